Source: an optimization exercise on an open RTL-to-GDS flow (aim: small area, a short achievable clock period and few clock cycles per item). Production flows keep margins and buffers that such runs may drop.
RTL that was checked went through simulation tests only; none was proved equivalent to the original.
Runs are listed by start time; runs that overlapped did not see each other's results, and the first one shown may already differ from the original design.
Some runs may be left out. An edit can pass the tests and still lose a function that they never use.
No functional check of the RTL was part of runs 2, 3, 5, 6, 8 to 10, 15, 17 and 18.

$ cat flow/constraint.sdc
create_clock -name core_clock -period 20.0 [get_ports {clk}]
set_input_delay 4.0000 -clock core_clock [delete_from_list [all_inputs] [get_ports {clk}]]
set_output_delay 4.0000 -clock core_clock [all_outputs]
set_load 0.01 [all_outputs]
$ cat flow/design.v
module fp_round #(
    parameter W = 28
) (
    input  wire              sign,
    input  wire signed [11:0] exp,
    input  wire [W-1:0]      sig,
    input  wire              sticky,
    output wire [31:0]       res
);
    reg [6:0] lzc;
    integer i;
    always @(*) begin
        lzc = W[6:0];
        for (i = 0; i < W; i = i + 1)
            if (sig[i]) lzc = W[6:0] - 1 - i[6:0];
    end
    wire signed [12:0] be_norm = {exp[11], exp} + 13'sd127 - {6'd0, lzc};
    wire signed [12:0] sh_sub  = {exp[11], exp} + 13'sd126;  
    reg [W+1:0] shifted;    
    reg         st_sh;
    reg [7:0]   be_out;
    reg         ovf;
    integer     rsh;
    always @(*) begin
        st_sh   = 1'b0;
        rsh     = 0;
        ovf     = 1'b0;
        shifted = {sig, 2'b00};
        if (be_norm >= 13'sd1) begin
            shifted = {sig, 2'b00} << lzc;
            be_out  = be_norm[7:0];
            ovf     = (be_norm > 13'sd254);
        end else begin
            be_out = 8'd0;
            if (sh_sub >= 13'sd0) begin
                shifted = {sig, 2'b00} << sh_sub[6:0];
            end else begin
                rsh = -sh_sub;
                if (rsh > W + 2) rsh = W + 2;
                shifted = {sig, 2'b00} >> rsh;
                st_sh   = |({sig, 2'b00} & ~({(W+2){1'b1}} << rsh));
            end
        end
    end
    wire [23:0] mant  = shifted[W+1:W-22];
    wire        guard = shifted[W-23];
    wire        rest  = |shifted[W-24:0] | st_sh | sticky;
    wire        rup   = guard & (rest | mant[0]);
    wire [30:0] mag   = {be_out, mant[22:0]} + {30'd0, rup};
    assign res = ovf ? {sign, 8'hFF, 23'd0} : {sign, mag};
endmodule
module fp_add (
    input  wire [31:0] a,
    input  wire [31:0] b,
    output reg  [31:0] y
);
    wire a_nan = (a[30:23] == 8'hFF) && (a[22:0] != 0);
    wire b_nan = (b[30:23] == 8'hFF) && (b[22:0] != 0);
    wire a_inf = (a[30:23] == 8'hFF) && (a[22:0] == 0);
    wire b_inf = (b[30:23] == 8'hFF) && (b[22:0] == 0);
    wire        swap = (b[30:0] > a[30:0]);
    wire [31:0] x    = swap ? b : a;
    wire [31:0] z    = swap ? a : b;
    wire [7:0]  ex   = (x[30:23] == 0) ? 8'd1 : x[30:23];
    wire [7:0]  ez   = (z[30:23] == 0) ? 8'd1 : z[30:23];
    wire [23:0] mx   = {x[30:23] != 0, x[22:0]};
    wire [23:0] mz   = {z[30:23] != 0, z[22:0]};
    wire [7:0]  d    = ex - ez;
    wire [4:0]  dsh  = (d > 8'd27) ? 5'd27 : d[4:0];
    wire [26:0] zx     = {mz, 3'b000};
    wire [26:0] zal    = zx >> dsh;
    wire        zst    = |(zx & ~({27{1'b1}} << dsh));
    wire [26:0] zal_s  = {zal[26:1], zal[0] | zst};
    wire [26:0] xal    = {mx, 3'b000};
    wire        sub    = x[31] ^ z[31];
    wire [27:0] sum    = sub ? ({1'b0, xal} - {1'b0, zal_s}) : ({1'b0, xal} + {1'b0, zal_s});
    wire [31:0] rnd;
    fp_round #(.W(28)) u_round (
        .sign  (x[31]),
        .exp   ($signed({4'd0, ex}) - 12'sd127 + 12'sd1),
        .sig   (sum),
        .sticky(1'b0),
        .res   (rnd)
    );
    always @(*) begin
        if (a_nan || b_nan || (a_inf && b_inf && (a[31] != b[31])))
            y = 32'h7FC00000;
        else if (a_inf)
            y = a;
        else if (b_inf)
            y = b;
        else if (sum == 28'd0)
            y = {a[31] & b[31], 31'd0};
        else
            y = rnd;
    end
endmodule
module fp_mul (
    input  wire [31:0] a,
    input  wire [31:0] b,
    output reg  [31:0] y
);
    wire a_nan  = (a[30:23] == 8'hFF) && (a[22:0] != 0);
    wire b_nan  = (b[30:23] == 8'hFF) && (b[22:0] != 0);
    wire a_inf  = (a[30:23] == 8'hFF) && (a[22:0] == 0);
    wire b_inf  = (b[30:23] == 8'hFF) && (b[22:0] == 0);
    wire a_zero = (a[30:0] == 0);
    wire b_zero = (b[30:0] == 0);
    wire sgn    = a[31] ^ b[31];
    wire [7:0]  ea = (a[30:23] == 0) ? 8'd1 : a[30:23];
    wire [7:0]  eb = (b[30:23] == 0) ? 8'd1 : b[30:23];
    wire [23:0] ma = {a[30:23] != 0, a[22:0]};
    wire [23:0] mb = {b[30:23] != 0, b[22:0]};
    wire [47:0] prod = ma * mb;
    wire [31:0] rnd;
    fp_round #(.W(48)) u_round (
        .sign  (sgn),
        .exp   ($signed({4'd0, ea}) + $signed({4'd0, eb}) - 12'sd253),
        .sig   (prod),
        .sticky(1'b0),
        .res   (rnd)
    );
    always @(*) begin
        if (a_nan || b_nan || (a_zero && b_inf) || (a_inf && b_zero))
            y = 32'h7FC00000;
        else if (a_inf || b_inf)
            y = {sgn, 8'hFF, 23'd0};
        else if (a_zero || b_zero)
            y = {sgn, 31'd0};
        else
            y = rnd;
    end
endmodule
module fp_div (
    input  wire        clk,
    input  wire        rst,
    input  wire        start,
    input  wire [31:0] a,
    input  wire [31:0] b,
    output reg         done,
    output wire [31:0] y
);
    wire a_nan  = (a[30:23] == 8'hFF) && (a[22:0] != 0);
    wire b_nan  = (b[30:23] == 8'hFF) && (b[22:0] != 0);
    wire a_inf  = (a[30:23] == 8'hFF) && (a[22:0] == 0);
    wire b_inf  = (b[30:23] == 8'hFF) && (b[22:0] == 0);
    wire a_zero = (a[30:0] == 0);
    wire b_zero = (b[30:0] == 0);
    wire sgn    = a[31] ^ b[31];
    wire [7:0]  ea = (a[30:23] == 0) ? 8'd1 : a[30:23];
    wire [7:0]  eb = (b[30:23] == 0) ? 8'd1 : b[30:23];
    wire [23:0] ma = {a[30:23] != 0, a[22:0]};
    wire [23:0] mb = {b[30:23] != 0, b[22:0]};
    reg [4:0] lza, lzb;
    integer i;
    always @(*) begin
        lza = 5'd0;
        lzb = 5'd0;
        for (i = 0; i < 24; i = i + 1) begin
            if (ma[i]) lza = 5'd23 - i[4:0];
            if (mb[i]) lzb = 5'd23 - i[4:0];
        end
    end
    reg        special;
    reg [31:0] spec_val;
    always @(*) begin
        special  = 1'b1;
        spec_val = 32'h7FC00000;
        if (a_nan || b_nan || (a_zero && b_zero) || (a_inf && b_inf))
            spec_val = 32'h7FC00000;
        else if (a_inf || b_zero)
            spec_val = {sgn, 8'hFF, 23'd0};
        else if (a_zero || b_inf)
            spec_val = {sgn, 31'd0};
        else
            special = 1'b0;
    end
    reg               q_sign;
    reg signed [11:0] q_exp;
    reg        [24:0] rem;
    reg        [23:0] dvs;
    reg        [26:0] quo;
    reg        [4:0]  cnt;
    reg               busy;
    reg               q_special;
    reg        [31:0] q_spec_val;
    wire [24:0] diff = rem - {1'b0, dvs};
    wire        ge   = (rem >= {1'b0, dvs});
    always @(posedge clk) begin
        done <= 1'b0;
        if (rst) begin
            busy <= 1'b0;
        end else if (start) begin
            q_sign     <= sgn;
            q_exp      <= $signed({4'd0, ea}) - $signed({7'd0, lza})
                        - $signed({4'd0, eb}) + $signed({7'd0, lzb});
            rem        <= {1'b0, ma << lza};
            dvs        <= mb << lzb;
            quo        <= 27'd0;
            cnt        <= 5'd26;
            busy       <= 1'b1;
            q_special  <= special;
            q_spec_val <= spec_val;
        end else if (busy) begin
            quo <= {quo[25:0], ge};
            rem <= (ge ? diff : rem) << 1;
            cnt <= cnt - 5'd1;
            if (cnt == 5'd0) begin
                busy <= 1'b0;
                done <= 1'b1;
            end
        end
    end
    wire [31:0] rnd;
    fp_round #(.W(27)) u_round (
        .sign  (q_sign),
        .exp   (q_exp),
        .sig   (quo),
        .sticky(rem != 25'd0),
        .res   (rnd)
    );
    assign y = q_special ? q_spec_val : rnd;
endmodule
module pid_eval (
    input  wire        clk,
    input  wire        rst,
    input  wire        start,
    input  wire [31:0] sp,
    input  wire [31:0] meas,
    input  wire [31:0] kp,
    input  wire [31:0] ki,
    input  wire [31:0] kd,
    input  wire [31:0] bias,
    input  wire [31:0] dt,
    output wire        ready,
    output reg         done,
    output reg  [31:0] out,
    output wire [31:0] integral,
    output wire [31:0] prev_err
);
    localparam S_IDLE  = 4'd0,
               S_ERR   = 4'd1,    
               S_EDT   = 4'd2,    
               S_INT   = 4'd3,    
               S_DE    = 4'd4,    
               S_DIV   = 4'd5,    
               S_P     = 4'd6,    
               S_I     = 4'd7,    
               S_PI    = 4'd8,    
               S_D     = 4'd9,    
               S_PID   = 4'd10,   
               S_OUT   = 4'd11;   
    reg [3:0]  state;
    reg [31:0] r_sp, r_meas, r_kp, r_ki, r_kd, r_bias, r_dt;
    reg [31:0] r_int, r_prev;
    reg [31:0] r_err, r_t, r_de, r_p, r_acc;
    reg  [31:0] add_a, add_b;
    wire [31:0] add_y;
    fp_add u_add (.a(add_a), .b(add_b), .y(add_y));
    reg  [31:0] mul_a, mul_b;
    wire [31:0] mul_y;
    fp_mul u_mul (.a(mul_a), .b(mul_b), .y(mul_y));
    wire        div_start = (state == S_DE);
    wire        div_done;
    wire [31:0] div_y;
    fp_div u_div (
        .clk  (clk),
        .rst  (rst),
        .start(div_start),
        .a    (add_y),
        .b    (r_dt),
        .done (div_done),
        .y    (div_y)
    );
    function [31:0] negate;
        input [31:0] v;
        negate = ((v[30:23] == 8'hFF) && (v[22:0] != 0)) ? v : {~v[31], v[30:0]};
    endfunction
    always @(*) begin
        add_a = r_acc;
        add_b = r_bias;
        mul_a = r_err;
        mul_b = r_dt;
        case (state)
            S_ERR: begin add_a = r_sp;  add_b = negate(r_meas); end
            S_INT: begin add_a = r_int; add_b = r_t;            end
            S_DE:  begin add_a = r_err; add_b = negate(r_prev); end
            S_PI:  begin add_a = r_p;   add_b = r_t;            end
            S_PID: begin add_a = r_acc; add_b = r_t;            end
            default: ;
        endcase
        case (state)
            S_P: begin mul_a = r_kp; mul_b = r_err; end
            S_I: begin mul_a = r_ki; mul_b = r_int; end
            S_D: begin mul_a = r_kd; mul_b = r_de;  end
            default: ;
        endcase
    end
    assign ready    = (state == S_IDLE);
    assign integral = r_int;
    assign prev_err = r_prev;
    always @(posedge clk) begin
        done <= 1'b0;
        if (rst) begin
            state  <= S_IDLE;
            r_int  <= 32'd0;
            r_prev <= 32'd0;
        end else begin
            case (state)
                S_IDLE: if (start) begin
                    r_sp   <= sp;
                    r_meas <= meas;
                    r_kp   <= kp;
                    r_ki   <= ki;
                    r_kd   <= kd;
                    r_bias <= bias;
                    r_dt   <= dt;
                    state  <= S_ERR;
                end
                S_ERR: begin r_err <= add_y; state <= S_EDT; end
                S_EDT: begin r_t   <= mul_y; state <= S_INT; end
                S_INT: begin r_int <= add_y; state <= S_DE;  end
                S_DE:  begin r_de  <= add_y; state <= S_DIV; end
                S_DIV: if (div_done) begin r_de <= div_y; state <= S_P; end
                S_P:   begin r_p   <= mul_y; state <= S_I;   end
                S_I:   begin r_t   <= mul_y; state <= S_PI;  end
                S_PI:  begin r_acc <= add_y; state <= S_D;   end
                S_D:   begin r_t   <= mul_y; state <= S_PID; end
                S_PID: begin r_acc <= add_y; state <= S_OUT; end
                S_OUT: begin
                    out    <= add_y;
                    r_prev <= r_err;
                    done   <= 1'b1;
                    state  <= S_IDLE;
                end
                default: state <= S_IDLE;
            endcase
        end
    end
endmodule
$ cat flow/config.mk
export PLATFORM = sky130hd
export DESIGN_NAME = pid_eval
export DESIGN_NICKNAME = pid_eval
export VERILOG_FILES = /design/flow/design.v
export SDC_FILE = /design/flow/constraint.sdc
export NUM_CORES = 4
export LEC_CHECK = 0
export CAP_MARGIN = 20
export CORE_MARGIN = 2
export CORE_UTILIZATION = 40
export SLEW_MARGIN = 20
$ cat flow/run.sh
#!/bin/bash
# synth_recipe.tcl (not shown) runs the flow's synth.tcl, then flattens the netlist and writes it again
# the make line also repeats each setting of config.mk as NAME=value (left out here)
make -C /OpenROAD-flow-scripts/flow DESIGN_CONFIG=/design/flow/config.mk WORK_HOME=/design/flow/orfs CLKGATE_MAP_FILE= SYNTH_SCRIPT=/design/flow/synth_recipe.tcl finish
==> summary.md, run 1 <==
| Metric | Value |
|---|---|
| Setup Crit Path Kind | flop to flop |
| Worst slew margin | 16.99% |
| Clk sinks | 585 |
| Clock Skews | 0.05759 ns |
| Clk root buf | clkbuf_16 |
| Placed Instances | 13.05k |
| Hold Crit Class | flop to flop |
| Worst-path clk slew | 0.06 ns |
| Drt drc | 0 |
| Fill cells | 19.83k |
| Family with the most delay on the worst path | compound AO/OA/AOI/OAI gates |
| DR iter-0 viols | 10.29k |
| Site Rows | 164 |
| Die height | 452.2 um |
| Drt wl/cell | 32.24 um |
| Slew at the pin with the worst max-slew slack | between 1 and 1.5 ns |
| TritonCTS Buffers | 73 |
| Required time of the worst setup path | between 20 and 25 ns |
| CP Max Fanout | 23 |
| Cell count after synthesis | 10.10k |
| Fin cells | ~13k |
| Synth area leaders | edfxtp_1 (19%), fa_1 (12%), nor2_1 (6.2%) |
| Commonest cells after routing, fill and taps aside | nor2_1 (1306), nand2_1 (1036), inv_1 (792) |
| WP data arrival | 19.60 ns |
| Initial antenna violation count | 19 |
| Share of Yosys cell area claimed by the top area cell type | between 10% and 20% |
| Worst setup EP type | flop |
| Most used cell, CP | a21oi_1 |
| Status | timing/DRC/antenna clean |
| Share of cells above drive strength 1 | between 10% and 20% |
| Avg Cell Area, Syn | 7.956 um^2 |
| Worst setup SP type | flop |
| Tot GR Track Use | about 40% |
| First-pass GRT wire length | 604300 um |
| Synth-to-Final Area Change | 15.72% |
| Cell Area, Synth | 80340 um^2 |
| Final net count | 11.59k |
| Register area share after synthesis | 20.98% |
| Avg Vias per Cell | between 6 and 7 |
| Final antenna-violating net count | 0 |
| Via count | 85.48k |
| F_max | 0.05227 GHz |
| Buffers on Ports | 324 |
| Number of max-cap violations | 0 |
| Crit path buffers/inverters | 13 |
| Std-Cell Core Area | about 200000 um^2 |
| Vias in the first global route | 83.08k |
| DR pass1 iterations | 9 |
| Distinct cell type count after synthesis | 127 |
| Num ports | 325 |
| Hpwl dp | 338300 um |
| Die area | ~200000 um^2 |
| GPL Wtd Cong | roughly 1.1 |
| CTS tree | built |
| Final cycle utilization of the critical path | a little over nine tenths |
| Initial Util | 40.24% |
| Max Transition Viols Final | 0 |
| Slowest CP cell | or4_4 |
| Ys flop type | edfxtp_1 |
| Ys async rst share | 0% |
| Hold path start | r_prev[31] |
| Fin crit period | about 19 ns |
| Leading cell type in the layout, fill and taps excluded | nor2_1 |
| Final Hold Viols | 0 |
| Post-synthesis register bit count | ~590 |
| Yosys warnings | 7 |
| Clock Path Buffers | 3 |
| Yosys top cell by area | edfxtp_1 |
| Routed Wire Length | 425900 um |
| Post-synth EDFFs | 514 |
| Clk latency of the worst-skew pair | 0.73 ns |
| Total grt overflow | 0 |
| CP peak stage delay | 0.51 ns |
| Largest net degree at the start of global routing | 74 |
| H-tree levels | 3 |
| Hold Buf Count CTS | 0 |
| Die Wd | roughly 450 um |
| Final setup viols | 0 |
| Crit path launch | state[0] |
| Worst flop-to-flop path startpoint | state[0] |
==> final cells by class <==
type	count	area (um^2)	share of cell area, %
clock inverters	44	673.1	0.7241
flip-flops and latches	585	16870	18.14
well taps	2656	3323	3.575
diodes	9	22.52	0.02423
inverters	813	3052	3.283
clock buffers	90	1984	2.135
multi-input cells	8041	58830	63.28
repair buffers	972	8220	8.842
==> synth_stat cells (all sizes together) (45+ instances only) <==
library cell and count:
inv 801, o31ai 80, ha 380, nand4 107, nor2b 78, a211oi 177, nor4 104, nor2 1328
xnor2 160, and2 57, buf 116, nand2 1042, nand3 216, edfxtp 514, mux2 100, a31oi 84
a222oi 67, or3 60, o211ai 146, nand2b 111, xor2 89, a22oi 120, and3 68, mux2i 377
nor3 223, dfxtp 71, a21o 96, fa 495, o21bai 45, a21oi 663, or2 69, o22ai 120
a221oi 74, o21a 69, o21ai 612, clkbuf 545
==> path summary, 6_finish.rpt <==
check | slack [ns] | cells after the start | endpoint
max | 0.87 | 91 | u_div.q_exp[10]
max reg2reg | 0.87 | 91 | u_div.q_exp[10]
min reg2reg | 0.53 | 2 | r_prev[31]
min | 0.53 | 2 | r_prev[31]
==> worst register-to-register path: cells and delay by family, from the launching register on <==
family | cells | cell delay, ns
and+or+nand+nor | 22 | 4.68
AOI/OAI and AO/OA | 40 | 7.38
buffers and inverters | 13 | 1.99
xor gates and xnor gates | 2 | 0.35
DFF | 1 | 0.42
adders and majority gates | 10 | 3.34
muxes | 4 | 0.73
==> cell families (layout without fill, tap and decap cells) <==
family / Yosys count / after routing / synth area share [%]
XOR/XNOR: 251 / 251 / 2.783
multiplexers: 507 / 507 / 6.954
flip-flops: 585 / 585 / 20.98
AND/OR/NAND/NOR: 3573 / 3573 / 20.32
other: 1 / 12 / 0.004668
buffers and inverters: 1474 / 1919 / 7.021
adder cells (fa/ha/maj): 876 / 876 / 18.26
AO/OA/AOI/OAI: 2831 / 2831 / 23.67
==> routing by layer <==
metal / GRT usage [%] / up-vias / part of all wire (%)
li1: - / 37206 / -
met1: 47.34 / 41917 / 36
met2: 66.38 / 4974 / 46
met3: 7.137 / 1375 / 8.1
met4: 29.46 / 10 / 9.0
met5: 0 / - / 0.018
==> stage by stage <==
| stage | setup WS (ns) | cell area [um^2] | setup TNS [ns] | utilization, % | hold slack (ns) |
|---|---|---|---|---|---|
| 2_1_floorplan | 0.04672 | 80400 | 0 | - | 0.4910 |
| 3_3_place_gp | 0.1033 | 89890 | 0 | 45.02 | 0.5263 |
| 3_5_place_dp | -0.08381 | 89930 | -0.2584 | 45.04 | 0.5244 |
| 4_1_cts | 0.06666 | 92590 | 0 | 46.37 | 0.5247 |
| 5_1_grt | -0.04639 | 92950 | -0.07094 | 46.56 | 0.5489 |
| 6_report | 0.8700 | 92970 | 0 | 46.56 | 0.5280 |
==> timing repair <==
item | in CTS | in global routing
setup buffers | 0 | 13
pin swaps | 0 | 14
endpoints found under the setup margin | 5 | 37
resized for setup | 3 | 56
Testbench counts, summed over its fixed seeds: cycles 187,200, items 4,800.
Power of run 1 is left out: the tool's default activity adds up to more than one toggle a clock period on the data nets, which glitch-free logic cannot reach.
==> inputs of run 2 (changes only) <==
==> flow/design.v (replaced) <==
module fp_round (
    input  wire              sign,
    input  wire signed [9:0] e,
    input  wire [25:0]       sig,
    input  wire              sticky,
    output wire [31:0]       res
);
    wire        sub  = (e <= 10'sd0);
    wire [9:0]  rsh  = 10'sd1 - e;                      
    wire        big  = (rsh > 10'd26);
    wire [25:0] ssh  = big ? 26'd0 : (sig >> rsh[4:0]);
    wire        slo  = big ? 1'b1 : ((sig & ~({26{1'b1}} << rsh[4:0])) != 0);
    wire [25:0] s    = sub ? ssh : sig;
    wire        st   = sticky | (sub & slo);
    wire [7:0]  eo   = sub ? 8'd0 : e[7:0];
    wire        rup  = s[1] & (s[0] | st | s[2]);
    wire [30:0] mag  = {eo, s[24:2]} + {30'd0, rup};
    wire        ovf  = (e >= 10'sd255);
    assign res = ovf ? {sign, 8'hFF, 23'd0} : {sign, mag};
endmodule
module fp_add (
    input  wire [31:0] a,
    input  wire [31:0] b,
    output reg  [31:0] y
);
    wire a_max = (a[30:23] == 8'hFF);
    wire b_max = (b[30:23] == 8'hFF);
    wire a_nan = a_max && (a[22:0] != 0);
    wire b_nan = b_max && (b[22:0] != 0);
    wire a_inf = a_max && (a[22:0] == 0);
    wire b_inf = b_max && (b[22:0] == 0);
    wire        swap = (b[30:0] > a[30:0]);
    wire [31:0] x    = swap ? b : a;
    wire [31:0] z    = swap ? a : b;
    wire        xn   = (x[30:23] != 0);
    wire        zn   = (z[30:23] != 0);
    wire [7:0]  ex   = {x[30:24], x[23] | ~xn};
    wire [7:0]  ez   = {z[30:24], z[23] | ~zn};
    wire [7:0]  d    = ex - ez;
    wire [26:0] zx   = {zn, z[22:0], 3'b000};
    wire [26:0] zal  = (d > 8'd26) ? 27'd0 : (zx >> d[4:0]);
    wire        zst  = (d > 8'd26) ? (zx != 0) : ((zx & ~({27{1'b1}} << d[4:0])) != 0);
    wire        sub  = x[31] ^ z[31];
    wire [26:0] xal  = {xn, x[22:0], 3'b000};
    wire [27:0] sum  = sub ? ({1'b0, xal} - {1'b0, zal[26:1], zal[0] | zst})
                           : ({1'b0, xal} + {1'b0, zal[26:1], zal[0] | zst});
    reg [4:0] lz;
    integer i;
    always @(*) begin
        lz = 5'd27;
        for (i = 0; i < 27; i = i + 1)
            if (sum[i]) lz = 5'd26 - i[4:0];
    end
    wire [7:0]  exm1 = ex - 8'd1;
    wire [4:0]  sh   = ({3'd0, lz} > exm1) ? exm1[4:0] : lz;
    wire [26:0] nl   = sum[26:0] << sh;
    wire [26:0] nrm  = sum[27] ? {sum[27:2], sum[1] | sum[0]} : nl;
    wire [7:0]  eo   = sum[27] ? ex + 8'd1 : (nrm[26] ? ex - {3'd0, sh} : 8'd0);
    wire        g    = nrm[2];
    wire        rup  = g & (nrm[1] | nrm[0] | nrm[3]);
    wire [30:0] mag  = {eo, nrm[25:3]} + {30'd0, rup};
    wire        ovf  = sum[27] && (ex == 8'd254);
    always @(*) begin
        if (a_nan || b_nan || (a_inf && b_inf && (a[31] != b[31])))
            y = 32'h7FC00000;
        else if (a_inf)
            y = a;
        else if (b_inf)
            y = b;
        else if (sum == 28'd0)
            y = {a[31] & b[31], 31'd0};
        else if (ovf)
            y = {x[31], 8'hFF, 23'd0};
        else
            y = {x[31], mag};
    end
endmodule
module fp_mul (
    input  wire [31:0] a,
    input  wire [31:0] b,
    output reg  [31:0] y
);
    wire a_max  = (a[30:23] == 8'hFF);
    wire b_max  = (b[30:23] == 8'hFF);
    wire a_nan  = a_max && (a[22:0] != 0);
    wire b_nan  = b_max && (b[22:0] != 0);
    wire a_inf  = a_max && (a[22:0] == 0);
    wire b_inf  = b_max && (b[22:0] == 0);
    wire a_zero = (a[30:0] == 0);
    wire b_zero = (b[30:0] == 0);
    wire sgn    = a[31] ^ b[31];
    wire a_n    = (a[30:23] != 0);
    wire b_n    = (b[30:23] != 0);
    reg [4:0] lza, lzb;
    integer i;
    always @(*) begin
        lza = 5'd0;
        lzb = 5'd0;
        for (i = 0; i < 23; i = i + 1) begin
            if (a[i]) lza = 5'd23 - i[4:0];
            if (b[i]) lzb = 5'd23 - i[4:0];
        end
        if (a_n) lza = 5'd0;
        if (b_n) lzb = 5'd0;
    end
    wire [23:0] ma = {a_n, a[22:0]} << lza;
    wire [23:0] mb = {b_n, b[22:0]} << lzb;
    wire [47:0] prod = ma * mb;
    wire signed [9:0] e0 = $signed({2'd0, a[30:24], a[23] | ~a_n}) + $signed({2'd0, b[30:24], b[23] | ~b_n})
                         - $signed({5'd0, lza}) - $signed({5'd0, lzb}) - 10'sd127;
    wire        hi  = prod[47];
    wire [25:0] sig = hi ? prod[47:22] : prod[46:21];
    wire        st  = hi ? (prod[21:0] != 0) : (prod[20:0] != 0);
    wire signed [9:0] e = hi ? e0 + 10'sd1 : e0;
    wire [31:0] rnd;
    fp_round u_round (.sign(sgn), .e(e), .sig(sig), .sticky(st), .res(rnd));
    always @(*) begin
        if (a_nan || b_nan || (a_zero && b_inf) || (a_inf && b_zero))
            y = 32'h7FC00000;
        else if (a_inf || b_inf)
            y = {sgn, 8'hFF, 23'd0};
        else if (a_zero || b_zero)
            y = {sgn, 31'd0};
        else
            y = rnd;
    end
endmodule
module fp_div #(
    parameter K  = 6,
    parameter NB = 30           
) (
    input  wire        clk,
    input  wire        rst,
    input  wire        start,
    input  wire [31:0] a,
    input  wire [31:0] b,
    output wire        done,
    output wire [31:0] y
);
    wire a_max  = (a[30:23] == 8'hFF);
    wire b_max  = (b[30:23] == 8'hFF);
    wire a_nan  = a_max && (a[22:0] != 0);
    wire b_nan  = b_max && (b[22:0] != 0);
    wire a_inf  = a_max && (a[22:0] == 0);
    wire b_inf  = b_max && (b[22:0] == 0);
    wire a_zero = (a[30:0] == 0);
    wire b_zero = (b[30:0] == 0);
    wire a_n    = (a[30:23] != 0);
    wire b_n    = (b[30:23] != 0);
    reg        special;
    reg [31:0] spec_val;
    always @(*) begin
        special  = 1'b1;
        spec_val = 32'h7FC00000;
        if (a_nan || b_nan || (a_zero && b_zero) || (a_inf && b_inf))
            spec_val = 32'h7FC00000;
        else if (a_inf || b_zero)
            spec_val = {a[31] ^ b[31], 8'hFF, 23'd0};
        else if (a_zero || b_inf)
            spec_val = {a[31] ^ b[31], 31'd0};
        else
            special = 1'b0;
    end
    reg               q_special;
    reg        [31:0] q_spec_val;
    reg               q_sign;
    reg signed [9:0]  q_exp;
    reg        [27:0] ws, wc;       
    reg        [23:0] dvs;          
    reg      [NB-1:0] qp, qn;       
    reg        [5:0]  cnt;
    reg               busy;
    wire        first = (cnt == NB / K);
    wire        nrm   = ~first | (ws[23] & dvs[23]);
    wire [27:0] dd    = {3'b000, dvs, 1'b0};
    function [1:0] qsel;
        input [3:0] s4, c4;
        begin
            case ({s4, c4})
                8'd0: qsel = 2'b10;
                8'd1: qsel = 2'b10;
                8'd2: qsel = 2'b10;
                8'd3: qsel = 2'b10;
                8'd4: qsel = 2'b10;
                8'd5: qsel = 2'b10;
                8'd6: qsel = 2'b10;
                8'd7: qsel = 2'b10;
                8'd8: qsel = 2'b01;
                8'd9: qsel = 2'b01;
                8'd10: qsel = 2'b01;
                8'd11: qsel = 2'b01;
                8'd12: qsel = 2'b01;
                8'd13: qsel = 2'b01;
                8'd14: qsel = 2'b01;
                8'd15: qsel = 2'b00;
                8'd16: qsel = 2'b10;
                8'd17: qsel = 2'b10;
                8'd18: qsel = 2'b10;
                8'd19: qsel = 2'b10;
                8'd20: qsel = 2'b10;
                8'd21: qsel = 2'b10;
                8'd22: qsel = 2'b10;
                8'd23: qsel = 2'b01;
                8'd24: qsel = 2'b01;
                8'd25: qsel = 2'b01;
                8'd26: qsel = 2'b01;
                8'd27: qsel = 2'b01;
                8'd28: qsel = 2'b01;
                8'd29: qsel = 2'b01;
                8'd30: qsel = 2'b00;
                8'd31: qsel = 2'b10;
                8'd32: qsel = 2'b10;
                8'd33: qsel = 2'b10;
                8'd34: qsel = 2'b10;
                8'd35: qsel = 2'b10;
                8'd36: qsel = 2'b10;
                8'd37: qsel = 2'b10;
                8'd38: qsel = 2'b01;
                8'd39: qsel = 2'b01;
                8'd40: qsel = 2'b01;
                8'd41: qsel = 2'b01;
                8'd42: qsel = 2'b01;
                8'd43: qsel = 2'b01;
                8'd44: qsel = 2'b01;
                8'd45: qsel = 2'b00;
                8'd46: qsel = 2'b10;
                8'd47: qsel = 2'b10;
                8'd48: qsel = 2'b10;
                8'd49: qsel = 2'b10;
                8'd50: qsel = 2'b10;
                8'd51: qsel = 2'b10;
                8'd52: qsel = 2'b10;
                8'd53: qsel = 2'b01;
                8'd54: qsel = 2'b01;
                8'd55: qsel = 2'b01;
                8'd56: qsel = 2'b01;
                8'd57: qsel = 2'b01;
                8'd58: qsel = 2'b01;
                8'd59: qsel = 2'b01;
                8'd60: qsel = 2'b00;
                8'd61: qsel = 2'b10;
                8'd62: qsel = 2'b10;
                8'd63: qsel = 2'b10;
                8'd64: qsel = 2'b10;
                8'd65: qsel = 2'b10;
                8'd66: qsel = 2'b10;
                8'd67: qsel = 2'b10;
                8'd68: qsel = 2'b01;
                8'd69: qsel = 2'b01;
                8'd70: qsel = 2'b01;
                8'd71: qsel = 2'b01;
                8'd72: qsel = 2'b01;
                8'd73: qsel = 2'b01;
                8'd74: qsel = 2'b01;
                8'd75: qsel = 2'b00;
                8'd76: qsel = 2'b10;
                8'd77: qsel = 2'b10;
                8'd78: qsel = 2'b10;
                8'd79: qsel = 2'b10;
                8'd80: qsel = 2'b10;
                8'd81: qsel = 2'b10;
                8'd82: qsel = 2'b10;
                8'd83: qsel = 2'b01;
                8'd84: qsel = 2'b01;
                8'd85: qsel = 2'b01;
                8'd86: qsel = 2'b01;
                8'd87: qsel = 2'b01;
                8'd88: qsel = 2'b01;
                8'd89: qsel = 2'b01;
                8'd90: qsel = 2'b00;
                8'd91: qsel = 2'b10;
                8'd92: qsel = 2'b10;
                8'd93: qsel = 2'b10;
                8'd94: qsel = 2'b10;
                8'd95: qsel = 2'b10;
                8'd96: qsel = 2'b10;
                8'd97: qsel = 2'b10;
                8'd98: qsel = 2'b01;
                8'd99: qsel = 2'b01;
                8'd100: qsel = 2'b01;
                8'd101: qsel = 2'b01;
                8'd102: qsel = 2'b01;
                8'd103: qsel = 2'b01;
                8'd104: qsel = 2'b01;
                8'd105: qsel = 2'b00;
                8'd106: qsel = 2'b10;
                8'd107: qsel = 2'b10;
                8'd108: qsel = 2'b10;
                8'd109: qsel = 2'b10;
                8'd110: qsel = 2'b10;
                8'd111: qsel = 2'b10;
                8'd112: qsel = 2'b10;
                8'd113: qsel = 2'b01;
                8'd114: qsel = 2'b01;
                8'd115: qsel = 2'b01;
                8'd116: qsel = 2'b01;
                8'd117: qsel = 2'b01;
                8'd118: qsel = 2'b01;
                8'd119: qsel = 2'b01;
                8'd120: qsel = 2'b00;
                8'd121: qsel = 2'b10;
                8'd122: qsel = 2'b10;
                8'd123: qsel = 2'b10;
                8'd124: qsel = 2'b10;
                8'd125: qsel = 2'b10;
                8'd126: qsel = 2'b10;
                8'd127: qsel = 2'b10;
                8'd128: qsel = 2'b01;
                8'd129: qsel = 2'b01;
                8'd130: qsel = 2'b01;
                8'd131: qsel = 2'b01;
                8'd132: qsel = 2'b01;
                8'd133: qsel = 2'b01;
                8'd134: qsel = 2'b01;
                8'd135: qsel = 2'b00;
                8'd136: qsel = 2'b10;
                8'd137: qsel = 2'b10;
                8'd138: qsel = 2'b10;
                8'd139: qsel = 2'b10;
                8'd140: qsel = 2'b10;
                8'd141: qsel = 2'b10;
                8'd142: qsel = 2'b10;
                8'd143: qsel = 2'b10;
                8'd144: qsel = 2'b01;
                8'd145: qsel = 2'b01;
                8'd146: qsel = 2'b01;
                8'd147: qsel = 2'b01;
                8'd148: qsel = 2'b01;
                8'd149: qsel = 2'b01;
                8'd150: qsel = 2'b00;
                8'd151: qsel = 2'b10;
                8'd152: qsel = 2'b10;
                8'd153: qsel = 2'b10;
                8'd154: qsel = 2'b10;
                8'd155: qsel = 2'b10;
                8'd156: qsel = 2'b10;
                8'd157: qsel = 2'b10;
                8'd158: qsel = 2'b10;
                8'd159: qsel = 2'b01;
                8'd160: qsel = 2'b01;
                8'd161: qsel = 2'b01;
                8'd162: qsel = 2'b01;
                8'd163: qsel = 2'b01;
                8'd164: qsel = 2'b01;
                8'd165: qsel = 2'b00;
                8'd166: qsel = 2'b10;
                8'd167: qsel = 2'b10;
                8'd168: qsel = 2'b10;
                8'd169: qsel = 2'b10;
                8'd170: qsel = 2'b10;
                8'd171: qsel = 2'b10;
                8'd172: qsel = 2'b10;
                8'd173: qsel = 2'b10;
                8'd174: qsel = 2'b01;
                8'd175: qsel = 2'b01;
                8'd176: qsel = 2'b01;
                8'd177: qsel = 2'b01;
                8'd178: qsel = 2'b01;
                8'd179: qsel = 2'b01;
                8'd180: qsel = 2'b00;
                8'd181: qsel = 2'b10;
                8'd182: qsel = 2'b10;
                8'd183: qsel = 2'b10;
                8'd184: qsel = 2'b10;
                8'd185: qsel = 2'b10;
                8'd186: qsel = 2'b10;
                8'd187: qsel = 2'b10;
                8'd188: qsel = 2'b10;
                8'd189: qsel = 2'b01;
                8'd190: qsel = 2'b01;
                8'd191: qsel = 2'b01;
                8'd192: qsel = 2'b01;
                8'd193: qsel = 2'b01;
                8'd194: qsel = 2'b01;
                8'd195: qsel = 2'b00;
                8'd196: qsel = 2'b10;
                8'd197: qsel = 2'b10;
                8'd198: qsel = 2'b10;
                8'd199: qsel = 2'b10;
                8'd200: qsel = 2'b10;
                8'd201: qsel = 2'b10;
                8'd202: qsel = 2'b10;
                8'd203: qsel = 2'b10;
                8'd204: qsel = 2'b01;
                8'd205: qsel = 2'b01;
                8'd206: qsel = 2'b01;
                8'd207: qsel = 2'b01;
                8'd208: qsel = 2'b01;
                8'd209: qsel = 2'b01;
                8'd210: qsel = 2'b00;
                8'd211: qsel = 2'b10;
                8'd212: qsel = 2'b10;
                8'd213: qsel = 2'b10;
                8'd214: qsel = 2'b10;
                8'd215: qsel = 2'b10;
                8'd216: qsel = 2'b10;
                8'd217: qsel = 2'b10;
                8'd218: qsel = 2'b10;
                8'd219: qsel = 2'b01;
                8'd220: qsel = 2'b01;
                8'd221: qsel = 2'b01;
                8'd222: qsel = 2'b01;
                8'd223: qsel = 2'b01;
                8'd224: qsel = 2'b01;
                8'd225: qsel = 2'b00;
                8'd226: qsel = 2'b10;
                8'd227: qsel = 2'b10;
                8'd228: qsel = 2'b10;
                8'd229: qsel = 2'b10;
                8'd230: qsel = 2'b10;
                8'd231: qsel = 2'b10;
                8'd232: qsel = 2'b10;
                8'd233: qsel = 2'b10;
                8'd234: qsel = 2'b01;
                8'd235: qsel = 2'b01;
                8'd236: qsel = 2'b01;
                8'd237: qsel = 2'b01;
                8'd238: qsel = 2'b01;
                8'd239: qsel = 2'b01;
                8'd240: qsel = 2'b00;
                8'd241: qsel = 2'b10;
                8'd242: qsel = 2'b10;
                8'd243: qsel = 2'b10;
                8'd244: qsel = 2'b10;
                8'd245: qsel = 2'b10;
                8'd246: qsel = 2'b10;
                8'd247: qsel = 2'b10;
                8'd248: qsel = 2'b10;
                8'd249: qsel = 2'b01;
                8'd250: qsel = 2'b01;
                8'd251: qsel = 2'b01;
                8'd252: qsel = 2'b01;
                8'd253: qsel = 2'b01;
                8'd254: qsel = 2'b01;
                8'd255: qsel = 2'b01;
            endcase
        end
    endfunction
    reg [27:0]   s, c, x, s2, c2;
    reg [NB-1:0] p, n;
    reg          qpos, qneg;
    integer j;
    always @(*) begin
        s = ws;
        c = wc;
        p = qp;
        n = qn;
        for (j = 0; j < K; j = j + 1) begin
            s2   = {s[26:0], 1'b0};
            c2   = {c[26:0], 1'b0};
            {qpos, qneg} = qsel(s2[27:24], c2[27:24]);
            x    = qpos ? ~dd : (qneg ? dd : 28'd0);
            s    = s2 ^ c2 ^ x;
            c    = {((s2 & c2) | (s2 & x) | (c2 & x)), 1'b0} | {27'd0, qpos};
            p    = {p[NB-2:0], qpos};
            n    = {n[NB-2:0], qneg};
        end
    end
    always @(posedge clk) begin
        if (rst) begin
            busy <= 1'b0;
        end else if (start) begin
            q_sign     <= a[31] ^ b[31];
            q_exp      <= $signed({2'd0, a[30:24], a[23] | ~a_n}) - $signed({2'd0, b[30:24], b[23] | ~b_n}) + 10'sd127;
            ws         <= {4'd0, a_n, a[22:0]};
            wc         <= 28'd0;
            dvs        <= {b_n, b[22:0]};
            qp         <= {NB{1'b0}};
            qn         <= {NB{1'b0}};
            cnt        <= NB / K;
            busy       <= ~special;
            q_special  <= special;
            q_spec_val <= spec_val;
        end else if (busy) begin
            if (!nrm) begin
                if (!ws[23])
                    ws <= ws << 1;
                if (!dvs[23])
                    dvs <= dvs << 1;
                q_exp <= q_exp - {9'd0, ~ws[23]} + {9'd0, ~dvs[23]};
            end else begin
                ws  <= s;
                wc  <= c;
                qp  <= p;
                qn  <= n;
                cnt <= cnt - 6'd1;
                if (cnt == 6'd1)
                    busy <= 1'b0;
            end
        end
    end
    assign done = ~busy;
    wire [27:0]   w    = ws + wc;
    wire          neg  = w[27];
    wire [NB-1:0] quo  = qp - qn - {{(NB-1){1'b0}}, neg};
    wire          rz   = (w == 28'd0) | (neg & (w == ~dd + 28'd1));
    wire          hi   = quo[NB-1];
    wire [25:0]   sig  = hi ? quo[NB-1:NB-26] : {quo[NB-2:NB-26], 1'b0};
    wire          stk  = ~rz | (NB > 26 ? |(quo << 26) : 1'b0);
    wire [31:0]   rnd;
    fp_round u_round (
        .sign  (q_sign),
        .e     (hi ? q_exp : q_exp - 10'sd1),
        .sig   (sig),
        .sticky(stk),
        .res   (rnd)
    );
    assign y = q_special ? q_spec_val : rnd;
endmodule
module pid_eval (
    input  wire        clk,
    input  wire        rst,
    input  wire        start,
    input  wire [31:0] sp,
    input  wire [31:0] meas,
    input  wire [31:0] kp,
    input  wire [31:0] ki,
    input  wire [31:0] kd,
    input  wire [31:0] bias,
    input  wire [31:0] dt,
    output wire        ready,
    output reg         done,
    output wire [31:0] out,
    output wire [31:0] integral,
    output wire [31:0] prev_err
);
    localparam S_IDLE = 4'd0,
               S_ERR  = 4'd1,    
               S_DE   = 4'd2,    
               S_INT  = 4'd3,    
               S_I    = 4'd4,    
               S_PI   = 4'd5,    
               S_RND  = 4'd6,    
               S_D    = 4'd7,    
               S_PID  = 4'd8,    
               S_OUT  = 4'd9;   
    reg [3:0]  state;
    reg [31:0] r_kp, r_ki, r_kd, r_bias, r_dt;
    reg [31:0] ra, rb;           
    reg [31:0] r_int, r_prev;
    reg  [31:0] add_a, add_b;
    wire [31:0] add_y;
    fp_add u_add (.a(add_a), .b(add_b), .y(add_y));
    reg  [31:0] mul_a, mul_b;
    wire [31:0] mul_y;
    fp_mul u_mul (.a(mul_a), .b(mul_b), .y(mul_y));
    wire        div_done;
    wire [31:0] div_y;
    fp_div u_div (
        .clk  (clk),
        .rst  (rst),
        .start(state == S_DE),
        .a    (add_y),
        .b    (r_dt),
        .done (div_done),
        .y    (div_y)
    );
    always @(*) begin
        add_a = ra;
        add_b = rb;
        case (state)
            S_ERR: begin add_a = {~rb[31], rb[30:0]}; add_b = ra; end
            S_DE:  begin add_a = ra; add_b = {~r_prev[31], r_prev[30:0]}; end
            S_INT: begin add_a = r_int; add_b = rb; end
            S_OUT: begin add_a = ra; add_b = r_bias; end
            default: ;
        endcase
        mul_a = r_kd;
        mul_b = rb;
        case (state)
            S_DE:  begin mul_a = r_dt; mul_b = ra;     end
            S_INT: begin mul_a = r_kp; mul_b = r_prev; end
            S_I:   begin mul_a = r_ki; mul_b = r_int;  end
            default: ;
        endcase
    end
    assign ready    = (state == S_IDLE);
    assign out      = rb;
    assign integral = r_int;
    assign prev_err = r_prev;
    always @(posedge clk) begin
        done <= 1'b0;
        if (rst) begin
            state  <= S_IDLE;
            r_int  <= 32'd0;
            r_prev <= 32'd0;
        end else begin
            case (state)
                S_IDLE: if (start) begin
                    ra     <= sp;
                    rb     <= meas;
                    r_kp   <= kp;
                    r_ki   <= ki;
                    r_kd   <= kd;
                    r_bias <= bias;
                    r_dt   <= dt;
                    state  <= S_ERR;
                end
                S_ERR:  begin ra <= add_y; state <= S_DE; end
                S_DE:   begin rb <= mul_y; r_prev <= ra; state <= S_INT; end
                S_INT:  begin r_int <= add_y; ra <= mul_y; state <= S_I; end
                S_I:    begin rb <= mul_y; state <= S_PI; end
                S_PI:   begin ra <= add_y; state <= S_RND; end
                S_RND:  if (div_done) begin rb <= div_y; state <= S_D; end
                S_D:    begin rb <= mul_y; state <= S_PID; end
                S_PID:  begin ra <= add_y; state <= S_OUT; end
                S_OUT:  begin rb <= add_y; done <= 1'b1; state <= S_IDLE; end
                default: state <= S_IDLE;
            endcase
        end
    end
endmodule
==> run 2 against run 1 <==
- global-route usage shrank 4.4 points
- still clean
- worst setup slack improved by 0.098 ns
- count of clock-buffer cells in the layout is 20 lower
- non-clock buffer count is 268 lower
- maximum frequency increased by 0.52%
- flip-flop and latch count shrank 133
==> summary.md, run 2 <==
| Metric | Value |
|---|---|
| Status | timing/DRC/antenna clean |
| Die Wd | roughly 430 um |
| Site Rows | between 150 and 200 |
| H-tree levels | 2 |
| Clk root buf | clkbuf_16 |
| Distinct cell type count after synthesis | 142 |
| Register area share after synthesis | around 17% |
| Synth area leaders | fa_1 (17%), edfxtp_1 (16%), ha_1 (7.6%) |
| Worst setup SP type | flop |
| Ys flop type | edfxtp_1 |
| Final setup viols | 0 |
| Num ports | 325 |
| Yosys warnings | 4 |
| First-pass GRT wire length | 496600 um |
| Clk sinks | roughly 450 |
| Die height | 432.9 um |
| Max Transition Viols Final | 0 |
| Required time of the worst setup path | 20.46 ns |
| CP Max Fanout | 25 |
| Worst-path clk slew | 0.07 ns |
| Worst flop-to-flop path startpoint | state[2] |
| Post-synthesis register bit count | between 400 and 500 |
| Ys async rst share | 0% |
| Routed Wire Length | 344900 um |
| Clock Path Buffers | 3 |
| Most used cell, CP | a21o_1 |
| Final cycle utilization of the critical path | between 90% and 100% |
| Post-synth EDFFs | 382 |
| Hold Buf Count CTS | 0 |
| Die area | 187400 um^2 |
| Final net count | 10.68k |
| Hold path start | r_prev[3] |
| Yosys top cell by area | fa_1 |
| Setup Crit Path Kind | flop to flop |
| GPL Wtd Cong | 1.085 |
| Avg Cell Area, Syn | 8.035 um^2 |
| Share of Yosys cell area claimed by the top area cell type | 17.25% |
| CP peak stage delay | roughly 0.60 ns |
| Commonest cells after routing, fill and taps aside | nand2_1 (1147), inv_1 (932), nor2_1 (882) |
| Post-DP Area | 80920 um^2 |
| Share of cells above drive strength 1 | 8.501% |
| DR pass1 iterations | 8 |
| Tot GR Track Use | 36.01% |
| Initial antenna violation count | 23 |
| Unrepaired setup endpoints after global routing | yes |
| Fin Hold WS | 0.5300 ns |
| Clock Skews | between 0.07 and 0.08 ns |
| Leading cell type in the layout, fill and taps excluded | nand2_1 |
| Crit path launch | state[2] |
| Number of max-cap violations | 0 |
| Hpwl dp | 279400 um |
| Drt drc | 0 |
| Largest net degree at the start of global routing | 90 |
| Total grt overflow | 0 |
| Fin crit period | between 15 and 20 ns |
| Initial Util | 40.23% |
| Worst slew margin | 7.380% |
| Slowest CP cell | or3b_2 |
| Slew at the pin with the worst max-slew slack | between 1 and 1.5 ns |
| Hold Crit Class | flop to flop |
| Final Hold Viols | 0 |
| Cell count after synthesis | 9157 |
| Synth-to-Final Area Change | 12.76% |
| Worst setup EP type | flop |
| CTS tree | built |
| Most instantiated cells after synthesis | nand2_1 (1148), inv_1 (932), nor2_1 (887) |
| F_max | 0.05254 GHz |
| TritonCTS Buffers | 54 |
| Avg Vias per Cell | ~6.1 |
| Drt wl/cell | between 20 and 30 um |
| Count leader, synth | nand2_1 |
| Final antenna-violating net count | 0 |
| Cell Area, Synth | 73580 um^2 |
| DR iter-0 viols | 8582 |
| WP data arrival | ~19 ns |
| Std-Cell Core Area | 182900 um^2 |
| Clk latency of the worst-skew pair | 0.73 ns |
| Buffers on Ports | 324 |
| Via count | 73.12k |
| Final Instance Area | 82970 um^2 |
| Vias in the first global route | roughly 70k |
run 2: worst max-delay path, delay by kind of cell (launching register included):
family | cells | cell delay [ns]
and+or+nand+nor | 27 | 6.66
AOI/OAI and AO/OA | 27 | 6.41
adders and majority gates | 6 | 1.80
buffers and inverters | 9 | 1.56
muxes | 4 | 1.46
DFF | 1 | 0.44
xor gates and xnor gates | 2 | 0.36
run 2: final cells by class:
cell class	instances	area, um^2
flip-flops and latches	452	12880
well taps	2464	3083
inverters	947	3557
clock buffers	70	1463
clock inverters	28	289.0
repair buffers	704	6191
multi-input cells	7210	55460
diodes	18	45.04
fillers	18299	99920
run 2: worst paths after layout:
path,slack [ns],end,depth (start not counted)
max,0.97,u_div.q_exp[7],75
min reg2reg,0.53,r_prev[3],2
min,0.53,r_prev[3],2
max reg2reg,0.97,u_div.q_exp[7],75
run 2: cell families after synthesis:
family	after synthesis	share of synthesized area (%)
and+or+nand+nor	3243	20.76
AOI/OAI and AO/OA	2281	20.86
buffers and inverters	1495	7.848
adders and majority gates	1082	24.86
DFF	452	17.49
xor gates and xnor gates	318	3.867
muxes	286	4.311
run 2: what timing repair did:
action	4_1_cts	5_1_grt
hold endpoints to repair	0	0
setup buffers	0	6
setup endpoints to repair	0	38
resized for setup	0	40
run 2: metal layers:
metal,vias up,GRT usage (%),wire length (um)
met1,36299,46.86,138500
li1,32528,-,-
met2,3561,57.09,156300
met5,-,0,26
met3,723,4.691,25250
met4,4,21.44,24810
run 2: per-stage QoR:
step | worst slack, ns | TNS [ns] | utilization (%) | std cells
2_1_floorplan | 1.566 | 0 | - | 9157
3_3_place_gp | 0.8928 | 0 | 44.24 | 11769
3_5_place_dp | 0.7328 | 0 | 44.25 | 11769
4_1_cts | 0.7234 | 0 | 45.20 | 11867
5_1_grt | -0.007931 | -0.007931 | 45.36 | 11885
6_report | 0.9680 | 0 | 45.37 | 11893
Power of run 2 is left out for the same reason.
==> inputs of run 3 (changes only) <==
--- a/flow/design.v
+++ b/flow/design.v
@@ -30,37 +30,61 @@
     wire a_inf = a_max && (a[22:0] == 0);
     wire b_inf = b_max && (b[22:0] == 0);
+    wire       a_n = (a[30:23] != 0);
+    wire       b_n = (b[30:23] != 0);
+    wire [7:0] ea  = {a[30:24], a[23] | ~a_n};
+    wire [7:0] eb  = {b[30:24], b[23] | ~b_n};
+    wire [8:0] dab = {1'b0, ea} - {1'b0, eb};
+    wire [8:0] dba = {1'b0, eb} - {1'b0, ea};
     wire        swap = (b[30:0] > a[30:0]);
-    wire [31:0] x    = swap ? b : a;
-    wire [31:0] z    = swap ? a : b;
-    wire        xn   = (x[30:23] != 0);
-    wire        zn   = (z[30:23] != 0);
-    wire [7:0]  ex   = {x[30:24], x[23] | ~xn};
-    wire [7:0]  ez   = {z[30:24], z[23] | ~zn};
-    wire [7:0]  d    = ex - ez;
-    wire [26:0] zx   = {zn, z[22:0], 3'b000};
-    wire [26:0] zal  = (d > 8'd26) ? 27'd0 : (zx >> d[4:0]);
-    wire        zst  = (d > 8'd26) ? (zx != 0) : ((zx & ~({27{1'b1}} << d[4:0])) != 0);
-    wire        sub  = x[31] ^ z[31];
-    wire [26:0] xal  = {xn, x[22:0], 3'b000};
-    wire [27:0] sum  = sub ? ({1'b0, xal} - {1'b0, zal[26:1], zal[0] | zst})
-                           : ({1'b0, xal} + {1'b0, zal[26:1], zal[0] | zst});
-    reg [4:0] lz;
+    wire        sx   = swap ? b[31] : a[31];
+    wire        sub  = a[31] ^ b[31];
+    wire [7:0]  ex   = swap ? eb : ea;
+    wire [23:0] mx   = swap ? {b_n, b[22:0]} : {a_n, a[22:0]};
+    wire [23:0] mz   = swap ? {a_n, a[22:0]} : {b_n, b[22:0]};
+    wire [7:0]  d    = swap ? dba[7:0] : dab[7:0];
+    wire        d01  = swap ? (dba[7:1] == 0) : (dab[7:1] == 0);
+    wire [26:0] zx   = {mz, 3'b000};
+    wire        dbig = (d > 8'd26);
+    wire [26:0] zal  = dbig ? 27'd0 : (zx >> d[4:0]);
+    wire        zst  = dbig ? (mz != 0) : ((zx & ~({27{1'b1}} << d[4:0])) != 0);
+    wire [26:0] zas  = {zal[26:1], zal[0] | zst};
+    wire [26:0] xal  = {mx, 3'b000};
+    wire [27:0] sum  = sub ? ({1'b0, xal} - {1'b0, zas}) : ({1'b0, xal} + {1'b0, zas});
+    reg [26:0] fn;
+    reg [7:0]  fe;
+    always @(*) begin
+        if (sum[27]) begin
+            fn = {sum[27:2], sum[1] | sum[0]};
+            fe = ex + 8'd1;
+        end else if (sum[26]) begin
+            fn = sum[26:0];
+            fe = ex;
+        end else if (sub) begin
+            fn = {sum[25:0], 1'b0};
+            fe = ex - 8'd1;
+        end else begin
+            fn = sum[26:0];           
+            fe = 8'd0;
+        end
+    end
+    wire        rup  = fn[2] & (fn[1] | fn[0] | fn[3]);
+    wire [30:0] fmag = {fe, fn[25:3]} + {30'd0, rup};
+    wire        fovf = sum[27] && (ex == 8'd254);
+    wire [24:0] zn   = (d[0] ? {1'b0, mz} : {mz, 1'b0});
+    wire [24:0] dn   = {mx, 1'b0} - zn;
+    reg  [4:0]  lz;
     integer i;
     always @(*) begin
-        lz = 5'd27;
-        for (i = 0; i < 27; i = i + 1)
-            if (sum[i]) lz = 5'd26 - i[4:0];
+        lz = 5'd25;
+        for (i = 0; i < 25; i = i + 1)
+            if (dn[i]) lz = 5'd24 - i[4:0];
     end
     wire [7:0]  exm1 = ex - 8'd1;
     wire [4:0]  sh   = ({3'd0, lz} > exm1) ? exm1[4:0] : lz;
-    wire [26:0] nl   = sum[26:0] << sh;
-    wire [26:0] nrm  = sum[27] ? {sum[27:2], sum[1] | sum[0]} : nl;
-    wire [7:0]  eo   = sum[27] ? ex + 8'd1 : (nrm[26] ? ex - {3'd0, sh} : 8'd0);
-    wire        g    = nrm[2];
-    wire        rup  = g & (nrm[1] | nrm[0] | nrm[3]);
-    wire [30:0] mag  = {eo, nrm[25:3]} + {30'd0, rup};
-    wire        ovf  = sum[27] && (ex == 8'd254);
+    wire [24:0] nn   = dn << sh;
+    wire [7:0]  ne   = nn[24] ? ex - {3'd0, sh} : 8'd0;
+    wire        near = sub & d01 & ~dn[24];
     always @(*) begin
-        if (a_nan || b_nan || (a_inf && b_inf && (a[31] != b[31])))
+        if (a_nan || b_nan || (a_inf && b_inf && sub))
             y = 32'h7FC00000;
         else if (a_inf)
@@ -68,10 +92,13 @@
         else if (b_inf)
             y = b;
-        else if (sum == 28'd0)
-            y = {a[31] & b[31], 31'd0};
-        else if (ovf)
-            y = {x[31], 8'hFF, 23'd0};
+        else if (near) begin
+            if (dn == 25'd0)
+                y = {a[31] & b[31], 31'd0};
+            else
+                y = {sx, ne, nn[23:1]};
+        end else if (fovf)
+            y = {sx, 8'hFF, 23'd0};
         else
-            y = {x[31], mag};
+            y = {sx, fmag};
     end
 endmodule
@@ -79,4 +106,8 @@
     input  wire [31:0] a,
     input  wire [31:0] b,
+    input  wire        na,
+    input  wire        nb,
+    input  wire [23:0] nm,
+    input  wire [4:0]  nlz,
     output reg  [31:0] y
 );
@@ -87,26 +118,15 @@
     wire a_inf  = a_max && (a[22:0] == 0);
     wire b_inf  = b_max && (b[22:0] == 0);
-    wire a_zero = (a[30:0] == 0);
-    wire b_zero = (b[30:0] == 0);
-    wire sgn    = a[31] ^ b[31];
     wire a_n    = (a[30:23] != 0);
     wire b_n    = (b[30:23] != 0);
-    reg [4:0] lza, lzb;
-    integer i;
-    always @(*) begin
-        lza = 5'd0;
-        lzb = 5'd0;
-        for (i = 0; i < 23; i = i + 1) begin
-            if (a[i]) lza = 5'd23 - i[4:0];
-            if (b[i]) lzb = 5'd23 - i[4:0];
-        end
-        if (a_n) lza = 5'd0;
-        if (b_n) lzb = 5'd0;
-    end
-    wire [23:0] ma = {a_n, a[22:0]} << lza;
-    wire [23:0] mb = {b_n, b[22:0]} << lzb;
+    wire a_zero = ~a_n && (a[22:0] == 0);
+    wire b_zero = ~b_n && (b[22:0] == 0);
+    wire tiny   = ~a_n && ~b_n;        
+    wire sgn    = a[31] ^ b[31];
+    wire [23:0] ma   = na ? nm : {a_n, a[22:0]};
+    wire [23:0] mb   = nb ? nm : {b_n, b[22:0]};
     wire [47:0] prod = ma * mb;
     wire signed [9:0] e0 = $signed({2'd0, a[30:24], a[23] | ~a_n}) + $signed({2'd0, b[30:24], b[23] | ~b_n})
-                         - $signed({5'd0, lza}) - $signed({5'd0, lzb}) - 10'sd127;
+                         - $signed({5'd0, nlz}) - 10'sd127;
     wire        hi  = prod[47];
     wire [25:0] sig = hi ? prod[47:22] : prod[46:21];
@@ -120,5 +140,5 @@
         else if (a_inf || b_inf)
             y = {sgn, 8'hFF, 23'd0};
-        else if (a_zero || b_zero)
+        else if (a_zero || b_zero || tiny)
             y = {sgn, 31'd0};
         else
@@ -127,6 +147,6 @@
 endmodule
 module fp_div #(
-    parameter K  = 6,
-    parameter NB = 30           
+    parameter K  = 7,
+    parameter NB = 28           
 ) (
     input  wire        clk,
@@ -138,40 +158,4 @@
     output wire [31:0] y
 );
-    wire a_max  = (a[30:23] == 8'hFF);
-    wire b_max  = (b[30:23] == 8'hFF);
-    wire a_nan  = a_max && (a[22:0] != 0);
-    wire b_nan  = b_max && (b[22:0] != 0);
-    wire a_inf  = a_max && (a[22:0] == 0);
-    wire b_inf  = b_max && (b[22:0] == 0);
-    wire a_zero = (a[30:0] == 0);
-    wire b_zero = (b[30:0] == 0);
-    wire a_n    = (a[30:23] != 0);
-    wire b_n    = (b[30:23] != 0);
-    reg        special;
-    reg [31:0] spec_val;
-    always @(*) begin
-        special  = 1'b1;
-        spec_val = 32'h7FC00000;
-        if (a_nan || b_nan || (a_zero && b_zero) || (a_inf && b_inf))
-            spec_val = 32'h7FC00000;
-        else if (a_inf || b_zero)
-            spec_val = {a[31] ^ b[31], 8'hFF, 23'd0};
-        else if (a_zero || b_inf)
-            spec_val = {a[31] ^ b[31], 31'd0};
-        else
-            special = 1'b0;
-    end
-    reg               q_special;
-    reg        [31:0] q_spec_val;
-    reg               q_sign;
-    reg signed [9:0]  q_exp;
-    reg        [27:0] ws, wc;       
-    reg        [23:0] dvs;          
-    reg      [NB-1:0] qp, qn;       
-    reg        [5:0]  cnt;
-    reg               busy;
-    wire        first = (cnt == NB / K);
-    wire        nrm   = ~first | (ws[23] & dvs[23]);
-    wire [27:0] dd    = {3'b000, dvs, 1'b0};
     function [1:0] qsel;
         input [3:0] s4, c4;
@@ -437,4 +421,37 @@
         end
     endfunction
+    reg               a_sign;
+    reg        [7:0]  a_exp;
+    reg        [1:0]  spec;         
+    reg signed [9:0]  adj;          
+    reg        [27:0] ws, wc;       
+    reg        [23:0] dvs;          
+    reg      [NB-1:0] qp, qn;       
+    reg        [5:0]  cnt;
+    reg               first;
+    reg               busy;
+    wire b_n    = (b[30:23] != 0);
+    wire a_max  = (a_exp == 8'hFF);
+    wire b_max  = (b[30:23] == 8'hFF);
+    wire a_mz   = (ws[22:0] == 0);
+    wire a_nan  = a_max && !a_mz;
+    wire b_nan  = b_max && (b[22:0] != 0);
+    wire a_inf  = a_max && a_mz;
+    wire b_inf  = b_max && (b[22:0] == 0);
+    wire a_zero = (a_exp == 0) && a_mz;
+    wire b_zero = (b[30:0] == 0);
+    reg [1:0] spec_now;
+    always @(*) begin
+        if (a_nan || b_nan || (a_zero && b_zero) || (a_inf && b_inf))
+            spec_now = 2'd1;
+        else if (a_inf || b_zero)
+            spec_now = 2'd2;
+        else if (a_zero || b_inf)
+            spec_now = 2'd3;
+        else
+            spec_now = 2'd0;
+    end
+    wire        nrm = ws[23] & dvs[23];
+    wire [27:0] dd  = {3'b000, dvs, 1'b0};
     reg [27:0]   s, c, x, s2, c2;
     reg [NB-1:0] p, n;
@@ -461,22 +478,28 @@
             busy <= 1'b0;
         end else if (start) begin
-            q_sign     <= a[31] ^ b[31];
-            q_exp      <= $signed({2'd0, a[30:24], a[23] | ~a_n}) - $signed({2'd0, b[30:24], b[23] | ~b_n}) + 10'sd127;
-            ws         <= {4'd0, a_n, a[22:0]};
-            wc         <= 28'd0;
-            dvs        <= {b_n, b[22:0]};
-            qp         <= {NB{1'b0}};
-            qn         <= {NB{1'b0}};
-            cnt        <= NB / K;
-            busy       <= ~special;
-            q_special  <= special;
-            q_spec_val <= spec_val;
+            a_sign <= a[31];
+            a_exp  <= a[30:23];
+            ws     <= {4'd0, a[30:23] != 0, a[22:0]};
+            wc     <= 28'd0;
+            dvs    <= {b_n, b[22:0]};
+            qp     <= {NB{1'b0}};
+            qn     <= {NB{1'b0}};
+            adj    <= 10'sd0;
+            cnt    <= NB / K;
+            first  <= 1'b1;
+            busy   <= 1'b1;
         end else if (busy) begin
-            if (!nrm) begin
+            if (first) begin
+                first <= 1'b0;
+                spec  <= spec_now;
+                if (spec_now != 2'd0)
+                    busy <= 1'b0;
+            end
+            if (!nrm && cnt == NB / K) begin
                 if (!ws[23])
                     ws <= ws << 1;
                 if (!dvs[23])
                     dvs <= dvs << 1;
-                q_exp <= q_exp - {9'd0, ~ws[23]} + {9'd0, ~dvs[23]};
+                adj <= adj - {9'd0, ~ws[23]} + {9'd0, ~dvs[23]};
             end else begin
                 ws  <= s;
@@ -498,13 +521,18 @@
     wire [25:0]   sig  = hi ? quo[NB-1:NB-26] : {quo[NB-2:NB-26], 1'b0};
     wire          stk  = ~rz | (NB > 26 ? |(quo << 26) : 1'b0);
+    wire signed [9:0] e = $signed({2'd0, a_exp[7:1], a_exp[0] | (a_exp == 0)})
+                        - $signed({2'd0, b[30:24], b[23] | ~b_n}) + adj
+                        + (hi ? 10'sd127 : 10'sd126);
     wire [31:0]   rnd;
     fp_round u_round (
-        .sign  (q_sign),
-        .e     (hi ? q_exp : q_exp - 10'sd1),
+        .sign  (a_sign ^ b[31]),
+        .e     (e),
         .sig   (sig),
         .sticky(stk),
         .res   (rnd)
     );
-    assign y = q_special ? q_spec_val : rnd;
+    assign y = (spec == 2'd1) ? 32'h7FC00000 :
+               (spec == 2'd2) ? {a_sign ^ b[31], 8'hFF, 23'd0} :
+               (spec == 2'd3) ? {a_sign ^ b[31], 31'd0} : rnd;
 endmodule
 module pid_eval (
@@ -525,24 +553,47 @@
     output wire [31:0] prev_err
 );
-    localparam S_IDLE = 4'd0,
-               S_ERR  = 4'd1,    
-               S_DE   = 4'd2,    
-               S_INT  = 4'd3,    
-               S_I    = 4'd4,    
-               S_PI   = 4'd5,    
-               S_RND  = 4'd6,    
-               S_D    = 4'd7,    
-               S_PID  = 4'd8,    
-               S_OUT  = 4'd9;   
-    reg [3:0]  state;
+    localparam IDLE = 0,
+               ERR  = 1,    
+               DE   = 2,    
+               INT  = 3,    
+               I    = 4,    
+               PI   = 5,    
+               RND  = 6,    
+               D    = 7,    
+               PID  = 8,    
+               OUT  = 9;    
+    reg [9:0]  st;
     reg [31:0] r_kp, r_ki, r_kd, r_bias, r_dt;
     reg [31:0] ra, rb;           
     reg [31:0] r_int, r_prev;
-    reg  [31:0] add_a, add_b;
+    wire [31:0] add_a = st[ERR] ? {~rb[31], rb[30:0]} :
+                        st[INT] ? r_int : ra;
+    wire [31:0] add_b = st[DE]  ? {~r_prev[31], r_prev[30:0]} :
+                        st[OUT] ? r_bias :
+                        st[ERR] ? ra : rb;
     wire [31:0] add_y;
     fp_add u_add (.a(add_a), .b(add_b), .y(add_y));
-    reg  [31:0] mul_a, mul_b;
+    wire [31:0] mul_a = st[DE]  ? r_dt :
+                        st[INT] ? r_kp :
+                        st[I]   ? r_ki : r_kd;
+    wire [31:0] mul_b = st[DE]  ? ra :
+                        st[INT] ? r_prev :
+                        st[I]   ? r_int : rb;
+    reg         nsa, nsb;
+    reg  [23:0] nm;
+    reg  [4:0]  nlz;
     wire [31:0] mul_y;
-    fp_mul u_mul (.a(mul_a), .b(mul_b), .y(mul_y));
+    fp_mul u_mul (.a(mul_a), .b(mul_b), .na(nsa), .nb(nsb), .nm(nm), .nlz(nlz), .y(mul_y));
+    wire a_sub = (mul_a[30:23] == 8'd0) && (mul_a[22:0] != 23'd0);
+    wire b_sub = (mul_b[30:23] == 8'd0) && (mul_b[22:0] != 23'd0);
+    wire stall = (st[DE] | st[INT] | st[I] | st[D]) & (a_sub ^ b_sub) & ~(nsa | nsb);
+    wire [22:0] sm = a_sub ? mul_a[22:0] : mul_b[22:0];
+    reg  [4:0]  slz;
+    integer i;
+    always @(*) begin
+        slz = 5'd0;
+        for (i = 0; i < 23; i = i + 1)
+            if (sm[i]) slz = 5'd23 - i[4:0];
+    end
     wire        div_done;
     wire [31:0] div_y;
@@ -550,5 +601,5 @@
         .clk  (clk),
         .rst  (rst),
-        .start(state == S_DE),
+        .start(st[DE] & ~stall),
         .a    (add_y),
         .b    (r_dt),
@@ -556,56 +607,53 @@
         .y    (div_y)
     );
-    always @(*) begin
-        add_a = ra;
-        add_b = rb;
-        case (state)
-            S_ERR: begin add_a = {~rb[31], rb[30:0]}; add_b = ra; end
-            S_DE:  begin add_a = ra; add_b = {~r_prev[31], r_prev[30:0]}; end
-            S_INT: begin add_a = r_int; add_b = rb; end
-            S_OUT: begin add_a = ra; add_b = r_bias; end
-            default: ;
-        endcase
-        mul_a = r_kd;
-        mul_b = rb;
-        case (state)
-            S_DE:  begin mul_a = r_dt; mul_b = ra;     end
-            S_INT: begin mul_a = r_kp; mul_b = r_prev; end
-            S_I:   begin mul_a = r_ki; mul_b = r_int;  end
-            default: ;
-        endcase
-    end
-    assign ready    = (state == S_IDLE);
+    assign ready    = st[IDLE];
     assign out      = rb;
     assign integral = r_int;
     assign prev_err = r_prev;
+    wire adv = ~stall & (~st[RND] | div_done);
     always @(posedge clk) begin
         done <= 1'b0;
         if (rst) begin
-            state  <= S_IDLE;
+            st     <= 10'd1 << IDLE;
             r_int  <= 32'd0;
             r_prev <= 32'd0;
+            nsa    <= 1'b0;
+            nsb    <= 1'b0;
         end else begin
-            case (state)
-                S_IDLE: if (start) begin
-                    ra     <= sp;
-                    rb     <= meas;
-                    r_kp   <= kp;
-                    r_ki   <= ki;
-                    r_kd   <= kd;
-                    r_bias <= bias;
-                    r_dt   <= dt;
-                    state  <= S_ERR;
-                end
-                S_ERR:  begin ra <= add_y; state <= S_DE; end
-                S_DE:   begin rb <= mul_y; r_prev <= ra; state <= S_INT; end
-                S_INT:  begin r_int <= add_y; ra <= mul_y; state <= S_I; end
-                S_I:    begin rb <= mul_y; state <= S_PI; end
-                S_PI:   begin ra <= add_y; state <= S_RND; end
-                S_RND:  if (div_done) begin rb <= div_y; state <= S_D; end
-                S_D:    begin rb <= mul_y; state <= S_PID; end
-                S_PID:  begin ra <= add_y; state <= S_OUT; end
-                S_OUT:  begin rb <= add_y; done <= 1'b1; state <= S_IDLE; end
-                default: state <= S_IDLE;
-            endcase
+            if (stall) begin
+                nm  <= {1'b0, sm} << slz;
+                nlz <= slz;
+                nsa <= a_sub;
+                nsb <= b_sub;
+            end else begin
+                nsa <= 1'b0;
+                nsb <= 1'b0;
+                nlz <= 5'd0;
+            end
+            if (st[IDLE] & start) begin
+                ra     <= sp;
+                rb     <= meas;
+                r_kp   <= kp;
+                r_ki   <= ki;
+                r_kd   <= kd;
+                r_bias <= bias;
+                r_dt   <= dt;
+            end
+            if (adv) begin
+                if (st[ERR] | st[PI] | st[PID]) ra <= add_y;
+                if (st[INT])                    ra <= mul_y;
+                if (st[DE] | st[I] | st[D])     rb <= mul_y;
+                if (st[RND])                    rb <= div_y;
+                if (st[OUT])                    rb <= add_y;
+                if (st[INT])                    r_int <= add_y;
+                if (st[DE])                     r_prev <= ra;
+                if (st[OUT])                    done <= 1'b1;
+                if (st[IDLE])
+                    st <= start ? (10'd1 << ERR) : (10'd1 << IDLE);
+                else if (st[OUT])
+                    st <= 10'd1 << IDLE;
+                else
+                    st <= st << 1;
+            end
         end
     end
==> run 3 against run 2 <==
- largest cell class unchanged
- routed wire length up 11%
- final cell count up 6.9%
- still clean
- sequential share of layout area up 0.17 points
- non-clock buffer count down 93
==> summary.md, run 3 <==
| Metric | Value |
|---|---|
| Status | timing/DRC/antenna clean |
| Total grt overflow | 0 |
| Vias in the first global route | 77.21k |
| Final net count | 11.36k |
| Post-DP Area | 87000 um^2 |
| Num ports | 325 |
| Post-synthesis register bit count | 493 |
| Share of cells above drive strength 1 | 8.229% |
| Worst slew margin | 16.36% |
| Worst setup EP type | flop |
| Initial Util | 40.27% |
| Initial antenna violation count | 34 |
| Synth area leaders | fa_1 (16%), edfxtp_1 (15%), ha_1 (7.4%) |
| Count leader, synth | nand2_1 |
| XOR/XNOR Fraction of Synth Area | around 4% |
| Final Hold Viols | 0 |
| Final Instance Area | between 80000 and 90000 um^2 |
| Storage cell area | 14040 um^2 |
| Worst setup SP type | flop |
| Cell count after synthesis | approximately 9.9k |
| Yosys warnings | 4 |
| Die height | 452.6 um |
| Post-synthesis mux area share | a little under a tenth |
| Avg Cell Area, Syn | 8.125 um^2 |
| Fill cells | 20.01k |
| CP peak stage delay | 0.60 ns |
| Clk sinks | 493 |
| Ys async rst share | 0% |
| Largest net degree at the start of global routing | 93 |
| Required time of the worst setup path | about 20 ns |
| Cell Area, Synth | 80490 um^2 |
| Fin Hold WS | 0.4942 ns |
| F_max | 0.05282 GHz |
| Buffers on Ports | 324 |
| Die Wd | between 400 and 500 um |
| Hpwl dp | around 300000 um |
| Fin util | between 40 and 50% |
| CTS tree | built |
| Via count | 79.48k |
| Leading cell type in the layout, fill and taps excluded | nand2_1 |
| Share of Yosys cell area claimed by the top area cell type | ~16% |
| Routed Wire Length | 381600 um |
| Die area | between 200000 and 250000 um^2 |
| Tot GR Track Use | 36.25% |
| Clk root buf | clkbuf_16 |
| Slowest CP cell | fa_2 |
| Clock Path Buffers | 3 |
| H-tree levels | 2 |
| First-pass GRT wire length | approximately 550000 um |
| Yosys top cell by area | fa_1 |
| Max Transition Viols Final | 0 |
| Setup Crit Path Kind | flop to flop |
| Avg Vias per Cell | 6.249 |
| Hold Crit Class | flop to flop |
| Fin crit period | 18.93 ns |
| WP data arrival | roughly 19 ns |
| GPL Wtd Cong | 1.086 |
| Final cycle utilization of the critical path | 94.66% |
| Most instantiated cells after synthesis | nand2_1 (1281), inv_1 (976), nor2_1 (917) |
| DR iter-0 viols | 9416 |
| Register area share after synthesis | around 17% |
| Distinct cell type count after synthesis | 138 |
| Slew at the pin with the worst max-slew slack | 1.246 ns |
| Ys flop type | edfxtp_1 |
| Synth-to-Final Area Change | 11.15% |
| Final setup viols | 0 |
| Worst-path clk slew | 0.06 ns |
| Site Rows | 164 |
| Commonest cells after routing, fill and taps aside | nand2_1 (1279), inv_1 (975), nor2_1 (909) |
| Setup_tns | 0 ns |
| Number of max-cap violations | 0 |
| Multi-input gate area | 60740 um^2 |
| Std-Cell Core Area | 199900 um^2 |
| DR pass1 iterations | 8 |
| TritonCTS Buffers | 61 |
| Simple-Gate Fraction of Synth Area | 18.74% |
| Post-synthesis compound-gate area fraction | around a fifth |
| Clock Skews | a little over 0.08 ns |
| Largest family of logic cells by synthesized area | adder cells |
| CP Max Fanout | 24 |
| Adder and majority gate portion of the synthesized area | 23.84% |
| Drt wl/cell | 30.01 um |
| Drt drc | 0 |
| Post-synth EDFFs | 415 |
| Clk latency of the worst-skew pair | 0.76 ns |
| Final antenna-violating net count | 0 |
[run 3: what timing repair did]
item / 4_1_cts / 5_1_grt
setup buffers: 0 / 17
setup endpoints to repair: 0 / 52
hold buffers: 0 / 0
hold endpoints to repair: 0 / 0
gates resized for setup: 0 / 32
[run 3: area by class of cell]
| cell class | instances | share of cell area [%] |
|---|---|---|
| diodes | 13 | 0.03636 |
| well taps | 2656 | 3.715 |
| inverters | 993 | 4.171 |
| repair buffers | 611 | 6.137 |
| clock inverters | 31 | 0.4168 |
| clock buffers | 82 | 1.940 |
| multi-input cells | 7840 | 67.89 |
| flip-flops and latches | 493 | 15.69 |
[run 3: per-layer routing]
metal	part of all wire [%]	global-route usage (%)
met1	38	43.82
met2	43	54.68
met3	9.4	8.406
met4	10	30.36
met5	0.042	0
[run 3: critical path, delay by kind of cell (launching register included)]
family | cells | cell delay, ns
simple gates | 31 | 6.59
fa+ha+maj | 11 | 4.91
flops | 1 | 0.37
compound gates | 23 | 4.09
mux | 4 | 1.06
xor+xnor | 1 | 0.12
buf+inv | 8 | 1.49
[run 3: kinds of logic (layout without fill, tap and decap cells)]
group,Yosys count,after routing
other,1,14
adders and majority gates,1141,1141
buffers and inverters,1574,1717
and+or+nand+nor,3320,3320
DFF,493,493
muxes,656,657
AOI/OAI and AO/OA,2372,2372
xor gates and xnor gates,349,349
[run 3: through the flow]
stage | std cells | setup WS, ns
floorplan | 9906 | 0.05331
global placement | 12570 | 0.3112
detailed placement | 12572 | 0.1993
CTS | 12685 | 0.1372
global route | 12711 | -0.04384
finish | 12719 | 1.067
[run 3: worst paths after layout]
check,start,endpoint,slack [ns],cells past startpoint
setup reg to reg,u_div.wc[25],u_div.ws[4],1.07,78
setup / recovery,u_div.wc[25],u_div.ws[4],1.07,78
hold reg to reg,st[5],st[5],0.49,2
hold / removal,st[5],st[5],0.49,2
Power of run 3 is left out for the same reason.
==> inputs of run 4 (changes only) <==
--- a/flow/design.v
+++ b/flow/design.v
@@ -30,61 +30,37 @@
     wire a_inf = a_max && (a[22:0] == 0);
     wire b_inf = b_max && (b[22:0] == 0);
-    wire       a_n = (a[30:23] != 0);
-    wire       b_n = (b[30:23] != 0);
-    wire [7:0] ea  = {a[30:24], a[23] | ~a_n};
-    wire [7:0] eb  = {b[30:24], b[23] | ~b_n};
-    wire [8:0] dab = {1'b0, ea} - {1'b0, eb};
-    wire [8:0] dba = {1'b0, eb} - {1'b0, ea};
     wire        swap = (b[30:0] > a[30:0]);
-    wire        sx   = swap ? b[31] : a[31];
-    wire        sub  = a[31] ^ b[31];
-    wire [7:0]  ex   = swap ? eb : ea;
-    wire [23:0] mx   = swap ? {b_n, b[22:0]} : {a_n, a[22:0]};
-    wire [23:0] mz   = swap ? {a_n, a[22:0]} : {b_n, b[22:0]};
-    wire [7:0]  d    = swap ? dba[7:0] : dab[7:0];
-    wire        d01  = swap ? (dba[7:1] == 0) : (dab[7:1] == 0);
-    wire [26:0] zx   = {mz, 3'b000};
-    wire        dbig = (d > 8'd26);
-    wire [26:0] zal  = dbig ? 27'd0 : (zx >> d[4:0]);
-    wire        zst  = dbig ? (mz != 0) : ((zx & ~({27{1'b1}} << d[4:0])) != 0);
-    wire [26:0] zas  = {zal[26:1], zal[0] | zst};
-    wire [26:0] xal  = {mx, 3'b000};
-    wire [27:0] sum  = sub ? ({1'b0, xal} - {1'b0, zas}) : ({1'b0, xal} + {1'b0, zas});
-    reg [26:0] fn;
-    reg [7:0]  fe;
-    always @(*) begin
-        if (sum[27]) begin
-            fn = {sum[27:2], sum[1] | sum[0]};
-            fe = ex + 8'd1;
-        end else if (sum[26]) begin
-            fn = sum[26:0];
-            fe = ex;
-        end else if (sub) begin
-            fn = {sum[25:0], 1'b0};
-            fe = ex - 8'd1;
-        end else begin
-            fn = sum[26:0];           
-            fe = 8'd0;
-        end
-    end
-    wire        rup  = fn[2] & (fn[1] | fn[0] | fn[3]);
-    wire [30:0] fmag = {fe, fn[25:3]} + {30'd0, rup};
-    wire        fovf = sum[27] && (ex == 8'd254);
-    wire [24:0] zn   = (d[0] ? {1'b0, mz} : {mz, 1'b0});
-    wire [24:0] dn   = {mx, 1'b0} - zn;
-    reg  [4:0]  lz;
+    wire [31:0] x    = swap ? b : a;
+    wire [31:0] z    = swap ? a : b;
+    wire        xn   = (x[30:23] != 0);
+    wire        zn   = (z[30:23] != 0);
+    wire [7:0]  ex   = {x[30:24], x[23] | ~xn};
+    wire [7:0]  ez   = {z[30:24], z[23] | ~zn};
+    wire [7:0]  d    = ex - ez;
+    wire [26:0] zx   = {zn, z[22:0], 3'b000};
+    wire [26:0] zal  = (d > 8'd26) ? 27'd0 : (zx >> d[4:0]);
+    wire        zst  = (d > 8'd26) ? (zx != 0) : ((zx & ~({27{1'b1}} << d[4:0])) != 0);
+    wire        sub  = x[31] ^ z[31];
+    wire [26:0] xal  = {xn, x[22:0], 3'b000};
+    wire [27:0] sum  = sub ? ({1'b0, xal} - {1'b0, zal[26:1], zal[0] | zst})
+                           : ({1'b0, xal} + {1'b0, zal[26:1], zal[0] | zst});
+    reg [4:0] lz;
     integer i;
     always @(*) begin
-        lz = 5'd25;
-        for (i = 0; i < 25; i = i + 1)
-            if (dn[i]) lz = 5'd24 - i[4:0];
+        lz = 5'd27;
+        for (i = 0; i < 27; i = i + 1)
+            if (sum[i]) lz = 5'd26 - i[4:0];
     end
     wire [7:0]  exm1 = ex - 8'd1;
     wire [4:0]  sh   = ({3'd0, lz} > exm1) ? exm1[4:0] : lz;
-    wire [24:0] nn   = dn << sh;
-    wire [7:0]  ne   = nn[24] ? ex - {3'd0, sh} : 8'd0;
-    wire        near = sub & d01 & ~dn[24];
+    wire [26:0] nl   = sum[26:0] << sh;
+    wire [26:0] nrm  = sum[27] ? {sum[27:2], sum[1] | sum[0]} : nl;
+    wire [7:0]  eo   = sum[27] ? ex + 8'd1 : (nrm[26] ? ex - {3'd0, sh} : 8'd0);
+    wire        g    = nrm[2];
+    wire        rup  = g & (nrm[1] | nrm[0] | nrm[3]);
+    wire [30:0] mag  = {eo, nrm[25:3]} + {30'd0, rup};
+    wire        ovf  = sum[27] && (ex == 8'd254);
     always @(*) begin
-        if (a_nan || b_nan || (a_inf && b_inf && sub))
+        if (a_nan || b_nan || (a_inf && b_inf && (a[31] != b[31])))
             y = 32'h7FC00000;
         else if (a_inf)
@@ -92,13 +68,10 @@
         else if (b_inf)
             y = b;
-        else if (near) begin
-            if (dn == 25'd0)
-                y = {a[31] & b[31], 31'd0};
-            else
-                y = {sx, ne, nn[23:1]};
-        end else if (fovf)
-            y = {sx, 8'hFF, 23'd0};
+        else if (sum == 28'd0)
+            y = {a[31] & b[31], 31'd0};
+        else if (ovf)
+            y = {x[31], 8'hFF, 23'd0};
         else
-            y = {sx, fmag};
+            y = {x[31], mag};
     end
 endmodule
@@ -106,8 +79,4 @@
     input  wire [31:0] a,
     input  wire [31:0] b,
-    input  wire        na,
-    input  wire        nb,
-    input  wire [23:0] nm,
-    input  wire [4:0]  nlz,
     output reg  [31:0] y
 );
@@ -118,15 +87,26 @@
     wire a_inf  = a_max && (a[22:0] == 0);
     wire b_inf  = b_max && (b[22:0] == 0);
+    wire a_zero = (a[30:0] == 0);
+    wire b_zero = (b[30:0] == 0);
+    wire sgn    = a[31] ^ b[31];
     wire a_n    = (a[30:23] != 0);
     wire b_n    = (b[30:23] != 0);
-    wire a_zero = ~a_n && (a[22:0] == 0);
-    wire b_zero = ~b_n && (b[22:0] == 0);
-    wire tiny   = ~a_n && ~b_n;        
-    wire sgn    = a[31] ^ b[31];
-    wire [23:0] ma   = na ? nm : {a_n, a[22:0]};
-    wire [23:0] mb   = nb ? nm : {b_n, b[22:0]};
+    reg [4:0] lza, lzb;
+    integer i;
+    always @(*) begin
+        lza = 5'd0;
+        lzb = 5'd0;
+        for (i = 0; i < 23; i = i + 1) begin
+            if (a[i]) lza = 5'd23 - i[4:0];
+            if (b[i]) lzb = 5'd23 - i[4:0];
+        end
+        if (a_n) lza = 5'd0;
+        if (b_n) lzb = 5'd0;
+    end
+    wire [23:0] ma = {a_n, a[22:0]} << lza;
+    wire [23:0] mb = {b_n, b[22:0]} << lzb;
     wire [47:0] prod = ma * mb;
     wire signed [9:0] e0 = $signed({2'd0, a[30:24], a[23] | ~a_n}) + $signed({2'd0, b[30:24], b[23] | ~b_n})
-                         - $signed({5'd0, nlz}) - 10'sd127;
+                         - $signed({5'd0, lza}) - $signed({5'd0, lzb}) - 10'sd127;
     wire        hi  = prod[47];
     wire [25:0] sig = hi ? prod[47:22] : prod[46:21];
@@ -140,5 +120,5 @@
         else if (a_inf || b_inf)
             y = {sgn, 8'hFF, 23'd0};
-        else if (a_zero || b_zero || tiny)
+        else if (a_zero || b_zero)
             y = {sgn, 31'd0};
         else
@@ -158,4 +138,40 @@
     output wire [31:0] y
 );
+    wire a_max  = (a[30:23] == 8'hFF);
+    wire b_max  = (b[30:23] == 8'hFF);
+    wire a_nan  = a_max && (a[22:0] != 0);
+    wire b_nan  = b_max && (b[22:0] != 0);
+    wire a_inf  = a_max && (a[22:0] == 0);
+    wire b_inf  = b_max && (b[22:0] == 0);
+    wire a_zero = (a[30:0] == 0);
+    wire b_zero = (b[30:0] == 0);
+    wire a_n    = (a[30:23] != 0);
+    wire b_n    = (b[30:23] != 0);
+    reg        special;
+    reg [31:0] spec_val;
+    always @(*) begin
+        special  = 1'b1;
+        spec_val = 32'h7FC00000;
+        if (a_nan || b_nan || (a_zero && b_zero) || (a_inf && b_inf))
+            spec_val = 32'h7FC00000;
+        else if (a_inf || b_zero)
+            spec_val = {a[31] ^ b[31], 8'hFF, 23'd0};
+        else if (a_zero || b_inf)
+            spec_val = {a[31] ^ b[31], 31'd0};
+        else
+            special = 1'b0;
+    end
+    reg               q_special;
+    reg        [31:0] q_spec_val;
+    reg               q_sign;
+    reg signed [9:0]  q_exp;
+    reg        [27:0] ws, wc;       
+    reg        [23:0] dvs;          
+    reg      [NB-1:0] qp, qn;       
+    reg        [5:0]  cnt;
+    reg               busy;
+    wire        first = (cnt == NB / K);
+    wire        nrm   = ~first | (ws[23] & dvs[23]);
+    wire [27:0] dd    = {3'b000, dvs, 1'b0};
     function [1:0] qsel;
         input [3:0] s4, c4;
@@ -421,37 +437,4 @@
         end
     endfunction
-    reg               a_sign;
-    reg        [7:0]  a_exp;
-    reg        [1:0]  spec;         
-    reg signed [9:0]  adj;          
-    reg        [27:0] ws, wc;       
-    reg        [23:0] dvs;          
-    reg      [NB-1:0] qp, qn;       
-    reg        [5:0]  cnt;
-    reg               first;
-    reg               busy;
-    wire b_n    = (b[30:23] != 0);
-    wire a_max  = (a_exp == 8'hFF);
-    wire b_max  = (b[30:23] == 8'hFF);
-    wire a_mz   = (ws[22:0] == 0);
-    wire a_nan  = a_max && !a_mz;
-    wire b_nan  = b_max && (b[22:0] != 0);
-    wire a_inf  = a_max && a_mz;
-    wire b_inf  = b_max && (b[22:0] == 0);
-    wire a_zero = (a_exp == 0) && a_mz;
-    wire b_zero = (b[30:0] == 0);
-    reg [1:0] spec_now;
-    always @(*) begin
-        if (a_nan || b_nan || (a_zero && b_zero) || (a_inf && b_inf))
-            spec_now = 2'd1;
-        else if (a_inf || b_zero)
-            spec_now = 2'd2;
-        else if (a_zero || b_inf)
-            spec_now = 2'd3;
-        else
-            spec_now = 2'd0;
-    end
-    wire        nrm = ws[23] & dvs[23];
-    wire [27:0] dd  = {3'b000, dvs, 1'b0};
     reg [27:0]   s, c, x, s2, c2;
     reg [NB-1:0] p, n;
@@ -478,28 +461,22 @@
             busy <= 1'b0;
         end else if (start) begin
-            a_sign <= a[31];
-            a_exp  <= a[30:23];
-            ws     <= {4'd0, a[30:23] != 0, a[22:0]};
-            wc     <= 28'd0;
-            dvs    <= {b_n, b[22:0]};
-            qp     <= {NB{1'b0}};
-            qn     <= {NB{1'b0}};
-            adj    <= 10'sd0;
-            cnt    <= NB / K;
-            first  <= 1'b1;
-            busy   <= 1'b1;
+            q_sign     <= a[31] ^ b[31];
+            q_exp      <= $signed({2'd0, a[30:24], a[23] | ~a_n}) - $signed({2'd0, b[30:24], b[23] | ~b_n}) + 10'sd127;
+            ws         <= {4'd0, a_n, a[22:0]};
+            wc         <= 28'd0;
+            dvs        <= {b_n, b[22:0]};
+            qp         <= {NB{1'b0}};
+            qn         <= {NB{1'b0}};
+            cnt        <= NB / K;
+            busy       <= ~special;
+            q_special  <= special;
+            q_spec_val <= spec_val;
         end else if (busy) begin
-            if (first) begin
-                first <= 1'b0;
-                spec  <= spec_now;
-                if (spec_now != 2'd0)
-                    busy <= 1'b0;
-            end
-            if (!nrm && cnt == NB / K) begin
+            if (!nrm) begin
                 if (!ws[23])
                     ws <= ws << 1;
                 if (!dvs[23])
                     dvs <= dvs << 1;
-                adj <= adj - {9'd0, ~ws[23]} + {9'd0, ~dvs[23]};
+                q_exp <= q_exp - {9'd0, ~ws[23]} + {9'd0, ~dvs[23]};
             end else begin
                 ws  <= s;
@@ -521,18 +498,13 @@
     wire [25:0]   sig  = hi ? quo[NB-1:NB-26] : {quo[NB-2:NB-26], 1'b0};
     wire          stk  = ~rz | (NB > 26 ? |(quo << 26) : 1'b0);
-    wire signed [9:0] e = $signed({2'd0, a_exp[7:1], a_exp[0] | (a_exp == 0)})
-                        - $signed({2'd0, b[30:24], b[23] | ~b_n}) + adj
-                        + (hi ? 10'sd127 : 10'sd126);
     wire [31:0]   rnd;
     fp_round u_round (
-        .sign  (a_sign ^ b[31]),
-        .e     (e),
+        .sign  (q_sign),
+        .e     (hi ? q_exp : q_exp - 10'sd1),
         .sig   (sig),
         .sticky(stk),
         .res   (rnd)
     );
-    assign y = (spec == 2'd1) ? 32'h7FC00000 :
-               (spec == 2'd2) ? {a_sign ^ b[31], 8'hFF, 23'd0} :
-               (spec == 2'd3) ? {a_sign ^ b[31], 31'd0} : rnd;
+    assign y = q_special ? q_spec_val : rnd;
 endmodule
 module pid_eval (
@@ -553,47 +525,24 @@
     output wire [31:0] prev_err
 );
-    localparam IDLE = 0,
-               ERR  = 1,    
-               DE   = 2,    
-               INT  = 3,    
-               I    = 4,    
-               PI   = 5,    
-               RND  = 6,    
-               D    = 7,    
-               PID  = 8,    
-               OUT  = 9;    
-    reg [9:0]  st;
+    localparam S_IDLE = 4'd0,
+               S_ERR  = 4'd1,    
+               S_DE   = 4'd2,    
+               S_INT  = 4'd3,    
+               S_I    = 4'd4,    
+               S_PI   = 4'd5,    
+               S_RND  = 4'd6,    
+               S_D    = 4'd7,    
+               S_PID  = 4'd8,    
+               S_OUT  = 4'd9;   
+    reg [3:0]  state;
     reg [31:0] r_kp, r_ki, r_kd, r_bias, r_dt;
     reg [31:0] ra, rb;           
     reg [31:0] r_int, r_prev;
-    wire [31:0] add_a = st[ERR] ? {~rb[31], rb[30:0]} :
-                        st[INT] ? r_int : ra;
-    wire [31:0] add_b = st[DE]  ? {~r_prev[31], r_prev[30:0]} :
-                        st[OUT] ? r_bias :
-                        st[ERR] ? ra : rb;
+    reg  [31:0] add_a, add_b;
     wire [31:0] add_y;
     fp_add u_add (.a(add_a), .b(add_b), .y(add_y));
-    wire [31:0] mul_a = st[DE]  ? r_dt :
-                        st[INT] ? r_kp :
-                        st[I]   ? r_ki : r_kd;
-    wire [31:0] mul_b = st[DE]  ? ra :
-                        st[INT] ? r_prev :
-                        st[I]   ? r_int : rb;
-    reg         nsa, nsb;
-    reg  [23:0] nm;
-    reg  [4:0]  nlz;
+    reg  [31:0] mul_a, mul_b;
     wire [31:0] mul_y;
-    fp_mul u_mul (.a(mul_a), .b(mul_b), .na(nsa), .nb(nsb), .nm(nm), .nlz(nlz), .y(mul_y));
-    wire a_sub = (mul_a[30:23] == 8'd0) && (mul_a[22:0] != 23'd0);
-    wire b_sub = (mul_b[30:23] == 8'd0) && (mul_b[22:0] != 23'd0);
-    wire stall = (st[DE] | st[INT] | st[I] | st[D]) & (a_sub ^ b_sub) & ~(nsa | nsb);
-    wire [22:0] sm = a_sub ? mul_a[22:0] : mul_b[22:0];
-    reg  [4:0]  slz;
-    integer i;
-    always @(*) begin
-        slz = 5'd0;
-        for (i = 0; i < 23; i = i + 1)
-            if (sm[i]) slz = 5'd23 - i[4:0];
-    end
+    fp_mul u_mul (.a(mul_a), .b(mul_b), .y(mul_y));
     wire        div_done;
     wire [31:0] div_y;
@@ -601,5 +550,5 @@
         .clk  (clk),
         .rst  (rst),
-        .start(st[DE] & ~stall),
+        .start(state == S_DE),
         .a    (add_y),
         .b    (r_dt),
@@ -607,53 +556,56 @@
         .y    (div_y)
     );
-    assign ready    = st[IDLE];
+    always @(*) begin
+        add_a = ra;
+        add_b = rb;
+        case (state)
+            S_ERR: begin add_a = {~rb[31], rb[30:0]}; add_b = ra; end
+            S_DE:  begin add_a = ra; add_b = {~r_prev[31], r_prev[30:0]}; end
+            S_INT: begin add_a = r_int; add_b = rb; end
+            S_OUT: begin add_a = ra; add_b = r_bias; end
+            default: ;
+        endcase
+        mul_a = r_kd;
+        mul_b = rb;
+        case (state)
+            S_DE:  begin mul_a = r_dt; mul_b = ra;     end
+            S_INT: begin mul_a = r_kp; mul_b = r_prev; end
+            S_I:   begin mul_a = r_ki; mul_b = r_int;  end
+            default: ;
+        endcase
+    end
+    assign ready    = (state == S_IDLE);
     assign out      = rb;
     assign integral = r_int;
     assign prev_err = r_prev;
-    wire adv = ~stall & (~st[RND] | div_done);
     always @(posedge clk) begin
         done <= 1'b0;
         if (rst) begin
-            st     <= 10'd1 << IDLE;
+            state  <= S_IDLE;
             r_int  <= 32'd0;
             r_prev <= 32'd0;
-            nsa    <= 1'b0;
-            nsb    <= 1'b0;
         end else begin
-            if (stall) begin
-                nm  <= {1'b0, sm} << slz;
-                nlz <= slz;
-                nsa <= a_sub;
-                nsb <= b_sub;
-            end else begin
-                nsa <= 1'b0;
-                nsb <= 1'b0;
-                nlz <= 5'd0;
-            end
-            if (st[IDLE] & start) begin
-                ra     <= sp;
-                rb     <= meas;
-                r_kp   <= kp;
-                r_ki   <= ki;
-                r_kd   <= kd;
-                r_bias <= bias;
-                r_dt   <= dt;
-            end
-            if (adv) begin
-                if (st[ERR] | st[PI] | st[PID]) ra <= add_y;
-                if (st[INT])                    ra <= mul_y;
-                if (st[DE] | st[I] | st[D])     rb <= mul_y;
-                if (st[RND])                    rb <= div_y;
-                if (st[OUT])                    rb <= add_y;
-                if (st[INT])                    r_int <= add_y;
-                if (st[DE])                     r_prev <= ra;
-                if (st[OUT])                    done <= 1'b1;
-                if (st[IDLE])
-                    st <= start ? (10'd1 << ERR) : (10'd1 << IDLE);
-                else if (st[OUT])
-                    st <= 10'd1 << IDLE;
-                else
-                    st <= st << 1;
-            end
+            case (state)
+                S_IDLE: if (start) begin
+                    ra     <= sp;
+                    rb     <= meas;
+                    r_kp   <= kp;
+                    r_ki   <= ki;
+                    r_kd   <= kd;
+                    r_bias <= bias;
+                    r_dt   <= dt;
+                    state  <= S_ERR;
+                end
+                S_ERR:  begin ra <= add_y; state <= S_DE; end
+                S_DE:   begin rb <= mul_y; r_prev <= ra; state <= S_INT; end
+                S_INT:  begin r_int <= add_y; ra <= mul_y; state <= S_I; end
+                S_I:    begin rb <= mul_y; state <= S_PI; end
+                S_PI:   begin ra <= add_y; state <= S_RND; end
+                S_RND:  if (div_done) begin rb <= div_y; state <= S_D; end
+                S_D:    begin rb <= mul_y; state <= S_PID; end
+                S_PID:  begin ra <= add_y; state <= S_OUT; end
+                S_OUT:  begin rb <= add_y; done <= 1'b1; state <= S_IDLE; end
+                default: state <= S_IDLE;
+            endcase
         end
     end
==> run 4 against run 3 <==
- largest cell class unchanged
- clock skew grew 0.016 ns
- via count down 6.0%
- routed wire length fell by 5.2%
- global-route usage grew 0.80 points
- design area is 6.3% lower
- still clean on timing, DRC and antenna
- die area decreased by 7.3%
- register-to-register slack worse by 0.24 ns
- non-clock buffer count rose by 68
- area after synthesis down 7.4%
- worst setup slack lost 0.24 ns
- synthesized cell count fell by 4.7%
==> summary.md, run 4 <==
| Metric | Value |
|---|---|
| Crit path buffers/inverters | 12 |
| Fin crit period | 19.18 ns |
| Hpwl dp | 291800 um |
| Ys flop type | edfxtp_1 |
| Initial antenna violation count | 21 |
| Initial Util | 40.23% |
| Worst setup EP type | flop |
| Worst slack, placed | -0.06353 ns |
| Max Transition Viols Final | 0 |
| Drt drc | 0 |
| CP peak stage delay | 1.00 ns |
| Ys async rst share | 0% |
| Worst slew margin | 15.57% |
| Share of Yosys cell area claimed by the top area cell type | 17.65% |
| Post-synthesis register bit count | 448 |
| Worst-path clk slew | 0.06 ns |
| Drt wl/cell | 29.79 um |
| Buffers on Ports | 324 |
| DR pass1 iterations | 9 |
| Reg2Reg Setup Slack | between 0.8 and 0.9 ns |
| Clock Path Buffers | 3 |
| Vias in the first global route | between 70k and 80k |
| CP Max Fanout | between 70 and 80 |
| Cell Area, Synth | 74530 um^2 |
| Met3 WL post-DR | about 26000 um |
| GPL Wtd Cong | about 1.1 |
| Worst r2r dst | ra[22] |
| Clk sinks | 448 |
| Synth-to-Final Area Change | 12.53% |
| Slowest CP cell | a221oi_1 |
| Hold path start | r_prev[5] |
| Final cycle utilization of the critical path | 95.88% |
| TritonCTS Buffers | 55 |
| Clk root buf | clkbuf_16 |
| Hold Crit Class | flop to flop |
| DR iter-0 viols | between 7k and 8k |
| Die height | 435.6 um |
| Number of max-cap violations | 0 |
| Commonest cells after routing, fill and taps aside | nand2_1 (1380), inv_1 (960), nor2_1 (802) |
| Hold path cells | 2 |
| Most used cell, CP | nand2_1 |
| Final Instance Area | 83860 um^2 |
| WP data arrival | 19.71 ns |
| Total grt overflow | 0 |
| Setup_tns | 0 ns |
| Final net count | 10.93k |
| Yosys top cell by area | fa_1 |
| Register area share after synthesis | approximately 17% |
| Distinct cell type count after synthesis | 131 |
| Final setup viols | 0 |
| Required time of the worst setup path | around 21 ns |
| Most instantiated cells after synthesis | nand2_1 (1381), inv_1 (961), nor2_1 (808) |
| Count leader, synth | nand2_1 |
| F_max | 0.05215 GHz |
| Synth area leaders | fa_1 (18%), edfxtp_1 (15%), ha_1 (7.5%) |
| Std-Cell Core Area | 185200 um^2 |
| Worst flop-to-flop path startpoint | state[1] |
| Via count | 74.72k |
| Routed Wire Length | 361700 um |
| Share of cells above drive strength 1 | 7.846% |
| Clk latency of the worst-skew pair | 0.77 ns |
| H-tree levels | 2 |
| Setup Crit Path Kind | flop to flop |
| CTS tree | built |
| Yosys warnings | 4 |
| Tot GR Track Use | 37.05% |
| Depth of the most critical reg-to-reg path | between 60 and 70 |
| Setup ws final | 0.8232 ns |
| Largest net degree at the start of global routing | 97 |
| DR WL met2 | 162200 um |
| Worst hold endpoint | r_prev[5] |
| Slew at the pin with the worst max-slew slack | 1.266 ns |
| Clock Skews | approximately 0.099 ns |
| Leading cell type in the layout, fill and taps excluded | nand2_1 |
| DR top layer | met5 |
| Avg Vias per Cell | 6.155 |
| Avg Cell Area, Syn | 7.898 um^2 |
| Post-synth EDFFs | 378 |
| Final antenna-violating net count | 0 |
| Family with the most delay on the worst path | compound AO/OA/AOI/OAI gates |
| Status | timing/DRC/antenna clean |
| Cell count after synthesis | around 9.4k |
| Final Hold Viols | 0 |
| Worst setup SP type | flop |
| Die area | roughly 190000 um^2 |
| Die Wd | 435.6 um |
| Met1 Wirelength | 140000 um |
| Num ports | 325 |
| Post-DP Area | 81600 um^2 |
| First-pass GRT wire length | 518900 um |
| Fill cells | between 15k and 20k |
| Unrepaired setup endpoints after global routing | no |
| Site Rows | 158 |
run 4: what timing repair did:
item	CTS	global route
resized for setup	1	53
setup buffers	0	8
pin swaps	0	3
endpoints found under the setup margin	2	101
hold buffers	0	0
hold endpoints to repair	0	0
run 4: layer usage:
layer  global-route usage, %  vias up
met5                       0        -
met4                   27.49       14
met3                   5.702      881
met2                   58.55     3643
met1                   45.77    36974
li1                        -    33205
run 4: kinds of logic (layout without fill, tap and decap cells):
kind of cell	count (synthesis)	after routing	synth area share, %
adders and majority gates	1109	1109	25.22
muxes	292	292	4.431
AOI/OAI and AO/OA	2350	2350	20.68
DFF	448	448	17.11
other	0	12	0
buffers and inverters	1548	1760	7.943
xor gates and xnor gates	321	321	3.819
and+or+nand+nor	3368	3368	20.79
run 4: worst reg2reg max path: cells and delay by family, from the launching register on:
kind	cells	cell delay [ns]
compound gates	23	6.57
buf+inv	12	2.29
mux	2	0.52
flops	1	0.43
xor+xnor	2	0.28
simple gates	19	4.39
fa+ha+maj	10	4.56
run 4: worst max-delay path by stage:
stage / from / end / slack [ns] / depth (start not counted)
final: state[1] / ra[22] / 0.82 / 68
after global routing: state[1] / u_div.q_exp[7] / 0.007 / 86
after CTS: state[1] / rb[28] / 0.15 / 72
after detailed placement: state[1] / ra[22] / -0.06 / 72
after global placement: state[1] / ra[22] / -0.27 / 68
after floorplan: u_div.wc[24] / u_div.ws[16] / 0.63 / 90
run 4: metrics by stage:
stage	std cells	util, %	hold slack (ns)
finish	12140	45.27	0.4969
global route	12129	45.26	0.5243
CTS	12119	45.11	0.4965
global placement	12014	44.04	0.4753
floorplan	9436	-	0.5037
detailed placement	12015	44.05	0.4884
run 4: layout make-up:
| class | count | area, um^2 | share of cell area [%] |
|---|---|---|---|
| diodes | 12 | 30.03 | 0.03581 |
| clock buffers | 61 | 1409 | 1.680 |
| clock inverters | 43 | 535.5 | 0.6386 |
| inverters | 977 | 3675 | 4.382 |
| multi-input cells | 7440 | 56330 | 67.17 |
| flip-flops and latches | 448 | 12760 | 15.21 |
| well taps | 2480 | 3103 | 3.700 |
| repair buffers | 679 | 6026 | 7.185 |
Testbench counts for the RTL of run 4, summed over its fixed seeds: cycles 52,800, items 4,800.
Power of run 4 is left out for the same reason.
==> inputs of run 5 (changes only) <==
==> flow/design.v: back to that of run 3 <==
--- a/flow/config.mk
+++ b/flow/config.mk
@@ -9,3 +9,4 @@
 export CORE_MARGIN = 2
 export CORE_UTILIZATION = 40
+export SETUP_SLACK_MARGIN = 4
 export SLEW_MARGIN = 20
==> run 5 against run 4 <==
- still clean
- synthesized cell count rose by 5.0%
- die area rose by 7.9%
- design area rose by 11%
- routed wire length rose by 8.7%
- via count rose by 8.0%
- sequential share of layout area fell by 0.075 points
- critical path depth rose by 10
- critical path type unchanged
==> summary.md, run 5 <==
| Metric | Value |
|---|---|
| Drt wl/cell | roughly 30 um |
| Cell Area, Synth | 80490 um^2 |
| Final Hold Viols | 0 |
| Vias in the first global route | 78.77k |
| Hpwl dp | 305100 um |
| Slew at the pin with the worst max-slew slack | 1.285 ns |
| Worst r2r dst | u_div.ws[17] |
| Drt drc | 0 |
| Buffers on Ports | roughly 320 |
| Post-synth EDFFs | 415 |
| Fin Hold WS | 0.4685 ns |
| Max Transition Viols Final | 0 |
| Final cycle utilization of the critical path | 82.34% |
| Hold Buf Count CTS | 0 |
| Num ports | 325 |
| DR iter-0 viols | 8946 |
| Worst setup SP type | flop |
| Std-Cell Core Area | 199900 um^2 |
| Setup_tns | 0 ns |
| Final antenna-violating net count | 0 |
| Worst flop-to-flop path startpoint | u_div.wc[25] |
| Hold Crit Class | flop to flop |
| Post-synthesis register bit count | 493 |
| F_max | around 0.061 GHz |
| Distinct cell type count after synthesis | 138 |
| Tot GR Track Use | 37.52% |
| Die Wd | 452.6 um |
| Clk sinks | 493 |
| Leading cell type in the layout, fill and taps excluded | nand2_1 |
| Fin cells | 12.91k |
| DR pass1 iterations | 7 |
| Final net count | approximately 12k |
| Ys async rst share | 0% |
| Register area share after synthesis | 17.42% |
| WP data arrival | 16.89 ns |
| Crit path to | u_div.ws[17] |
| Avg Vias per Cell | 6.252 |
| Fin crit period | 16.47 ns |
| TritonCTS Buffers | 66 |
| Count leader, synth | nand2_1 |
| Die height | 452.6 um |
| Routed Wire Length | 393200 um |
| H-tree levels | 3 |
| Setup Crit Path Kind | flop to flop |
| Yosys warnings | 4 |
| Worst slew margin | 13.73% |
| First-pass GRT wire length | 562100 um |
| Slowest CP cell | fa_2 |
| CTS tree | built |
| CP Max Fanout | 8 |
| Synth area leaders | fa_1 (16%), edfxtp_1 (15%), ha_1 (7.4%) |
| Most instantiated cells after synthesis | nand2_1 (1281), inv_1 (976), nor2_1 (917) |
| Clock Skews | about 0.068 ns |
| CP peak stage delay | 0.59 ns |
| Site Rows | 164 |
| Required time of the worst setup path | about 20 ns |
| Fin util | between 40% and 50% |
| Status | timing/DRC/antenna clean |
| Most used cell, CP | fa_2 |
| GPL Wtd Cong | 1.053 |
| Clock Path Buffers | 3 |
| Clk root buf | clkbuf_16 |
| Depth of the most critical reg-to-reg path | 78 |
| Clk latency of the worst-skew pair | 0.73 ns |
| Avg Cell Area, Syn | slightly above 8 um^2 |
| Die area | 204800 um^2 |
| Reg2Reg Setup Slack | ~3.5 ns |
| Final setup viols | 0 |
| Initial Util | 40.27% |
| Storage cell area | 14040 um^2 |
| Cell count after synthesis | 9906 |
| Largest net degree at the start of global routing | 94 |
| Crit path launch | u_div.wc[25] |
| Share of Yosys cell area claimed by the top area cell type | 16.37% |
| Initial antenna violation count | 26 |
| Synth-to-Final Area Change | 15.26% |
| Worst-path clk slew | 0.06 ns |
| Share of cells above drive strength 1 | 12.18% |
| Unrepaired setup endpoints after global routing | yes |
| Ys flop type | edfxtp_1 |
| Yosys top cell by area | fa_1 |
| Multi-input gate area | 62190 um^2 |
| Fill cells | 19.83k |
| Worst setup EP type | flop |
| Commonest cells after routing, fill and taps aside | nand2_1 (1264), inv_1 (969), nor2_1 (894) |
| Total grt overflow | 0 |
| Number of max-cap violations | 0 |
| Via count | approximately 81k |
| Placed Instances | between 10k and 15k |
==> run 5: logic make-up after synthesis <==
family          synth area share, %
simple gates                  18.74
buf+inv                       7.598
fa+ha+maj                     23.84
mux                           9.114
flops                         17.42
compound gates                19.34
xor+xnor                      3.936
other cells                0.004659
==> run 5: how the worst min path moves through the flow <==
stage / from / depth (start not counted) / to / slack (ns)
after floorplan: st[8] / 2 / st[8] / 0.45
final: r_int[13] / 2 / r_int[13] / 0.47
after global routing: r_int[13] / 2 / r_int[13] / 0.49
after CTS: r_int[13] / 2 / r_int[13] / 0.47
after detailed placement: r_int[13] / 2 / r_int[13] / 0.46
after global placement: r_int[13] / 2 / r_int[13] / 0.44
==> run 5: layout make-up <==
type                    instances  area share, %
repair inverters                1       0.005395
well taps                    2656          3.582
inverters                     993          4.050
flip-flops and latches        493          15.14
repair buffers                791          7.778
diodes                         14        0.03776
multi-input cells            7846          67.04
clock inverters                41         0.5084
clock buffers                  78          1.862
==> run 5: what timing repair did <==
action	4_1_cts	5_1_grt
pin swaps	99	72
setup buffers	144	51
cloned	10	1
endpoints found under the setup margin	95	141
resized for setup	151	184
==> run 5: stage by stage <==
step | setup slack (ns) | cell area [um^2]
after floorplan | 2.419 | 81170
after global placement | 0.6496 | 87300
after detailed placement | 0.6333 | 87320
after CTS | 3.616 | 91400
after global routing | 2.854 | 92740
final | 3.532 | 92770
==> run 5: worst max-delay path: cells and delay by family, from the launching register on <==
family,cells,cell delay (ns)
simple gates,25,4.82
buf+inv,10,1.25
compound gates,27,4.35
xor+xnor,1,0.14
flops,1,0.44
mux,4,0.73
fa+ha+maj,11,4.42
==> run 5: routing by layer <==
layer  wire, um  up-vias  global-route usage (%)
met2     171400     4464                   57.39
met3      37170     1219                   9.743
met5        140        -                       0
met1     144200    39724                   44.14
li1           -    35300                       -
met4      40310       22                   31.18
Power of run 5 is left out for the same reason.
==> inputs of run 6 (changes only) <==
==> flow/design.v (replaced) <==
module fp_round (
    input  wire              sign,
    input  wire signed [9:0] e,
    input  wire [25:0]       sig,
    input  wire              sticky,
    output wire [31:0]       res
);
    wire        sub  = (e <= 10'sd0);
    wire [9:0]  rsh  = 10'sd1 - e;                      
    wire        big  = (rsh > 10'd26);
    wire [25:0] ssh  = big ? 26'd0 : (sig >> rsh[4:0]);
    wire        slo  = big ? 1'b1 : ((sig & ~({26{1'b1}} << rsh[4:0])) != 0);
    wire [25:0] s    = sub ? ssh : sig;
    wire        st   = sticky | (sub & slo);
    wire [7:0]  eo   = sub ? 8'd0 : e[7:0];
    wire        rup  = s[1] & (s[0] | st | s[2]);
    wire [30:0] mag  = {eo, s[24:2]} + {30'd0, rup};
    wire        ovf  = (e >= 10'sd255);
    assign res = ovf ? {sign, 8'hFF, 23'd0} : {sign, mag};
endmodule
module fp_add (
    input  wire [31:0] a,
    input  wire [31:0] b,
    output reg  [31:0] y
);
    wire a_max = (a[30:23] == 8'hFF);
    wire b_max = (b[30:23] == 8'hFF);
    wire a_nan = a_max && (a[22:0] != 0);
    wire b_nan = b_max && (b[22:0] != 0);
    wire a_inf = a_max && (a[22:0] == 0);
    wire b_inf = b_max && (b[22:0] == 0);
    wire       a_n = (a[30:23] != 0);
    wire       b_n = (b[30:23] != 0);
    wire [7:0] ea  = {a[30:24], a[23] | ~a_n};
    wire [7:0] eb  = {b[30:24], b[23] | ~b_n};
    wire [8:0] dab = {1'b0, ea} - {1'b0, eb};
    wire [8:0] dba = {1'b0, eb} - {1'b0, ea};
    wire        swap = (b[30:0] > a[30:0]);
    wire        sx   = swap ? b[31] : a[31];
    wire        sub  = a[31] ^ b[31];
    wire [7:0]  ex   = swap ? eb : ea;
    wire [23:0] mx   = swap ? {b_n, b[22:0]} : {a_n, a[22:0]};
    wire [23:0] mz   = swap ? {a_n, a[22:0]} : {b_n, b[22:0]};
    wire [7:0]  d    = swap ? dba[7:0] : dab[7:0];
    wire        d01  = swap ? (dba[7:1] == 0) : (dab[7:1] == 0);
    wire [26:0] zx   = {mz, 3'b000};
    wire        dbig = (d > 8'd26);
    wire [26:0] zal  = dbig ? 27'd0 : (zx >> d[4:0]);
    wire        zst  = dbig ? (mz != 0) : ((zx & ~({27{1'b1}} << d[4:0])) != 0);
    wire [26:0] zas  = {zal[26:1], zal[0] | zst};
    wire [26:0] xal  = {mx, 3'b000};
    wire [27:0] sum  = sub ? ({1'b0, xal} - {1'b0, zas}) : ({1'b0, xal} + {1'b0, zas});
    reg [26:0] fn;
    reg [7:0]  fe;
    always @(*) begin
        if (sum[27]) begin
            fn = {sum[27:2], sum[1] | sum[0]};
            fe = ex + 8'd1;
        end else if (sum[26]) begin
            fn = sum[26:0];
            fe = ex;
        end else if (sub) begin
            fn = {sum[25:0], 1'b0};
            fe = ex - 8'd1;
        end else begin
            fn = sum[26:0];           
            fe = 8'd0;
        end
    end
    wire        rup  = fn[2] & (fn[1] | fn[0] | fn[3]);
    wire [30:0] fmag = {fe, fn[25:3]} + {30'd0, rup};
    wire        fovf = sum[27] && (ex == 8'd254);
    wire [24:0] zn   = (d[0] ? {1'b0, mz} : {mz, 1'b0});
    wire [24:0] dn   = {mx, 1'b0} - zn;
    reg  [4:0]  lz;
    integer i;
    always @(*) begin
        lz = 5'd25;
        for (i = 0; i < 25; i = i + 1)
            if (dn[i]) lz = 5'd24 - i[4:0];
    end
    wire [7:0]  exm1 = ex - 8'd1;
    wire [4:0]  sh   = ({3'd0, lz} > exm1) ? exm1[4:0] : lz;
    wire [24:0] nn   = dn << sh;
    wire [7:0]  ne   = nn[24] ? ex - {3'd0, sh} : 8'd0;
    wire        near = sub & d01 & ~dn[24];
    always @(*) begin
        if (a_nan || b_nan || (a_inf && b_inf && sub))
            y = 32'h7FC00000;
        else if (a_inf)
            y = a;
        else if (b_inf)
            y = b;
        else if (near) begin
            if (dn == 25'd0)
                y = {a[31] & b[31], 31'd0};
            else
                y = {sx, ne, nn[23:1]};
        end else if (fovf)
            y = {sx, 8'hFF, 23'd0};
        else
            y = {sx, fmag};
    end
endmodule
module fp_mul (
    input  wire [31:0] a,
    input  wire [31:0] b,
    input  wire        na,
    input  wire        nb,
    input  wire [23:0] nm,
    input  wire [4:0]  nlz,
    output reg  [31:0] y
);
    wire a_max  = (a[30:23] == 8'hFF);
    wire b_max  = (b[30:23] == 8'hFF);
    wire a_nan  = a_max && (a[22:0] != 0);
    wire b_nan  = b_max && (b[22:0] != 0);
    wire a_inf  = a_max && (a[22:0] == 0);
    wire b_inf  = b_max && (b[22:0] == 0);
    wire a_n    = (a[30:23] != 0);
    wire b_n    = (b[30:23] != 0);
    wire a_zero = ~a_n && (a[22:0] == 0);
    wire b_zero = ~b_n && (b[22:0] == 0);
    wire tiny   = ~a_n && ~b_n;        
    wire sgn    = a[31] ^ b[31];
    wire [23:0] ma   = na ? nm : {a_n, a[22:0]};
    wire [23:0] mb   = nb ? nm : {b_n, b[22:0]};
    wire [47:0] prod = ma * mb;
    wire signed [9:0] e0 = $signed({2'd0, a[30:24], a[23] | ~a_n}) + $signed({2'd0, b[30:24], b[23] | ~b_n})
                         - $signed({5'd0, nlz}) - 10'sd127;
    wire        hi  = prod[47];
    wire [25:0] sig = hi ? prod[47:22] : prod[46:21];
    wire        st  = hi ? (prod[21:0] != 0) : (prod[20:0] != 0);
    wire signed [9:0] e = hi ? e0 + 10'sd1 : e0;
    wire [31:0] rnd;
    fp_round u_round (.sign(sgn), .e(e), .sig(sig), .sticky(st), .res(rnd));
    always @(*) begin
        if (a_nan || b_nan || (a_zero && b_inf) || (a_inf && b_zero))
            y = 32'h7FC00000;
        else if (a_inf || b_inf)
            y = {sgn, 8'hFF, 23'd0};
        else if (a_zero || b_zero || tiny)
            y = {sgn, 31'd0};
        else
            y = rnd;
    end
endmodule
module fp_div #(
    parameter K = 5,
    parameter N = 15            
) (
    input  wire        clk,
    input  wire        rst,
    input  wire        start,
    input  wire [31:0] a,
    input  wire [31:0] b,
    output wire        done,
    output wire [31:0] y
);
    reg               a_sign;
    reg        [7:0]  a_exp;
    reg        [1:0]  spec;         
    reg signed [9:0]  adj;          
    reg        [29:0] ws, wc;       
    reg        [23:0] dvs;          
    reg     [2*N-1:0] qp, qn;       
    reg        [4:0]  cnt;
    reg               first;
    reg               busy;
    wire b_n    = (b[30:23] != 0);
    wire a_max  = (a_exp == 8'hFF);
    wire b_max  = (b[30:23] == 8'hFF);
    wire a_mz   = (ws[22:0] == 0);
    wire a_nan  = a_max && !a_mz;
    wire b_nan  = b_max && (b[22:0] != 0);
    wire a_inf  = a_max && a_mz;
    wire b_inf  = b_max && (b[22:0] == 0);
    wire a_zero = (a_exp == 0) && a_mz;
    wire b_zero = (b[30:0] == 0);
    reg [1:0] spec_now;
    always @(*) begin
        if (a_nan || b_nan || (a_zero && b_zero) || (a_inf && b_inf))
            spec_now = 2'd1;
        else if (a_inf || b_zero)
            spec_now = 2'd2;
        else if (a_zero || b_inf)
            spec_now = 2'd3;
        else
            spec_now = 2'd0;
    end
    wire        nrm = ws[23] & dvs[23];
    wire [29:0] d1  = {4'd0, dvs, 2'b00};       
    wire [29:0] d2  = {3'd0, dvs, 3'b000};      
    reg signed [6:0] m2, m1, m0, mn1;
    always @(*) begin
        case (dvs[22:20])
            3'd0: begin m2 = 12; m1 = 3; m0 = -5; mn1 = -13; end
            3'd1: begin m2 = 14; m1 = 4; m0 = -6; mn1 = -15; end
            3'd2: begin m2 = 15; m1 = 4; m0 = -6; mn1 = -16; end
            3'd3: begin m2 = 16; m1 = 4; m0 = -7; mn1 = -18; end
            3'd4: begin m2 = 18; m1 = 5; m0 = -8; mn1 = -20; end
            3'd5: begin m2 = 19; m1 = 5; m0 = -8; mn1 = -21; end
            3'd6: begin m2 = 20; m1 = 5; m0 = -9; mn1 = -23; end
            3'd7: begin m2 = 22; m1 = 6; m0 = -10; mn1 = -25; end
            default: begin m2 = 0; m1 = 0; m0 = 0; mn1 = 0; end
        endcase
    end
    reg        [29:0]   s, c, x, s4, c4;
    reg     [2*N-1:0]   p, n;
    reg signed [6:0]    est;
    reg                 qp2, qp1, qn1, qn2;
    integer j;
    always @(*) begin
        s = ws;
        c = wc;
        p = qp;
        n = qn;
        for (j = 0; j < K; j = j + 1) begin
            s4  = {s[27:0], 2'b00};
            c4  = {c[27:0], 2'b00};
            est = s4[28:22] + c4[28:22];
            qp2 = (est >= m2);
            qp1 = ~qp2 & (est >= m1);
            qn2 = (est < mn1);
            qn1 = ~qn2 & (est < m0);
            x   = qp2 ? ~d2 : qp1 ? ~d1 : qn1 ? d1 : qn2 ? d2 : 30'd0;
            s   = s4 ^ c4 ^ x;
            c   = {((s4 & c4) | (s4 & x) | (c4 & x)), 1'b0} | {29'd0, qp2 | qp1};
            p   = {p[2*N-3:0], qp2, qp1};
            n   = {n[2*N-3:0], qn2, qn1};
        end
    end
    always @(posedge clk) begin
        if (rst) begin
            busy <= 1'b0;
        end else if (start) begin
            a_sign <= a[31];
            a_exp  <= a[30:23];
            ws     <= {6'd0, a[30:23] != 0, a[22:0]};
            wc     <= 30'd0;
            dvs    <= {b_n, b[22:0]};
            qp     <= {2*N{1'b0}};
            qn     <= {2*N{1'b0}};
            adj    <= 10'sd0;
            cnt    <= N / K;
            first  <= 1'b1;
            busy   <= 1'b1;
        end else if (busy) begin
            if (first) begin
                first <= 1'b0;
                spec  <= spec_now;
                if (spec_now != 2'd0)
                    busy <= 1'b0;
            end
            if (!nrm && cnt == N / K) begin
                if (!ws[23])
                    ws <= ws << 1;
                if (!dvs[23])
                    dvs <= dvs << 1;
                adj <= adj - {9'd0, ~ws[23]} + {9'd0, ~dvs[23]};
            end else begin
                ws  <= s;
                wc  <= c;
                qp  <= p;
                qn  <= n;
                cnt <= cnt - 5'd1;
                if (cnt == 5'd1)
                    busy <= 1'b0;
            end
        end
    end
    assign done = ~busy;
    wire [29:0]    w   = ws + wc;
    wire           neg = w[29];
    wire [2*N-1:0] quo = qp - qn - {{(2*N-1){1'b0}}, neg};
    wire           rz  = (w == 30'd0) | (neg & (w == ~d1 + 30'd1));
    wire           hi  = quo[2*N-2];
    wire [25:0]    sig = hi ? quo[2*N-2:2*N-27] : quo[2*N-3:2*N-28];
    wire           stk = ~rz | (hi ? |(quo << 27) : |(quo << 28));
    wire signed [9:0] e = $signed({2'd0, a_exp[7:1], a_exp[0] | (a_exp == 0)})
                        - $signed({2'd0, b[30:24], b[23] | ~b_n}) + adj
                        + (hi ? 10'sd127 : 10'sd126);
    wire [31:0]    rnd;
    fp_round u_round (
        .sign  (a_sign ^ b[31]),
        .e     (e),
        .sig   (sig),
        .sticky(stk),
        .res   (rnd)
    );
    assign y = (spec == 2'd1) ? 32'h7FC00000 :
               (spec == 2'd2) ? {a_sign ^ b[31], 8'hFF, 23'd0} :
               (spec == 2'd3) ? {a_sign ^ b[31], 31'd0} : rnd;
endmodule
module pid_eval (
    input  wire        clk,
    input  wire        rst,
    input  wire        start,
    input  wire [31:0] sp,
    input  wire [31:0] meas,
    input  wire [31:0] kp,
    input  wire [31:0] ki,
    input  wire [31:0] kd,
    input  wire [31:0] bias,
    input  wire [31:0] dt,
    output wire        ready,
    output reg         done,
    output wire [31:0] out,
    output wire [31:0] integral,
    output wire [31:0] prev_err
);
    localparam IDLE = 0,
               ERR  = 1,    
               DE   = 2,    
               INT  = 3,    
               I    = 4,    
               PI   = 5,    
               RND  = 6,    
               D    = 7,    
               PID  = 8,    
               OUT  = 9;    
    reg [9:0]  st;
    reg [31:0] r_kp, r_ki, r_kd, r_bias, r_dt;
    reg [31:0] ra, rb;           
    reg [31:0] r_int, r_prev;
    wire [31:0] add_a = st[ERR] ? {~rb[31], rb[30:0]} :
                        st[INT] ? r_int : ra;
    wire [31:0] add_b = st[DE]  ? {~r_prev[31], r_prev[30:0]} :
                        st[OUT] ? r_bias :
                        st[ERR] ? ra : rb;
    wire [31:0] add_y;
    fp_add u_add (.a(add_a), .b(add_b), .y(add_y));
    wire [31:0] mul_a = st[DE]  ? r_dt :
                        st[INT] ? r_kp :
                        st[I]   ? r_ki : r_kd;
    wire [31:0] mul_b = st[DE]  ? ra :
                        st[INT] ? r_prev :
                        st[I]   ? r_int : rb;
    reg         nsa, nsb;
    reg  [23:0] nm;
    reg  [4:0]  nlz;
    wire [31:0] mul_y;
    fp_mul u_mul (.a(mul_a), .b(mul_b), .na(nsa), .nb(nsb), .nm(nm), .nlz(nlz), .y(mul_y));
    wire a_sub = (mul_a[30:23] == 8'd0) && (mul_a[22:0] != 23'd0);
    wire b_sub = (mul_b[30:23] == 8'd0) && (mul_b[22:0] != 23'd0);
    wire stall = (st[DE] | st[INT] | st[I] | st[D]) & (a_sub ^ b_sub) & ~(nsa | nsb);
    wire [22:0] sm = a_sub ? mul_a[22:0] : mul_b[22:0];
    reg  [4:0]  slz;
    integer i;
    always @(*) begin
        slz = 5'd0;
        for (i = 0; i < 23; i = i + 1)
            if (sm[i]) slz = 5'd23 - i[4:0];
    end
    wire        div_done;
    wire [31:0] div_y;
    fp_div u_div (
        .clk  (clk),
        .rst  (rst),
        .start(st[DE] & ~stall),
        .a    (add_y),
        .b    (r_dt),
        .done (div_done),
        .y    (div_y)
    );
    assign ready    = st[IDLE];
    assign out      = rb;
    assign integral = r_int;
    assign prev_err = r_prev;
    wire adv = ~stall & (~st[RND] | div_done);
    always @(posedge clk) begin
        done <= 1'b0;
        if (rst) begin
            st     <= 10'd1 << IDLE;
            r_int  <= 32'd0;
            r_prev <= 32'd0;
            nsa    <= 1'b0;
            nsb    <= 1'b0;
        end else begin
            if (stall) begin
                nm  <= {1'b0, sm} << slz;
                nlz <= slz;
                nsa <= a_sub;
                nsb <= b_sub;
            end else begin
                nsa <= 1'b0;
                nsb <= 1'b0;
                nlz <= 5'd0;
            end
            if (st[IDLE] & start) begin
                ra     <= sp;
                rb     <= meas;
                r_kp   <= kp;
                r_ki   <= ki;
                r_kd   <= kd;
                r_bias <= bias;
                r_dt   <= dt;
            end
            if (adv) begin
                if (st[ERR] | st[PI] | st[PID]) ra <= add_y;
                if (st[INT])                    ra <= mul_y;
                if (st[DE] | st[I] | st[D])     rb <= mul_y;
                if (st[RND])                    rb <= div_y;
                if (st[OUT])                    rb <= add_y;
                if (st[INT])                    r_int <= add_y;
                if (st[DE])                     r_prev <= ra;
                if (st[OUT])                    done <= 1'b1;
                if (st[IDLE])
                    st <= start ? (10'd1 << ERR) : (10'd1 << IDLE);
                else if (st[OUT])
                    st <= 10'd1 << IDLE;
                else
                    st <= st << 1;
            end
        end
    end
endmodule
--- a/flow/config.mk
+++ b/flow/config.mk
@@ -9,4 +9,3 @@
 export CORE_MARGIN = 2
 export CORE_UTILIZATION = 40
-export SETUP_SLACK_MARGIN = 4
 export SLEW_MARGIN = 20
==> run 6 against run 5 <==
- worst setup slack lost 2.0 ns
- sequential share of layout area up 0.43 points
- global-route usage fell by 0.81 points
- critical endpoint is now u_div.ws[7]
- highest routed layer unchanged
- first-iteration DRC count grew 17%
- still clean
- flip-flop and latch count is 20 higher
==> summary.md, run 6 <==
| Metric | Value |
|---|---|
| Largest net degree at the start of global routing | 86 |
| Largest family of logic cells by synthesized area | adder cells |
| Synth-to-Final Area Change | 10.59% |
| Post-synthesis mux area share | a little over 8% |
| Avg Vias per Cell | between 6 and 7 |
| Final setup viols | 0 |
| Hold Buf Count CTS | 0 |
| Total grt overflow | 0 |
| Share of cells above drive strength 1 | 7.783% |
| Adder and majority gate portion of the synthesized area | 23.06% |
| Worst slew margin | 16.81% |
| Leading cell type in the layout, fill and taps excluded | nand2_1 |
| Yosys top cell by area | edfxtp_1 |
| Std-Cell Core Area | roughly 210000 um^2 |
| Synth area leaders | edfxtp_1 (15%), fa_1 (15%), ha_1 (8.5%) |
| Distinct cell type count after synthesis | 124 |
| Clk root buf | clkbuf_16 |
| Final net count | 11.93k |
| Setup Crit Path Kind | flop to flop |
| Clk latency of the worst-skew pair | 0.74 ns |
| Final Hold Viols | 0 |
| GPL Wtd Cong | 1.068 |
| Unrepaired setup endpoints after global routing | no |
| Register area share after synthesis | between 10% and 20% |
| Ys flop type | edfxtp_1 |
| Cell Area, Synth | 84160 um^2 |
| Status | timing/DRC/antenna clean |
| Initial Util | 40.20% |
| Clock Skews | 0.05797 ns |
| DR pass1 iterations | 7 |
| Max Transition Viols Final | 0 |
| Slowest CP cell | fa_1 |
| Vias in the first global route | slightly above 80k |
| CP peak stage delay | between 0.5 and 0.6 ns |
| Fin crit period | around 18 ns |
| DR iter-0 viols | around 10k |
| Post-CTS setup repair buffer count | 0 |
| Die Wd | 462.7 um |
| Most instantiated cells after synthesis | nand2_1 (1263), inv_1 (996), nor2_1 (901) |
| Yosys warnings | 4 |
| H-tree levels | 3 |
| Slew at the pin with the worst max-slew slack | between 1 and 1.5 ns |
| Required time of the worst setup path | 20.43 ns |
| Num ports | between 300 and 400 |
| CTS tree | built |
| Die area | between 200000 and 250000 um^2 |
| Clk sinks | 513 |
| Worst setup SP type | flop |
| Setup_tns | 0 ns |
| Simple-Gate Fraction of Synth Area | 18.78% |
| Worst-path clk slew | 0.07 ns |
| Site Rows | 168 |
| Final cycle utilization of the critical path | 92.49% |
| Hpwl dp | 321800 um |
| XOR/XNOR Fraction of Synth Area | 3.715% |
| Most used cell, CP | o21ai_0 |
| Post-synthesis register bit count | 513 |
| First-pass GRT wire length | 581100 um |
| Drt drc | 0 |
| Clock Path Buffers | 3 |
| Count leader, synth | nand2_1 |
| Share of Yosys cell area claimed by the top area cell type | 14.99% |
| TritonCTS Buffers | 67 |
| Fin Hold WS | between 0.4 and 0.5 ns |
| Tot GR Track Use | 36.71% |
| Avg Cell Area, Syn | 8.012 um^2 |
| Worst setup EP type | flop |
| Routed Wire Length | about 410000 um |
| Die height | ~460 um |
| Drt wl/cell | about 30 um |
| Via count | between 80k and 90k |
| Post_cts resized | 0 |
| Final antenna-violating net count | 0 |
| Cell count after synthesis | 10.50k |
| Initial antenna violation count | 14 |
| Hold Crit Class | flop to flop |
| Commonest cells after routing, fill and taps aside | nand2_1 (1260), inv_1 (995), nor2_1 (891) |
| CP Max Fanout | 23 |
| Post-synthesis compound-gate area fraction | roughly 22% |
| Ys async rst share | 0% |
| F_max | 0.05406 GHz |
| Number of max-cap violations | 0 |
| Buffers on Ports | 324 |
| Post-synth EDFFs | 420 |
| WP data arrival | 18.93 ns |
[run 6: cell types whose count changed after synthesis, moves of 52 or more]
| cell | before | now |
|---|---|---|
| clkbuf_1 | 431 | 532 |
| mux2i_1 | 452 | 382 |
| ha_1 | 473 | 572 |
| a221oi_1 | 43 | 108 |
| mux2_2 | 143 | 195 |
| a21oi_1 | 662 | 736 |
[run 6: path summary, 6_finish.rpt]
check               startpoint     endpoint  slack, ns  cells past startpoint
setup / recovery  u_div.wc[20]  u_div.ws[7]       1.50                     77
hold / removal       r_prev[0]    r_prev[0]       0.49                      2
setup reg to reg  u_div.wc[20]  u_div.ws[7]       1.50                     77
hold reg to reg      r_prev[0]    r_prev[0]       0.49                      2
[run 6: metrics by stage]
stage	instances	utilization [%]	area [um^2]	setup WS, ns
floorplan	10504	-	84160	2.587
global placement	13256	43.33	90720	1.590
detailed placement	13256	43.35	90760	1.509
CTS	13378	44.42	92990	1.393
global route	13380	44.45	93050	0.1352
finish	13387	44.45	93070	1.502
[run 6: critical path: cells and delay by family, from the launching register on]
family,cells,cell delay (ns)
XOR/XNOR,5,2.09
multiplexers,1,0.30
flip-flops,1,0.40
AO/OA/AOI/OAI,28,4.41
adder cells (fa/ha/maj),20,7.43
AND/OR/NAND/NOR,16,2.76
buffers and inverters,7,0.73
[run 6: per-layer routing]
| metal | global-route usage (%) | up-vias | share of wire [%] | wire [um] |
|---|---|---|---|---|
| li1 | - | 37307 | - | - |
| met3 | 7.150 | 1038 | 9.2 | 37260 |
| met5 | 0 | - | 0.022 | 89 |
| met1 | 47.00 | 41728 | 39 | 160200 |
| met2 | 56.00 | 4725 | 43 | 176400 |
| met4 | 24.74 | 16 | 8.1 | 32760 |
[run 6: final cells by class]
class                      instances  area (um^2)
multi-input combinational       8329        63750
timing repair buffer             591         5245
tap                             2805         3510
clock buffer                      80         1749
sequential                       513        14490
antenna                            8        20.02
fill                           21136       116300
inverter                        1019         3829
clock inverter                    42        481.7
[run 6: logic make-up after synthesis]
family                   Yosys count
AO/OA/AOI/OAI                   2745
flip-flops                       513
buffers and inverters           1662
AND/OR/NAND/NOR                 3424
adder cells (fa/ha/maj)         1186
other                              1
multiplexers                     620
XOR/XNOR                         353
Power of run 6 is left out for the same reason.
==> inputs of run 7 (changes only) <==
--- a/flow/design.v
+++ b/flow/design.v
@@ -50,5 +50,5 @@
     wire [26:0] zas  = {zal[26:1], zal[0] | zst};
     wire [26:0] xal  = {mx, 3'b000};
-    wire [27:0] sum  = sub ? ({1'b0, xal} - {1'b0, zas}) : ({1'b0, xal} + {1'b0, zas});
+    wire [27:0] sum  = {1'b0, xal} + ({1'b0, zas} ^ {28{sub}}) + {27'd0, sub};
     reg [26:0] fn;
     reg [7:0]  fe;
@@ -334,7 +334,6 @@
                         st[INT] ? r_kp :
                         st[I]   ? r_ki : r_kd;
-    wire [31:0] mul_b = st[DE]  ? ra :
-                        st[INT] ? r_prev :
-                        st[I]   ? r_int : rb;
+    wire [31:0] mul_b = (st[DE] | st[INT]) ? ra :
+                        st[I]                ? r_int : rb;
     reg         nsa, nsb;
     reg  [23:0] nm;
--- a/flow/config.mk
+++ b/flow/config.mk
@@ -9,3 +9,4 @@
 export CORE_MARGIN = 2
 export CORE_UTILIZATION = 40
+export SETUP_SLACK_MARGIN = 5
 export SLEW_MARGIN = 20
==> run 7 against run 6 <==
- first-iteration DRC count down 11%
- design area about the same
- routed wire length down 7.2%
- worst setup slack better by 2.3 ns
==> summary.md, run 7 <==
| Metric | Value |
|---|---|
| Required time of the worst setup path | ~20 ns |
| Number of max-cap violations | 0 |
| TritonCTS Buffers | 68 |
| H-tree levels | 3 |
| Final cycle utilization of the critical path | 81.13% |
| Site Rows | 164 |
| Worst slew margin | a little over a fifth |
| Post-synth EDFFs | 420 |
| Unrepaired setup endpoints after global routing | yes |
| Hold Crit Class | flop to flop |
| Slew at the pin with the worst max-slew slack | 1.180 ns |
| CP peak stage delay | between 0.6 and 0.7 ns |
| Cell count after synthesis | roughly 10k |
| Count leader, synth | nand2_1 |
| Die area | 205400 um^2 |
| Synth-to-Final Area Change | 15.25% |
| Fin crit period | 16.23 ns |
| Setup_tns | 0 ns |
| Final setup viols | 0 |
| Share of cells above drive strength 1 | between 10% and 20% |
| First-pass GRT wire length | 539200 um |
| Clock Skews | 0.06013 ns |
| Avg Vias per Cell | 6.218 |
| Routed Wire Length | 377500 um |
| Final net count | ~12k |
| Std-Cell Core Area | around 200000 um^2 |
| Most used cell, CP | ha_4 |
| DR pass1 iterations | 9 |
| Tot GR Track Use | 35.63% |
| Clk latency of the worst-skew pair | 0.74 ns |
| Clock Path Buffers | 3 |
| GPL Wtd Cong | just over 1 |
| Commonest cells after routing, fill and taps aside | nand2_1 (1290), inv_1 (939), nor2_1 (890) |
| WP data arrival | roughly 17 ns |
| Max Transition Viols Final | 0 |
| Register area share after synthesis | roughly 18% |
| Die height | 453.2 um |
| CP Max Fanout | 7 |
| Slowest CP cell | fa_2 |
| Drt drc | 0 |
| Status | timing/DRC/antenna clean |
| Avg Cell Area, Syn | 8.100 um^2 |
| Die Wd | 453.2 um |
| Clk sinks | ~510 |
| Worst-path clk slew | 0.06 ns |
| Initial Util | between 40% and 50% |
| Leading cell type in the layout, fill and taps excluded | nand2_1 |
| Vias in the first global route | 76.61k |
| Setup ws final | 3.774 ns |
| Worst setup EP type | flop |
| Yosys top cell by area | edfxtp_1 |
| CTS tree | built |
| Drt wl/cell | between 20 and 30 um |
| Synth area leaders | edfxtp_1 (16%), fa_1 (15%), ha_1 (8.5%) |
| Hpwl dp | approximately 290000 um |
| Distinct cell type count after synthesis | 136 |
| Hold Buf Count CTS | 0 |
| Total grt overflow | 0 |
| Worst slack, placed | approximately 1.6 ns |
| Final Hold Viols | 0 |
| Cell Area, Synth | slightly above 80000 um^2 |
| Setup Crit Path Kind | flop to flop |
| Final antenna-violating net count | 0 |
| Num ports | around 330 |
| Yosys warnings | 4 |
| Most instantiated cells after synthesis | nand2_1 (1293), inv_1 (953), nor2_1 (906) |
| Largest net degree at the start of global routing | 92 |
| F_max | 0.06163 GHz |
| Share of Yosys cell area claimed by the top area cell type | 15.63% |
| Initial antenna violation count | 17 |
| Ys async rst share | 0% |
| Buffers on Ports | 324 |
| Via count | 80.24k |
| Post-synthesis register bit count | 513 |
| DR iter-0 viols | 9334 |
| Worst setup SP type | flop |
| Ys flop type | edfxtp_1 |
| Clk root buf | clkbuf_16 |
run 7: cell count changes in the layout (fill, tap and decap cells not counted), moves of 34 or more:
| cell | before | now |
|---|---|---|
| a211oi_1 | 133 | 83 |
| a21oi_1 | 732 | 684 |
| a21oi_2 | 4 | 40 |
| buf_4 | 268 | 351 |
| fa_1 | 610 | 575 |
| fa_2 | 0 | 34 |
| ha_1 | 569 | 526 |
| inv_1 | 995 | 939 |
| mux2_2 | 195 | 108 |
| nand3_1 | 210 | 167 |
| nor3_1 | 212 | 169 |
| o21ai_0 | 540 | 436 |
run 7: critical path, delay by kind of cell, from the launching register on:
family                   cells  cell delay [ns]
adder cells (fa/ha/maj)     20             7.23
flip-flops                   1             0.44
multiplexers                 1             0.22
buffers and inverters       17             1.55
AO/OA/AOI/OAI               34             5.35
AND/OR/NAND/NOR             12             1.10
run 7: final cells by class:
cell class | count | area (um^2)
Fill cell | 19665 | 107000
Clock inverter | 41 | 574.3
Inverter | 968 | 3677
Sequential cell | 513 | 14490
Timing Repair Buffer | 745 | 6965
Tap cell | 2656 | 3323
Antenna cell | 9 | 22.52
Clock buffer | 83 | 1819
Multi-Input combinational cell | 7890 | 62150
run 7: timing repair:
action	4_1_cts	5_1_grt
gates cloned	11	3
endpoints found under the setup margin	159	159
setup buffers	83	55
pin swaps	110	58
gates resized for setup	227	146
run 7: path summary, 6_finish.rpt:
check / slack (ns) / from / endpoint / cells past startpoint
setup / recovery: 3.77 / u_div.wc[20] / u_div.ws[16] / 84
hold reg to reg: 0.48 / r_prev[3] / r_prev[3] / 2
hold / removal: 0.48 / r_prev[3] / r_prev[3] / 2
setup reg to reg: 3.77 / u_div.wc[20] / u_div.ws[16] / 84
run 7: cells by family (layout without fill, tap and decap cells):
family                   Yosys count  after routing  share of synthesized area [%]
AO/OA/AOI/OAI                   2473           2476                          20.24
XOR/XNOR                         364            364                          3.985
adder cells (fa/ha/maj)         1160           1160                          23.64
buffers and inverters           1568           1837                          7.618
flip-flops                       513            513                          17.93
multiplexers                     541            541                          7.537
other                              1             10                       0.004646
AND/OR/NAND/NOR                 3345           3348                          19.04
run 7: per-stage QoR:
step	utilization [%]	cell area, um^2	cells	hold WS (ns)
2_1_floorplan	-	81260	9965	0.4524
3_3_place_gp	43.73	87490	12617	0.4614
3_5_place_dp	43.75	87530	12618	0.4668
4_1_cts	45.88	91780	12836	0.4753
5_1_grt	46.48	93000	12897	0.4910
6_report	46.49	93020	12905	0.4752
run 7: routing by layer:
layer / part of all wire, % / vias up / wire (um) / track usage, %
li1: - / 35482 / - / -
met1: 38 / 39397 / 142400 / 43.91
met2: 44 / 4323 / 166500 / 55.04
met3: 9.3 / 1026 / 35290 / 7.482
met4: 8.8 / 12 / 33160 / 25.91
met5: 0.043 / - / 162 / 0.5131
Testbench counts for the RTL of run 7, summed over its fixed seeds: cycles 48,000, items 4,800.
Power of run 7 is left out for the same reason.
==> inputs of run 8 (changes only) <==
--- a/flow/design.v
+++ b/flow/design.v
@@ -192,21 +192,30 @@
     wire [29:0] d1  = {4'd0, dvs, 2'b00};       
     wire [29:0] d2  = {3'd0, dvs, 3'b000};      
-    reg signed [6:0] m2, m1, m0, mn1;
+    reg [7:0] k2, k1, k0, kn1;
     always @(*) begin
         case (dvs[22:20])
-            3'd0: begin m2 = 12; m1 = 3; m0 = -5; mn1 = -13; end
-            3'd1: begin m2 = 14; m1 = 4; m0 = -6; mn1 = -15; end
-            3'd2: begin m2 = 15; m1 = 4; m0 = -6; mn1 = -16; end
-            3'd3: begin m2 = 16; m1 = 4; m0 = -7; mn1 = -18; end
-            3'd4: begin m2 = 18; m1 = 5; m0 = -8; mn1 = -20; end
-            3'd5: begin m2 = 19; m1 = 5; m0 = -8; mn1 = -21; end
-            3'd6: begin m2 = 20; m1 = 5; m0 = -9; mn1 = -23; end
-            3'd7: begin m2 = 22; m1 = 6; m0 = -10; mn1 = -25; end
-            default: begin m2 = 0; m1 = 0; m0 = 0; mn1 = 0; end
+            3'd0: begin k2 = 8'd244; k1 = 8'd253; k0 = 8'd5; kn1 = 8'd13; end
+            3'd1: begin k2 = 8'd242; k1 = 8'd252; k0 = 8'd6; kn1 = 8'd15; end
+            3'd2: begin k2 = 8'd241; k1 = 8'd252; k0 = 8'd6; kn1 = 8'd16; end
+            3'd3: begin k2 = 8'd240; k1 = 8'd252; k0 = 8'd7; kn1 = 8'd18; end
+            3'd4: begin k2 = 8'd238; k1 = 8'd251; k0 = 8'd8; kn1 = 8'd20; end
+            3'd5: begin k2 = 8'd237; k1 = 8'd251; k0 = 8'd8; kn1 = 8'd21; end
+            3'd6: begin k2 = 8'd236; k1 = 8'd251; k0 = 8'd9; kn1 = 8'd23; end
+            3'd7: begin k2 = 8'd234; k1 = 8'd250; k0 = 8'd10; kn1 = 8'd25; end
+            default: begin k2 = 8'd0; k1 = 8'd0; k0 = 8'd0; kn1 = 8'd0; end
         endcase
     end
+    function ge;
+        input [7:0] s8, c8, k;
+        reg [7:0] u, v, t;
+        begin
+            u  = s8 ^ c8 ^ k;
+            v  = {(s8[6:0] & c8[6:0]) | (s8[6:0] & k[6:0]) | (c8[6:0] & k[6:0]), 1'b0};
+            t  = u + v;
+            ge = ~t[7];
+        end
+    endfunction
     reg        [29:0]   s, c, x, s4, c4;
     reg     [2*N-1:0]   p, n;
-    reg signed [6:0]    est;
     reg                 qp2, qp1, qn1, qn2;
     integer j;
@@ -219,9 +228,8 @@
             s4  = {s[27:0], 2'b00};
             c4  = {c[27:0], 2'b00};
-            est = s4[28:22] + c4[28:22];
-            qp2 = (est >= m2);
-            qp1 = ~qp2 & (est >= m1);
-            qn2 = (est < mn1);
-            qn1 = ~qn2 & (est < m0);
+            qp2 = ge(s4[29:22], c4[29:22], k2);
+            qp1 = ~qp2 & ge(s4[29:22], c4[29:22], k1);
+            qn2 = ~ge(s4[29:22], c4[29:22], kn1);
+            qn1 = ~qn2 & ~ge(s4[29:22], c4[29:22], k0);
             x   = qp2 ? ~d2 : qp1 ? ~d1 : qn1 ? d1 : qn2 ? d2 : 30'd0;
             s   = s4 ^ c4 ^ x;
==> run 8 against run 7 <==
- hold slack better by 0.019 ns
- register-to-register slack got worse by 0.15 ns
- count of clock-buffer cells in the layout is 6 higher
- critical path depth is 9 higher
- non-clock buffer count grew 39
- flip-flop and latch count decreased by 3
- synthesized cell count grew 2.2%
- design area is 2.7% higher
- worst setup slack got worse by 0.15 ns
- maximum frequency decreased by 0.93%
- critical endpoint is now u_div.ws[8]
- largest cell class unchanged
==> summary.md, run 8 <==
| Metric | Value |
|---|---|
| Status | timing/DRC/antenna clean |
| Count leader, synth | nand2_1 |
| Yosys warnings | 4 |
| Ys async rst share | 0% |
| Vias in the first global route | 79.83k |
| Share of Yosys cell area claimed by the top area cell type | 16.12% |
| CP peak stage delay | between 0.6 and 0.7 ns |
| Commonest cells after routing, fill and taps aside | nand2_1 (1195), inv_1 (1026), nor2_1 (874) |
| Leading cell type in the layout, fill and taps excluded | nand2_1 |
| XOR/XNOR Fraction of Synth Area | 4.034% |
| Worst setup SP type | flop |
| Slowest CP cell | fa_2 |
| Post-synth EDFFs | 420 |
| Clk root buf | clkbuf_16 |
| Number of max-cap violations | 0 |
| Worst setup EP type | flop |
| Post-synthesis register bit count | 510 |
| Max Transition Viols Final | 0 |
| Yosys top cell by area | fa_1 |
| Final cycle utilization of the critical path | around four fifths |
| Site Rows | 166 |
| Die height | 458.4 um |
| Die Wd | 458.4 um |
| Cell Area, Synth | 82600 um^2 |
| CP Max Fanout | 9 |
| Final Hold Viols | 0 |
| Drt drc | 0 |
| Ys flop type | edfxtp_1 |
| Largest family of logic cells by synthesized area | adder cells |
| DR iter-0 viols | 10.24k |
| Tot GR Track Use | 36.21% |
| Total grt overflow | 0 |
| Drt wl/cell | 29.78 um |
| Worst-path clk slew | roughly 0.070 ns |
| Fin crit period | approximately 16 ns |
| Clock Path Buffers | 3 |
| Avg Cell Area, Syn | 8.113 um^2 |
| F_max | 0.06106 GHz |
| Clk latency of the worst-skew pair | 0.74 ns |
| Worst slew margin | 13.52% |
| GPL Wtd Cong | around 1.1 |
| Clk sinks | roughly 500 |
| Hold Buf Count CTS | 0 |
| Hold Crit Class | flop to flop |
| Register area share after synthesis | 17.45% |
| Final net count | approximately 12k |
| Share of cells above drive strength 1 | 11.88% |
| Setup_tns | 0 ns |
| Std-Cell Core Area | 205000 um^2 |
| H-tree levels | 3 |
| Clock Skews | 0.05901 ns |
| Via count | 83.47k |
| Unrepaired setup endpoints after global routing | yes |
| Final setup viols | 0 |
| First-pass GRT wire length | 561900 um |
| Die area | 210100 um^2 |
| Final antenna-violating net count | 0 |
| Post-synthesis mux area share | 7.535% |
| Post-synthesis compound-gate area fraction | 20.33% |
| Buffers on Ports | 324 |
| DR pass1 iterations | 8 |
| Slew at the pin with the worst max-slew slack | 1.292 ns |
| Synth area leaders | fa_1 (16%), edfxtp_1 (15%), ha_1 (8.8%) |
| Adder and majority gate portion of the synthesized area | 24.91% |
| Required time of the worst setup path | 20.45 ns |
| Distinct cell type count after synthesis | 120 |
| Num ports | 325 |
| Simple-Gate Fraction of Synth Area | 18.00% |
| TritonCTS Buffers | 70 |
| Largest net degree at the start of global routing | 80 |
| CTS tree | built |
| Initial antenna violation count | 24 |
| Most instantiated cells after synthesis | nand2_1 (1202), inv_1 (1045), nor2_1 (890) |
| Avg Vias per Cell | ~6.3 |
| WP data arrival | 16.83 ns |
| Setup Crit Path Kind | flop to flop |
| Initial Util | 40.29% |
| Hpwl dp | 303200 um |
| Routed Wire Length | about 390000 um |
| Cell count after synthesis | 10.18k |
| Synth-to-Final Area Change | 15.63% |
[run 8: cell count changes in the layout (fill, tap and decap cells not counted), sizes merged, moves of 32 or more]
| cell | before | now |
|---|---|---|
| a21o | 163 | 130 |
| a21oi | 737 | 791 |
| a31oi | 69 | 101 |
| buf | 419 | 452 |
| fa | 609 | 665 |
| inv | 967 | 1057 |
| mux2 | 128 | 160 |
| nand2 | 1296 | 1204 |
| nand3 | 173 | 209 |
[run 8: logic make-up after synthesis]
| family | count (synthesis) |
|---|---|
| DFF | 510 |
| and+or+nand+nor | 3250 |
| muxes | 563 |
| xor gates and xnor gates | 371 |
| other | 1 |
| AOI/OAI and AO/OA | 2572 |
| buffers and inverters | 1668 |
| adders and majority gates | 1246 |
[run 8: layout make-up]
cell class	count	area (um^2)
antenna	18	45.04
clock buffer	89	1959
clock inverter	39	465.4
fill	20086	109500
inverter	1058	4034
multi-input combinational	8015	63770
sequential	510	14440
tap	2688	3363
timing repair buffer	784	7406
timing repair inverter	3	26.28
[run 8: layer usage]
metal / vias to the layer above / track usage, % / routed length, um
met5: - / 0 / 137
met2: 5012 / 55.28 / 170600
met3: 1224 / 8.318 / 37990
met1: 40805 / 44.06 / 146900
met4: 16 / 28.38 / 37500
li1: 36414 / - / -
[run 8: worst paths after layout]
| kind | start | end | slack (ns) | depth (start not counted) |
|---|---|---|---|---|
| setup / recovery | u_div.ws[22] | u_div.ws[8] | 3.62 | 93 |
| hold / removal | st[8] | st[9] | 0.49 | 2 |
| setup reg to reg | u_div.ws[22] | u_div.ws[8] | 3.62 | 93 |
| hold reg to reg | st[8] | st[9] | 0.49 | 2 |
[run 8: timing repair]
item,CTS,global route
setup endpoints to repair,162,160
gates cloned,24,5
setup buffers,106,81
pin swaps,85,76
resized for setup,234,155
[run 8: worst max-delay path, delay by kind of cell, from the launching register on]
kind                     cells  cell delay, ns
AO/OA/AOI/OAI               34            4.45
XOR/XNOR                     2            0.30
adder cells (fa/ha/maj)     15            6.41
buffers and inverters       15            1.76
flip-flops                   1            0.49
multiplexers                 2            0.38
AND/OR/NAND/NOR             25            2.24
[run 8: through the flow]
| stage | cell area [um^2] | cells | util [%] | worst slack (ns) | hold slack (ns) |
|---|---|---|---|---|---|
| 2_1_floorplan | 83000 | 10181 | - | 4.661 | 0.4524 |
| 3_3_place_gp | 89300 | 12839 | 43.56 | 1.945 | 0.4688 |
| 3_5_place_dp | 89350 | 12841 | 43.58 | 1.804 | 0.4810 |
| 4_1_cts | 93990 | 13099 | 45.85 | 3.778 | 0.4893 |
| 5_1_grt | 95470 | 13189 | 46.57 | 2.769 | 0.5087 |
| 6_report | 95510 | 13204 | 46.59 | 3.622 | 0.4940 |
Power of run 8 is left out for the same reason.
==> inputs of run 9 (changes only) <==
--- a/flow/design.v
+++ b/flow/design.v
@@ -19,8 +19,8 @@
     assign res = ovf ? {sign, 8'hFF, 23'd0} : {sign, mag};
 endmodule
-module fp_add (
+module fp_add_h1 (
     input  wire [31:0] a,
     input  wire [31:0] b,
-    output reg  [31:0] y
+    output wire [65:0] m
 );
     wire a_max = (a[30:23] == 8'hFF);
@@ -30,4 +30,8 @@
     wire a_inf = a_max && (a[22:0] == 0);
     wire b_inf = b_max && (b[22:0] == 0);
+    wire sub   = a[31] ^ b[31];
+    wire [1:0] spec = (a_nan || b_nan || (a_inf && b_inf && sub)) ? 2'd1 :
+                      (a_inf || b_inf) ? 2'd2 : 2'd0;
+    wire       ssgn = a_inf ? a[31] : b[31];
     wire       a_n = (a[30:23] != 0);
     wire       b_n = (b[30:23] != 0);
@@ -38,5 +42,4 @@
     wire        swap = (b[30:0] > a[30:0]);
     wire        sx   = swap ? b[31] : a[31];
-    wire        sub  = a[31] ^ b[31];
     wire [7:0]  ex   = swap ? eb : ea;
     wire [23:0] mx   = swap ? {b_n, b[22:0]} : {a_n, a[22:0]};
@@ -48,5 +51,19 @@
     wire [26:0] zal  = dbig ? 27'd0 : (zx >> d[4:0]);
     wire        zst  = dbig ? (mz != 0) : ((zx & ~({27{1'b1}} << d[4:0])) != 0);
-    wire [26:0] zas  = {zal[26:1], zal[0] | zst};
+    assign m = {spec, ssgn, a[31] & b[31], sx, sub, d01, ex, mx, zal[26:1], zal[0] | zst};
+endmodule
+module fp_add_h2 (
+    input  wire [65:0] m,
+    output reg  [31:0] y
+);
+    wire [1:0]  spec = m[65:64];
+    wire        ssgn = m[63];
+    wire        zsgn = m[62];
+    wire        sx   = m[61];
+    wire        sub  = m[60];
+    wire        d01  = m[59];
+    wire [7:0]  ex   = m[58:51];
+    wire [23:0] mx   = m[50:27];
+    wire [26:0] zas  = m[26:0];
     wire [26:0] xal  = {mx, 3'b000};
     wire [27:0] sum  = {1'b0, xal} + ({1'b0, zas} ^ {28{sub}}) + {27'd0, sub};
@@ -71,6 +88,5 @@
     wire [30:0] fmag = {fe, fn[25:3]} + {30'd0, rup};
     wire        fovf = sum[27] && (ex == 8'd254);
-    wire [24:0] zn   = (d[0] ? {1'b0, mz} : {mz, 1'b0});
-    wire [24:0] dn   = {mx, 1'b0} - zn;
+    wire [24:0] dn   = {mx, 1'b0} - zas[26:2];
     reg  [4:0]  lz;
     integer i;
@@ -86,13 +102,11 @@
     wire        near = sub & d01 & ~dn[24];
     always @(*) begin
-        if (a_nan || b_nan || (a_inf && b_inf && sub))
+        if (spec == 2'd1)
             y = 32'h7FC00000;
-        else if (a_inf)
-            y = a;
-        else if (b_inf)
-            y = b;
+        else if (spec == 2'd2)
+            y = {ssgn, 8'hFF, 23'd0};
         else if (near) begin
             if (dn == 25'd0)
-                y = {a[31] & b[31], 31'd0};
+                y = {zsgn, 31'd0};
             else
                 y = {sx, ne, nn[23:1]};
@@ -146,10 +160,9 @@
     end
 endmodule
-module fp_div #(
-    parameter K = 5,
-    parameter N = 15            
-) (
+module fp_div (
     input  wire        clk,
     input  wire        rst,
+    input  wire        pre,
+    input  wire [31:0] bin,
     input  wire        start,
     input  wire [31:0] a,
@@ -160,10 +173,12 @@
     reg               a_sign;
     reg        [7:0]  a_exp;
+    reg               a_mz;         
     reg        [1:0]  spec;         
     reg signed [9:0]  adj;          
     reg        [29:0] ws, wc;       
     reg        [23:0] dvs;          
-    reg     [2*N-1:0] qp, qn;       
-    reg        [4:0]  cnt;
+    reg        [23:0] qp, qn;       
+    reg               cnt;          
+    reg               norm;         
     reg               first;
     reg               busy;
@@ -171,5 +186,4 @@
     wire a_max  = (a_exp == 8'hFF);
     wire b_max  = (b[30:23] == 8'hFF);
-    wire a_mz   = (ws[22:0] == 0);
     wire a_nan  = a_max && !a_mz;
     wire b_nan  = b_max && (b[22:0] != 0);
@@ -189,4 +203,5 @@
             spec_now = 2'd0;
     end
+    wire        a_n = (a[30:23] != 0);
     wire        nrm = ws[23] & dvs[23];
     wire [29:0] d1  = {4'd0, dvs, 2'b00};       
@@ -216,14 +231,21 @@
         end
     endfunction
-    reg        [29:0]   s, c, x, s4, c4;
-    reg     [2*N-1:0]   p, n;
-    reg                 qp2, qp1, qn1, qn2;
+    wire        fast = a_n & dvs[23];           
+    wire [29:0] w0   = start ? {6'd0, 1'b1, a[22:0]} : ws;
+    wire [29:0] c0   = start ? 30'd0 : wc;
+    wire [23:0] p0   = start ? 24'd0 : qp;
+    wire [23:0] n0   = start ? 24'd0 : qn;
+    reg  [29:0] s, c, x, s4, c4, s_2, c_2;
+    reg  [33:0] p, n;
+    reg  [27:0] p_2, n_2;
+    reg         qp2, qp1, qn1, qn2;
     integer j;
     always @(*) begin
-        s = ws;
-        c = wc;
-        p = qp;
-        n = qn;
-        for (j = 0; j < K; j = j + 1) begin
+        s = w0;
+        c = c0;
+        p = {10'd0, p0};
+        n = {10'd0, n0};
+        s_2 = 30'd0; c_2 = 30'd0; p_2 = 28'd0; n_2 = 28'd0;
+        for (j = 0; j < 5; j = j + 1) begin
             s4  = {s[27:0], 2'b00};
             c4  = {c[27:0], 2'b00};
@@ -235,9 +257,14 @@
             s   = s4 ^ c4 ^ x;
             c   = {((s4 & c4) | (s4 & x) | (c4 & x)), 1'b0} | {29'd0, qp2 | qp1};
-            p   = {p[2*N-3:0], qp2, qp1};
-            n   = {n[2*N-3:0], qn2, qn1};
+            p   = {p[31:0], qp2, qp1};
+            n   = {n[31:0], qn2, qn1};
+            if (j == 1) begin
+                s_2 = s; c_2 = c; p_2 = p[27:0]; n_2 = n[27:0];
+            end
         end
     end
     always @(posedge clk) begin
+        if (pre)
+            dvs <= {bin[30:23] != 0, bin[22:0]};
         if (rst) begin
             busy <= 1'b0;
@@ -245,13 +272,21 @@
             a_sign <= a[31];
             a_exp  <= a[30:23];
-            ws     <= {6'd0, a[30:23] != 0, a[22:0]};
-            wc     <= 30'd0;
-            dvs    <= {b_n, b[22:0]};
-            qp     <= {2*N{1'b0}};
-            qn     <= {2*N{1'b0}};
+            a_mz   <= (a[22:0] == 23'd0);
             adj    <= 10'sd0;
-            cnt    <= N / K;
             first  <= 1'b1;
             busy   <= 1'b1;
+            cnt    <= 1'b0;
+            norm   <= ~fast;
+            if (fast) begin
+                ws <= s_2;
+                wc <= c_2;
+                qp <= p_2[23:0];
+                qn <= n_2[23:0];
+            end else begin
+                ws <= {6'd0, a_n, a[22:0]};
+                wc <= 30'd0;
+                qp <= 24'd0;
+                qn <= 24'd0;
+            end
         end else if (busy) begin
             if (first) begin
@@ -261,17 +296,25 @@
                     busy <= 1'b0;
             end
-            if (!nrm && cnt == N / K) begin
-                if (!ws[23])
-                    ws <= ws << 1;
-                if (!dvs[23])
-                    dvs <= dvs << 1;
-                adj <= adj - {9'd0, ~ws[23]} + {9'd0, ~dvs[23]};
+            if (norm) begin
+                if (!nrm) begin
+                    if (!ws[23])
+                        ws <= ws << 1;
+                    if (!dvs[23])
+                        dvs <= dvs << 1;
+                    adj <= adj - {9'd0, ~ws[23]} + {9'd0, ~dvs[23]};
+                end else begin
+                    ws   <= s_2;
+                    wc   <= c_2;
+                    qp   <= p_2[23:0];
+                    qn   <= n_2[23:0];
+                    norm <= 1'b0;
+                end
             end else begin
                 ws  <= s;
                 wc  <= c;
-                qp  <= p;
-                qn  <= n;
-                cnt <= cnt - 5'd1;
-                if (cnt == 5'd1)
+                qp  <= p[23:0];
+                qn  <= n[23:0];
+                cnt <= 1'b1;
+                if (cnt)
                     busy <= 1'b0;
             end
@@ -279,15 +322,15 @@
     end
     assign done = ~busy;
-    wire [29:0]    w   = ws + wc;
-    wire           neg = w[29];
-    wire [2*N-1:0] quo = qp - qn - {{(2*N-1){1'b0}}, neg};
-    wire           rz  = (w == 30'd0) | (neg & (w == ~d1 + 30'd1));
-    wire           hi  = quo[2*N-2];
-    wire [25:0]    sig = hi ? quo[2*N-2:2*N-27] : quo[2*N-3:2*N-28];
-    wire           stk = ~rz | (hi ? |(quo << 27) : |(quo << 28));
+    wire [29:0] w   = s_2 + c_2;
+    wire        neg = w[29];
+    wire [27:0] quo = p_2 - n_2 - {27'd0, neg};
+    wire        rz  = (w == 30'd0) | (neg & (w == ~d1 + 30'd1));
+    wire        hi  = quo[26];
+    wire [25:0] sig = hi ? quo[26:1] : quo[25:0];
+    wire        stk = ~rz | (hi & quo[0]);
     wire signed [9:0] e = $signed({2'd0, a_exp[7:1], a_exp[0] | (a_exp == 0)})
                         - $signed({2'd0, b[30:24], b[23] | ~b_n}) + adj
                         + (hi ? 10'sd127 : 10'sd126);
-    wire [31:0]    rnd;
+    wire [31:0] rnd;
     fp_round u_round (
         .sign  (a_sign ^ b[31]),
@@ -318,5 +361,5 @@
     output wire [31:0] prev_err
 );
-    localparam IDLE = 0,
+    localparam IDLE = 0,    
                ERR  = 1,    
                DE   = 2,    
@@ -324,24 +367,28 @@
                I    = 4,    
                PI   = 5,    
-               RND  = 6,    
-               D    = 7,    
-               PID  = 8,    
-               OUT  = 9;    
-    reg [9:0]  st;
+               D    = 6,    
+               PID  = 7,    
+               OUT  = 8;    
+    reg [8:0]  st;
     reg [31:0] r_kp, r_ki, r_kd, r_bias, r_dt;
-    reg [31:0] ra, rb;           
+    reg [31:0] ra, rb;
     reg [31:0] r_int, r_prev;
-    wire [31:0] add_a = st[ERR] ? {~rb[31], rb[30:0]} :
-                        st[INT] ? r_int : ra;
-    wire [31:0] add_b = st[DE]  ? {~r_prev[31], r_prev[30:0]} :
-                        st[OUT] ? r_bias :
-                        st[ERR] ? ra : rb;
+    reg [65:0] mid;
     wire [31:0] add_y;
-    fp_add u_add (.a(add_a), .b(add_b), .y(add_y));
+    wire [31:0] h1_a = st[IDLE] ? sp :
+                       st[INT]  ? r_int :
+                       st[D]    ? ra : add_y;
+    wire [31:0] h1_b = st[IDLE] ? {~meas[31], meas[30:0]} :
+                       st[ERR]  ? {~r_prev[31], r_prev[30:0]} :
+                       st[PID]  ? r_kp :
+                       st[OUT]  ? r_bias : rb;
+    wire [65:0] h1_m;
+    fp_add_h1 u_add1 (.a(h1_a), .b(h1_b), .m(h1_m));
+    fp_add_h2 u_add2 (.m(mid), .y(add_y));
     wire [31:0] mul_a = st[DE]  ? r_dt :
                         st[INT] ? r_kp :
-                        st[I]   ? r_ki : r_kd;
+                        st[PI]  ? r_ki : r_kd;
     wire [31:0] mul_b = (st[DE] | st[INT]) ? ra :
-                        st[I]                ? r_int : rb;
+                        st[PI]               ? r_int : r_kp;
     reg         nsa, nsb;
     reg  [23:0] nm;
@@ -351,5 +398,5 @@
     wire a_sub = (mul_a[30:23] == 8'd0) && (mul_a[22:0] != 23'd0);
     wire b_sub = (mul_b[30:23] == 8'd0) && (mul_b[22:0] != 23'd0);
-    wire stall = (st[DE] | st[INT] | st[I] | st[D]) & (a_sub ^ b_sub) & ~(nsa | nsb);
+    wire stall = (st[DE] | st[INT] | st[PI] | st[D]) & (a_sub ^ b_sub) & ~(nsa | nsb);
     wire [22:0] sm = a_sub ? mul_a[22:0] : mul_b[22:0];
     reg  [4:0]  slz;
@@ -365,4 +412,6 @@
         .clk  (clk),
         .rst  (rst),
+        .pre  (st[IDLE] & start),
+        .bin  (dt),
         .start(st[DE] & ~stall),
         .a    (add_y),
@@ -372,12 +421,14 @@
     );
     assign ready    = st[IDLE];
-    assign out      = rb;
+    assign out      = add_y;
     assign integral = r_int;
     assign prev_err = r_prev;
-    wire adv = ~stall & (~st[RND] | div_done);
+    wire adv = ~stall & (~st[PI] | div_done);
     always @(posedge clk) begin
         done <= 1'b0;
+        if (!stall)
+            mid <= h1_m;
         if (rst) begin
-            st     <= 10'd1 << IDLE;
+            st     <= 9'd1 << IDLE;
             r_int  <= 32'd0;
             r_prev <= 32'd0;
@@ -396,6 +447,4 @@
             end
             if (st[IDLE] & start) begin
-                ra     <= sp;
-                rb     <= meas;
                 r_kp   <= kp;
                 r_ki   <= ki;
@@ -405,16 +454,16 @@
             end
             if (adv) begin
-                if (st[ERR] | st[PI] | st[PID]) ra <= add_y;
-                if (st[INT])                    ra <= mul_y;
-                if (st[DE] | st[I] | st[D])     rb <= mul_y;
-                if (st[RND])                    rb <= div_y;
-                if (st[OUT])                    rb <= add_y;
-                if (st[INT])                    r_int <= add_y;
-                if (st[DE])                     r_prev <= ra;
-                if (st[OUT])                    done <= 1'b1;
+                if (st[ERR])           ra <= add_y;
+                if (st[INT])           ra <= mul_y;
+                if (st[DE] | st[PI])   rb <= mul_y;
+                if (st[PI])            r_kp <= div_y;
+                if (st[D])             r_kp <= mul_y;
+                if (st[I])             r_int <= add_y;
+                if (st[DE])            r_prev <= ra;
+                if (st[OUT])           done <= 1'b1;
                 if (st[IDLE])
-                    st <= start ? (10'd1 << ERR) : (10'd1 << IDLE);
+                    st <= start ? (9'd1 << ERR) : (9'd1 << IDLE);
                 else if (st[OUT])
-                    st <= 10'd1 << IDLE;
+                    st <= 9'd1 << IDLE;
                 else
                     st <= st << 1;
==> run 9 against run 8 <==
- the layout now fails its checks (negative setup slack)
- first-iteration DRC count down 2.9%
- synthesized cell count up 5.7%
- hold slack worse by 0.014 ns
- via count up 12%
- worst setup slack worse by 6.6 ns
- register-to-register slack worse by 6.6 ns
- non-clock buffer count up 1528
- utilization up 5.6 points
- die area up 3.1%
- maximum frequency down 29%
- sequential share of layout area down 1.0 points
==> summary.md, run 9 <==
| Metric | Value |
|---|---|
| Routed Wire Length | 441500 um |
| Buffers on Ports | between 300 and 400 |
| Yosys warnings | 4 |
| DR pass1 iterations | 9 |
| Post-synth EDFFs | 444 |
| Synth area leaders | edfxtp_1 (16%), fa_1 (16%), ha_1 (8.3%) |
| Final net count | approximately 14k |
| Hpwl dp | 355400 um |
| GPL Wtd Cong | approximately 1.1 |
| Worst flop-to-flop path startpoint | mid[3] |
| Clock Skews | 0.06888 ns |
| Clock Path Buffers | 3 |
| Cell Area, Synth | about 85000 um^2 |
| Setup Crit Path Kind | flop to flop |
| Vias in the first global route | ~91k |
| Clk sinks | 556 |
| Leading cell type in the layout, fill and taps excluded | buf_4 |
| Synth-to-Final Area Change | 29.75% |
| Multi-input gate area | roughly 66000 um^2 |
| Hold Buf Count CTS | 0 |
| Most instantiated cells after synthesis | nand2_1 (1454), inv_1 (1054), nor2_1 (944) |
| Yosys top cell by area | edfxtp_1 |
| Final Hold Viols | 0 |
| Clk latency of the worst-skew pair | 0.76 ns |
| F_max | 0.04356 GHz |
| First-pass GRT wire length | 632100 um |
| CP Max Fanout | 7 |
| Initial Util | roughly two fifths |
| Worst-path clk slew | 0.07 ns |
| Final setup viols | 88 |
| Avg Vias per Cell | 6.061 |
| Avg Cell Area, Syn | 7.916 um^2 |
| Register area share after synthesis | a little under a fifth |
| Distinct cell type count after synthesis | 119 |
| Setup ws final | -2.959 ns |
| Post-synthesis register bit count | 556 |
| Ys flop type | edfxtp_1 |
| Drt wl/cell | 28.69 um |
| Final Instance Area | 110600 um^2 |
| Required time of the worst setup path | 20.50 ns |
| Met1 GRT Util | 49.55% |
| Site Rows | about 170 |
| Post-DP Area | ~100000 um^2 |
| Worst setup EP type | flop |
| Max FFs per register | 66 |
| Worst slew margin | 14.76% |
| Count leader, synth | nand2_1 |
| Clk root buf | clkbuf_16 |
| Violated checks | negative setup slack |
| Num ports | 325 |
| DR iter-0 viols | 9945 |
| Fin Hold WS | about 0.48 ns |
| WP data arrival | 23.46 ns |
| Storage cell area | 15600 um^2 |
| Slowest CP cell | fa_1 |
| Commonest cells after routing, fill and taps aside | buf_4 (1885), nand2_1 (1433), inv_1 (1030) |
| Final antenna-violating net count | 0 |
| Unrepaired setup endpoints after global routing | yes |
| Crit path launch | mid[3] |
| Ys async rst share | 0% |
| Share of cells above drive strength 1 | 22.69% |
| Final cycle utilization of the critical path | 114.8% |
| Max Transition Viols Final | 0 |
| Hold path start | r_prev[12] |
| Slew at the pin with the worst max-slew slack | around 1.3 ns |
| Status | finished with violations |
| Fin crit period | 22.96 ns |
| H-tree levels | 3 |
| Via count | 93.27k |
| Initial antenna violation count | 49 |
| Fin cells | 15.39k |
| Tot GR Track Use | 39.62% |
| Worst setup SP type | flop |
| Met2 usage | 60.89% |
| Die Wd | 465.6 um |
| Die area | ~220000 um^2 |
| Largest Register | mid |
| CP peak stage delay | 0.62 ns |
| M3 GR Usage | 9.391% |
| CTS tree | built |
| Most Used Layer, Global Route | met2 |
| Share of Yosys cell area claimed by the top area cell type | 15.65% |
| Largest net degree at the start of global routing | 74 |
| Die height | 465.6 um |
| Number of max-cap violations | 0 |
| Total grt overflow | 0 |
| Placed Instances | 15.04k |
| Drt drc | 0 |
| Cell count after synthesis | approximately 11k |
| Hold Crit Class | flop to flop |
| Most used cell, CP | buf_4 |
| Fill cells | 20.39k |
| Std-Cell Core Area | 211900 um^2 |
| TritonCTS Buffers | 73 |
-- run 9: cell types whose count changed after synthesis, sizes merged, moves of 38 or more --
cell,previous run,this run
nand2,1203,1454
clkbuf,489,599
mux2i,372,282
o21ai,540,603
o211ai,78,133
nor2,893,945
buf,121,77
and2,141,100
a211o,14,53
nor2b,64,103
a21oi,791,829
-- run 9: final cells by class --
class / instances / area share (%)
clock inverters: 43 / 0.3927
diodes: 29 / 0.06563
inverters: 1069 / 3.644
well taps: 2821 / 3.192
flip-flops and latches: 556 / 14.10
repair buffers: 2312 / 17.24
clock buffers: 92 / 1.820
multi-input cells: 8467 / 59.54
-- run 9: what timing repair did --
item,CTS,global route
setup buffers,132,39
gates cloned,13,1
endpoints found under the setup margin,143,183
gates resized for setup,338,143
hold endpoints to repair,0,0
pin swaps,202,103
-- run 9: logic make-up (layout without fill, tap and decap cells) --
logic type | after synthesis | count (layout) | share of synthesized area [%]
xor gates and xnor gates | 373 | 375 | 3.833
muxes | 430 | 430 | 5.378
DFF | 556 | 556 | 18.28
adders and majority gates | 1234 | 1234 | 23.96
buffers and inverters | 1745 | 3516 | 7.742
and+or+nand+nor | 3622 | 3623 | 19.32
other | 1 | 30 | 0.004400
AOI/OAI and AO/OA | 2804 | 2804 | 21.48
-- run 9: metrics by stage --
stage | TNS (ns) | worst slack, ns | util (%)
2_1_floorplan | -179.77 | -3.360 | -
3_3_place_gp | -291.35 | -3.656 | 49.23
3_5_place_dp | -309.40 | -3.873 | 49.24
4_1_cts | -197.76 | -2.634 | 51.68
5_1_grt | -292.29 | -3.658 | 52.17
6_report | -219.98 | -2.959 | 52.19
-- run 9: worst max-delay path: cells and delay by family, from the launching register on --
family | cells | cell delay, ns
AO/OA/AOI/OAI | 42 | 7.90
multiplexers | 1 | 0.11
buffers and inverters | 38 | 4.71
AND/OR/NAND/NOR | 24 | 5.27
flip-flops | 1 | 0.43
adder cells (fa/ha/maj) | 12 | 3.61
XOR/XNOR | 3 | 0.72
-- run 9: final timing paths --
path	endpoint	slack (ns)	cells after the start
worst max-delay path	r_kp[0]	-2.96	120
worst min-delay path	r_prev[12]	0.48	2
worst max register to register	r_kp[0]	-2.96	120
worst min register to register	r_prev[12]	0.48	2
-- run 9: metal layers --
layer | routed length (um) | share of wire (%)
met4 | 35920 | 8.1
met2 | 191400 | 43
met3 | 43430 | 9.8
met1 | 170600 | 39
met5 | 155 | 0.035
Power of run 9 is left out for the same reason.
==> inputs of run 10 (changes only) <==
--- a/flow/design.v
+++ b/flow/design.v
@@ -207,28 +207,18 @@
     wire [29:0] d1  = {4'd0, dvs, 2'b00};       
     wire [29:0] d2  = {3'd0, dvs, 3'b000};      
-    reg [7:0] k2, k1, k0, kn1;
+    reg signed [6:0] m2, m1, m0, mn1;
     always @(*) begin
         case (dvs[22:20])
-            3'd0: begin k2 = 8'd244; k1 = 8'd253; k0 = 8'd5; kn1 = 8'd13; end
-            3'd1: begin k2 = 8'd242; k1 = 8'd252; k0 = 8'd6; kn1 = 8'd15; end
-            3'd2: begin k2 = 8'd241; k1 = 8'd252; k0 = 8'd6; kn1 = 8'd16; end
-            3'd3: begin k2 = 8'd240; k1 = 8'd252; k0 = 8'd7; kn1 = 8'd18; end
-            3'd4: begin k2 = 8'd238; k1 = 8'd251; k0 = 8'd8; kn1 = 8'd20; end
-            3'd5: begin k2 = 8'd237; k1 = 8'd251; k0 = 8'd8; kn1 = 8'd21; end
-            3'd6: begin k2 = 8'd236; k1 = 8'd251; k0 = 8'd9; kn1 = 8'd23; end
-            3'd7: begin k2 = 8'd234; k1 = 8'd250; k0 = 8'd10; kn1 = 8'd25; end
-            default: begin k2 = 8'd0; k1 = 8'd0; k0 = 8'd0; kn1 = 8'd0; end
+            3'd0: begin m2 = 12; m1 = 3; m0 = -5; mn1 = -13; end
+            3'd1: begin m2 = 14; m1 = 4; m0 = -6; mn1 = -15; end
+            3'd2: begin m2 = 15; m1 = 4; m0 = -6; mn1 = -16; end
+            3'd3: begin m2 = 16; m1 = 4; m0 = -7; mn1 = -18; end
+            3'd4: begin m2 = 18; m1 = 5; m0 = -8; mn1 = -20; end
+            3'd5: begin m2 = 19; m1 = 5; m0 = -8; mn1 = -21; end
+            3'd6: begin m2 = 20; m1 = 5; m0 = -9; mn1 = -23; end
+            3'd7: begin m2 = 22; m1 = 6; m0 = -10; mn1 = -25; end
+            default: begin m2 = 0; m1 = 0; m0 = 0; mn1 = 0; end
         endcase
     end
-    function ge;
-        input [7:0] s8, c8, k;
-        reg [7:0] u, v, t;
-        begin
-            u  = s8 ^ c8 ^ k;
-            v  = {(s8[6:0] & c8[6:0]) | (s8[6:0] & k[6:0]) | (c8[6:0] & k[6:0]), 1'b0};
-            t  = u + v;
-            ge = ~t[7];
-        end
-    endfunction
     wire        fast = a_n & dvs[23];           
     wire [29:0] w0   = start ? {6'd0, 1'b1, a[22:0]} : ws;
@@ -239,4 +229,5 @@
     reg  [33:0] p, n;
     reg  [27:0] p_2, n_2;
+    reg signed [6:0] est;
     reg         qp2, qp1, qn1, qn2;
     integer j;
@@ -250,8 +241,9 @@
             s4  = {s[27:0], 2'b00};
             c4  = {c[27:0], 2'b00};
-            qp2 = ge(s4[29:22], c4[29:22], k2);
-            qp1 = ~qp2 & ge(s4[29:22], c4[29:22], k1);
-            qn2 = ~ge(s4[29:22], c4[29:22], kn1);
-            qn1 = ~qn2 & ~ge(s4[29:22], c4[29:22], k0);
+            est = s4[28:22] + c4[28:22];
+            qp2 = (est >= m2);
+            qp1 = ~qp2 & (est >= m1);
+            qn2 = (est < mn1);
+            qn1 = ~qn2 & (est < m0);
             x   = qp2 ? ~d2 : qp1 ? ~d1 : qn1 ? d1 : qn2 ? d2 : 30'd0;
             s   = s4 ^ c4 ^ x;
==> run 10 against run 9 <==
- the layout still fails its checks (negative setup slack)
- first-iteration DRC count up 14%
- count of clock-buffer cells in the layout up 7
- highest routed layer unchanged
- non-clock buffer count down 228
- final cell count down 2.3%
- maximum frequency up 0.91%
- largest cell class unchanged
- hold slack better by 0.011 ns
- critical path depth unchanged
- via count down 0.39%
==> summary.md, run 10 <==
| Metric | Value |
|---|---|
| Status | finished with violations |
| Violated checks | negative setup slack |
| CTS tree | built |
| Final cycle utilization of the critical path | 113.8% |
| Clk latency of the worst-skew pair | about 0.74 ns |
| Cell Area, Synth | 84670 um^2 |
| Yosys top cell by area | edfxtp_1 |
| Clk root buf | clkbuf_16 |
| Std-Cell Core Area | 210000 um^2 |
| Clock Skews | around 0.044 ns |
| Most Used Layer, Global Route | met2 |
| Post-synthesis register bit count | 558 |
| F_max | 0.04395 GHz |
| Synth-to-Final Area Change | 27.29% |
| Avg Vias per Cell | 6.181 |
| Commonest cells after routing, fill and taps aside | buf_4 (1685), nand2_1 (1352), inv_1 (959) |
| Clock Path Buffers | 3 |
| Initial Util | between 40% and 50% |
| Fin cells | 15.03k |
| Ys flop type | edfxtp_1 |
| Post-synth EDFFs | between 400 and 500 |
| Via count | approximately 93k |
| M3 GR Usage | 8.593% |
| Register area share after synthesis | 18.42% |
| Final net count | 13.53k |
| CP peak stage delay | 0.55 ns |
| Tot GR Track Use | between 40 and 50% |
| WP data arrival | 23.23 ns |
| DR iter-0 viols | 11.38k |
| Most instantiated cells after synthesis | nand2_1 (1369), inv_1 (980), nor2_1 (974) |
| DR pass1 iterations | 7 |
| Die Wd | roughly 460 um |
| Vias in the first global route | between 80k and 90k |
| Clk sinks | 558 |
| Synth area leaders | edfxtp_1 (16%), fa_1 (14%), ha_1 (8.0%) |
| Die height | 464.1 um |
| Hold Crit Class | flop to flop |
| Met2 usage | 60.85% |
| Worst-path clk slew | 0.06 ns |
| Initial antenna violation count | 25 |
| Distinct cell type count after synthesis | 131 |
| TritonCTS Buffers | 77 |
| Worst setup EP type | flop |
| CP Max Fanout | 27 |
| Slew at the pin with the worst max-slew slack | 1.310 ns |
| First-pass GRT wire length | 635800 um |
| Total grt overflow | 0 |
| Site Rows | 168 |
| Drt wl/cell | 29.79 um |
| Routed Wire Length | 447800 um |
| Share of Yosys cell area claimed by the top area cell type | between 10% and 20% |
| GPL Wtd Cong | 1.067 |
| Drt drc | 0 |
| Required time of the worst setup path | 20.48 ns |
| Setup Crit Path Kind | flop to flop |
| Count leader, synth | nand2_1 |
| Met1 GRT Util | 51.39% |
| Num ports | 325 |
| Share of cells above drive strength 1 | 21.43% |
| Slowest CP cell | fa_1 |
| Placed Instances | 14.77k |
| Largest net degree at the start of global routing | 119 |
| Largest Register | mid |
| Fill cells | 20.35k |
| Leading cell type in the layout, fill and taps excluded | buf_4 |
| Number of max-cap violations | 0 |
| Final Hold Viols | 0 |
| Avg Cell Area, Syn | 7.928 um^2 |
| Yosys warnings | 4 |
| Setup ws final | -2.753 ns |
| Unrepaired setup endpoints after global routing | yes |
| Worst setup SP type | flop |
| Worst slew margin | 12.68% |
| H-tree levels | 3 |
| Final antenna-violating net count | 0 |
| Buffers on Ports | approximately 320 |
| Fin Hold WS | 0.4914 ns |
| Cell count after synthesis | around 11k |
| Hpwl dp | 363700 um |
| Max FFs per register | 66 |
| Die area | approximately 220000 um^2 |
| Max Transition Viols Final | 0 |
| Ys async rst share | 0% |
| Hold Buf Count CTS | 0 |
| Fin crit period | roughly 23 ns |
| Final setup viols | 86 |
-- run 10: cell types whose count changed in the layout (fill, tap and decap cells not counted), sizes merged, moves of 22 or more --
cell    change
buf       -226
nand2      -83
inv        -77
fa         -59
a211oi     +34
mux2i      +33
nor2       +32
a21oi      +30
o211ai     -29
ha         -26
nor3       +23
diode      -22
-- run 10: worst max-delay path, delay by kind of cell, from the launching register on --
| kind | cells | cell delay, ns |
|---|---|---|
| compound gates | 51 | 8.91 |
| xor+xnor | 2 | 0.27 |
| simple gates | 28 | 4.62 |
| mux | 3 | 1.04 |
| flops | 1 | 0.39 |
| fa+ha+maj | 17 | 5.10 |
| buf+inv | 19 | 2.19 |
-- run 10: repair_timing --
| item | CTS | global route |
|---|---|---|
| gates cloned | 6 | 0 |
| setup endpoints to repair | 131 | 150 |
| pin swaps | 151 | 108 |
| gates resized for setup | 285 | 163 |
| setup buffers | 69 | 33 |
-- run 10: final timing paths --
| path | end | cells after the start | start | slack, ns |
|---|---|---|---|---|
| setup / recovery | r_kp[14] | 120 | mid[27] | -2.75 |
| hold / removal | st[4] | 2 | st[4] | 0.49 |
| setup reg to reg | r_kp[14] | 120 | mid[27] | -2.75 |
| hold reg to reg | st[4] | 2 | st[4] | 0.49 |
-- run 10: through the flow --
step	util (%)	worst slack, ns	cell area (um^2)	setup TNS, ns
2_1_floorplan	-	-2.677	85520	-152.77
3_3_place_gp	48.70	-3.449	102300	-252.41
3_5_place_dp	48.70	-3.744	102300	-269.20
4_1_cts	50.83	-2.447	106700	-180.23
5_1_grt	51.32	-3.810	107800	-288.54
6_report	51.32	-2.753	107800	-194.81
-- run 10: area by class of cell --
type | instances | area (um^2) | share of cell area, %
Clock buffer | 99 | 2123 | 1.970
Multi-Input combinational cell | 8445 | 65280 | 60.57
Antenna cell | 7 | 17.52 | 0.01625
Inverter | 990 | 3724 | 3.455
Tap cell | 2805 | 3510 | 3.256
Sequential cell | 558 | 15620 | 14.49
Clock inverter | 43 | 441.7 | 0.4098
Timing Repair Buffer | 2084 | 17070 | 15.84
-- run 10: kinds of logic (layout without fill, tap and decap cells) --
group | after synthesis | count (layout) | synth area share, %
and+or+nand+nor | 3569 | 3569 | 19.34
AOI/OAI and AO/OA | 2895 | 2895 | 22.47
buffers and inverters | 1677 | 3216 | 7.613
adders and majority gates | 1151 | 1151 | 22.36
DFF | 558 | 558 | 18.42
muxes | 467 | 467 | 6.020
xor gates and xnor gates | 362 | 362 | 3.761
other | 1 | 8 | 0.004429
-- run 10: layer usage --
metal,wire length [um],up-vias,part of all wire (%)
met1,173900,45565,39
met5,135,-,0.030
met2,192900,5312,43
met3,44180,1172,9.9
met4,36700,20,8.2
li1,-,40832,-
Power of run 10 is left out for the same reason.
==> inputs of run 11 (changes only) <==
--- a/flow/design.v
+++ b/flow/design.v
@@ -221,9 +221,4 @@
         endcase
     end
-    wire        fast = a_n & dvs[23];           
-    wire [29:0] w0   = start ? {6'd0, 1'b1, a[22:0]} : ws;
-    wire [29:0] c0   = start ? 30'd0 : wc;
-    wire [23:0] p0   = start ? 24'd0 : qp;
-    wire [23:0] n0   = start ? 24'd0 : qn;
     reg  [29:0] s, c, x, s4, c4, s_2, c_2;
     reg  [33:0] p, n;
@@ -233,8 +228,8 @@
     integer j;
     always @(*) begin
-        s = w0;
-        c = c0;
-        p = {10'd0, p0};
-        n = {10'd0, n0};
+        s = ws;
+        c = wc;
+        p = {10'd0, qp};
+        n = {10'd0, qn};
         s_2 = 30'd0; c_2 = 30'd0; p_2 = 28'd0; n_2 = 28'd0;
         for (j = 0; j < 5; j = j + 1) begin
@@ -256,4 +251,30 @@
         end
     end
+    wire fast = a_n & dvs[23];
+    reg  [29:0] ls, lc, lx, ls4, lc4;
+    reg  [3:0]  lp, ln;
+    reg signed [6:0] lest;
+    reg         lqp2, lqp1, lqn1, lqn2;
+    integer l;
+    always @(*) begin
+        ls = {6'd0, 1'b1, a[22:0]};
+        lc = 30'd0;
+        lp = 4'd0;
+        ln = 4'd0;
+        for (l = 0; l < 2; l = l + 1) begin
+            ls4  = {ls[27:0], 2'b00};
+            lc4  = {lc[27:0], 2'b00};
+            lest = ls4[28:22] + lc4[28:22];
+            lqp2 = (lest >= m2);
+            lqp1 = ~lqp2 & (lest >= m1);
+            lqn2 = (lest < mn1);
+            lqn1 = ~lqn2 & (lest < m0);
+            lx   = lqp2 ? ~d2 : lqp1 ? ~d1 : lqn1 ? d1 : lqn2 ? d2 : 30'd0;
+            ls   = ls4 ^ lc4 ^ lx;
+            lc   = {((ls4 & lc4) | (ls4 & lx) | (lc4 & lx)), 1'b0} | {29'd0, lqp2 | lqp1};
+            lp   = {lp[1:0], lqp2, lqp1};
+            ln   = {ln[1:0], lqn2, lqn1};
+        end
+    end
     always @(posedge clk) begin
         if (pre)
@@ -271,8 +292,8 @@
             norm   <= ~fast;
             if (fast) begin
-                ws <= s_2;
-                wc <= c_2;
-                qp <= p_2[23:0];
-                qn <= n_2[23:0];
+                ws <= ls;
+                wc <= lc;
+                qp <= {20'd0, lp};
+                qn <= {20'd0, ln};
             end else begin
                 ws <= {6'd0, a_n, a[22:0]};
@@ -315,7 +336,9 @@
     assign done = ~busy;
     wire [29:0] w   = s_2 + c_2;
+    wire [29:0] wd  = s_2 + c_2 + d1;
     wire        neg = w[29];
-    wire [27:0] quo = p_2 - n_2 - {27'd0, neg};
-    wire        rz  = (w == 30'd0) | (neg & (w == ~d1 + 30'd1));
+    wire [27:0] qm1 = p_2 + ~n_2;               
+    wire [27:0] quo = neg ? qm1 : qm1 + 28'd1;
+    wire        rz  = neg ? (wd == 30'd0) : (w == 30'd0);
     wire        hi  = quo[26];
     wire [25:0] sig = hi ? quo[26:1] : quo[25:0];
==> run 11 against run 10 <==
- now clean on timing, DRC and antenna
- hold slack lost 0.011 ns
- first-iteration DRC count down 3.6%
- final cell count shrank 6.4%
- count of clock-buffer cells in the layout fell by 5
- utilization decreased by 4.5 points
- clock skew increased by 0.0043 ns
- register-to-register slack improved by 6.3 ns
- worst setup slack better by 6.3 ns
- global-route usage shrank 1.9 points
- critical path type unchanged
- highest routed layer unchanged
==> summary.md, run 11 <==
| Metric | Value |
|---|---|
| Die Wd | about 470 um |
| Cell count after synthesis | 10.90k |
| Distinct cell type count after synthesis | 133 |
| DR pass1 iterations | 7 |
| Total grt overflow | 0 |
| Die area | roughly 220000 um^2 |
| Drt drc | 0 |
| TritonCTS Buffers | 74 |
| Initial antenna violation count | 35 |
| Initial Util | between 40% and 50% |
| Max Transition Viols Final | 0 |
| Yosys warnings | 4 |
| Final setup viols | 0 |
| Worst slew margin | between 10% and 20% |
| Ys flop type | edfxtp_1 |
| Leading cell type in the layout, fill and taps excluded | nand2_1 |
| CP Max Fanout | 8 |
| Largest Register | mid |
| GPL Wtd Cong | 1.028 |
| Clock Skews | a little under 0.05 ns |
| Register area share after synthesis | about 18% |
| Required time of the worst setup path | 20.45 ns |
| Synth-to-Final Area Change | 16.42% |
| Most used cell, CP | ha_4 |
| Slew at the pin with the worst max-slew slack | 1.222 ns |
| Number of max-cap violations | 0 |
| Post-synth EDFFs | 442 |
| Status | timing/DRC/antenna clean |
| Worst setup SP type | flop |
| Worst setup EP type | flop |
| Vias in the first global route | approximately 86k |
| Worst-path clk slew | approximately 0.060 ns |
| Avg Cell Area, Syn | 8.005 um^2 |
| Hold Crit Class | flop to flop |
| Ys async rst share | 0% |
| H-tree levels | 3 |
| Yosys top cell by area | edfxtp_1 |
| Clk root buf | clkbuf_16 |
| Share of cells above drive strength 1 | between 10% and 20% |
| Num ports | ~330 |
| Drt wl/cell | 31.33 um |
| Clk latency of the worst-skew pair | 0.76 ns |
| Die height | between 400 and 500 um |
| CTS tree | built |
| F_max | 0.06067 GHz |
| Final cycle utilization of the critical path | between 80% and 90% |
| Cell Area, Synth | 87240 um^2 |
| Clock Path Buffers | 3 |
| Largest net degree at the start of global routing | 76 |
| Std-Cell Core Area | 217000 um^2 |
| Max FFs per register | 66 |
| Final net count | 12.59k |
| Most instantiated cells after synthesis | nand2_1 (1347), inv_1 (1023), nor2_1 (983) |
| Commonest cells after routing, fill and taps aside | nand2_1 (1339), inv_1 (992), nor2_1 (968) |
| Unrepaired setup endpoints after global routing | yes |
| Via count | 90.90k |
| Setup_tns | 0 ns |
| Site Rows | around 170 |
| Clk sinks | approximately 560 |
| Synth area leaders | edfxtp_1 (15%), fa_1 (14%), ha_1 (8.4%) |
| Setup Crit Path Kind | flop to flop |
| Post-synthesis register bit count | approximately 560 |
| Fin crit period | roughly 16 ns |
| DR iter-0 viols | about 11k |
| Hold Buf Count CTS | 0 |
| Slowest CP cell | fa_2 |
| Final Hold Viols | 0 |
| First-pass GRT wire length | approximately 620000 um |
| Avg Vias per Cell | 6.458 |
| Final antenna-violating net count | 0 |
| Count leader, synth | nand2_1 |
| Share of Yosys cell area claimed by the top area cell type | 15.21% |
| Tot GR Track Use | 38.21% |
| Buffers on Ports | 324 |
| Routed Wire Length | approximately 440000 um |
| Hpwl dp | 339300 um |
| CP peak stage delay | 0.57 ns |
| WP data arrival | 16.93 ns |
## run 11: changes by cell type in the layout (fill, tap and decap cells not counted), sizes merged, moves of 28 or more
cell,delta
a221oi,-38
o21ai,+28
ha,+50
a221o,+64
a21o,+34
mux2i,+56
inv,+48
nor3,-34
xor2,-28
buf,-1273
a21oi,-53
nor2b,-29
## run 11: area by class of cell
class / instances / area, um^2
repair inverters: 5 / 33.78
well taps: 2854 / 3571
repair buffers: 817 / 7662
clock inverters: 43 / 494.2
fillers: 21428 / 115400
clock buffers: 94 / 2072
diodes: 23 / 57.56
inverters: 1035 / 3939
flip-flops and latches: 558 / 15620
multi-input cells: 8647 / 68120
## run 11: kinds of logic after synthesis
group | synth area share (%)
buffers and inverters | 7.440
muxes | 6.270
DFF | 17.87
and+or+nand+nor | 18.86
adders and majority gates | 22.93
other | 0.004298
xor gates and xnor gates | 3.423
AOI/OAI and AO/OA | 23.20
## run 11: per-layer routing
metal  vias to the layer above  part of all wire, %  track usage [%]
met5                         -                0.031                0
met4                        20                  8.9            27.60
met3                      1310                  9.7            9.361
met2                      5431                   44            58.95
met1                     44700                   37            46.45
li1                      39435                    -                -
## run 11: critical path: cells and delay by family, from the launching register on
kind / cells / cell delay, ns
xor+xnor: 3 / 0.57
compound gates: 35 / 5.49
fa+ha+maj: 17 / 5.78
simple gates: 10 / 1.23
flops: 1 / 0.46
buf+inv: 21 / 2.54
## run 11: what timing repair did
action                                  in CTS  in global routing
setup buffers                              137                 94
pin swaps                                  131                144
endpoints found under the setup margin     181                152
gates resized for setup                    295                237
gates cloned                                26                  4
## run 11: worst paths after layout
kind | from | slack (ns) | depth (start not counted) | end
hold reg to reg | r_prev[18] | 0.48 | 2 | r_prev[18]
setup / recovery | u_div.ws[20] | 3.52 | 86 | u_div.ws[24]
hold / removal | r_prev[18] | 0.48 | 2 | r_prev[18]
setup reg to reg | u_div.ws[20] | 3.52 | 86 | u_div.ws[24]
## run 11: per-stage QoR
stage	instances	hold WS, ns	worst slack, ns	area, um^2	utilization [%]
2_1_floorplan	10899	0.4539	4.028	87880	-
3_3_place_gp	13654	0.4629	1.587	94210	43.42
3_5_place_dp	13655	0.4704	1.455	94220	43.43
4_1_cts	13955	0.4792	3.622	99560	45.89
5_1_grt	14057	0.4949	2.906	101500	46.79
6_report	14076	0.4807	3.518	101600	46.82
Testbench counts for the RTL of run 11, summed over its fixed seeds: cycles 43,200, items 4,800.
Power of run 11 is left out for the same reason.
==> inputs of run 12 (changes only) <==
--- a/flow/config.mk
+++ b/flow/config.mk
@@ -6,4 +6,5 @@
 export NUM_CORES = 4
 export LEC_CHECK = 0
+export ABC_AREA = 1
 export CAP_MARGIN = 20
 export CORE_MARGIN = 2
==> run 12 against run 11 <==
- still clean
- routed wire length fell by 6.4%
- design area fell by 6.4%
- global-route usage fell by 0.090 points
- count of clock-buffer cells in the layout rose by 10
- hold slack improved by 0.011 ns
- sequential share of layout area rose by 1.0 points
- critical path type unchanged
- utilization fell by 0.49 points
- critical path depth rose by 3
- non-clock buffer count fell by 104
- flip-flop and latch count did not move
==> summary.md, run 12 <==
| Metric | Value |
|---|---|
| Cell count after synthesis | 11.70k |
| Synth area leaders | edfxtp_1 (16%), fa_1 (15%), nand2_1 (13%) |
| Initial antenna violation count | 20 |
| Final net count | 13.40k |
| Slowest CP cell | fa_1 |
| Std-Cell Core Area | approximately 210000 um^2 |
| Ys flop type | edfxtp_1 |
| Num ports | 325 |
| Final setup viols | 0 |
| Hpwl dp | 323300 um |
| CP peak stage delay | 0.63 ns |
| Worst slew margin | 20.27% |
| Hold Buf Count CTS | 0 |
| Largest Register | mid |
| Simple-Gate Fraction of Synth Area | approximately 26% |
| Multi-input gate area | 60110 um^2 |
| Via count | 88.12k |
| Distinct cell type count after synthesis | 92 |
| Crit path buffers/inverters | 19 |
| Worst setup SP type | flop |
| Yosys warnings | 4 |
| First-pass GRT wire length | 588900 um |
| Worst r2r dst | u_div.ws[12] |
| Clk sinks | between 500 and 600 |
| Slew at the pin with the worst max-slew slack | ~1.2 ns |
| Post-synthesis register bit count | 558 |
| Buffers on Ports | 324 |
| XOR/XNOR Fraction of Synth Area | between 3 and 4% |
| Number of max-cap violations | 0 |
| Storage cell area | 15610 um^2 |
| Count leader, synth | nand2_1 |
| Setup Crit Path Kind | flop to flop |
| Avg Vias per Cell | 5.987 |
| Post-synthesis compound-gate area fraction | between 15 and 20% |
| Reg2Reg Setup Slack | 3.64 ns |
| Vias in the first global route | 84.18k |
| Site Rows | 166 |
| Depth of the most critical reg-to-reg path | between 80 and 90 |
| Final Hold Viols | 0 |
| Initial Util | 40.32% |
| Setup_tns | 0 ns |
| Synth-to-Final Area Change | 14.87% |
| Max Transition Viols Final | 0 |
| Worst flop-to-flop path startpoint | u_div.wc[20] |
| Hold path cells | 2 |
| Die Wd | roughly 460 um |
| Register area share after synthesis | between 10% and 20% |
| DR pass1 iterations | 9 |
| Drt wl/cell | between 20 and 30 um |
| Ys async rst share | 0% |
| Share of cells above drive strength 1 | between 10 and 15% |
| CTS tree | built |
| Cell Area, Synth | around 83000 um^2 |
| F_max | 0.06112 GHz |
| Largest family of logic cells by synthesized area | simple AND/OR/NAND/NOR gates |
| Routed Wire Length | about 410000 um |
| Final antenna-violating net count | 0 |
| Avg Cell Area, Syn | between 7 and 8 um^2 |
| DR iter-0 viols | 11.36k |
| Hold Crit Class | flop to flop |
| Share of Yosys cell area claimed by the top area cell type | 16.04% |
| Die area | ~210000 um^2 |
| Fill cells | between 20k and 25k |
| CP Max Fanout | 14 |
| Tot GR Track Use | between 30% and 40% |
| Hold path start | r_prev[12] |
| Max FFs per register | 66 |
| Required time of the worst setup path | 20.46 ns |
| Clock Skews | 0.04315 ns |
| Die height | 458.8 um |
| Unrepaired setup endpoints after global routing | yes |
| Post-synthesis mux area share | 0.1331% |
| Drt drc | 0 |
| Yosys top cell by area | edfxtp_1 |
| Largest net degree at the start of global routing | 72 |
| TritonCTS Buffers | 77 |
| Most instantiated cells after synthesis | nand2_1 (2757), inv_1 (1665), nand3_1 (875) |
| Worst-path clk slew | 0.07 ns |
| Worst setup EP type | flop |
| Total grt overflow | 0 |
| H-tree levels | 3 |
| Clk latency of the worst-skew pair | 0.74 ns |
| Fin crit period | 16.36 ns |
| Commonest cells after routing, fill and taps aside | nand2_1 (2725), inv_1 (1614), nand3_1 (874) |
| Family with the most delay on the worst path | adder cells |
| GPL Wtd Cong | between 1 and 1.5 |
| Clock Path Buffers | 3 |
| Final cycle utilization of the critical path | about 80% |
| Worst hold endpoint | r_prev[12] |
| WP data arrival | 16.82 ns |
| Clk root buf | clkbuf_16 |
| Post-synth EDFFs | 442 |
| Adder and majority gate portion of the synthesized area | 24.17% |
| Leading cell type in the layout, fill and taps excluded | nand2_1 |
| Status | timing/DRC/antenna clean |
==> run 12: per-stage QoR <==
step	utilization [%]	hold slack [ns]	worst slack, ns	instances	cell area [um^2]
after floorplan	-	0.4585	4.778	11702	83360
after global placement	43.46	0.4690	1.517	14383	89180
final	46.32	0.4921	3.638	14719	95060
after global routing	46.30	0.5116	3.197	14703	95020
after detailed placement	43.47	0.4731	1.509	14384	89210
after CTS	45.63	0.4823	3.821	14636	93640
==> run 12: per-layer routing <==
metal	global-route usage (%)	up-vias	share of wire, %
met4	26.37	20	8.6
met3	9.165	1256	10
li1	-	39196	-
met2	58.00	5203	43
met1	47.58	42446	38
met5	0.5741	-	0.068
==> run 12: layout make-up <==
type                       count  area share, %
clock buffer                 104          2.289
tap                         2688          3.538
multi-input combinational   8829          63.24
clock inverter                40         0.4094
timing repair inverter         5        0.03159
sequential                   558          16.42
timing repair buffer         713          6.912
antenna                       16        0.04212
inverter                    1766          7.121
==> run 12: cells by family after synthesis <==
group / count (synthesis)
XOR/XNOR: 297
AND/OR/NAND/NOR: 5009
buffers and inverters: 2318
multiplexers: 11
other: 1
AO/OA/AOI/OAI: 2288
flip-flops: 558
adder cells (fa/ha/maj): 1220
==> run 12: worst min-delay path, cell delays in order, from the launching register on <==
cell	delay [ns]
dfxtp_1	0.32
nand2_1	0.06
a21oi_1	0.06
==> run 12: what timing repair did <==
| item | 4_1_cts | 5_1_grt |
|---|---|---|
| endpoints found under the hold margin | 0 | 0 |
| pin swaps | 102 | 132 |
| setup buffers | 102 | 55 |
| resized for setup | 212 | 184 |
| setup endpoints to repair | 148 | 137 |
| cloned | 6 | 8 |
==> run 12: how the worst max path moves through the flow <==
stage,from,cells past startpoint,end
after floorplan,u_div.ws[20],89,u_div.ws[7]
after global placement,u_div.ws[20],80,u_div.ws[21]
after detailed placement,u_div.ws[20],87,u_div.ws[15]
after CTS,u_div.wc[20],92,u_div.ws[15]
after global routing,u_div.ws[20],91,u_div.ws[12]
final,u_div.wc[20],89,u_div.ws[12]
Power of run 12 is left out for the same reason.
==> inputs of run 13 (changes only) <==
--- a/flow/config.mk
+++ b/flow/config.mk
@@ -12,2 +12,3 @@
 export SETUP_SLACK_MARGIN = 5
 export SLEW_MARGIN = 20
+export TNS_END_PERCENT = 5
==> run 13 against run 12 <==
- highest routed layer unchanged
- critical endpoint is now u_div.ws[22]
- first-iteration DRC count down 6.8%
- non-clock buffer count fell by 36
- count of clock-buffer cells in the layout shrank 9
- utilization shrank 0.37 points
- still clean
- worst setup slack gained 0.0030 ns
- design area decreased by 0.81%
- register-to-register slack hardly changed
==> summary.md, run 13 <==
| Metric | Value |
|---|---|
| Worst setup SP type | flop |
| Fin util | 45.95% |
| Avg Cell Area, Syn | 7.071 um^2 |
| H-tree levels | 3 |
| Post-synth EDFFs | 442 |
| Max FFs per register | 66 |
| Hpwl dp | 336500 um |
| Tot GR Track Use | 39.44% |
| Total grt overflow | 0 |
| Worst-path clk slew | 0.07 ns |
| Synth area leaders | edfxtp_1 (16%), fa_1 (15%), nand2_1 (13%) |
| Clk sinks | 558 |
| Setup Crit Path Kind | flop to flop |
| Count leader, synth | nand2_1 |
| Ys flop type | edfxtp_1 |
| Clock Path Buffers | 3 |
| CP peak stage delay | roughly 0.63 ns |
| First-pass GRT wire length | 602700 um |
| Site Rows | 166 |
| Drt wl/cell | ~29 um |
| Unrepaired setup endpoints after global routing | yes |
| Final antenna-violating net count | 0 |
| Avg Vias per Cell | 5.970 |
| Die area | 210500 um^2 |
| Final Hold Viols | 0 |
| Max Transition Viols Final | 0 |
| Clk root buf | clkbuf_16 |
| Initial antenna violation count | 56 |
| Cell Area, Synth | between 80000 and 90000 um^2 |
| Hold Buf Count CTS | 0 |
| Leading cell type in the layout, fill and taps excluded | nand2_1 |
| F_max | 0.06113 GHz |
| Vias in the first global route | 83.97k |
| Worst setup EP type | flop |
| Commonest cells after routing, fill and taps aside | nand2_1 (2729), inv_1 (1624), nand3_1 (874) |
| Share of Yosys cell area claimed by the top area cell type | 16.04% |
| GPL Wtd Cong | 1.031 |
| Cell count after synthesis | 11.70k |
| Largest net degree at the start of global routing | 70 |
| CTS tree | built |
| Routed Wire Length | 427500 um |
| Synth-to-Final Area Change | 13.94% |
| Fin crit period | ~16 ns |
| Slowest CP cell | fa_1 |
| Final cycle utilization of the critical path | 81.80% |
| CP Max Fanout | 9 |
| Share of cells above drive strength 1 | 9.203% |
| Distinct cell type count after synthesis | between 90 and 100 |
| Buffers on Ports | roughly 320 |
| Required time of the worst setup path | roughly 20 ns |
| Register area share after synthesis | 18.85% |
| TritonCTS Buffers | 76 |
| Post-synthesis register bit count | 558 |
| Num ports | 325 |
| WP data arrival | 16.79 ns |
| Post-DP Area | roughly 89000 um^2 |
| Final net count | 13.36k |
| Status | timing/DRC/antenna clean |
| Ys async rst share | 0% |
| Via count | 87.73k |
| Family with the most delay on the worst path | adder cells |
| Setup_tns | 0 ns |
| Initial Util | 40.32% |
| Largest Register | mid |
| Yosys warnings | 4 |
| Drt drc | 0 |
| Storage cell area | 15610 um^2 |
| Clock Skews | 0.03583 ns |
| Number of max-cap violations | 0 |
| Final Instance Area | 94290 um^2 |
| Final setup viols | 0 |
| Hold Crit Class | flop to flop |
| Most instantiated cells after synthesis | nand2_1 (2757), inv_1 (1665), nand3_1 (875) |
| Slew at the pin with the worst max-slew slack | 1.358 ns |
| Std-Cell Core Area | 205200 um^2 |
| Clk latency of the worst-skew pair | 0.74 ns |
| Die Wd | 458.8 um |
| Die height | 458.8 um |
| Crit path buffers/inverters | 17 |
| Worst slew margin | approximately a tenth |
| Yosys top cell by area | edfxtp_1 |
| Most used cell, CP | inv_2 |
| DR pass1 iterations | 8 |
| Fill cells | 21.17k |
| DR iter-0 viols | between 10k and 15k |
| Multi-input gate area | 59810 um^2 |
## run 13: path summary, 6_finish.rpt
kind / start / end / slack, ns / cells past startpoint
setup / recovery: u_div.wc[20] / u_div.ws[22] / 3.64 / 84
hold / removal: r_prev[13] / r_prev[13] / 0.49 / 2
setup reg to reg: u_div.wc[20] / u_div.ws[22] / 3.64 / 84
hold reg to reg: r_prev[13] / r_prev[13] / 0.49 / 2
## run 13: logic make-up after synthesis
logic type / synth area share [%]
muxes: 0.1331
buffers and inverters: 10.95
and+or+nand+nor: 25.91
adders and majority gates: 24.17
xor gates and xnor gates: 3.212
other: 0.004532
DFF: 18.85
AOI/OAI and AO/OA: 16.77
## run 13: layout make-up
class	instances	area share, %
repair inverters	4	0.02787
clock inverters	45	0.4658
inverters	1766	7.134
clock buffers	95	2.203
repair buffers	677	6.535
well taps	2688	3.567
diodes	31	0.08227
flip-flops and latches	558	16.55
multi-input cells	8830	63.43
## run 13: what timing repair did
item,CTS,global route
resized for setup,191,98
pin swaps,98,80
gates cloned,9,2
setup buffers,83,27
setup endpoints to repair,147,148
## run 13: through the flow
step | hold slack, ns | worst slack, ns | cells
floorplan | 0.4585 | 4.739 | 11702
global placement | 0.4737 | 1.512 | 14398
detailed placement | 0.4773 | 1.395 | 14399
CTS | 0.4874 | 3.741 | 14631
global route | 0.5106 | 3.053 | 14682
finish | 0.4905 | 3.641 | 14694
## run 13: tightest hold or removal path, cell delays in order (launching register included)
cell,delay [ns]
dfxtp_1,0.32
nand2_1,0.07
a21oi_1,0.05
## run 13: layer usage
| metal | GRT usage, % | wire length, um |
|---|---|---|
| met3 | 8.683 | 41440 |
| met2 | 60.76 | 186700 |
| met4 | 28.15 | 36320 |
| met1 | 48.82 | 162900 |
| met5 | 0 | 96 |
Power of run 13 is left out for the same reason.
==> inputs of run 14 (changes only) <==
--- a/flow/config.mk
+++ b/flow/config.mk
@@ -10,5 +10,4 @@
 export CORE_MARGIN = 2
 export CORE_UTILIZATION = 40
-export SETUP_SLACK_MARGIN = 5
+export SETUP_SLACK_MARGIN = 3.5
 export SLEW_MARGIN = 20
-export TNS_END_PERCENT = 5
==> run 14 against run 13 <==
- register-to-register slack worse by 0.13 ns
- global-route usage decreased by 0.54 points
- count of clock-buffer cells in the layout increased by 4
- critical path type unchanged
==> summary.md, run 14 <==
| Metric | Value |
|---|---|
| Post-synthesis register bit count | approximately 560 |
| Initial antenna violation count | 28 |
| Final setup viols | 0 |
| Std-Cell Core Area | around 200000 um^2 |
| Crit path launch | u_div.wc[20] |
| Vias in the first global route | 83.55k |
| Setup_tns | 0 ns |
| Commonest cells after routing, fill and taps aside | nand2_1 (2723), inv_1 (1623), nand3_1 (874) |
| Required time of the worst setup path | 20.47 ns |
| Placed Instances | 14.40k |
| Distinct cell type count after synthesis | slightly above 90 |
| First-pass GRT wire length | about 600000 um |
| Slew at the pin with the worst max-slew slack | 1.329 ns |
| Final antenna-violating net count | 0 |
| Routed Wire Length | around 420000 um |
| Synth area leaders | edfxtp_1 (16%), fa_1 (15%), nand2_1 (13%) |
| Fin Hold WS | 0.4814 ns |
| WP data arrival | 16.96 ns |
| Final Instance Area | 94610 um^2 |
| GPL Wtd Cong | 1.020 |
| Share of cells above drive strength 1 | roughly 9.7% |
| Cell count after synthesis | 11.70k |
| Avg Cell Area, Syn | 7.071 um^2 |
| Site Rows | 166 |
| Yosys warnings | 4 |
| DR pass1 iterations | 7 |
| Largest net degree at the start of global routing | 78 |
| Clk sinks | 558 |
| Die area | 210500 um^2 |
| H-tree levels | 3 |
| Max FFs per register | 66 |
| Cell Area, Synth | 82750 um^2 |
| Initial Util | 40.32% |
| Die height | 458.8 um |
| Worst r2r dst | u_div.ws[8] |
| TritonCTS Buffers | 78 |
| CP Max Fanout | 12 |
| Fin cells | approximately 15k |
| Clock Skews | 0.07513 ns |
| Clk root buf | clkbuf_16 |
| Slowest CP cell | fa_1 |
| Post-synth EDFFs | between 400 and 500 |
| F_max | 0.06065 GHz |
| Max Transition Viols Final | 0 |
| Register area share after synthesis | about a fifth |
| Status | timing/DRC/antenna clean |
| Worst setup SP type | flop |
| Drt wl/cell | 28.80 um |
| Total grt overflow | 0 |
| Synth-to-Final Area Change | 14.33% |
| Clock Path Buffers | 3 |
| Hold path start | r_prev[16] |
| Unrepaired setup endpoints after global routing | yes |
| Hold Buf Count CTS | 0 |
| Final cycle utilization of the critical path | approximately 80% |
| Fin crit period | 16.49 ns |
| Share of Yosys cell area claimed by the top area cell type | 16.04% |
| Ys flop type | edfxtp_1 |
| Reg2Reg Setup Slack | 3.51 ns |
| CP peak stage delay | 0.56 ns |
| DR iter-0 viols | 10.76k |
| Worst-path clk slew | 0.07 ns |
| Drt drc | 0 |
| Setup Crit Path Kind | flop to flop |
| Largest Register | mid |
| Post-DP Area | between 80000 and 90000 um^2 |
| Number of max-cap violations | 0 |
| Final Hold Viols | 0 |
| Final net count | approximately 13k |
| Tot GR Track Use | 38.90% |
| Most used cell, CP | fa_2 |
| Yosys top cell by area | edfxtp_1 |
| Fill cells | approximately 21k |
| Die Wd | 458.8 um |
| Ys async rst share | 0% |
| Buffers on Ports | roughly 320 |
| Depth of the most critical reg-to-reg path | 88 |
| Crit path to | u_div.ws[8] |
| Avg Vias per Cell | 5.968 |
| Worst flop-to-flop path startpoint | u_div.wc[20] |
| CTS tree | built |
| Hpwl dp | between 300000 and 400000 um |
| Worst setup EP type | flop |
| Leading cell type in the layout, fill and taps excluded | nand2_1 |
| Most instantiated cells after synthesis | nand2_1 (2757), inv_1 (1665), nand3_1 (875) |
| Worst slew margin | 10.43% |
| Count leader, synth | nand2_1 |
| Clk latency of the worst-skew pair | 0.77 ns |
| Hold Crit Class | flop to flop |
| Num ports | 325 |
| Via count | 87.75k |
-- run 14: cell counts after synthesis --
No cell type changed its count.
-- run 14: cells by family (layout without fill, tap and decap cells) --
logic type	after synthesis	count (layout)	share of synthesized area [%]
DFF	558	558	18.85
adders and majority gates	1220	1220	24.17
and+or+nand+nor	5009	5009	25.91
other	1	11	0.004532
AOI/OAI and AO/OA	2288	2288	16.77
buffers and inverters	2318	2623	10.95
muxes	11	11	0.1331
xor gates and xnor gates	297	297	3.212
-- run 14: repair_timing --
item	4_1_cts	5_1_grt
pin swaps	63	111
setup endpoints to repair	84	89
setup buffers	72	64
hold endpoints to repair	0	0
cloned	2	6
resized for setup	145	235
-- run 14: worst max-delay path: cells and delay by family, from the launching register on --
family          cells  cell delay, ns
fa+ha+maj          17            6.40
xor+xnor            4            0.98
flops               1            0.41
simple gates       16            1.64
buf+inv            18            2.24
compound gates     33            4.45
-- run 14: routing by layer --
layer  share of wire (%)  routed length, um  vias up  track usage (%)
met3                 9.8              41460     1244            9.208
li1                    -                  -    39201                -
met4                 8.6              36550       22            26.46
met2                  43             184100     4843            60.15
met1                  38             161300    42444            48.08
met5               0.033                138        -                0
-- run 14: worst min-delay path by stage --
stage / to / slack [ns] / depth (start not counted)
6_report: r_prev[16] / 0.48 / 2
5_1_grt: r_prev[16] / 0.50 / 2
4_1_cts: r_prev[16] / 0.48 / 2
3_5_place_dp: r_prev[16] / 0.47 / 2
3_3_place_gp: r_prev[16] / 0.47 / 2
2_1_floorplan: st[4] / 0.46 / 2
-- run 14: layout make-up --
class	count	area (um^2)	area share (%)
multi-input cells	8826	59640	63.04
flip-flops and latches	558	15610	16.50
inverters	1766	6694	7.075
repair buffers	712	6555	6.929
well taps	2688	3363	3.555
clock buffers	99	2122	2.243
clock inverters	45	586.8	0.6203
diodes	10	25.02	0.02645
repair inverters	1	16.27	0.01719
-- run 14: per-stage QoR --
stage | util, % | worst slack, ns
4_1_cts | 45.29 | 3.508
6_report | 46.10 | 3.511
3_3_place_gp | 43.34 | 1.034
2_1_floorplan | - | 3.553
3_5_place_dp | 43.34 | 1.009
5_1_grt | 46.09 | 2.820
Power of run 14 is left out for the same reason.
==> inputs of run 15 (changes only) <==
--- a/flow/design.v
+++ b/flow/design.v
@@ -413,13 +413,5 @@
     wire a_sub = (mul_a[30:23] == 8'd0) && (mul_a[22:0] != 23'd0);
     wire b_sub = (mul_b[30:23] == 8'd0) && (mul_b[22:0] != 23'd0);
-    wire stall = (st[DE] | st[INT] | st[PI] | st[D]) & (a_sub ^ b_sub) & ~(nsa | nsb);
-    wire [22:0] sm = a_sub ? mul_a[22:0] : mul_b[22:0];
-    reg  [4:0]  slz;
-    integer i;
-    always @(*) begin
-        slz = 5'd0;
-        for (i = 0; i < 23; i = i + 1)
-            if (sm[i]) slz = 5'd23 - i[4:0];
-    end
+    wire stall = (st[DE] | st[INT] | st[PI] | st[D]) & (a_sub ^ b_sub) & ~((nsa | nsb) & nm[23]);
     wire        div_done;
     wire [31:0] div_y;
@@ -429,5 +421,5 @@
         .pre  (st[IDLE] & start),
         .bin  (dt),
-        .start(st[DE] & ~stall),
+        .start(st[DE] & ~dstarted),
         .a    (add_y),
         .b    (r_dt),
@@ -440,8 +432,9 @@
     assign prev_err = r_prev;
     wire adv = ~stall & (~st[PI] | div_done);
+    reg dstarted;
     always @(posedge clk) begin
         done <= 1'b0;
-        if (!stall)
-            mid <= h1_m;
+        mid      <= h1_m;
+        dstarted <= st[DE];
         if (rst) begin
             st     <= 9'd1 << IDLE;
@@ -452,8 +445,13 @@
         end else begin
             if (stall) begin
-                nm  <= {1'b0, sm} << slz;
-                nlz <= slz;
-                nsa <= a_sub;
-                nsb <= b_sub;
+                if (!(nsa | nsb)) begin
+                    nm  <= {1'b0, a_sub ? mul_a[22:0] : mul_b[22:0]} << 1;
+                    nlz <= 5'd1;
+                    nsa <= a_sub;
+                    nsb <= b_sub;
+                end else begin
+                    nm  <= nm << 1;
+                    nlz <= nlz + 5'd1;
+                end
             end else begin
                 nsa <= 1'b0;
--- a/flow/config.mk
+++ b/flow/config.mk
@@ -10,4 +10,5 @@
 export CORE_MARGIN = 2
 export CORE_UTILIZATION = 40
-export SETUP_SLACK_MARGIN = 3.5
+export SETUP_SLACK_MARGIN = 5
 export SLEW_MARGIN = 20
+export TNS_END_PERCENT = 5
==> run 15 against run 14 <==
- count of clock-buffer cells in the layout is 13 lower
- worst setup slack got worse by 0.060 ns
- design area is 2.5% lower
- non-clock buffer count down 20
- critical endpoint is now u_div.ws[17]
==> summary.md, run 15 <==
| Metric | Value |
|---|---|
| Final net count | approximately 13k |
| TritonCTS Buffers | 75 |
| Share of Yosys cell area claimed by the top area cell type | 15.70% |
| H-tree levels | 3 |
| Post-synth EDFFs | 375 |
| Setup Crit Path Kind | flop to flop |
| Most instantiated cells after synthesis | nand2_1 (2811), inv_1 (1705), nand3_1 (835) |
| Number of max-cap violations | 0 |
| Drt drc | 0 |
| Die height | 452.6 um |
| Ys async rst share | 0% |
| Routed Wire Length | 401700 um |
| Clk root buf | clkbuf_16 |
| Unrepaired setup endpoints after global routing | yes |
| Initial Util | between 40% and 50% |
| Commonest cells after routing, fill and taps aside | nand2_1 (2794), inv_1 (1662), nand3_1 (835) |
| Via count | 85.74k |
| Final setup viols | 0 |
| Status | timing/DRC/antenna clean |
| Setup_tns | 0 ns |
| Largest Register | mid |
| Std-Cell Core Area | 199900 um^2 |
| Hpwl dp | 318700 um |
| F_max | 0.06043 GHz |
| Avg Vias per Cell | 5.895 |
| Cell Area, Synth | 80480 um^2 |
| Required time of the worst setup path | around 20 ns |
| DR pass1 iterations | 12 |
| Clk latency of the worst-skew pair | around 0.75 ns |
| CP Max Fanout | 7 |
| Tot GR Track Use | 38.15% |
| Worst setup EP type | flop |
| Final cycle utilization of the critical path | 82.74% |
| Yosys top cell by area | fa_1 |
| DR iter-0 viols | 10.13k |
| Distinct cell type count after synthesis | just under 90 |
| Avg Cell Area, Syn | roughly 7.0 um^2 |
| Initial antenna violation count | 29 |
| Buffers on Ports | 324 |
| Synth area leaders | fa_1 (16%), edfxtp_1 (14%), nand2_1 (13%) |
| CTS tree | built |
| Cell count after synthesis | 11.56k |
| Storage cell area | 14940 um^2 |
| Synth-to-Final Area Change | 14.61% |
| Reg2Reg Setup Slack | 3.45 ns |
| Register area share after synthesis | 18.54% |
| Slew at the pin with the worst max-slew slack | roughly 1.3 ns |
| Max FFs per register | 66 |
| GPL Wtd Cong | around 1.1 |
| First-pass GRT wire length | 573300 um |
| Clock Path Buffers | 3 |
| Post-synthesis register bit count | 558 |
| Share of cells above drive strength 1 | a little over 8% |
| Fin crit period | 16.55 ns |
| Die area | between 200000 and 250000 um^2 |
| Count leader, synth | nand2_1 |
| Ys flop type | edfxtp_1 |
| Slowest CP cell | fa_1 |
| Worst setup SP type | flop |
| Most used cell, CP | a21oi_1 |
| Site Rows | around 160 |
| Die Wd | ~450 um |
| Clock Skews | 0.05059 ns |
| Multi-input gate area | 58050 um^2 |
| Num ports | roughly 330 |
| Yosys warnings | 4 |
| Largest net degree at the start of global routing | 72 |
| Leading cell type in the layout, fill and taps excluded | nand2_1 |
| Max Transition Viols Final | 0 |
| Worst-path clk slew | 0.07 ns |
| CP peak stage delay | 0.52 ns |
| Final Hold Viols | 0 |
| Hold Buf Count CTS | 0 |
| Final antenna-violating net count | 0 |
| Worst slew margin | between 10% and 20% |
| Drt wl/cell | 27.62 um |
| Fill cells | about 20k |
| Clk sinks | 558 |
| Hold Crit Class | flop to flop |
| WP data arrival | 16.98 ns |
| Total grt overflow | 0 |
| Vias in the first global route | 81.64k |
-- run 15: changes by cell type in the layout (fill, tap and decap cells not counted), sizes merged, moves of 18 or more --
cell / change
a21oi: +51
o211ai: -46
nor2: -54
o22ai: +21
nand3: -53
buf: -18
o21ai: -26
edfxtp: -67
o221ai: -66
dfxtp: +67
a221oi: +21
-- run 15: final cells by class --
cell class | count | share of cell area (%)
clock buffer | 86 | 2.183
antenna | 25 | 0.06782
sequential | 558 | 16.20
inverter | 1792 | 7.429
multi-input combinational | 8676 | 62.93
timing repair buffer | 692 | 6.823
timing repair inverter | 6 | 0.04341
tap | 2656 | 3.603
clock inverter | 53 | 0.7244
-- run 15: through the flow --
step / utilization (%) / area [um^2] / std cells / hold slack [ns] / setup slack [ns]
after floorplan: - / 80870 / 11558 / 0.3290 / 4.821
after global placement: 43.60 / 87130 / 14236 / 0.4710 / 1.875
after detailed placement: 43.60 / 87130 / 14236 / 0.4839 / 1.729
after CTS: 45.78 / 91500 / 14473 / 0.4943 / 3.435
after global routing: 46.13 / 92200 / 14528 / 0.5091 / 2.532
final: 46.15 / 92240 / 14544 / 0.4934 / 3.451
-- run 15: metal layers --
layer	wire, um	up-vias	track usage, %
met1	152400	41395	46.89
li1	-	38536	-
met5	146	-	0
met3	33830	1139	6.996
met4	35630	20	27.35
met2	179600	4651	60.12
-- run 15: final timing paths --
| kind | from | to | cells past startpoint |
|---|---|---|---|
| hold / removal | r_prev[2] | r_prev[2] | 2 |
| setup / recovery | u_div.ws[20] | u_div.ws[17] | 88 |
| hold reg to reg | r_prev[2] | r_prev[2] | 2 |
| setup reg to reg | u_div.ws[20] | u_div.ws[17] | 88 |
-- run 15: repair_timing --
item                       4_1_cts  5_1_grt
cloned                          10        3
setup buffers                   88       40
setup endpoints to repair      133      151
pin swaps                       73       14
resized for setup              185       58
-- run 15: cells by family (layout without fill, tap and decap cells) --
group | after synthesis | in the layout | share of synthesized area (%)
buf+inv | 2327 | 2629 | 11.01
xor+xnor | 294 | 294 | 3.316
flops | 558 | 558 | 18.54
fa+ha+maj | 1221 | 1221 | 24.87
mux | 10 | 10 | 0.1244
simple gates | 4887 | 4890 | 25.46
compound gates | 2261 | 2261 | 16.67
other cells | 0 | 25 | 0
-- run 15: worst max-delay path, delay by kind of cell, from the launching register on --
kind / cells / cell delay, ns
AOI/OAI and AO/OA: 34 / 4.66
xor gates and xnor gates: 5 / 0.95
adders and majority gates: 18 / 6.42
buffers and inverters: 15 / 1.86
DFF: 1 / 0.41
and+or+nand+nor: 16 / 1.94
Power of run 15 is left out for the same reason.
==> inputs of run 16 (changes only) <==
--- a/flow/design.v
+++ b/flow/design.v
@@ -336,9 +336,8 @@
     assign done = ~busy;
     wire [29:0] w   = s_2 + c_2;
-    wire [29:0] wd  = s_2 + c_2 + d1;
+    wire [29:0] nd1 = ~d1 + 30'd1;
     wire        neg = w[29];
-    wire [27:0] qm1 = p_2 + ~n_2;               
-    wire [27:0] quo = neg ? qm1 : qm1 + 28'd1;
-    wire        rz  = neg ? (wd == 30'd0) : (w == 30'd0);
+    wire [27:0] quo = p_2 + ~n_2 + {27'd0, ~neg};    
+    wire        rz  = (w == (neg ? nd1 : 30'd0));
     wire        hi  = quo[26];
     wire [25:0] sig = hi ? quo[26:1] : quo[25:0];
==> run 16 against run 15 <==
- still clean
- final cell count fell by 2.8%
- global-route usage is 1.3 points higher
- worst setup slack improved by 0.011 ns
- sequential share of layout area up 0.27 points
- flip-flop and latch count unchanged
- via count fell by 2.5%
- area after synthesis is 2.2% lower
- critical path type unchanged
==> summary.md, run 16 <==
| Metric | Value |
|---|---|
| Largest Register | mid |
| Clk root buf | clkbuf_16 |
| Post-synth EDFFs | ~380 |
| Final setup viols | 0 |
| Share of cells above drive strength 1 | 9.211% |
| Die height | around 450 um |
| Vias in the first global route | 80.27k |
| Required time of the worst setup path | ~20 ns |
| Tot GR Track Use | ~39% |
| H-tree levels | 3 |
| Final Instance Area | 90750 um^2 |
| Final antenna-violating net count | 0 |
| Clk sinks | 558 |
| Largest net degree at the start of global routing | 79 |
| DR pass1 iterations | 9 |
| Initial Util | 40.31% |
| Drt wl/cell | 28.42 um |
| CTS tree | built |
| Cell count after synthesis | approximately 11k |
| Drt drc | 0 |
| Setup Crit Path Kind | flop to flop |
| Commonest cells after routing, fill and taps aside | nand2_1 (2581), inv_1 (1541), nor2_1 (751) |
| Clock Path Buffers | 3 |
| Share of Yosys cell area claimed by the top area cell type | 16.06% |
| Via count | 83.62k |
| Multi-input gate area | 56930 um^2 |
| Number of max-cap violations | 0 |
| Fin crit period | 16.54 ns |
| Die Wd | 447.5 um |
| Ys async rst share | 0% |
| Hold Crit Class | flop to flop |
| Storage cell area | about 15000 um^2 |
| Routed Wire Length | 401600 um |
| Worst-path clk slew | 0.07 ns |
| Leading cell type in the layout, fill and taps excluded | nand2_1 |
| First-pass GRT wire length | 571900 um |
| Site Rows | 162 |
| WP data arrival | between 15 and 20 ns |
| Yosys warnings | 4 |
| Clock Skews | 0.05102 ns |
| Worst slew margin | approximately a tenth |
| Initial antenna violation count | 49 |
| Register area share after synthesis | 18.97% |
| Distinct cell type count after synthesis | 90 |
| Std-Cell Core Area | 195200 um^2 |
| Avg Cell Area, Syn | ~7.1 um^2 |
| Ys flop type | edfxtp_1 |
| Buffers on Ports | between 300 and 400 |
| Count leader, synth | nand2_1 |
| Synth-to-Final Area Change | 15.35% |
| Slowest CP cell | fa_2 |
| Clk latency of the worst-skew pair | 0.74 ns |
| Yosys top cell by area | fa_1 |
| Max FFs per register | 66 |
| Final net count | around 13k |
| Synth area leaders | fa_1 (16%), edfxtp_1 (14%), nand2_1 (12%) |
| F_max | a little over 0.06 GHz |
| Slew at the pin with the worst max-slew slack | 1.352 ns |
| CP Max Fanout | 28 |
| Setup_tns | 0 ns |
| Hpwl dp | 318900 um |
| Final cycle utilization of the critical path | 82.69% |
| TritonCTS Buffers | 74 |
| Placed Instances | 13.83k |
| Unrepaired setup endpoints after global routing | yes |
| Final Hold Viols | 0 |
| GPL Wtd Cong | around 1.0 |
| Post-synthesis register bit count | 558 |
| Fin cells | 14.13k |
| Max Transition Viols Final | 0 |
| CP peak stage delay | 0.62 ns |
| Num ports | 325 |
| Fill cells | 20.07k |
| Worst setup SP type | flop |
| Cell Area, Synth | 78670 um^2 |
| Avg Vias per Cell | 5.918 |
| Post-DP Area | 85810 um^2 |
| Fin Hold WS | ~0.49 ns |
| Most instantiated cells after synthesis | nand2_1 (2615), inv_1 (1579), o21ai_0 (790) |
| Die area | 200200 um^2 |
| Worst setup EP type | flop |
| Status | timing/DRC/antenna clean |
| Total grt overflow | 0 |
| DR iter-0 viols | between 9k and 10k |
## run 16: critical path, delay by kind of cell, from the launching register on
family	cells	cell delay, ns
flip-flops	1	0.47
adder cells (fa/ha/maj)	18	6.09
buffers and inverters	17	1.91
AND/OR/NAND/NOR	18	1.92
AO/OA/AOI/OAI	34	4.79
XOR/XNOR	5	1.03
## run 16: cells by family (layout without fill, tap and decap cells)
group	count (synthesis)	after routing	synth area share (%)
compound gates	2356	2356	17.81
simple gates	4514	4518	24.11
fa+ha+maj	1196	1196	25.04
buf+inv	2210	2550	10.67
mux	21	21	0.2672
xor+xnor	276	276	3.125
other cells	0	32	0
flops	558	558	18.97
## run 16: path summary, 6_finish.rpt
kind	end	start	slack [ns]	depth (start not counted)
hold / removal	r_prev[17]	r_prev[17]	0.49	2
setup reg to reg	u_div.ws[8]	u_div.ws[20]	3.46	92
setup / recovery	u_div.ws[8]	u_div.ws[20]	3.46	92
hold reg to reg	r_prev[17]	r_prev[17]	0.49	2
## run 16: final cells by class
cell class | count | share of cell area, %
clock inverters | 42 | 0.5239
repair inverters | 1 | 0.008273
diodes | 32 | 0.08824
inverters | 1676 | 7.019
multi-input cells | 8367 | 62.74
repair buffers | 737 | 7.341
clock buffers | 94 | 2.202
flip-flops and latches | 558 | 16.46
well taps | 2624 | 3.618
## run 16: metrics by stage
step           setup WS, ns  utilization (%)
6_report              3.462            46.49
3_5_place_dp          1.641            43.96
3_3_place_gp          1.775            43.96
2_1_floorplan         4.669                -
5_1_grt               2.687            46.46
4_1_cts               3.615            46.18
## run 16: metal layers
metal  up-vias  part of all wire (%)  global-route usage, %
met4        28                   9.4                  31.26
met1     40406                    37                  46.15
met3      1234                   8.4                  8.334
met2      4555                    45                  62.91
met5         -                 0.049                      0
li1      37399                     -                      -
## run 16: what timing repair did
| item | 4_1_cts | 5_1_grt |
|---|---|---|
| pin swaps | 84 | 39 |
| hold buffers | 0 | 0 |
| setup buffers | 102 | 24 |
| setup endpoints to repair | 91 | 148 |
| gates resized for setup | 196 | 75 |
| gates cloned | 9 | 0 |
Testbench counts for the RTL of run 16, summed over its fixed seeds: cycles 43,200, items 4,800.
Power of run 16 is left out for the same reason.
==> inputs of run 17 (changes only) <==
--- a/flow/design.v
+++ b/flow/design.v
@@ -179,6 +179,8 @@
     reg        [23:0] dvs;          
     reg        [23:0] qp, qn;       
+    reg        [3:0]  qr;           
     reg               cnt;          
     reg               norm;         
+    reg               tap;          
     reg               first;
     reg               busy;
@@ -221,58 +223,79 @@
         endcase
     end
-    reg  [29:0] s, c, x, s4, c4, s_2, c_2;
+    reg [9:0] nk2, nk1, nkn1, nkn2;
+    always @(posedge clk) begin
+        nk2  <= -({1'b0, dvs[23:15]} + {9'd0, dvs[14:0] != 15'd0});
+        nk1  <= -({2'b0, dvs[23:16]} + {9'd0, dvs[15:0] != 16'd0});
+        nkn1 <= {2'b0, dvs[23:16]};
+        nkn2 <= {1'b0, dvs[23:15]};
+    end
+    function [3:0] qsel;         
+        input signed [7:0] e;
+        reg p2, p1, n2, n1;
+        begin
+            p2 = (e >= m2);
+            p1 = ~p2 & (e >= m1);
+            n2 = (e < mn1);
+            n1 = ~n2 & (e < m0);
+            qsel = {p2, p1, n1, n2};
+        end
+    endfunction
+    function [63:0] step;
+        input [29:0] s, c;
+        input [3:0]  q;
+        reg [29:0] s4, c4, x, so, co;
+        reg [9:0]  e0, ep2, ep1, en1, en2, e;
+        begin
+            s4 = {s[27:0], 2'b00};
+            c4 = {c[27:0], 2'b00};
+            x  = ({30{q[3]}} & ~d2) | ({30{q[2]}} & ~d1) | ({30{q[1]}} & d1) | ({30{q[0]}} & d2);
+            so = s4 ^ c4 ^ x;
+            co = {((s4 & c4) | (s4 & x) | (c4 & x)), 1'b0} | {29'd0, q[3] | q[2]};
+            e0  = s[25:16] + c[25:16];
+            ep2 = s[25:16] + c[25:16] + nk2;
+            ep1 = s[25:16] + c[25:16] + nk1;
+            en1 = s[25:16] + c[25:16] + nkn1;
+            en2 = s[25:16] + c[25:16] + nkn2;
+            e   = q[3] ? ep2 : q[2] ? ep1 : q[1] ? en1 : q[0] ? en2 : e0;
+            step = {qsel(e[9:2]), so, co};
+        end
+    endfunction
+    reg  [29:0] s, c, s_2, c_2;
+    reg  [3:0]  q, q_2;
     reg  [33:0] p, n;
     reg  [27:0] p_2, n_2;
-    reg signed [6:0] est;
-    reg         qp2, qp1, qn1, qn2;
     integer j;
     always @(*) begin
         s = ws;
         c = wc;
+        q = qr;
         p = {10'd0, qp};
         n = {10'd0, qn};
-        s_2 = 30'd0; c_2 = 30'd0; p_2 = 28'd0; n_2 = 28'd0;
+        s_2 = 30'd0; c_2 = 30'd0; q_2 = 4'd0; p_2 = 28'd0; n_2 = 28'd0;
         for (j = 0; j < 5; j = j + 1) begin
-            s4  = {s[27:0], 2'b00};
-            c4  = {c[27:0], 2'b00};
-            est = s4[28:22] + c4[28:22];
-            qp2 = (est >= m2);
-            qp1 = ~qp2 & (est >= m1);
-            qn2 = (est < mn1);
-            qn1 = ~qn2 & (est < m0);
-            x   = qp2 ? ~d2 : qp1 ? ~d1 : qn1 ? d1 : qn2 ? d2 : 30'd0;
-            s   = s4 ^ c4 ^ x;
-            c   = {((s4 & c4) | (s4 & x) | (c4 & x)), 1'b0} | {29'd0, qp2 | qp1};
-            p   = {p[31:0], qp2, qp1};
-            n   = {n[31:0], qn2, qn1};
+            p = {p[31:0], q[3], q[2]};
+            n = {n[31:0], q[0], q[1]};
+            {q, s, c} = step(s, c, q);
             if (j == 1) begin
-                s_2 = s; c_2 = c; p_2 = p[27:0]; n_2 = n[27:0];
+                s_2 = s; c_2 = c; q_2 = q; p_2 = p[27:0]; n_2 = n[27:0];
             end
         end
     end
     wire fast = a_n & dvs[23];
-    reg  [29:0] ls, lc, lx, ls4, lc4;
+    wire [29:0] lw0 = {6'd0, 1'b1, a[22:0]};
+    reg  [29:0] ls, lc;
+    reg  [3:0]  lq;
     reg  [3:0]  lp, ln;
-    reg signed [6:0] lest;
-    reg         lqp2, lqp1, lqn1, lqn2;
     integer l;
     always @(*) begin
-        ls = {6'd0, 1'b1, a[22:0]};
+        ls = lw0;
         lc = 30'd0;
+        lq = qsel(lw0[27:20]);
         lp = 4'd0;
         ln = 4'd0;
         for (l = 0; l < 2; l = l + 1) begin
-            ls4  = {ls[27:0], 2'b00};
-            lc4  = {lc[27:0], 2'b00};
-            lest = ls4[28:22] + lc4[28:22];
-            lqp2 = (lest >= m2);
-            lqp1 = ~lqp2 & (lest >= m1);
-            lqn2 = (lest < mn1);
-            lqn1 = ~lqn2 & (lest < m0);
-            lx   = lqp2 ? ~d2 : lqp1 ? ~d1 : lqn1 ? d1 : lqn2 ? d2 : 30'd0;
-            ls   = ls4 ^ lc4 ^ lx;
-            lc   = {((ls4 & lc4) | (ls4 & lx) | (lc4 & lx)), 1'b0} | {29'd0, lqp2 | lqp1};
-            lp   = {lp[1:0], lqp2, lqp1};
-            ln   = {ln[1:0], lqn2, lqn1};
+            lp = {lp[1:0], lq[3], lq[2]};
+            ln = {ln[1:0], lq[0], lq[1]};
+            {lq, ls, lc} = step(ls, lc, lq);
         end
     end
@@ -291,7 +314,9 @@
             cnt    <= 1'b0;
             norm   <= ~fast;
+            tap    <= 1'b0;
             if (fast) begin
                 ws <= ls;
                 wc <= lc;
+                qr <= lq;
                 qp <= {20'd0, lp};
                 qn <= {20'd0, ln};
@@ -317,13 +342,19 @@
                     adj <= adj - {9'd0, ~ws[23]} + {9'd0, ~dvs[23]};
                 end else begin
-                    ws   <= s_2;
-                    wc   <= c_2;
-                    qp   <= p_2[23:0];
-                    qn   <= n_2[23:0];
+                    qr   <= qsel(ws[27:20]);
                     norm <= 1'b0;
+                    tap  <= 1'b1;
                 end
+            end else if (tap) begin
+                ws  <= s_2;
+                wc  <= c_2;
+                qr  <= q_2;
+                qp  <= p_2[23:0];
+                qn  <= n_2[23:0];
+                tap <= 1'b0;
             end else begin
                 ws  <= s;
                 wc  <= c;
+                qr  <= q;
                 qp  <= p[23:0];
                 qn  <= n[23:0];
==> run 17 against run 16 <==
- clock skew grew 0.035 ns
- area after synthesis grew 14%
- routed wire length grew 4.6%
- global-route usage shrank 4.2 points
- synthesized cell count grew 14%
- hold slack lost 0.0040 ns
- count of clock-buffer cells in the layout grew 13
==> summary.md, run 17 <==
| Metric | Value |
|---|---|
| Max Transition Viols Final | 0 |
| Worst-path clk slew | roughly 0.060 ns |
| Drt drc | 0 |
| Initial Util | 40.28% |
| Num ports | 325 |
| Buffers on Ports | between 300 and 400 |
| CTS tree | built |
| Via count | 93.03k |
| Worst setup EP type | flop |
| Max FFs per register | 66 |
| Final net count | between 10k and 15k |
| Worst slew margin | 16.75% |
| Synth-to-Final Area Change | 14.70% |
| Hold Buf Count CTS | 0 |
| Fin util | 46.20% |
| Most instantiated cells after synthesis | nand2_1 (2972), inv_1 (1889), nor2_1 (847) |
| Final cycle utilization of the critical path | about 73% |
| Drt wl/cell | 26.18 um |
| DR iter-0 viols | approximately 12k |
| Hold Crit Class | flop to flop |
| Reg2Reg Setup Slack | 5.45 ns |
| TritonCTS Buffers | 78 |
| Setup ws final | around 5.4 ns |
| Post-synth EDFFs | 380 |
| Share of Yosys cell area claimed by the top area cell type | 13.95% |
| Ys flop type | edfxtp_1 |
| Avg Cell Area, Syn | 7.064 um^2 |
| Final Hold Viols | 0 |
| Cell count after synthesis | 12.68k |
| Final antenna-violating net count | 0 |
| Final setup viols | 0 |
| CP Max Fanout | 23 |
| Distinct cell type count after synthesis | 98 |
| Required time of the worst setup path | between 20 and 25 ns |
| Crit path buffers/inverters | 17 |
| Worst setup SP type | flop |
| Die area | approximately 230000 um^2 |
| First-pass GRT wire length | between 500000 and 600000 um |
| CP peak stage delay | 0.74 ns |
| Clock Skews | 0.08647 ns |
| Clk latency of the worst-skew pair | between 0.7 and 0.8 ns |
| Share of cells above drive strength 1 | 9.679% |
| Hpwl dp | 328100 um |
| Yosys warnings | 4 |
| DR pass1 iterations | 7 |
| Leading cell type in the layout, fill and taps excluded | nand2_1 |
| Commonest cells after routing, fill and taps aside | nand2_1 (2917), inv_1 (1851), nor2_1 (810), o21ai_0 (810), ha_1 (792) |
| Routed Wire Length | 419900 um |
| Std-Cell Core Area | ~220000 um^2 |
| Site Rows | 173 |
| Setup_tns | 0 ns |
| Family with the most delay on the worst path | compound AO/OA/AOI/OAI gates |
| WP data arrival | 14.96 ns |
| Cell Area, Synth | 89540 um^2 |
| Die height | 477.1 um |
| Total grt overflow | 0 |
| Largest net degree at the start of global routing | 70 |
| Vias in the first global route | 85.38k |
| Status | timing/DRC/antenna clean |
| Avg Vias per Cell | around 5.8 |
| Count leader, synth | nand2_1 |
| Ys async rst share | 0% |
| Unrepaired setup endpoints after global routing | yes |
| Synth area leaders | fa_1 (14%), edfxtp_1 (13%), nand2_1 (12%) |
| Clock Path Buffers | 3 |
| Initial antenna violation count | 45 |
| Clk root buf | clkbuf_16 |
| Yosys top cell by area | fa_1 |
| Fin crit period | ~15 ns |
| Clk sinks | 592 |
| Most used cell, CP | nand2_1 |
| Die Wd | 477.1 um |
| Largest Register | mid |
| H-tree levels | 3 |
| Slowest CP cell | a221oi_1 |
| Tot GR Track Use | 35.31% |
| F_max | 0.06871 GHz |
| Register area share after synthesis | 17.48% |
| Number of max-cap violations | 0 |
| Post-synthesis register bit count | 592 |
| GPL Wtd Cong | 1.083 |
| Setup Crit Path Kind | flop to flop |
| Slew at the pin with the worst max-slew slack | 1.236 ns |
| Worst slack, placed | 1.772 ns |
## run 17: changes by cell type after synthesis, moves of 98 or more
cell,previous run,this run
nand3_1,698,563
o22ai_1,108,206
xnor2_1,90,205
ha_1,565,830
nand2_1,2615,2972
inv_1,1579,1889
## run 17: timing repair
item | 4_1_cts | 5_1_grt
endpoints found under the hold margin | 0 | 0
resized for setup | 194 | 331
setup endpoints to repair | 148 | 149
pin swaps | 46 | 112
setup buffers | 62 | 140
gates cloned | 10 | 8
## run 17: per-stage QoR
stage	hold WS (ns)	instances	cell area (um^2)
detailed placement	0.4829	15645	95850
global placement	0.4671	15645	95840
floorplan	0.3290	12676	89540
global route	0.5166	16025	102700
CTS	0.4900	15863	99920
finish	0.4904	16041	102700
## run 17: worst reg2reg max path: cells and delay by family, from the launching register on
| kind | cells | cell delay, ns |
|---|---|---|
| adders and majority gates | 10 | 3.63 |
| xor gates and xnor gates | 2 | 0.60 |
| and+or+nand+nor | 29 | 2.71 |
| AOI/OAI and AO/OA | 20 | 4.03 |
| DFF | 1 | 0.41 |
| buffers and inverters | 17 | 2.83 |
## run 17: cell families (layout without fill, tap and decap cells)
| group | after synthesis | after routing | synth area share (%) |
|---|---|---|---|
| and+or+nand+nor | 4926 | 4932 | 23.16 |
| AOI/OAI and AO/OA | 2647 | 2647 | 17.59 |
| buffers and inverters | 2565 | 2921 | 11.32 |
| adders and majority gates | 1454 | 1454 | 25.55 |
| DFF | 592 | 592 | 17.48 |
| xor gates and xnor gates | 460 | 460 | 4.533 |
| muxes | 32 | 32 | 0.3577 |
| other | 0 | 28 | 0 |
## run 17: worst paths after layout
path	startpoint	to	depth (start not counted)
max reg2reg	u_div.ws[16]	u_div.ws[21]	78
min	r_prev[1]	r_prev[1]	2
min reg2reg	r_prev[1]	r_prev[1]	2
max	u_div.ws[16]	u_div.ws[21]	78
## run 17: layout make-up
class,instances,area [um^2]
inverters,1995,7669
well taps,2975,3722
repair inverters,9,60.06
clock inverters,39,500.5
flip-flops and latches,592,15670
repair buffers,771,6880
fillers,22896,119600
diodes,28,70.07
clock buffers,107,2183
multi-input cells,9525,65950
## run 17: metal layers
layer,global-route usage (%),vias to the layer above,wire length (um)
li1,-,42335,-
met1,44.50,43713,159800
met2,51.83,5698,174800
met3,10.13,1247,50050
met4,24.56,32,35090
met5,0,-,208
Power of run 17 is left out for the same reason.
==> inputs of run 18 (changes only) <==
--- a/flow/design.v
+++ b/flow/design.v
@@ -245,5 +245,5 @@
         input [3:0]  q;
         reg [29:0] s4, c4, x, so, co;
-        reg [9:0]  e0, ep2, ep1, en1, en2, e;
+        reg [9:0]  k, e;
         begin
             s4 = {s[27:0], 2'b00};
@@ -252,10 +252,6 @@
             so = s4 ^ c4 ^ x;
             co = {((s4 & c4) | (s4 & x) | (c4 & x)), 1'b0} | {29'd0, q[3] | q[2]};
-            e0  = s[25:16] + c[25:16];
-            ep2 = s[25:16] + c[25:16] + nk2;
-            ep1 = s[25:16] + c[25:16] + nk1;
-            en1 = s[25:16] + c[25:16] + nkn1;
-            en2 = s[25:16] + c[25:16] + nkn2;
-            e   = q[3] ? ep2 : q[2] ? ep1 : q[1] ? en1 : q[0] ? en2 : e0;
+            k   = ({10{q[3]}} & nk2) | ({10{q[2]}} & nk1) | ({10{q[1]}} & nkn1) | ({10{q[0]}} & nkn2);
+            e   = s[25:16] + c[25:16] + k;
             step = {qsel(e[9:2]), so, co};
         end
==> run 18 against run 17 <==
- clock skew decreased by 0.039 ns
- global-route usage up 5.9 points
- maximum frequency is 13% lower
- critical path depth up 13
- die area decreased by 6.6%
- still clean
- synthesized cell count down 6.9%
- hold slack gained 0.0088 ns
- worst setup slack got worse by 2.2 ns
- register-to-register slack worse by 2.2 ns
- non-clock buffer count is 97 lower
- design area decreased by 7.2%
==> summary.md, run 18 <==
| Metric | Value |
|---|---|
| Status | timing/DRC/antenna clean |
| Worst-path clk slew | 0.06 ns |
| Slew at the pin with the worst max-slew slack | between 1 and 1.5 ns |
| Largest Register | mid |
| Worst setup SP type | flop |
| Share of Yosys cell area claimed by the top area cell type | 16.09% |
| Distinct cell type count after synthesis | 80 |
| DR pass1 iterations | 6 |
| Post-synthesis register bit count | 592 |
| Yosys top cell by area | fa_1 |
| Buffers on Ports | 324 |
| Largest net degree at the start of global routing | 90 |
| Ys async rst share | 0% |
| Required time of the worst setup path | between 20 and 25 ns |
| Most instantiated cells after synthesis | nand2_1 (2717), inv_1 (1790), nor2_1 (840) |
| GPL Wtd Cong | 1.078 |
| Fill cells | 21.31k |
| Total grt overflow | 0 |
| Tot GR Track Use | 41.17% |
| Drt drc | 0 |
| Cell count after synthesis | 11.80k |
| Register area share after synthesis | 18.73% |
| Placed Instances | about 15k |
| Number of max-cap violations | 0 |
| Num ports | 325 |
| TritonCTS Buffers | 78 |
| Family with the most delay on the worst path | adder cells |
| Clk sinks | about 590 |
| Setup_tns | 0 ns |
| Count leader, synth | nand2_1 |
| Site Rows | between 150 and 200 |
| Drt wl/cell | 29.99 um |
| Final Hold Viols | 0 |
| Fin crit period | 16.79 ns |
| Die Wd | 461.1 um |
| Share of cells above drive strength 1 | slightly above 8% |
| Fin util | 45.96% |
| Max Transition Viols Final | 0 |
| Max FFs per register | 66 |
| Unrepaired setup endpoints after global routing | yes |
| CTS tree | built |
| Leading cell type in the layout, fill and taps excluded | nand2_1 |
| WP data arrival | 17.26 ns |
| Final setup viols | 0 |
| Clk latency of the worst-skew pair | 0.75 ns |
| CP peak stage delay | roughly 0.57 ns |
| First-pass GRT wire length | 627600 um |
| Via count | around 90k |
| Die area | 212700 um^2 |
| Fin Hold WS | around 0.5 ns |
| Worst setup EP type | flop |
| Std-Cell Core Area | 207500 um^2 |
| DR iter-0 viols | 11.66k |
| Yosys warnings | 4 |
| Final net count | 13.55k |
| Crit path buffers/inverters | 11 |
| Worst slew margin | 6.638% |
| Clk root buf | clkbuf_16 |
| Die height | 461.1 um |
| Initial antenna violation count | 30 |
| Final cycle utilization of the critical path | 83.96% |
| Cell Area, Synth | 83590 um^2 |
| Fin cells | 14.88k |
| Avg Vias per Cell | 6.001 |
| Avg Cell Area, Syn | between 7 and 8 um^2 |
| Hpwl dp | about 360000 um |
| Synth area leaders | fa_1 (16%), edfxtp_1 (14%), nand2_1 (12%) |
| Synth-to-Final Area Change | 14.07% |
| Final antenna-violating net count | 0 |
| Post-synth EDFFs | 380 |
| H-tree levels | 3 |
| Initial Util | between 40% and 50% |
| F_max | 0.05955 GHz |
| Clock Path Buffers | 3 |
| Setup Crit Path Kind | flop to flop |
| Hold Crit Class | flop to flop |
| Routed Wire Length | between 400000 and 500000 um |
| Vias in the first global route | 85.26k |
| Ys flop type | edfxtp_1 |
| Clock Skews | 0.04742 ns |
| CP Max Fanout | 7 |
| Commonest cells after routing, fill and taps aside | nand2_1 (2682), inv_1 (1762), nor2_1 (815) |
| Slowest CP cell | fa_1 |
## run 18: cell types whose count changed in the layout (fill, tap and decap cells not counted), sizes merged, moves of 29 or more
cell,delta
or2,-46
buf,-98
inv,-88
a21o,-88
xnor2,-106
a21oi,+29
nand2,-291
fa,+48
ha,-183
## run 18: final timing paths
check | end | slack (ns) | depth (start not counted) | from
max | u_div.qr[3] | 3.21 | 91 | u_div.qr[3]
min | r_prev[0] | 0.50 | 2 | r_prev[0]
max reg2reg | u_div.qr[3] | 3.21 | 91 | u_div.qr[3]
min reg2reg | r_prev[0] | 0.50 | 2 | r_prev[0]
## run 18: per-layer routing
| metal | up-vias | share of wire (%) | GRT usage (%) |
|---|---|---|---|
| li1 | 39256 | - | - |
| met1 | 43253 | 37 | 50.74 |
| met2 | 5395 | 43 | 62.38 |
| met3 | 1350 | 10 | 9.138 |
| met4 | 22 | 9.6 | 31.95 |
| met5 | - | 0.031 | 0 |
## run 18: cells by family after synthesis
group,after synthesis,share of synthesized area [%]
compound gates,2534,17.74
xor+xnor,332,3.524
fa+ha+maj,1319,25.78
buf+inv,2435,11.19
flops,592,18.73
mux,27,0.3233
simple gates,4558,22.71
## run 18: per-stage QoR
step	setup slack (ns)	cell area [um^2]
floorplan	4.294	83960
global route	2.477	95320
global placement	0.8758	90320
finish	3.208	95350
detailed placement	0.9063	90330
CTS	3.158	94550
## run 18: cell type report
cell class / count / area [um^2] / share of cell area (%)
clock buffer: 104 / 2173 / 2.279
antenna: 19 / 47.55 / 0.04986
inverter: 1886 / 7209 / 7.561
timing repair buffer: 674 / 6096 / 6.393
sequential: 592 / 15670 / 16.43
clock inverter: 42 / 475.5 / 0.4986
multi-input combinational: 8771 / 60180 / 63.11
timing repair inverter: 2 / 16.27 / 0.01706
tap: 2788 / 3488 / 3.658
## run 18: tightest hold or removal path, stage by stage (launching register included)
cell	delay (ns)
dfxtp_1	0.33
nand2_1	0.07
a21oi_1	0.05
## run 18: what timing repair did
| action | in CTS | in global routing |
|---|---|---|
| gates cloned | 5 | 1 |
| pin swaps | 86 | 87 |
| setup buffers | 74 | 25 |
| gates resized for setup | 228 | 125 |
| hold buffers | 0 | 0 |
| endpoints found under the setup margin | 152 | 157 |
Power of run 18 is left out for the same reason.
==> inputs of run 19 (changes only) <==
==> flow/design.v: back to that of run 16 <==
--- a/flow/config.mk
+++ b/flow/config.mk
@@ -9,5 +9,5 @@
 export CAP_MARGIN = 20
 export CORE_MARGIN = 2
-export CORE_UTILIZATION = 40
+export CORE_UTILIZATION = 50
 export SETUP_SLACK_MARGIN = 5
 export SLEW_MARGIN = 20
==> run 19 against run 18 <==
- utilization increased by 12 points
- worst setup slack improved by 0.15 ns
- clock skew decreased by 0.0034 ns
- non-clock buffer count decreased by 3
- first-iteration DRC count increased by 8.2%
- die area decreased by 25%
- critical path type unchanged
- count of clock-buffer cells in the layout decreased by 16
- design area decreased by 5.7%
==> summary.md, run 19 <==
| Metric | Value |
|---|---|
| Status | timing/DRC/antenna clean |
| Commonest cells after routing, fill and taps aside | nand2_1 (2575), inv_1 (1522), nor2_1 (740) |
| Slowest CP cell | fa_2 |
| Final net count | 12.78k |
| Met1 GRT Util | 56.41% |
| CTS tree | built |
| Crit path launch | u_div.ws[20] |
| Avg Vias per Cell | 6.380 |
| Register area share after synthesis | 18.97% |
| Fin crit period | 16.64 ns |
| Final antenna-violating net count | 0 |
| Die height | 400.7 um |
| Clock Path Buffers | 3 |
| Reg2Reg Setup Slack | 3.36 ns |
| DR pass1 iterations | 10 |
| CP Max Fanout | 11 |
| Post-synthesis mux area share | 0.2672% |
| Required time of the worst setup path | 20.40 ns |
| Routed Wire Length | 390500 um |
| Initial Util | approximately 50% |
| Worst-path clk slew | ~0.060 ns |
| Final Instance Area | 89900 um^2 |
| Met2 usage | 69.22% |
| Vias in the first global route | 81.17k |
| Num ports | 325 |
| Max FFs per register | 66 |
| Setup Crit Path Kind | flop to flop |
| F_max | about 0.060 GHz |
| Largest net degree at the start of global routing | 80 |
| Post-synthesis compound-gate area fraction | 17.81% |
| Unrepaired setup endpoints after global routing | yes |
| Ys async rst share | 0% |
| Std-Cell Core Area | 156200 um^2 |
| Worst r2r dst | u_div.ws[8] |
| Leading cell type in the layout, fill and taps excluded | nand2_1 |
| Post-DP Area | about 84000 um^2 |
| Drt drc | 0 |
| Setup_tns | 0 ns |
| H-tree levels | 3 |
| Initial antenna violation count | 32 |
| Clock Skews | between 0.04 and 0.05 ns |
| Largest family of logic cells by synthesized area | adder cells |
| Clk root buf | clkbuf_16 |
| Synth area leaders | fa_1 (16%), edfxtp_1 (14%), nand2_1 (12%) |
| Hold Crit Class | flop to flop |
| Site Rows | 145 |
| Hold Buf Count CTS | 0 |
| Largest Register | mid |
| CP peak stage delay | 0.54 ns |
| DR iter-0 viols | 12.61k |
| Final Hold Viols | 0 |
| Most used cell, CP | ha_4 |
| Fin util | 57.55% |
| Die Wd | ~400 um |
| Avg Cell Area, Syn | 7.068 um^2 |
| WP data arrival | 17.04 ns |
| TritonCTS Buffers | 73 |
| Total grt overflow | 0 |
| Most Used Layer, Global Route | met2 |
| Worst slew margin | around 14% |
| Count leader, synth | nand2_1 |
| XOR/XNOR Fraction of Synth Area | 3.125% |
| Worst setup SP type | flop |
| Clk sinks | 558 |
| Number of max-cap violations | 0 |
| Tot GR Track Use | 47.19% |
| Clk latency of the worst-skew pair | 0.71 ns |
| Worst flop-to-flop path startpoint | u_div.ws[20] |
| Final cycle utilization of the critical path | 83.20% |
| Share of cells above drive strength 1 | under 10% |
| Depth of the most critical reg-to-reg path | 88 |
| Via count | 86.05k |
| Post-synth EDFFs | 375 |
| Fill cells | 14.63k |
| Hpwl dp | roughly 300000 um |
| Yosys warnings | 4 |
| Distinct cell type count after synthesis | 90 |
| Adder and majority gate portion of the synthesized area | 25.04% |
| Drt wl/cell | 28.95 um |
| Max Transition Viols Final | 0 |
| Final setup viols | 0 |
| GPL Wtd Cong | 1.102 |
| Cell count after synthesis | between 10k and 15k |
| Slew at the pin with the worst max-slew slack | 1.275 ns |
| Cell Area, Synth | between 70000 and 80000 um^2 |
| Simple-Gate Fraction of Synth Area | 24.11% |
| Crit path to | u_div.ws[8] |
| Share of Yosys cell area claimed by the top area cell type | 16.06% |
| Die area | between 150000 and 200000 um^2 |
| Synth-to-Final Area Change | 14.26% |
| Yosys top cell by area | fa_1 |
| Buffers on Ports | around 320 |
| M3 GR Usage | about 17% |
| Most instantiated cells after synthesis | nand2_1 (2615), inv_1 (1579), o21ai_0 (790) |
| First-pass GRT wire length | roughly 560000 um |
| Ys flop type | edfxtp_1 |
| Post-synthesis register bit count | roughly 560 |
| Worst setup EP type | flop |
## run 19: area by class of cell
type | instances | area (um^2) | area share [%]
clock inverters | 44 | 447.9 | 0.4983
repair buffers | 671 | 6127 | 6.816
repair inverters | 8 | 60.06 | 0.06681
flip-flops and latches | 558 | 14940 | 16.62
inverters | 1676 | 6407 | 7.128
well taps | 2058 | 2575 | 2.864
multi-input cells | 8370 | 57380 | 63.83
diodes | 15 | 37.54 | 0.04176
clock buffers | 88 | 1924 | 2.141
## run 19: worst min path at each step
stage	from	to	slack (ns)	cells after the start
global placement	r_prev[29]	r_prev[29]	0.47	2
finish	r_prev[29]	r_prev[29]	0.49	2
CTS	r_prev[29]	r_prev[29]	0.49	2
global route	r_prev[26]	r_prev[26]	0.51	2
floorplan	st[2]	dstarted	0.33	0
detailed placement	r_prev[26]	r_prev[26]	0.48	2
## run 19: cells by family after synthesis
logic type | Yosys count
XOR/XNOR | 276
flip-flops | 558
AO/OA/AOI/OAI | 2356
AND/OR/NAND/NOR | 4514
buffers and inverters | 2210
multiplexers | 21
adder cells (fa/ha/maj) | 1196
## run 19: layer usage
metal	part of all wire [%]	wire length, um
met4	9.7	38040
met1	35	136200
met5	0.065	255
met2	41	161900
met3	14	54130
## run 19: timing repair
| action | in CTS | in global routing |
|---|---|---|
| setup buffers | 107 | 35 |
| pin swaps | 123 | 103 |
| hold endpoints to repair | 0 | 0 |
| endpoints found under the setup margin | 124 | 148 |
| cloned | 20 | 0 |
| gates resized for setup | 252 | 144 |
## run 19: worst max-delay path, delay by kind of cell, from the launching register on
kind,cells,cell delay (ns)
flip-flops,1,0.50
AO/OA/AOI/OAI,30,4.21
adder cells (fa/ha/maj),18,6.35
buffers and inverters,15,1.67
XOR/XNOR,4,0.88
AND/OR/NAND/NOR,21,2.73
## run 19: metrics by stage
stage,instances,worst slack [ns],hold slack [ns]
6_report,13488,3.359,0.4929
4_1_cts,13433,3.691,0.4875
5_1_grt,13475,2.785,0.5127
3_5_place_dp,13174,0.5097,0.4790
3_3_place_gp,13173,0.7146,0.4736
2_1_floorplan,11131,4.669,0.3290
Testbench counts for the RTL of run 19, summed over its fixed seeds: cycles 43,200, items 4,800.
Power of run 19 is left out for the same reason.
==> inputs of run 20 (changes only) <==
--- a/flow/config.mk
+++ b/flow/config.mk
@@ -9,5 +9,6 @@
 export CAP_MARGIN = 20
 export CORE_MARGIN = 2
-export CORE_UTILIZATION = 50
+export CORE_UTILIZATION = 40
+export PLACE_DENSITY = 0.7
 export SETUP_SLACK_MARGIN = 5
 export SLEW_MARGIN = 20
==> run 20 against run 19 <==
- still clean on timing, DRC and antenna
- worst setup slack lost 0.16 ns
- first-iteration DRC count decreased by 5.4%
- area after synthesis unchanged
- critical path depth increased by 4
- non-clock buffer count is 68 higher
- final cell count grew 4.7%
- flip-flop and latch count stayed put
- count of clock-buffer cells in the layout grew 3
- via count down 2.3%
- maximum frequency decreased by 0.94%
- critical endpoint is now u_div.ws[11]
==> summary.md, run 20 <==
| Metric | Value |
|---|---|
| Cell count after synthesis | 11.13k |
| Final net count | 12.84k |
| Die height | approximately 450 um |
| Avg Cell Area, Syn | 7.068 um^2 |
| Slowest CP cell | fa_2 |
| Worst slack, placed | 1.024 ns |
| DR pass1 iterations | 12 |
| Post-synth EDFFs | between 300 and 400 |
| CP peak stage delay | 0.50 ns |
| Post-synthesis register bit count | 558 |
| Count leader, synth | nand2_1 |
| CTS tree | built |
| Clock Path Buffers | 3 |
| Tot GR Track Use | a little over a third |
| Final Hold Viols | 0 |
| WP data arrival | between 15 and 20 ns |
| Ys flop type | edfxtp_1 |
| Number of max-cap violations | 0 |
| Synth area leaders | fa_1 (16%), edfxtp_1 (14%), nand2_1 (12%) |
| Storage cell area | approximately 15000 um^2 |
| Initial antenna violation count | 32 |
| Drt drc | 0 |
| Worst slew margin | 12.64% |
| Status | timing/DRC/antenna clean |
| Worst setup SP type | flop |
| Fill cells | 19.62k |
| Via count | 84.07k |
| Commonest cells after routing, fill and taps aside | nand2_1 (2571), inv_1 (1527), nor2_1 (752) |
| Site Rows | 162 |
| H-tree levels | 3 |
| DR WL met2 | about 160000 um |
| F_max | 0.05953 GHz |
| Num ports | 325 |
| Clock Skews | 0.05967 ns |
| Std-Cell Core Area | 195200 um^2 |
| Largest net degree at the start of global routing | 98 |
| First-pass GRT wire length | ~540000 um |
| Yosys warnings | 4 |
| Initial Util | 40.31% |
| GPL Wtd Cong | between 1 and 1.5 |
| Yosys top cell by area | fa_1 |
| Fin Hold WS | slightly below 0.5 ns |
| Worst setup EP type | flop |
| Fin crit period | roughly 17 ns |
| Most instantiated cells after synthesis | nand2_1 (2615), inv_1 (1579), o21ai_0 (790) |
| Fin util | 46.59% |
| Multi-input gate area | 57360 um^2 |
| Share of cells above drive strength 1 | 9.684% |
| Synth-to-Final Area Change | 15.59% |
| DR iter-0 viols | roughly 12k |
| Setup Crit Path Kind | flop to flop |
| Final antenna-violating net count | 0 |
| Cell Area, Synth | a little under 80000 um^2 |
| Max Transition Viols Final | 0 |
| Slew at the pin with the worst max-slew slack | between 1 and 1.5 ns |
| Die Wd | 447.5 um |
| Share of Yosys cell area claimed by the top area cell type | between 15 and 20% |
| Final cycle utilization of the critical path | a little over four fifths |
| Hold Crit Class | flop to flop |
| Max FFs per register | 66 |
| Avg Vias per Cell | roughly 6.0 |
| Unrepaired setup endpoints after global routing | yes |
| Clk latency of the worst-skew pair | 0.72 ns |
| Routed Wire Length | around 380000 um |
| Ys async rst share | 0% |
| Drt wl/cell | 26.62 um |
| Most used cell, CP | buf_4 |
| Distinct cell type count after synthesis | 90 |
| Register area share after synthesis | 18.97% |
| Clk sinks | between 500 and 600 |
| CP Max Fanout | 9 |
| Die area | 200200 um^2 |
| Setup ws final | around 3.2 ns |
| TritonCTS Buffers | 67 |
| Final setup viols | 0 |
| Met3 WL post-DR | 48950 um |
| Met1 Wirelength | between 100000 and 150000 um |
| Required time of the worst setup path | between 20 and 25 ns |
| Hpwl dp | 288500 um |
| Clk root buf | clkbuf_16 |
| Worst-path clk slew | ~0.07 ns |
| Largest Register | mid |
| Vias in the first global route | between 70k and 80k |
| Total grt overflow | 0 |
| Buffers on Ports | 324 |
| Setup_tns | 0 ns |
| Hold Buf Count CTS | 0 |
| DR top layer | met5 |
| Leading cell type in the layout, fill and taps excluded | nand2_1 |
==> run 20: cell count changes in the layout (fill, tap and decap cells not counted), sizes merged <==
| cell | before | now |
|---|---|---|
| nand2 | 2655 | 2654 |
| bufinv | 7 | 3 |
| clkbuf | 90 | 92 |
| bufbuf | 3 | 1 |
| inv | 1628 | 1629 |
| clkinv | 80 | 77 |
| clkinvlp | 13 | 6 |
| diode | 15 | 25 |
| buf | 343 | 414 |
==> run 20: per-stage QoR <==
stage / cell area (um^2) / cells
2_1_floorplan: 79210 / 11131
3_3_place_gp: 85410 / 13779
3_5_place_dp: 85440 / 13785
4_1_cts: 89540 / 14026
5_1_grt: 90890 / 14103
6_report: 90940 / 14121
==> run 20: path summary, 6_finish.rpt <==
path	startpoint	to	slack, ns	cells after the start
min reg2reg	r_prev[7]	r_prev[7]	0.49	2
max	u_div.ws[20]	u_div.ws[11]	3.20	92
max reg2reg	u_div.ws[20]	u_div.ws[11]	3.20	92
min	r_prev[7]	r_prev[7]	0.49	2
==> run 20: layout make-up <==
cell class	count	share of cell area, %
tap	2624	3.610
clock inverter	32	0.4004
sequential	558	16.43
timing repair inverter	7	0.05503
antenna	25	0.06879
multi-input combinational	8369	63.07
clock buffer	91	2.043
timing repair buffer	739	7.263
inverter	1676	7.062
==> run 20: logic make-up (layout without fill, tap and decap cells) <==
kind of cell / Yosys count / count (layout) / share of synthesized area (%)
and+or+nand+nor: 4514 / 4520 / 24.11
AOI/OAI and AO/OA: 2356 / 2356 / 17.81
buffers and inverters: 2210 / 2545 / 10.67
adders and majority gates: 1196 / 1196 / 25.04
DFF: 558 / 558 / 18.97
xor gates and xnor gates: 276 / 276 / 3.125
muxes: 21 / 21 / 0.2672
other: 0 / 25 / 0
==> run 20: layer usage <==
layer / global-route usage [%] / vias to the layer above
met3: 12.94 / 1642
met2: 52.80 / 5841
met4: 31.54 / 28
met1: 42.92 / 39174
li1: - / 37381
met5: 0.9768 / -
==> run 20: critical path: cells and delay by family (launching register included) <==
| kind | cells | cell delay, ns |
|---|---|---|
| AO/OA/AOI/OAI | 26 | 3.25 |
| XOR/XNOR | 5 | 1.03 |
| adder cells (fa/ha/maj) | 17 | 5.96 |
| AND/OR/NAND/NOR | 19 | 2.63 |
| flip-flops | 1 | 0.47 |
| buffers and inverters | 25 | 3.15 |
==> run 20: repair_timing <==
item	CTS	global route
setup endpoints to repair	108	148
endpoints found under the hold margin	0	0
resized for setup	188	187
pin swaps	100	119
cloned	14	2
setup buffers	104	67
Power of run 20 is left out for the same reason.

[port drivers added, routing unchanged]
Ports are ideal in the flow. The routed layouts listed here were re-timed in OpenROAD. Step 1: set_driving_cell puts a clkbuf_16 on clk and a buf_2 on each other input, an assumption about the parent block. Step 2, shift: input delay + t, output delay - t, t = (earliest + latest rising clock arrival at the registers) / 2. This alone moves slack from input paths to output paths. Three values: no drivers, after step 1, after step 2; two values: the first two.
run | t (ns) | setup slack, ns | cell pins on the clock port's net
run 1 | 0.776 | 0.870 / 0.870 / 0.870 | 1
run 2 | 0.774 | 0.968 / 0.968 / 0.968 | 1
run 3 | 0.816 | 1.067 / 1.067 / 1.067 | 1
run 4 | 0.794 | 0.823 / 0.823 / 0.823 | 1
run 5 | 0.781 | 3.532 / 3.532 / 3.532 | 1
run 6 | 0.784 | 1.502 / 1.502 / 1.502 | 1
run 7 | 0.797 | 3.774 / 3.774 / 3.774 | 1
run 8 | 0.794 | 3.622 / 3.622 / 3.622 | 1
run 9 | 0.823 | -2.959 / -2.959 / -2.959 | 1
run 10 | 0.804 | -2.753 / -2.753 / -2.753 | 1
run 11 | 0.840 | 3.518 / 3.518 / 3.518 | 1
run 12 | 0.803 | 3.638 / 3.638 / 3.638 | 1
run 13 | 0.811 | 3.641 / 3.641 / 3.641 | 1
run 14 | 0.820 | 3.511 / 3.511 / 3.511 | 1
run 15 | 0.805 | 3.451 / 3.451 / 3.451 | 1
run 16 | 0.803 | 3.462 / 3.462 / 3.462 | 1
run 17 | 0.819 | 5.446 / 5.446 / 5.446 | 1
run 18 | 0.827 | 3.208 / 3.208 / 3.208 | 1
run 19 | 0.784 | 3.359 / 3.359 / 3.359 | 1
run 20 | 0.779 | 3.202 / 3.202 / 3.202 | 1
